What follows belongs to an exercise in optimizing a design on an open flow for small area and few clock cycles; a production flow would make more cautious choices. RTL that was checked went through simulation tests only; none was proved equivalent to the original. Runs are listed by start time; runs that overlapped did not see each other's results, and the first one shown may already differ from the original design. The series may have gaps, and a smaller design here may also do less where the tests do not look. No functional check of the RTL was part of runs 1 and 6. Power is estimated from default activity; no workload was simulated.

[design/flow/config.mk]
export PLATFORM = sky130hd
export DESIGN_NAME = frame_codec
export DESIGN_NICKNAME = frame_codec
export VERILOG_FILES = /design/flow/design.v
export SDC_FILE = /design/flow/constraint.sdc
export NUM_CORES = 4
export LEC_CHECK = 0
export CAP_MARGIN = 20
export CORE_MARGIN = 2
export CORE_UTILIZATION = 40
export SLEW_MARGIN = 20
[design/flow/constraint.sdc]
create_clock -name core_clock -period 4.0 [get_ports {clk}]
set_input_delay 0.8000 -clock core_clock [delete_from_list [all_inputs] [get_ports {clk}]]
set_output_delay 0.8000 -clock core_clock [all_outputs]
set_load 0.01 [all_outputs]
[design/flow/design.v]
module crc16_byte (
    input  wire [15:0] crc_in,
    input  wire [7:0]  data,
    output reg  [15:0] crc_out
);
    integer i;
    always @(*) begin
        crc_out = crc_in ^ {data, 8'h00};
        for (i = 0; i < 8; i = i + 1) begin
            if (crc_out[15])
                crc_out = {crc_out[14:0], 1'b0} ^ 16'h1021;
            else
                crc_out = {crc_out[14:0], 1'b0};
        end
    end
endmodule
module crc_unit (
    input  wire        clk,
    input  wire        rst,
    input  wire        crc_init,
    input  wire        crc_valid,
    input  wire [7:0]  crc_data,
    output reg  [15:0] crc_acc
);
    wire [15:0] crc_next;
    crc16_byte u_crc (.crc_in(crc_acc), .data(crc_data), .crc_out(crc_next));
    always @(posedge clk) begin
        if (rst || crc_init)
            crc_acc <= 16'hFFFF;
        else if (crc_valid)
            crc_acc <= crc_next;
    end
endmodule
module frame_decoder (
    input  wire        clk,
    input  wire        rst,
    input  wire        rx_valid,
    input  wire [7:0]  rx_data,
    output wire        rx_ready,
    output wire        pbuf_we,
    output wire [8:0]  pbuf_addr,
    output wire [7:0]  pbuf_wdata,
    output reg         frame_valid,
    output reg  [7:0]  frame_msg,
    output reg  [9:0]  frame_len,
    input  wire        frame_ack
);
    localparam [2:0] S_SOF0    = 3'd0,
                     S_SOF1    = 3'd1,
                     S_MSG     = 3'd2,
                     S_LENHI   = 3'd3,
                     S_LENLO   = 3'd4,
                     S_PAYLOAD = 3'd5,
                     S_CRCHI   = 3'd6,
                     S_CRCLO   = 3'd7;
    localparam [15:0] MAX_PAYLOAD = 16'd512;
    reg  [2:0]  state;
    reg  [15:0] dec_crc;
    reg  [7:0]  dec_msg;
    reg  [15:0] dec_len;
    reg  [9:0]  dec_idx;
    reg  [15:0] dec_rcrc;
    wire        rx_fire = rx_valid && rx_ready;
    wire [15:0] crc_next;
    wire [15:0] len_full = {dec_len[15:8], rx_data};
    wire [15:0] rcrc_full = {dec_rcrc[15:8], rx_data};
    crc16_byte u_crc (.crc_in(dec_crc), .data(rx_data), .crc_out(crc_next));
    assign rx_ready   = !frame_valid;
    assign pbuf_we    = rx_fire && (state == S_PAYLOAD);
    assign pbuf_addr  = dec_idx[8:0];
    assign pbuf_wdata = rx_data;
    always @(posedge clk) begin
        if (rst) begin
            state       <= S_SOF0;
            dec_crc     <= 16'hFFFF;
            frame_valid <= 1'b0;
        end else begin
            if (frame_valid && frame_ack)
                frame_valid <= 1'b0;
            if (rx_fire) begin
                case (state)
                    S_SOF0: begin
                        if (rx_data == 8'hAA)
                            state <= S_SOF1;
                    end
                    S_SOF1: begin
                        if (rx_data == 8'h55) begin
                            dec_crc <= 16'hFFFF;
                            state   <= S_MSG;
                        end else begin
                            state   <= S_SOF0;
                        end
                    end
                    S_MSG: begin
                        dec_msg <= rx_data;
                        dec_crc <= crc_next;
                        state   <= S_LENHI;
                    end
                    S_LENHI: begin
                        dec_len <= {rx_data, 8'h00};
                        dec_crc <= crc_next;
                        state   <= S_LENLO;
                    end
                    S_LENLO: begin
                        dec_len <= len_full;
                        dec_crc <= crc_next;
                        dec_idx <= 10'd0;
                        if (len_full > MAX_PAYLOAD)
                            state <= S_SOF0;
                        else if (len_full == 16'd0)
                            state <= S_CRCHI;
                        else
                            state <= S_PAYLOAD;
                    end
                    S_PAYLOAD: begin
                        dec_idx <= dec_idx + 10'd1;
                        dec_crc <= crc_next;
                        if ({6'd0, dec_idx + 10'd1} == dec_len)
                            state <= S_CRCHI;
                    end
                    S_CRCHI: begin
                        dec_rcrc <= {rx_data, 8'h00};
                        state    <= S_CRCLO;
                    end
                    S_CRCLO: begin
                        dec_rcrc <= rcrc_full;
                        if (rcrc_full == dec_crc) begin
                            frame_msg   <= dec_msg;
                            frame_len   <= dec_len[9:0];
                            frame_valid <= 1'b1;
                        end
                        state <= S_SOF0;
                    end
                    default: state <= S_SOF0;
                endcase
            end
        end
    end
endmodule
module frame_encoder (
    input  wire        clk,
    input  wire        rst,
    input  wire        enc_start,
    input  wire [7:0]  enc_msg,
    input  wire [15:0] enc_len,
    output wire        enc_ready,
    output reg         enc_err,
    input  wire        pl_valid,
    input  wire [7:0]  pl_data,
    output wire        pl_ready,
    output reg         tx_valid,
    output reg  [7:0]  tx_data,
    input  wire        tx_ready
);
    localparam [3:0] E_IDLE    = 4'd0,
                     E_SOF0    = 4'd1,
                     E_SOF1    = 4'd2,
                     E_MSG     = 4'd3,
                     E_LENHI   = 4'd4,
                     E_LENLO   = 4'd5,
                     E_PAYLOAD = 4'd6,
                     E_CRCHI   = 4'd7,
                     E_CRCLO   = 4'd8;
    localparam [15:0] MAX_PAYLOAD = 16'd512;
    reg  [3:0]  state;
    reg  [7:0]  msg;
    reg  [15:0] len;
    reg  [15:0] cnt;
    reg  [15:0] enc_crc;
    wire        tx_fire = tx_valid && tx_ready;
    wire [15:0] crc_next;
    crc16_byte u_crc (.crc_in(enc_crc), .data(tx_data), .crc_out(crc_next));
    assign enc_ready = (state == E_IDLE);
    assign pl_ready  = (state == E_PAYLOAD) && tx_ready;
    always @(*) begin
        tx_valid = 1'b1;
        case (state)
            E_IDLE:    begin tx_valid = 1'b0; tx_data = 8'h00;          end
            E_SOF0:    tx_data = 8'hAA;
            E_SOF1:    tx_data = 8'h55;
            E_MSG:     tx_data = msg;
            E_LENHI:   tx_data = len[15:8];
            E_LENLO:   tx_data = len[7:0];
            E_PAYLOAD: begin tx_valid = pl_valid; tx_data = pl_data;    end
            E_CRCHI:   tx_data = enc_crc[15:8];
            E_CRCLO:   tx_data = enc_crc[7:0];
            default:   begin tx_valid = 1'b0; tx_data = 8'h00;          end
        endcase
    end
    always @(posedge clk) begin
        if (rst) begin
            state   <= E_IDLE;
            enc_err <= 1'b0;
        end else begin
            case (state)
                E_IDLE: begin
                    if (enc_start) begin
                        if (enc_len > MAX_PAYLOAD) begin
                            enc_err <= 1'b1;
                        end else begin
                            enc_err <= 1'b0;
                            msg     <= enc_msg;
                            len     <= enc_len;
                            cnt     <= 16'd0;
                            enc_crc <= 16'hFFFF;
                            state   <= E_SOF0;
                        end
                    end
                end
                E_SOF0:  if (tx_fire) state <= E_SOF1;
                E_SOF1:  if (tx_fire) state <= E_MSG;
                E_MSG: begin
                    if (tx_fire) begin
                        enc_crc <= crc_next;
                        state   <= E_LENHI;
                    end
                end
                E_LENHI: begin
                    if (tx_fire) begin
                        enc_crc <= crc_next;
                        state   <= E_LENLO;
                    end
                end
                E_LENLO: begin
                    if (tx_fire) begin
                        enc_crc <= crc_next;
                        state   <= (len == 16'd0) ? E_CRCHI : E_PAYLOAD;
                    end
                end
                E_PAYLOAD: begin
                    if (tx_fire) begin
                        enc_crc <= crc_next;
                        cnt     <= cnt + 16'd1;
                        if (cnt + 16'd1 == len)
                            state <= E_CRCHI;
                    end
                end
                E_CRCHI: if (tx_fire) state <= E_CRCLO;
                E_CRCLO: if (tx_fire) state <= E_IDLE;
                default: state <= E_IDLE;
            endcase
        end
    end
endmodule
module frame_codec (
    input  wire        clk,
    input  wire        rst,
    input  wire        crc_init,
    input  wire        crc_valid,
    input  wire [7:0]  crc_data,
    output wire [15:0] crc_acc,
    input  wire        rx_valid,
    input  wire [7:0]  rx_data,
    output wire        rx_ready,
    output wire        pbuf_we,
    output wire [8:0]  pbuf_addr,
    output wire [7:0]  pbuf_wdata,
    output wire        frame_valid,
    output wire [7:0]  frame_msg,
    output wire [9:0]  frame_len,
    input  wire        frame_ack,
    input  wire        enc_start,
    input  wire [7:0]  enc_msg,
    input  wire [15:0] enc_len,
    output wire        enc_ready,
    output wire        enc_err,
    input  wire        pl_valid,
    input  wire [7:0]  pl_data,
    output wire        pl_ready,
    output wire        tx_valid,
    output wire [7:0]  tx_data,
    input  wire        tx_ready
);
    crc_unit u_crc (
        .clk(clk), .rst(rst),
        .crc_init(crc_init), .crc_valid(crc_valid), .crc_data(crc_data),
        .crc_acc(crc_acc)
    );
    frame_decoder u_dec (
        .clk(clk), .rst(rst),
        .rx_valid(rx_valid), .rx_data(rx_data), .rx_ready(rx_ready),
        .pbuf_we(pbuf_we), .pbuf_addr(pbuf_addr), .pbuf_wdata(pbuf_wdata),
        .frame_valid(frame_valid), .frame_msg(frame_msg), .frame_len(frame_len),
        .frame_ack(frame_ack)
    );
    frame_encoder u_enc (
        .clk(clk), .rst(rst),
        .enc_start(enc_start), .enc_msg(enc_msg), .enc_len(enc_len),
        .enc_ready(enc_ready), .enc_err(enc_err),
        .pl_valid(pl_valid), .pl_data(pl_data), .pl_ready(pl_ready),
        .tx_valid(tx_valid), .tx_data(tx_data), .tx_ready(tx_ready)
    );
endmodule
[design/flow/run.sh]
#!/bin/bash
# synth_recipe.tcl (not shown) runs the flow's synth.tcl, then flattens the netlist and writes it again
# the make line also repeats each setting of config.mk as NAME=value (left out here)
make -C /OpenROAD-flow-scripts/flow DESIGN_CONFIG=/design/flow/config.mk WORK_HOME=/design/flow/orfs CLKGATE_MAP_FILE= SYNTH_SCRIPT=/design/flow/synth_recipe.tcl finish
==> reports/qor.csv, run 1 <==
stage,metric,value,unit
sta,clock_skew,9.59,ps
floorplan,die_area,0.0224,mm^2
grt,gr-usage-met2,29.1,%
grt,track_usage,19.0,%
sta,post-route-period-util,90.0,%
floorplan,io-pin-count,123,
final_layout,nets,970,
final_layout,drive_gt1_share,8.01,%
min_path,hold_end,u_dec.frame_msg[7]$_DFFE_PP_,
drt,wirelength,20500,um
grt,busiest_layer,met2,
clock_network,cts_resized,0,
setup_path,worst-setup-path-type,reg -> out,
outcome,status,"complete, no violations",
sta,hold_violations,0,
sta,setup_viol,0,
synthesis,synth.yosys.warnings,4,
min_path,hp-class,reg -> reg,
synthesis,ys.flop_type,edfxtp_1,
clock_network,clock_latency,430,ps
floorplan,die_h,150,um
floorplan,core-area,0.0210,mm^2
grt,use_met1,26.8,%
place,gp_congestion,0.806,
power_and_ir_drop,peakVddDrop,185,uV
synthesis,synth_top_area_share,41.0,%
grt,grt_max_degree,33,
power_and_ir_drop,leakage,3.57,nW
synthesis,synth-edff-count,116,
run,cap_violations,0,
place,numPortBuffers,122,
sta,period_needed,3600,ps
synthesis,syn_inst,803,
min_path,whs_path_depth,0,
place,hpwl,14600,um
clock_network,numCtsBuffers,17,
setup_path,crit_required,3200,ps
sta,rsz0062_at_grt,false,
clock_network,cts_buffer_depth,2,
drt,drc,0,
clock_network,root_buffer,clkbuf_16,
setup_path,cp.arrival,2800,ps
final_layout,n_antenna_cell,0,
clock_network,clock-sinks,157,
setup_path,path_max_fanout,23,
setup_path,r2r_end,u_enc.enc_crc[7]$_SDFFCE_PP1P_,
floorplan,rows,53,
min_path,hp-start,u_dec.dec_msg[7]$_DFFE_PP_,
sta,worst_pin_slew,985,ps
sta,timing.setup.tns,0,ps
grt,grt_pass1_wl,32900,um
clock_network,clk_pin_slew,70,ps
setup_path,cp-end-kind,output pin,
power_and_ir_drop,finalPower,0.00393,W
power_and_ir_drop,power_density,371,mW/mm^2
grt,grt_pass1_vias,6117,
floorplan,die_w,150,um
grt,grt_remaining_overflow,0,
setup_path,startpoint_type,flop,
synthesis,synth_top_area_cell,edfxtp_1,
drt,postRouteAntennaNets,0,
drt,viasPerCell,5.25,
synthesis,synth.area.top_cells,"edfxtp_1 (41%), dfxtp_1 (9.7%), xnor2_1 (7.0%), xor2_1 (5.4%), nand2_1 (3.8%)",
grt,antenna_found_initial,0,
final_layout,area_delta_synth_final,24.7,%
clock_network,post_cts_buffers,0,
sta,clock.fmax,278,MHz
clock_network,cts_tree,built,
clock_network,htree_levels,4,
drt,dr.pass1.iters,4,
clock_network,ctsHoldBuffers,0,
sta,relSlewSlack,34.1,%
sta,drv_slew,0,
synthesis,async_reset_ff_share,0,%
synthesis,syn_area_per_cell,10.6,um^2
setup_path,r2r.worst_path.cells,8,
drt,via_count,6290,
synthesis,ys_seq_area_share,50.6,%
setup_path,r2r_setup_slack,910,ps
grt,met3_usage,4.09,%
setup_path,r2r-start,u_enc.state[2]$_SDFFE_PP0P_,
synthesis,netlist_area,0.00850,mm^2
synthesis,synth-seq-cells,157,
drt,drt_iter0_markers,438,
synthesis,ys_types,67,
floorplan,start_util,40.6,%
drt,routedWlPerCell,17.1,um
-- layer usage --
metal / wire [um] / up-vias
met5: 0 / -
met1: 9690 / 3032
li1: - / 3087
met2: 9480 / 139
met4: 420 / 0
met3: 931 / 32
-- worst max-delay path by stage --
stage,endpoint,from,slack [ps]
global placement,tx_data[4],pl_data[4],660
detailed placement,tx_data[6],pl_data[6],630
finish,pl_ready,u_enc.state[2]$_SDFFE_PP0P_,400
global route,tx_data[6],u_enc.state[2]$_SDFFE_PP0P_,170
CTS,tx_data[2],u_enc.state[2]$_SDFFE_PP0P_,380
floorplan,u_dec.frame_len[0]$_DFFE_PP_,rx_data[7],330
-- critical path, cell delays in order, from the launching register on --
cell             delay, ps
dfxtp_1                880
nand2_1                310
or3_1                  410
nor2_1                 210
clkdlybuf4s50_1        580
-- flip-flops by register name, summed over array words and instances (netlist names), 8 cells and up --
signal / flops
u_dec.dec_crc: 16
u_enc.enc_crc: 16
u_dec.frame_msg: 8
u_dec.frame_len: 10
u_dec.dec_msg: 8
u_dec.dec_len: 16
u_dec.dec_rcrc: 8
u_enc.len: 16
u_enc.cnt: 16
u_enc.msg: 8
u_dec.dec_idx: 10
u_crc.crc_acc: 16
-- power breakdown --
group | switching [W] | total, W | leakage [nW] | internal (W)
registers | 0.0000293 | 0.00179 | 1.40 | 0.00176
clock network | 0.000734 | 0.00174 | 0.303 | 0.00101
logic | 0.000191 | 0.000398 | 1.87 | 0.000206
total | 0.000955 | 0.00393 | 3.57 | 0.00297
-- synth_stat cells, drive strengths merged (11+ instances only) --
cell type	instances
o21ai	39
nor3	16
mux2i	13
nand2	86
xnor2	68
dfxtp	41
edfxtp	116
inv	17
nor2b	24
nor2	43
clkbuf	24
and2	25
nor4	17
a21oi	23
buf	33
nand3	33
nand2b	11
nand4	12
xor2	52
-- cell usage in the layout, fill, tap and decap left out, types with 4 or more instances in the layout --
cell / instances
a211o_1: 5
inv_1: 17
buf_4: 23
nor2b_1: 24
nor3_1: 14
clkbuf_16: 17
edfxtp_1: 116
a21oi_1: 23
or2_2: 4
dfxtp_1: 41
a211oi_1: 5
and2_1: 25
or3_1: 6
inv_6: 5
o32ai_1: 4
xnor2_1: 68
o21ai_0: 38
nor4_1: 14
xor2_1: 52
nand4_1: 11
xnor3_1: 7
nand2_1: 86
nand3b_1: 9
inv_8: 4
nor2_1: 43
mux2i_1: 13
nand2b_1: 11
nand3_1: 33
clkdlybuf4s50_1: 122
nand4b_1: 5
or4_1: 9
and3_1: 4
-- layout make-up --
class                      count  area (um^2)
sequential                   157         4300
inverter                      17         63.8
clock buffer                  17          425
timing repair buffer         146         1410
tap                          275          344
multi-input combinational    572         3850
clock inverter                15          199
fill                        1971        10400
-- cell families after synthesis --
group | after synthesis | share of synthesized area [%]
buffers and inverters | 74 | 4.31
muxes | 14 | 1.80
AOI/OAI and AO/OA | 113 | 8.68
adders and majority gates | 2 | 0.294
xor gates and xnor gates | 127 | 14.2
DFF | 157 | 50.6
and+or+nand+nor | 316 | 20.1
-- per-stage QoR --
step / hold WS [ps] / area (um^2) / setup WS [ps] / instances / utilization [%]
after detailed placement: 406 / 9980 / 631 / 1167 / 47.6
after CTS: 421 / 10600 / 377 / 1199 / 50.6
after floorplan: 400 / 8500 / 335 / 803 / -
final: 420 / 10600 / 400 / 1199 / 50.6
after global placement: 401 / 9980 / 656 / 1167 / 47.6
after global routing: 431 / 10600 / 170 / 1199 / 50.6
==> run 2: changes to the inputs <==
--- a/design/flow/design.v
+++ b/design/flow/design.v
@@ -41,7 +41,7 @@
     output wire [8:0]  pbuf_addr,
     output wire [7:0]  pbuf_wdata,
-    output reg         frame_valid,
-    output reg  [7:0]  frame_msg,
-    output reg  [9:0]  frame_len,
+    output wire        frame_valid,
+    output wire [7:0]  frame_msg,
+    output wire [9:0]  frame_len,
     input  wire        frame_ack
 );
@@ -54,28 +54,32 @@
                      S_CRCHI   = 3'd6,
                      S_CRCLO   = 3'd7;
-    localparam [15:0] MAX_PAYLOAD = 16'd512;
     reg  [2:0]  state;
     reg  [15:0] dec_crc;
     reg  [7:0]  dec_msg;
-    reg  [15:0] dec_len;
-    reg  [9:0]  dec_idx;
-    reg  [15:0] dec_rcrc;
+    reg  [9:0]  dec_len;      
+    reg  [8:0]  dec_idx;
+    wire        held    = (state == S_SOF0) && (dec_crc == 16'd0);
     wire        rx_fire = rx_valid && rx_ready;
     wire [15:0] crc_next;
-    wire [15:0] len_full = {dec_len[15:8], rx_data};
-    wire [15:0] rcrc_full = {dec_rcrc[15:8], rx_data};
+    wire [9:0]  idx_inc = {1'b0, dec_idx} + 10'd1;
+    wire        hi_big  = |rx_data[7:2];
+    wire        len_over = (dec_len[9:8] == 2'b11) ||
+                           (dec_len[9:8] == 2'b10 && rx_data != 8'd0);
+    wire        len_zero = (dec_len[9:8] == 2'b00) && (rx_data == 8'd0);
     crc16_byte u_crc (.crc_in(dec_crc), .data(rx_data), .crc_out(crc_next));
-    assign rx_ready   = !frame_valid;
-    assign pbuf_we    = rx_fire && (state == S_PAYLOAD);
-    assign pbuf_addr  = dec_idx[8:0];
+    assign frame_valid = held;
+    assign rx_ready    = !held || frame_ack;
+    assign frame_msg   = dec_msg;
+    assign frame_len   = dec_len;
+    assign pbuf_we    = rx_valid && (state == S_PAYLOAD);
+    assign pbuf_addr  = dec_idx;
     assign pbuf_wdata = rx_data;
     always @(posedge clk) begin
         if (rst) begin
-            state       <= S_SOF0;
-            dec_crc     <= 16'hFFFF;
-            frame_valid <= 1'b0;
+            state   <= S_SOF0;
+            dec_crc <= 16'hFFFF;
         end else begin
-            if (frame_valid && frame_ack)
-                frame_valid <= 1'b0;
+            if (state == S_SOF0 && rx_ready)
+                dec_crc <= 16'hFFFF;
             if (rx_fire) begin
                 case (state)
@@ -85,10 +89,8 @@
                     end
                     S_SOF1: begin
-                        if (rx_data == 8'h55) begin
-                            dec_crc <= 16'hFFFF;
-                            state   <= S_MSG;
-                        end else begin
-                            state   <= S_SOF0;
-                        end
+                        if (rx_data == 8'h55)
+                            state <= S_MSG;
+                        else
+                            state <= S_SOF0;
                     end
                     S_MSG: begin
@@ -98,39 +100,33 @@
                     end
                     S_LENHI: begin
-                        dec_len <= {rx_data, 8'h00};
+                        dec_len <= {rx_data[1] | hi_big, rx_data[0] | hi_big, 8'h00};
                         dec_crc <= crc_next;
                         state   <= S_LENLO;
                     end
                     S_LENLO: begin
-                        dec_len <= len_full;
-                        dec_crc <= crc_next;
-                        dec_idx <= 10'd0;
-                        if (len_full > MAX_PAYLOAD)
-                            state <= S_SOF0;
-                        else if (len_full == 16'd0)
+                        dec_len[7:0] <= rx_data;
+                        dec_idx      <= 9'd0;
+                        if (len_over) begin
+                            dec_crc <= 16'hFFFF;
+                            state   <= S_SOF0;
+                        end else begin
+                            dec_crc <= crc_next;
+                            state   <= len_zero ? S_CRCHI : S_PAYLOAD;
+                        end
+                    end
+                    S_PAYLOAD: begin
+                        dec_idx <= idx_inc[8:0];
+                        dec_crc <= crc_next;
+                        if (idx_inc == dec_len)
                             state <= S_CRCHI;
-                        else
-                            state <= S_PAYLOAD;
-                    end
-                    S_PAYLOAD: begin
-                        dec_idx <= dec_idx + 10'd1;
-                        dec_crc <= crc_next;
-                        if ({6'd0, dec_idx + 10'd1} == dec_len)
-                            state <= S_CRCHI;
                     end
                     S_CRCHI: begin
-                        dec_rcrc <= {rx_data, 8'h00};
-                        state    <= S_CRCLO;
-                    end
-                    S_CRCLO: begin
-                        dec_rcrc <= rcrc_full;
-                        if (rcrc_full == dec_crc) begin
-                            frame_msg   <= dec_msg;
-                            frame_len   <= dec_len[9:0];
-                            frame_valid <= 1'b1;
-                        end
-                        state <= S_SOF0;
-                    end
-                    default: state <= S_SOF0;
+                        dec_crc <= crc_next;
+                        state   <= S_CRCLO;
+                    end
+                    default: begin       
+                        dec_crc <= crc_next;
+                        state   <= S_SOF0;
+                    end
                 endcase
             end
@@ -162,14 +158,15 @@
                      E_CRCHI   = 4'd7,
                      E_CRCLO   = 4'd8;
-    localparam [15:0] MAX_PAYLOAD = 16'd512;
     reg  [3:0]  state;
     reg  [7:0]  msg;
-    reg  [15:0] len;
-    reg  [15:0] cnt;
+    reg  [9:0]  len;
     reg  [15:0] enc_crc;
-    wire        tx_fire = tx_valid && tx_ready;
+    wire        tx_fire  = tx_valid && tx_ready;
+    wire        take     = enc_start && enc_ready;
+    wire        len_ok   = (enc_len[15:10] == 6'd0) &&
+                           !(enc_len[9] && enc_len[8:0] != 9'd0);
     wire [15:0] crc_next;
     crc16_byte u_crc (.crc_in(enc_crc), .data(tx_data), .crc_out(crc_next));
-    assign enc_ready = (state == E_IDLE);
+    assign enc_ready = (state == E_IDLE) || (state == E_CRCLO && tx_ready);
     assign pl_ready  = (state == E_PAYLOAD) && tx_ready;
     always @(*) begin
@@ -180,9 +177,9 @@
             E_SOF1:    tx_data = 8'h55;
             E_MSG:     tx_data = msg;
-            E_LENHI:   tx_data = len[15:8];
+            E_LENHI:   tx_data = {6'd0, len[9:8]};
             E_LENLO:   tx_data = len[7:0];
             E_PAYLOAD: begin tx_valid = pl_valid; tx_data = pl_data;    end
             E_CRCHI:   tx_data = enc_crc[15:8];
-            E_CRCLO:   tx_data = enc_crc[7:0];
+            E_CRCLO:   tx_data = enc_crc[15:8];
             default:   begin tx_valid = 1'b0; tx_data = 8'h00;          end
         endcase
@@ -193,44 +190,19 @@
             enc_err <= 1'b0;
         end else begin
+            if (tx_fire && state >= E_MSG)
+                enc_crc <= crc_next;
             case (state)
-                E_IDLE: begin
-                    if (enc_start) begin
-                        if (enc_len > MAX_PAYLOAD) begin
-                            enc_err <= 1'b1;
-                        end else begin
-                            enc_err <= 1'b0;
-                            msg     <= enc_msg;
-                            len     <= enc_len;
-                            cnt     <= 16'd0;
-                            enc_crc <= 16'hFFFF;
-                            state   <= E_SOF0;
-                        end
-                    end
-                end
                 E_SOF0:  if (tx_fire) state <= E_SOF1;
                 E_SOF1:  if (tx_fire) state <= E_MSG;
-                E_MSG: begin
-                    if (tx_fire) begin
-                        enc_crc <= crc_next;
-                        state   <= E_LENHI;
-                    end
-                end
-                E_LENHI: begin
-                    if (tx_fire) begin
-                        enc_crc <= crc_next;
-                        state   <= E_LENLO;
-                    end
-                end
+                E_MSG:   if (tx_fire) state <= E_LENHI;
+                E_LENHI: if (tx_fire) state <= E_LENLO;
                 E_LENLO: begin
-                    if (tx_fire) begin
-                        enc_crc <= crc_next;
-                        state   <= (len == 16'd0) ? E_CRCHI : E_PAYLOAD;
-                    end
+                    if (tx_fire)
+                        state <= (len == 10'd0) ? E_CRCHI : E_PAYLOAD;
                 end
                 E_PAYLOAD: begin
                     if (tx_fire) begin
-                        enc_crc <= crc_next;
-                        cnt     <= cnt + 16'd1;
-                        if (cnt + 16'd1 == len)
+                        len <= len - 10'd1;
+                        if (len == 10'd1)
                             state <= E_CRCHI;
                     end
@@ -240,4 +212,13 @@
                 default: state <= E_IDLE;
             endcase
+            if (take) begin
+                enc_err <= !len_ok;
+                if (len_ok) begin
+                    msg     <= enc_msg;
+                    len     <= enc_len[9:0];
+                    enc_crc <= 16'hFFFF;
+                    state   <= E_SOF0;
+                end
+            end
         end
     end
==> reports/qor.csv, run 2 <==
stage,metric,value,unit,change
setup_path,worst-setup-path-type,reg -> out,,unchanged
final_layout,drive_gt1_share,7.04,%,was 8.01%
setup_path,crit_start,u_enc.state[1]$_SDFF_PP0_,,was u_enc.state[2]$_SDFFE_PP0P_
synthesis,synth-seq-cells,101,,was 157
clock_network,post_cts_buffers,0,,unchanged
clock_network,clock_latency,350,ps,was 430 ps
final_layout,reg.largest.list,"u_crc.crc_acc (16), u_dec.dec_crc (16), u_enc.enc_crc (16)",,
sta,drv_slew,0,,unchanged
clock_network,root_buffer,clkbuf_16,,unchanged
sta,rsz0062_at_grt,false,,unchanged
synthesis,synth.area.top_cells,"edfxtp_1 (30%), dfxtp_1 (13%), xnor2_1 (7.5%), nand2_1 (5.8%), xor2_1 (4.4%)",,"was edfxtp_1 (41%), dfxtp_1 (9.7%), xnor2_1 (7.0%), xor2_1 (5.4%), nand2_1 (3.8%)"
final_layout,area_delta_synth_final,26.5,%,was 24.7%
grt,grt_max_degree,30,,was 33
floorplan,rows,44,,was 53
synthesis,synth-edff-count,61,,was 116
synthesis,syn_inst,631,,was 803
power_and_ir_drop,peakVddDrop,225,uV,was 185 uV
synthesis,synth_top_area_share,30.3,%,was 41.0%
sta,worst_pin_slew,1030,ps,was 985 ps
power_and_ir_drop,leakage,2.68,nW,was 3.57 nW
floorplan,start_util,41.2,%,was 40.6%
final_layout,nets,795,,was 970
drt,routedWlPerCell,16.9,um,was 17.1 um
clock_network,cts_buffer_depth,2,,unchanged
final_layout,layout_commonest_cell,clkdlybuf4s50_1,,unchanged
clock_network,clock-sinks,101,,was 157
grt,track_usage,19.8,%,was 19.0%
grt,grt_pass1_vias,4927,,was 6117
place,pre_cts_ws,666,ps,was 631 ps
drt,wirelength,15600,um,was 20500 um
drt,via_count,5059,,was 6290
clock_network,numCtsBuffers,9,,was 17
setup_path,crit_required,3200,ps,about the same
drt,drc,0,,unchanged
setup_path,path_max_fanout,18,,was 23
setup_path,cp.arrival,2930,ps,was 2800 ps
place,hpwl,11500,um,was 14600 um
floorplan,die_area,0.0161,mm^2,was 0.0224 mm^2
place,gp_congestion,0.889,,was 0.806
grt,antenna_found_initial,0,,unchanged
drt,viasPerCell,5.48,,was 5.25
run,cap_violations,0,,unchanged
floorplan,die_h,127,um,was 150 um
synthesis,ys.flop_type,edfxtp_1,,unchanged
synthesis,netlist_area,0.00604,mm^2,was 0.00850 mm^2
synthesis,synth_top_area_cell,edfxtp_1,,unchanged
place,numPortBuffers,122,,unchanged
setup_path,crit_path_top_delay_cell,dfxtp_1,,unchanged
synthesis,synth_most_common_cell,nand2_1,,was edfxtp_1
setup_path,cp-end-kind,output pin,,unchanged
min_path,hp-class,reg -> reg,,unchanged
floorplan,core-area,0.0146,mm^2,was 0.0210 mm^2
min_path,hp-start,u_enc.enc_err$_SDFFE_PP0P_,,was u_dec.dec_msg[7]$_DFFE_PP_
sta,setup_ws,275,ps,was 400 ps
final_layout,n_antenna_cell,0,,unchanged
setup_path,max_stage_delay,790,ps,was 880 ps
clock_network,htree_levels,3,,was 4
setup_path,critPathTopFamily,compound AO/OA/AOI/OAI gates,,was simple AND/OR/NAND/NOR gates
sta,hold_violations,0,,unchanged
power_and_ir_drop,power_density,303,mW/mm^2,was 371 mW/mm^2
sta,setup_viol,0,,unchanged
clock_network,cts_tree,built,,unchanged
synthesis,synth_common_cells,"nand2_1 (93), edfxtp_1 (61), xnor2_1 (52)",,"was edfxtp_1 (116), nand2_1 (86), xnor2_1 (68)"
synthesis,ys_seq_area_share,43.6,%,was 50.6%
grt,grt_pass1_wl,25500,um,was 32900 um
synthesis,async_reset_ff_share,0,%,unchanged
drt,dr.pass1.iters,5,,was 4
grt,grt_remaining_overflow,0,,unchanged
setup_path,worstPathCellList,"inv_2, o31ai_2, a21o_1, clkdlybuf4s50_1",,"was nand2_1, or3_1, nor2_1, clkdlybuf4s50_1"
drt,drt_iter0_markers,435,,was 438
drt,postRouteAntennaNets,0,,unchanged
sta,clock_skew,11.2,ps,was 9.59 ps
setup_path,crit_buf_inv,2,,was 1
sta,clock.fmax,268,MHz,was 278 MHz
final_layout,fillCellCount,1339,,was 1971
sta,relSlewSlack,30.9,%,was 34.1%
final_layout,fin_util,52.2,%,was 50.6%
sta,whs,510,ps,was 420 ps
final_layout,final_cell_mix,"clkdlybuf4s50_1 (122), nand2_1 (93), edfxtp_1 (61), xnor2_1 (52)",,"was clkdlybuf4s50_1 (122), edfxtp_1 (116), nand2_1 (86), xnor2_1 (68), xor2_1 (52)"
clock_network,ctsHoldBuffers,0,,unchanged
setup_path,r2r-start,u_enc.state[1]$_SDFF_PP0_,,was u_enc.state[2]$_SDFFE_PP0P_
synthesis,ys_types,87,,was 67
floorplan,io-pin-count,123,,unchanged
sta,post-route-period-util,93.1,%,was 90.0%
outcome,status,"complete, no violations",,unchanged
sta,timing.setup.tns,0,ps,unchanged
clock_network,cts_resized,0,,unchanged
synthesis,synth.yosys.warnings,4,,unchanged
sta,period_needed,3730,ps,was 3600 ps
floorplan,die_w,127,um,was 150 um
power_and_ir_drop,finalPower,0.00232,W,was 0.00393 W
clock_network,clk_pin_slew,70,ps,about the same
setup_path,startpoint_type,flop,,unchanged
synthesis,syn_area_per_cell,9.57,um^2,was 10.6 um^2
## run 2: changes by cell type after synthesis, sizes merged, moves of 9 or more
cell    change
inv         -9
edfxtp     -55
o22ai      +15
xnor2      -14
xor2       -22
and2       -15
nor2b      -12
nand3      -21
nand2       +9
buf        -16
## run 2: worst paths after layout
check	slack (ps)	to	cells after the start
worst min register to register	510	u_enc.enc_err$_SDFFE_PP0P_	2
worst max-delay path	270	tx_data[1]	4
worst min-delay path	510	u_enc.enc_err$_SDFFE_PP0P_	2
worst max register to register	1240	u_enc.enc_crc[3]$_DFFE_PN_	6
## run 2: area by class of cell
class                      count  area [um^2]  area share, %
timing repair buffer         129         1270           16.7
clock buffer                  13          269           3.52
clock inverter                 3         26.3          0.344
inverter                       9         33.8          0.442
tap                          184          230           3.01
multi-input combinational    484         3170           41.5
sequential                   101         2630           34.5
## run 2: stage by stage
| stage | std cells | cell area [um^2] |
|---|---|---|
| after global placement | 907 | 7340 |
| final | 923 | 7640 |
| after CTS | 923 | 7640 |
| after floorplan | 631 | 6040 |
| after detailed placement | 907 | 7340 |
| after global routing | 923 | 7640 |
## run 2: cell families (layout without fill, tap and decap cells)
logic type,after synthesis,in the layout,share of synthesized area [%]
AND/OR/NAND/NOR,253,253,21.7
AO/OA/AOI/OAI,132,132,14.9
flip-flops,101,101,43.6
XOR/XNOR,85,85,12.8
buffers and inverters,46,154,3.98
multiplexers,10,10,2.13
adder cells (fa/ha/maj),4,4,0.829
## run 2: routing by layer
layer / wire [um] / up-vias / part of all wire [%] / GRT usage, %
li1: - / 2490 / - / -
met1: 7150 / 2417 / 46 / 26.7
met2: 7480 / 136 / 48 / 32.3
met3: 813 / 16 / 5.2 / 4.68
met4: 197 / 0 / 1.3 / 4.91
met5: 0 / - / 0 / 0
## run 2: power breakdown
part | total, W | internal, W | leakage [nW] | switching (W)
Sequential | 0.00115 | 0.00113 | 0.935 | 0.0000281
Clock | 0.000874 | 0.000481 | 0.147 | 0.000394
Combinational | 0.000289 | 0.000154 | 1.60 | 0.000135
Total | 0.00232 | 0.00176 | 2.68 | 0.000557
## run 2: worst register-to-register path: stages, from the launching register on
cell and delay (ps):
dfxtp_1 790, inv_2 250, o31ai_2 760, o21ai_0 200
o2111ai_1 210, or2_1 200, o211ai_1 90
Testbench counts for the RTL of run 2, summed over its fixed seeds: cycles 34,439.
==> run 3: changes to the inputs <==
--- a/design/flow/config.mk
+++ b/design/flow/config.mk
@@ -6,4 +6,5 @@
 export NUM_CORES = 4
 export LEC_CHECK = 0
+export ABC_AREA = 1
 export CAP_MARGIN = 20
 export CORE_MARGIN = 2
==> reports/qor.csv, run 3 <==
stage,metric,value,unit,change
setup_path,path_max_fanout,12,,was 18
synthesis,synth_top_area_share,29.4,%,was 30.3%
power_and_ir_drop,leakage,3.44,nW,was 2.68 nW
synthesis,synth_top_area_cell,edfxtp_1,,unchanged
synthesis,synth-seq-cells,101,,unchanged
drt,postRouteAntennaNets,0,,unchanged
clock_network,ctsHoldBuffers,0,,unchanged
grt,antenna_found_initial,0,,unchanged
sta,drv_slew,0,,unchanged
power_and_ir_drop,power_frac_seq,48.7,%,was 49.8%
floorplan,die_area,0.0166,mm^2,was 0.0161 mm^2
synthesis,synth_most_common_cell,nand2_1,,unchanged
setup_path,cp.arrival,2290,ps,was 2930 ps
power_and_ir_drop,switchingPower,0.000613,W,was 0.000557 W
synthesis,synth-edff-count,61,,unchanged
run,cap_violations,0,,unchanged
power_and_ir_drop,switching_share,25.5,%,was 24.0%
synthesis,netlist_area,0.00623,mm^2,was 0.00604 mm^2
place,gp_congestion,0.865,,was 0.889
grt,grt_max_degree,43,,was 30
synthesis,ys.flop_type,edfxtp_1,,unchanged
drt,dr.pass1.iters,5,,unchanged
sta,clock.fmax,324,MHz,was 268 MHz
clock_network,clock_latency,350,ps,about the same
power_and_ir_drop,combPwrFrac,14.9,%,was 12.5%
floorplan,io-pin-count,123,,unchanged
synthesis,ys_seq_area_share,42.3,%,was 43.6%
sta,clock_skew,7.11,ps,was 11.2 ps
sta,relSlewSlack,41.4,%,was 30.9%
floorplan,core-area,0.0152,mm^2,was 0.0146 mm^2
setup_path,r2r_end,u_dec.dec_len[6]$_SDFFCE_PN0P_,,was u_enc.enc_crc[3]$_DFFE_PN_
synthesis,synth.yosys.warnings,4,,unchanged
place,hpwl,12400,um,was 11500 um
min_path,hold_end,u_crc.crc_acc[11]$_SDFFE_PP1P_,,was u_enc.enc_err$_SDFFE_PP0P_
floorplan,rows,45,,was 44
clock_network,root_buffer,clkbuf_16,,unchanged
drt,viasPerCell,4.97,,was 5.48
setup_path,cp-end-kind,output pin,,unchanged
clock_network,htree_levels,3,,unchanged
final_layout,layout_commonest_cell,nand2_1,,was clkdlybuf4s50_1
synthesis,syn_area_per_cell,7.73,um^2,was 9.57 um^2
sta,setup_ws,909,ps,was 275 ps
final_layout,multi_input_area,0.00303,mm^2,was 0.00317 mm^2
setup_path,r2r_setup_slack,1750,ps,was 1240 ps
synthesis,synth_common_cells,"nand2_1 (211), inv_1 (90), nand3_1 (64), nor2_1 (64), edfxtp_1 (61)",,"was nand2_1 (93), edfxtp_1 (61), xnor2_1 (52)"
sta,worst_pin_slew,876,ps,was 1030 ps
drt,via_count,5533,,was 5059
clock_network,cts_buffer_depth,2,,unchanged
final_layout,final_cell_mix,"nand2_1 (211), clkdlybuf4s50_1 (122), inv_1 (90), nor2_1 (64), nand3_1 (64)",,"was clkdlybuf4s50_1 (122), nand2_1 (93), edfxtp_1 (61), xnor2_1 (52)"
grt,grt_pass1_vias,5262,,was 4927
final_layout,drive_gt1_share,9.50,%,was 7.04%
sta,setup_viol,0,,unchanged
setup_path,startpoint_type,flop,,unchanged
setup_path,worst-setup-path-type,reg -> out,,unchanged
final_layout,fillCellCount,1491,,was 1339
synthesis,ys_types,42,,was 87
min_path,whs_path_depth,2,,unchanged
clock_network,cts_tree,built,,unchanged
sta,timing.setup.tns,0,ps,unchanged
floorplan,start_util,41.0,%,was 41.2%
min_path,hp-class,reg -> reg,,unchanged
min_path,hp-start,u_crc.crc_acc[11]$_SDFFE_PP1P_,,was u_enc.enc_err$_SDFFE_PP0P_
power_and_ir_drop,p_clk_share,36.5,%,was 37.7%
drt,drc,0,,unchanged
setup_path,r2r.worst_path.cells,10,,was 6
synthesis,async_reset_ff_share,0,%,unchanged
drt,wirelength,16200,um,was 15600 um
grt,track_usage,20.2,%,was 19.8%
setup_path,crit_start,u_dec.state[2]$_SDFFE_PP0P_,,was u_enc.state[1]$_SDFF_PP0_
sta,post-route-period-util,77.3,%,was 93.1%
floorplan,die_w,129,um,was 127 um
outcome,status,"complete, no violations",,unchanged
synthesis,synth.area.top_cells,"edfxtp_1 (29%), dfxtp_1 (13%), nand2_1 (13%), inv_1 (5.4%), nand3_1 (5.1%)",,"was edfxtp_1 (30%), dfxtp_1 (13%), xnor2_1 (7.5%), nand2_1 (5.8%), xor2_1 (4.4%)"
final_layout,seq_area,0.00263,mm^2,unchanged
floorplan,die_h,129,um,was 127 um
power_and_ir_drop,power_density,305,mW/mm^2,was 303 mW/mm^2
final_layout,nets,982,,was 795
place,pre_cts_ws,865,ps,was 666 ps
sta,period_needed,3090,ps,was 3730 ps
clock_network,clock-sinks,101,,unchanged
sta,rsz0062_at_grt,false,,unchanged
drt,drt_iter0_markers,388,,was 435
setup_path,crit_required,3200,ps,about the same
setup_path,r2r-start,u_dec.state[2]$_SDFFE_PP0P_,,was u_enc.state[1]$_SDFF_PP0_
grt,grt_remaining_overflow,0,,unchanged
clock_network,numCtsBuffers,9,,unchanged
place,numPortBuffers,122,,unchanged
power_and_ir_drop,peakVddDrop,200,uV,was 225 uV
final_layout,reg.largest.list,"u_crc.crc_acc (16), u_dec.dec_crc (16), u_enc.enc_crc (16)",,unchanged
power_and_ir_drop,power.internal,0.00179,W,was 0.00176 W
synthesis,syn_inst,806,,was 631
drt,routedWlPerCell,14.6,um,was 16.9 um
clock_network,post_cts_buffers,0,,unchanged
clock_network,cts_resized,0,,unchanged
clock_network,clk_pin_slew,70,ps,about the same
final_layout,area_delta_synth_final,26.3,%,was 26.5%
sta,hold_violations,0,,unchanged
grt,grt_pass1_wl,26600,um,was 25500 um
final_layout,n_antenna_cell,0,,unchanged
## run 3: area by class of cell
class                      count  area share (%)
clock buffer                  10            2.91
clock inverter                 6           0.811
inverter                     103            4.94
multi-input combinational    575            38.5
sequential                   101            33.4
tap                          188            2.99
timing repair buffer         131            16.4
## run 3: worst max path at each step
stage                                   endpoint  slack [ps]
after floorplan           u_enc.msg[0]$_DFFE_PP_        1680
after global placement    u_enc.len[1]$_DFFE_PN_         900
after detailed placement  u_enc.len[1]$_DFFE_PN_         870
after CTS                                pbuf_we         880
after global routing                     pbuf_we         820
final                                    pbuf_we         910
## run 3: stage by stage
step                area, um^2  utilization [%]  instances  hold slack [ps]  power, W
CTS                       7870             51.8       1114              518   0.00243
detailed placement        7580             49.8       1098              501   0.00155
floorplan                 6230                -        806              516   0.00140
global route              7870             51.8       1114              548   0.00251
finish                    7870             51.8       1114              514   0.00240
global placement          7580             49.8       1098              506   0.00155
## run 3: power groups by stage
| stage | Combinational [W] | Clock, W | Sequential (W) |
|---|---|---|---|
| floorplan | 0.000217 | 0 | 0.00119 |
| global placement | 0.000355 | 0 | 0.00119 |
| detailed placement | 0.000356 | 0 | 0.00119 |
| CTS | 0.000359 | 0.000899 | 0.00117 |
| global route | 0.000398 | 0.000945 | 0.00117 |
| finish | 0.000357 | 0.000875 | 0.00117 |
## run 3: critical path, stage by stage (launching register included)
cell and delay (ps):
dfxtp_1 500, inv_1 100, nor3_1 320, inv_1 310, nor2_1 160, clkdlybuf4s50_1 560
## run 3: kinds of logic after synthesis
logic type	Yosys count	share of synthesized area, %
flip-flops	101	42.3
AO/OA/AOI/OAI	91	8.72
AND/OR/NAND/NOR	426	31.6
adder cells (fa/ha/maj)	4	0.803
XOR/XNOR	54	7.59
buffers and inverters	130	9.08
## run 3: per-layer routing
layer	vias to the layer above	track usage, %	routed length, um
li1	2863	-	-
met1	2533	28.4	7730
met2	126	32.0	7440
met3	11	3.83	897
met4	0	5.69	185
met5	-	0	0
==> run 4: changes to the inputs <==
--- a/design/flow/design.v
+++ b/design/flow/design.v
@@ -159,5 +159,4 @@
                      E_CRCLO   = 4'd8;
     reg  [3:0]  state;
-    reg  [7:0]  msg;
     reg  [9:0]  len;
     reg  [15:0] enc_crc;
@@ -166,6 +165,7 @@
     wire        len_ok   = (enc_len[15:10] == 6'd0) &&
                            !(enc_len[9] && enc_len[8:0] != 9'd0);
+    wire [7:0]  crc_data = (state == E_MSG) ? 8'hFF : tx_data;
     wire [15:0] crc_next;
-    crc16_byte u_crc (.crc_in(enc_crc), .data(tx_data), .crc_out(crc_next));
+    crc16_byte u_crc (.crc_in(enc_crc), .data(crc_data), .crc_out(crc_next));
     assign enc_ready = (state == E_IDLE) || (state == E_CRCLO && tx_ready);
     assign pl_ready  = (state == E_PAYLOAD) && tx_ready;
@@ -176,5 +176,5 @@
             E_SOF0:    tx_data = 8'hAA;
             E_SOF1:    tx_data = 8'h55;
-            E_MSG:     tx_data = msg;
+            E_MSG:     tx_data = enc_crc[15:8];
             E_LENHI:   tx_data = {6'd0, len[9:8]};
             E_LENLO:   tx_data = len[7:0];
@@ -215,7 +215,6 @@
                 enc_err <= !len_ok;
                 if (len_ok) begin
-                    msg     <= enc_msg;
                     len     <= enc_len[9:0];
-                    enc_crc <= 16'hFFFF;
+                    enc_crc <= {enc_msg, 8'hFF};
                     state   <= E_SOF0;
                 end
--- a/design/flow/config.mk
+++ b/design/flow/config.mk
@@ -6,7 +6,7 @@
 export NUM_CORES = 4
 export LEC_CHECK = 0
-export ABC_AREA = 1
 export CAP_MARGIN = 20
 export CORE_MARGIN = 2
 export CORE_UTILIZATION = 40
+export CTS_BUF_LIST = sky130_fd_sc_hd__clkbuf_2 sky130_fd_sc_hd__clkbuf_4 sky130_fd_sc_hd__clkbuf_8
 export SLEW_MARGIN = 20
==> reports/qor.csv, run 4 <==
stage,metric,value,unit,change
setup_path,critPathTopFamily,flip-flops,,was buffers and inverters
synthesis,ys.flop_type,edfxtp_1,,unchanged
grt,met3_usage,4.26,%,was 3.83%
grt,grt_remaining_overflow,0,,unchanged
grt,busiest_layer,met2,,unchanged
clock_network,numCtsBuffers,9,,unchanged
synthesis,synth_most_common_cell,nand2_1,,unchanged
grt,grt_pass1_wl,24600,um,was 26600 um
floorplan,rows,43,,was 45
floorplan,io-pin-count,123,,unchanged
synthesis,synth_top_area_share,27.6,%,was 29.4%
sta,relSlewSlack,37.5,%,was 41.4%
clock_network,clock_latency,370,ps,was 350 ps
synthesis,syn_inst,625,,was 806
drt,viasPerCell,5.38,,was 4.97
clock_network,cts_buffer_depth,2,,unchanged
sta,worst_pin_slew,936,ps,was 876 ps
grt,gr-usage-met2,31.4,%,was 32.0%
place,numPortBuffers,122,,unchanged
synthesis,synth-edff-count,53,,was 61
sta,hold_violations,0,,unchanged
synthesis,synth.yosys.warnings,4,,unchanged
sta,period_needed,3640,ps,was 3090 ps
final_layout,nets,793,,was 982
drt,drc,0,,unchanged
place,pre_cts_ws,718,ps,was 865 ps
sta,setup_ws,356,ps,was 909 ps
synthesis,synth_top_area_cell,edfxtp_1,,unchanged
setup_path,startpoint_type,flop,,unchanged
floorplan,core-area,0.0140,mm^2,was 0.0152 mm^2
final_layout,final_cells,917,,was 1114
final_layout,n_antenna_cell,0,,unchanged
floorplan,start_util,41.2,%,was 41.0%
sta,setup_viol,0,,unchanged
synthesis,async_reset_ff_share,0,%,unchanged
clock_network,root_buffer,clkbuf_8,,was clkbuf_16
sta,rsz0062_at_grt,false,,unchanged
power_and_ir_drop,peakVddDrop,141,uV,was 200 uV
floorplan,die_h,124,um,was 129 um
sta,post-route-period-util,91.1,%,was 77.3%
floorplan,die_w,124,um,was 129 um
clock_network,clock-sinks,93,,was 101
power_and_ir_drop,leakage,2.50,nW,was 3.44 nW
final_layout,layout_commonest_cell,clkdlybuf4s50_1,,was nand2_1
setup_path,worstPathCellList,"nand2b_1, nor3_1, o21bai_1, a21o_1, clkdlybuf4s50_1",,"was inv_1, nor3_1, inv_1, nor2_1, clkdlybuf4s50_1"
run,cap_violations,0,,unchanged
clock_network,ctsHoldBuffers,0,,unchanged
drt,routedWlPerCell,16.6,um,was 14.6 um
grt,antenna_found_initial,2,,was 0
synthesis,synth_common_cells,"nand2_1 (96), xnor2_1 (54), edfxtp_1 (53)",,"was nand2_1 (211), inv_1 (90), nand3_1 (64), nor2_1 (64), edfxtp_1 (61)"
setup_path,max_stage_delay,950,ps,was 560 ps
setup_path,path_max_fanout,26,,was 12
final_layout,drive_gt1_share,6.78,%,was 9.50%
clock_network,htree_levels,3,,unchanged
drt,dr.pass1.iters,6,,was 5
synthesis,ys_types,71,,was 42
synthesis,netlist_area,0.00577,mm^2,was 0.00623 mm^2
sta,clock.fmax,274,MHz,was 324 MHz
sta,timing.setup.tns,0,ps,unchanged
min_path,hp-class,reg -> reg,,unchanged
grt,use_met1,28.6,%,was 28.4%
synthesis,synth-seq-cells,93,,was 101
grt,grt_pass1_vias,4794,,was 5262
drt,postRouteAntennaNets,0,,unchanged
final_layout,area_delta_synth_final,26.2,%,was 26.3%
setup_path,crit_buf_inv,1,,was 3
power_and_ir_drop,finalPower,0.00199,W,was 0.00240 W
clock_network,cts_tree,built,,unchanged
clock_network,cts_resized,0,,unchanged
clock_network,post_cts_buffers,0,,unchanged
synthesis,syn_area_per_cell,9.23,um^2,was 7.73 um^2
synthesis,ys_seq_area_share,41.5,%,was 42.3%
final_layout,final_cell_mix,"clkdlybuf4s50_1 (122), nand2_1 (96), xnor2_1 (54), edfxtp_1 (53), dfxtp_1 (40)",,"was nand2_1 (211), clkdlybuf4s50_1 (122), inv_1 (90), nor2_1 (64), nand3_1 (64)"
final_layout,fin_util,52.0,%,was 51.8%
place,dp.cells,901,,was 1098
place,gp_congestion,0.840,,was 0.865
sta,drv_slew,0,,unchanged
floorplan,die_area,0.0154,mm^2,was 0.0166 mm^2
setup_path,cp-end-kind,output pin,,unchanged
place,hpwl,11500,um,was 12400 um
outcome,status,"complete, no violations",,unchanged
grt,track_usage,20.4,%,was 20.2%
final_layout,reg.largest.list,"u_crc.crc_acc (16), u_dec.dec_crc (16), u_enc.enc_crc (16)",,unchanged
drt,wirelength,15200,um,was 16200 um
sta,clock_skew,12.7,ps,was 7.11 ps
power_and_ir_drop,power_density,274,mW/mm^2,was 305 mW/mm^2
setup_path,worst-setup-path-type,reg -> out,,unchanged
drt,drt_iter0_markers,367,,was 388
clock_network,clk_pin_slew,90,ps,was 70 ps
setup_path,crit_path_top_delay_cell,dfxtp_1,,was clkdlybuf4s50_1
synthesis,synth.area.top_cells,"edfxtp_1 (28%), dfxtp_1 (14%), xnor2_1 (8.2%), nand2_1 (6.2%), xor2_1 (5.0%)",,"was edfxtp_1 (29%), dfxtp_1 (13%), nand2_1 (13%), inv_1 (5.4%), nand3_1 (5.1%)"
drt,via_count,4929,,was 5533
setup_path,cp.arrival,2840,ps,was 2290 ps
grt,grt_max_degree,30,,was 43
setup_path,crit_required,3200,ps,about the same
==> run 4: layout make-up <==
| type | instances | area (um^2) |
|---|---|---|
| sequential | 93 | 2390 |
| fill | 1362 | 6710 |
| clock buffer | 9 | 124 |
| inverter | 13 | 48.8 |
| multi-input combinational | 478 | 3090 |
| clock inverter | 7 | 63.8 |
| timing repair buffer | 137 | 1330 |
| tap | 180 | 225 |
==> run 4: kinds of logic after synthesis <==
| logic type | synth area share [%] |
|---|---|
| DFF | 41.5 |
| adders and majority gates | 0.868 |
| buffers and inverters | 5.12 |
| xor gates and xnor gates | 13.8 |
| muxes | 2.13 |
| and+or+nand+nor | 20.6 |
| AOI/OAI and AO/OA | 16.0 |
==> run 4: tightest hold or removal path, cell delays in order, from the launching register on <==
cell,delay (ps)
dfxtp_1,310
a21oi_1,110
nor3_1,50
==> run 4: power by group <==
group	internal [W]	leakage, nW	switching [W]
Combinational	0.000161	1.56	0.000142
Clock	0.000285	0.0945	0.000341
Sequential	0.00103	0.846	0.0000294
==> run 4: per-layer routing <==
layer	share of wire (%)	wire length (um)	vias to the layer above
li1	-	-	2454
met2	46	6980	144
met4	1.3	203	2
met5	0.079	12	-
met1	47	7100	2312
met3	6.1	933	17
==> run 4: through the flow <==
stage	instance area, um^2	hold slack [ps]
floorplan	5770	493
global placement	7090	502
detailed placement	7090	499
CTS	7270	514
global route	7280	560
finish	7280	516
==> run 4: worst paths after layout <==
path	from	endpoint	slack, ps	cells past startpoint
min reg2reg	u_enc.enc_err$_SDFFE_PP0P_	u_enc.enc_err$_SDFFE_PP0P_	520	2
max reg2reg	u_enc.state[1]$_SDFF_PP0_	u_enc.enc_crc[13]$_DFFE_PN_	1030	8
min	u_enc.enc_err$_SDFFE_PP0P_	u_enc.enc_err$_SDFFE_PP0P_	520	2
max	u_enc.state[2]$_SDFF_PP0_	tx_data[1]	360	5
Testbench counts for the RTL of run 4, summed over its fixed seeds: cycles 34,439.
==> run 5: changes to the inputs <==
==> design/flow/flow/run.sh (new file) <==
#!/bin/bash
# Own layout flow: the standard ORFS flow (standard.sh, unchanged synthesis),
# with the port buffers made as the smallest buffer cell instead of the
# default pick, and no dummy loads in the clock tree.
set -euo pipefail
export BUFFER_PORTS_ARGS="-buffer_cell sky130_fd_sc_hd__buf_1"
export CTS_ARGS="-sink_clustering_enable -repair_clock_nets -dont_use_dummy_load -buf_list sky130_fd_sc_hd__clkbuf_8"
bash standard.sh finish > flow_make.log 2>&1
==> design/flow/standard.sh (new file) <==
#!/bin/bash
# synth_recipe.tcl (not shown) runs the flow's synth.tcl, then flattens the netlist and writes it again
# the make line also repeats each setting of config.mk as NAME=value (left out here)
make -C /OpenROAD-flow-scripts/flow DESIGN_CONFIG=/design/flow/config.mk WORK_HOME=/design/flow/orfs CLKGATE_MAP_FILE= SYNTH_SCRIPT=/design/flow/synth_recipe.tcl "${@:-finish}"
--- a/design/flow/config.mk
+++ b/design/flow/config.mk
@@ -9,4 +9,4 @@
 export CORE_MARGIN = 2
 export CORE_UTILIZATION = 40
-export CTS_BUF_LIST = sky130_fd_sc_hd__clkbuf_2 sky130_fd_sc_hd__clkbuf_4 sky130_fd_sc_hd__clkbuf_8
+export CTS_BUF_LIST = sky130_fd_sc_hd__clkbuf_8
 export SLEW_MARGIN = 20
removed: design/flow/run.sh
==> reports/qor.csv, run 5 <==
stage,metric,value,unit,change
outcome,status,"complete, no violations",,unchanged
drt,drc,0,,unchanged
floorplan,io-pin-count,123,,unchanged
synthesis,synth_comb_area_leader,simple AND/OR/NAND/NOR gates,,unchanged
place,dp.cells,894,,was 901
synthesis,synth-edff-count,53,,unchanged
synthesis,netlist_area,0.00577,mm^2,unchanged
sta,hold_violations,0,,unchanged
synthesis,async_reset_ff_share,0,%,unchanged
power_and_ir_drop,peakVddDrop,120,uV,was 141 uV
drt,routedWlPerCell,16.2,um,was 16.6 um
sta,post-route-period-util,79.2,%,was 91.1%
synthesis,synthMuxAreaShare,2.13,%,unchanged
final_layout,reg.largest.list,"u_crc.crc_acc (16), u_dec.dec_crc (16), u_enc.enc_crc (16)",,unchanged
drt,drt_iter0_markers,372,,was 367
final_layout,final_cell_mix,"buf_1 (121), nand2_1 (96), xnor2_1 (54), edfxtp_1 (53), dfxtp_1 (40)",,"was clkdlybuf4s50_1 (122), nand2_1 (96), xnor2_1 (54), edfxtp_1 (53), dfxtp_1 (40)"
power_and_ir_drop,power_frac_seq,58.9,%,was 53.4%
drt,postRouteAntennaNets,0,,unchanged
clock_network,cts_resized,0,,unchanged
sta,worst_pin_slew,977,ps,was 936 ps
final_layout,n_antenna_cell,0,,unchanged
synthesis,synth_common_cells,"nand2_1 (96), xnor2_1 (54), edfxtp_1 (53)",,unchanged
grt,antenna_found_initial,1,,was 2
sta,period_needed,3170,ps,was 3640 ps
floorplan,die_w,124,um,unchanged
place,numPortBuffers,122,,unchanged
floorplan,die_area,0.0154,mm^2,unchanged
clock_network,clock-sinks,93,,unchanged
clock_network,clk_pin_slew,80,ps,was 90 ps
grt,grt_max_degree,30,,unchanged
synthesis,ys_types,71,,unchanged
power_and_ir_drop,power_density,282,mW/mm^2,was 274 mW/mm^2
grt,track_usage,19.3,%,was 20.4%
drt,dr.pass1.iters,5,,was 6
clock_network,ctsHoldBuffers,0,,unchanged
synthesis,synth_xor_area_share,13.8,%,unchanged
setup_path,worstPathCellList,"nand2b_1, nor3_1, o21bai_1, a21o_1, buf_1",,"was nand2b_1, nor3_1, o21bai_1, a21o_1, clkdlybuf4s50_1"
final_layout,layout_commonest_cell,buf_1,,was clkdlybuf4s50_1
power_and_ir_drop,switching_share,25.7,%,about the same
sta,drv_slew,0,,unchanged
setup_path,worst-setup-path-type,reg -> out,,unchanged
synthesis,synth_top_area_cell,edfxtp_1,,unchanged
sta,clock_skew,18.3,ps,was 12.7 ps
drt,viasPerCell,5.40,,was 5.38
synthesis,syn_area_per_cell,9.23,um^2,unchanged
floorplan,core-area,0.0140,mm^2,unchanged
sta,relSlewSlack,34.7,%,was 37.5%
clock_network,cts_tree,built,,unchanged
drt,via_count,4877,,was 4929
sta,setup_viol,0,,unchanged
grt,grt_remaining_overflow,0,,unchanged
floorplan,rows,43,,unchanged
final_layout,final_cells,903,,was 917
synthesis,synth.area.top_cells,"edfxtp_1 (28%), dfxtp_1 (14%), xnor2_1 (8.2%), nand2_1 (6.2%), xor2_1 (5.0%)",,unchanged
grt,grt_pass1_wl,23100,um,was 24600 um
power_and_ir_drop,p_clk_share,27.6,%,was 31.4%
power_and_ir_drop,leakage,2.10,nW,was 2.50 nW
clock_network,root_buffer,clkbuf_8,,unchanged
synthesis,synth.yosys.warnings,4,,unchanged
run,cap_violations,0,,unchanged
setup_path,cp.arrival,2370,ps,was 2840 ps
sta,rsz0062_at_grt,false,,unchanged
setup_path,crit_required,3200,ps,about the same
place,gp_congestion,0.854,,was 0.840
synthesis,ys_seq_area_share,41.5,%,unchanged
setup_path,max_stage_delay,900,ps,was 950 ps
grt,grt_pass1_vias,4621,,was 4794
setup_path,startpoint_type,flop,,unchanged
floorplan,die_h,124,um,unchanged
power_and_ir_drop,finalPower,0.00181,W,was 0.00199 W
final_layout,area_delta_synth_final,10.9,%,was 26.2%
setup_path,path_max_fanout,26,,unchanged
floorplan,start_util,41.2,%,unchanged
synthesis,synthSimpleGateAreaFrac,20.6,%,unchanged
power_and_ir_drop,switchingPower,0.000464,W,was 0.000513 W
power_and_ir_drop,combPwrFrac,13.6,%,was 15.2%
power_and_ir_drop,power.internal,0.00134,W,was 0.00148 W
clock_network,post_cts_buffers,0,,unchanged
synthesis,ys.flop_type,edfxtp_1,,unchanged
min_path,hp-class,reg -> reg,,unchanged
synthesis,syn_inst,625,,unchanged
synthesis,synth_top_area_share,27.6,%,unchanged
setup_path,crit_path_top_delay_cell,dfxtp_1,,unchanged
synthesis,synthAdderAreaFrac,0.868,%,unchanged
clock_network,numCtsBuffers,9,,unchanged
synthesis,synth-compound-area-share,16.0,%,unchanged
drt,wirelength,14700,um,was 15200 um
synthesis,synth-seq-cells,93,,unchanged
final_layout,nets,786,,was 793
final_layout,drive_gt1_share,5.26,%,was 6.78%
clock_network,htree_levels,3,,unchanged
place,hpwl,11100,um,was 11500 um
sta,timing.setup.tns,0,ps,unchanged
clock_network,cts_buffer_depth,2,,unchanged
sta,clock.fmax,316,MHz,was 274 MHz
setup_path,cp-end-kind,output pin,,unchanged
clock_network,clock_latency,360,ps,was 370 ps
synthesis,synth_most_common_cell,nand2_1,,unchanged
run 5: area by class of cell:
| class | instances | area [um^2] |
|---|---|---|
| Inverter | 13 | 48.8 |
| Tap cell | 180 | 225 |
| Fill cell | 1388 | 7590 |
| Timing Repair Buffer | 130 | 519 |
| Clock buffer | 9 | 124 |
| Sequential cell | 93 | 2390 |
| Multi-Input combinational cell | 478 | 3090 |
run 5: critical path, delay by kind of cell (launching register included):
| family | cells | cell delay [ps] |
|---|---|---|
| AO/OA/AOI/OAI | 2 | 310 |
| buffers and inverters | 1 | 150 |
| flip-flops | 1 | 900 |
| AND/OR/NAND/NOR | 2 | 650 |
run 5: path summary, 6_finish.rpt:
check	from	endpoint	slack (ps)	depth (start not counted)
worst max-delay path	u_enc.state[2]$_SDFF_PP0_	tx_data[1]	830	5
worst min-delay path	u_enc.enc_err$_SDFFE_PP0P_	u_enc.enc_err$_SDFFE_PP0P_	530	2
worst max register to register	u_enc.state[1]$_SDFF_PP0_	u_enc.enc_crc[13]$_DFFE_PN_	940	8
worst min register to register	u_enc.enc_err$_SDFFE_PP0P_	u_enc.enc_err$_SDFFE_PP0P_	530	2
run 5: power by group through the flow:
| stage | logic [W] | clock network (W) | registers, W |
|---|---|---|---|
| after global routing | 0.000273 | 0.000548 | 0.00107 |
| after global placement | 0.000241 | 0 | 0.00108 |
| after floorplan | 0.000174 | 0 | 0.00108 |
| after CTS | 0.000247 | 0.000515 | 0.00106 |
| after detailed placement | 0.000245 | 0 | 0.00108 |
| final | 0.000245 | 0.000498 | 0.00106 |
run 5: metrics by stage:
| step | hold slack [ps] | util, % | instance area [um^2] | setup WS [ps] |
|---|---|---|---|---|
| 4_1_cts | 535 | 45.7 | 6390 | 850 |
| 5_1_grt | 562 | 45.7 | 6400 | 615 |
| 6_report | 534 | 45.7 | 6400 | 832 |
| 2_1_floorplan | 493 | - | 5770 | 1550 |
| 3_5_place_dp | 508 | 44.8 | 6270 | 822 |
| 3_3_place_gp | 500 | 44.8 | 6270 | 1020 |
run 5: logic make-up (layout without fill, tap and decap cells):
| group | after synthesis | in the layout |
|---|---|---|
| simple gates | 239 | 239 |
| compound gates | 134 | 134 |
| flops | 93 | 93 |
| xor+xnor | 89 | 89 |
| buf+inv | 54 | 152 |
| mux | 12 | 12 |
| fa+ha+maj | 4 | 4 |
run 5: routing by layer:
metal	vias to the layer above	global-route usage [%]	share of wire, %
met5	-	0	0.089
met4	2	5.48	1.2
met3	15	4.53	7.2
met2	142	29.9	45
met1	2298	26.9	46
li1	2420	-	-
==> run 6: changes to the inputs <==
--- a/design/flow/design.v
+++ b/design/flow/design.v
@@ -82,4 +82,8 @@
             if (state == S_SOF0 && rx_ready)
                 dec_crc <= 16'hFFFF;
+            if (state == S_PAYLOAD)
+                dec_idx <= dec_idx + {8'd0, rx_valid};
+            else
+                dec_idx <= 9'd0;
             if (rx_fire) begin
                 case (state)
@@ -106,5 +110,4 @@
                     S_LENLO: begin
                         dec_len[7:0] <= rx_data;
-                        dec_idx      <= 9'd0;
                         if (len_over) begin
                             dec_crc <= 16'hFFFF;
@@ -116,5 +119,4 @@
                     end
                     S_PAYLOAD: begin
-                        dec_idx <= idx_inc[8:0];
                         dec_crc <= crc_next;
                         if (idx_inc == dec_len)
@@ -165,4 +167,5 @@
     wire        len_ok   = (enc_len[15:10] == 6'd0) &&
                            !(enc_len[9] && enc_len[8:0] != 9'd0);
+    wire        len_zero = (len == 10'd0);
     wire [7:0]  crc_data = (state == E_MSG) ? 8'hFF : tx_data;
     wire [15:0] crc_next;
@@ -198,11 +201,13 @@
                 E_LENHI: if (tx_fire) state <= E_LENLO;
                 E_LENLO: begin
-                    if (tx_fire)
-                        state <= (len == 10'd0) ? E_CRCHI : E_PAYLOAD;
+                    if (tx_fire) begin
+                        len   <= len - 10'd1;
+                        state <= len_zero ? E_CRCHI : E_PAYLOAD;
+                    end
                 end
                 E_PAYLOAD: begin
                     if (tx_fire) begin
                         len <= len - 10'd1;
-                        if (len == 10'd1)
+                        if (len_zero)
                             state <= E_CRCHI;
                     end
--- a/design/flow/config.mk
+++ b/design/flow/config.mk
@@ -9,4 +9,3 @@
 export CORE_MARGIN = 2
 export CORE_UTILIZATION = 40
-export CTS_BUF_LIST = sky130_fd_sc_hd__clkbuf_8
 export SLEW_MARGIN = 20
==> reports/qor.csv, run 6 <==
stage,metric,value,unit,change
sta,drv_slew,0,,unchanged
power_and_ir_drop,leakage,2.11,nW,was 2.10 nW
place,numPortBuffers,122,,unchanged
final_layout,final_cell_mix,"buf_1 (121), nand2_1 (92), edfxtp_1 (53), xnor2_1 (50), dfxtp_1 (40)",,"was buf_1 (121), nand2_1 (96), xnor2_1 (54), edfxtp_1 (53), dfxtp_1 (40)"
floorplan,io-pin-count,123,,unchanged
synthesis,synth-seq-cells,93,,unchanged
synthesis,async_reset_ff_share,0,%,unchanged
clock_network,cts_resized,0,,unchanged
clock_network,cts_buffer_depth,2,,unchanged
final_layout,fillCellCount,1406,,was 1388
drt,via_count,4978,,was 4877
clock_network,clk_pin_slew,80,ps,about the same
synthesis,ys.flop_type,edfxtp_1,,unchanged
power_and_ir_drop,power_density,287,mW/mm^2,was 282 mW/mm^2
synthesis,syn_inst,630,,was 625
synthesis,ys_types,65,,was 71
final_layout,fin_util,45.6,%,was 45.7%
place,place_area,0.00623,mm^2,was 0.00627 mm^2
synthesis,synth-edff-count,53,,unchanged
synthesis,synth_xor_area_share,12.7,%,was 13.8%
drt,wirelength,14700,um,about the same
clock_network,ctsHoldBuffers,0,,unchanged
final_layout,final_area,0.00636,mm^2,was 0.00640 mm^2
sta,hold_violations,0,,unchanged
final_layout,area_delta_synth_final,11.4,%,was 10.9%
floorplan,die_area,0.0152,mm^2,was 0.0154 mm^2
synthesis,synth_top_area_cell,edfxtp_1,,unchanged
synthesis,synthSimpleGateAreaFrac,21.0,%,was 20.6%
floorplan,core-area,0.0139,mm^2,was 0.0140 mm^2
sta,clock_skew,17.6,ps,was 18.3 ps
setup_path,worst-setup-path-type,reg -> reg,,was reg -> out
power_and_ir_drop,finalPower,0.00183,W,was 0.00181 W
grt,grt_pass1_wl,22900,um,was 23100 um
sta,setup_viol,0,,unchanged
synthesis,synth.yosys.warnings,4,,unchanged
sta,clock.fmax,300,MHz,was 316 MHz
outcome,status,"complete, no violations",,unchanged
drt,routedWlPerCell,16.3,um,was 16.2 um
grt,grt_max_degree,48,,was 30
clock_network,clock-sinks,93,,unchanged
synthesis,netlist_area,0.00571,mm^2,was 0.00577 mm^2
sta,post-route-period-util,83.3,%,was 79.2%
grt,grt_pass1_vias,4451,,was 4621
drt,viasPerCell,5.52,,was 5.40
grt,track_usage,19.2,%,was 19.3%
synthesis,synthAdderAreaFrac,1.10,%,was 0.868%
setup_path,crit_required,4110,ps,was 3200 ps
drt,dr.pass1.iters,7,,was 5
floorplan,die_w,123,um,was 124 um
setup_path,startpoint_type,flop,,unchanged
min_path,hp-class,reg -> reg,,unchanged
synthesis,synth.area.top_cells,"edfxtp_1 (28%), dfxtp_1 (14%), xnor2_1 (7.7%), nand2_1 (6.0%), xor2_1 (4.8%)",,"was edfxtp_1 (28%), dfxtp_1 (14%), xnor2_1 (8.2%), nand2_1 (6.2%), xor2_1 (5.0%)"
final_layout,nets,786,,unchanged
place,gp_congestion,0.892,,was 0.854
sta,relSlewSlack,30.2,%,was 34.7%
synthesis,synth_comb_area_leader,simple AND/OR/NAND/NOR gates,,unchanged
clock_network,post_cts_buffers,0,,unchanged
synthesis,synth_common_cells,"nand2_1 (92), edfxtp_1 (53), xnor2_1 (50)",,"was nand2_1 (96), xnor2_1 (54), edfxtp_1 (53)"
synthesis,syn_area_per_cell,9.06,um^2,was 9.23 um^2
sta,period_needed,3330,ps,was 3170 ps
final_layout,layout_commonest_cell,buf_1,,unchanged
grt,antenna_found_initial,0,,was 1
final_layout,n_antenna_cell,0,,unchanged
place,hpwl,10900,um,was 11100 um
setup_path,cp-end-kind,flop,,was output pin
floorplan,start_util,41.0,%,was 41.2%
setup_path,path_max_fanout,19,,was 26
floorplan,die_h,123,um,was 124 um
setup_path,r2r_setup_slack,670,ps,was 940 ps
clock_network,numCtsBuffers,9,,unchanged
final_layout,reg.largest.list,"u_crc.crc_acc (16), u_dec.dec_crc (16), u_enc.enc_crc (16)",,unchanged
floorplan,rows,43,,unchanged
clock_network,clock_latency,370,ps,was 360 ps
synthesis,synth_most_common_cell,nand2_1,,unchanged
clock_network,root_buffer,clkbuf_8,,unchanged
sta,timing.setup.tns,0,ps,unchanged
final_layout,drive_gt1_share,4.57,%,was 5.26%
synthesis,synth_top_area_share,27.9,%,was 27.6%
run,cap_violations,0,,unchanged
clock_network,htree_levels,3,,unchanged
synthesis,synthMuxAreaShare,2.32,%,was 2.13%
power_and_ir_drop,peakVddDrop,163,uV,was 120 uV
drt,drc,0,,unchanged
synthesis,ys_seq_area_share,41.9,%,was 41.5%
grt,grt_remaining_overflow,0,,unchanged
setup_path,cp.arrival,3450,ps,was 2370 ps
drt,drt_iter0_markers,510,,was 372
sta,rsz0062_at_grt,false,,unchanged
clock_network,cts_tree,built,,unchanged
drt,postRouteAntennaNets,0,,unchanged
synthesis,synth-compound-area-share,16.0,%,about the same
sta,worst_pin_slew,1040,ps,was 977 ps
run 6: final cells by class:
class	instances	area (um^2)	area share [%]
Tap cell	180	225	3.54
Multi-Input combinational cell	477	3050	48.0
Timing Repair Buffer	130	519	8.16
Sequential cell	93	2390	37.6
Clock buffer	9	124	1.95
Inverter	13	48.8	0.767
run 6: power by group:
group | total [W] | leakage [nW] | internal (W) | switching (W)
clock network | 0.000501 | 0.0647 | 0.000202 | 0.000299
logic | 0.000249 | 1.20 | 0.000105 | 0.000144
registers | 0.00108 | 0.851 | 0.00104 | 0.0000367
total | 0.00183 | 2.11 | 0.00135 | 0.000479
run 6: metrics by stage:
step,hold WS [ps],std cells,worst slack (ps)
after floorplan,493,630,1210
after global placement,504,893,778
after detailed placement,512,893,727
after CTS,532,902,702
after global routing,569,902,504
final,529,902,666
run 6: path summary, 6_finish.rpt:
kind                                                startpoint                              to  cells past startpoint
worst max-delay path                 u_enc.state[0]$_SDFF_PP0_          u_enc.len[6]$_DFFE_PN_                      7
worst min-delay path            u_crc.crc_acc[11]$_SDFFE_PP1P_  u_crc.crc_acc[11]$_SDFFE_PP1P_                      2
worst max register to register       u_enc.state[0]$_SDFF_PP0_          u_enc.len[6]$_DFFE_PN_                      7
worst min register to register  u_crc.crc_acc[11]$_SDFFE_PP1P_  u_crc.crc_acc[11]$_SDFFE_PP1P_                      2
run 6: metal layers:
layer  part of all wire (%)  global-route usage (%)  wire [um]
met2                     46                    29.9       6780
met1                     46                    27.1       6780
met5                      0                       0          0
met3                    6.4                    3.60        947
met4                    1.2                    5.61        182
run 6: critical path, cell delays in order (launching register included):
cell and delay (ps):
dfxtp_1 700, nor2b_1 540, a21oi_1 70, or3_1 480, or4_4 500, or3_4 360
xnor2_2 130, mux2_1 300
run 6: logic make-up after synthesis:
group,after synthesis
AND/OR/NAND/NOR,238
multiplexers,13
AO/OA/AOI/OAI,139
flip-flops,93
XOR/XNOR,82
buffers and inverters,60
adder cells (fa/ha/maj),5
==> run 7: changes to the inputs <==
--- a/design/flow/design.v
+++ b/design/flow/design.v
@@ -50,7 +50,6 @@
                      S_MSG     = 3'd2,
                      S_LENHI   = 3'd3,
-                     S_LENLO   = 3'd4,
-                     S_PAYLOAD = 3'd5,
-                     S_CRCHI   = 3'd6,
+                     S_LENLO   = 3'd5,
+                     S_PAYLOAD = 3'd6,
                      S_CRCLO   = 3'd7;
     reg  [2:0]  state;
@@ -58,13 +57,11 @@
     reg  [7:0]  dec_msg;
     reg  [9:0]  dec_len;      
-    reg  [8:0]  dec_idx;
+    reg  [9:0]  dec_idx;
     wire        held    = (state == S_SOF0) && (dec_crc == 16'd0);
     wire        rx_fire = rx_valid && rx_ready;
     wire [15:0] crc_next;
-    wire [9:0]  idx_inc = {1'b0, dec_idx} + 10'd1;
     wire        hi_big  = |rx_data[7:2];
     wire        len_over = (dec_len[9:8] == 2'b11) ||
                            (dec_len[9:8] == 2'b10 && rx_data != 8'd0);
-    wire        len_zero = (dec_len[9:8] == 2'b00) && (rx_data == 8'd0);
     crc16_byte u_crc (.crc_in(dec_crc), .data(rx_data), .crc_out(crc_next));
     assign frame_valid = held;
@@ -72,6 +69,6 @@
     assign frame_msg   = dec_msg;
     assign frame_len   = dec_len;
-    assign pbuf_we    = rx_valid && (state == S_PAYLOAD);
-    assign pbuf_addr  = dec_idx;
+    assign pbuf_we    = rx_valid && (state == S_PAYLOAD) && !dec_idx[9];
+    assign pbuf_addr  = dec_idx[8:0];
     assign pbuf_wdata = rx_data;
     always @(posedge clk) begin
@@ -83,7 +80,7 @@
                 dec_crc <= 16'hFFFF;
             if (state == S_PAYLOAD)
-                dec_idx <= dec_idx + {8'd0, rx_valid};
+                dec_idx <= dec_idx + {9'd0, rx_valid};
             else
-                dec_idx <= 9'd0;
+                dec_idx <= 10'd0;
             if (rx_fire) begin
                 case (state)
@@ -115,15 +112,11 @@
                         end else begin
                             dec_crc <= crc_next;
-                            state   <= len_zero ? S_CRCHI : S_PAYLOAD;
+                            state   <= S_PAYLOAD;
                         end
                     end
                     S_PAYLOAD: begin
                         dec_crc <= crc_next;
-                        if (idx_inc == dec_len)
-                            state <= S_CRCHI;
-                    end
-                    S_CRCHI: begin
-                        dec_crc <= crc_next;
-                        state   <= S_CRCLO;
+                        if (dec_idx == dec_len)
+                            state <= S_CRCLO;
                     end
                     default: begin       
@@ -176,5 +169,5 @@
         tx_valid = 1'b1;
         case (state)
-            E_IDLE:    begin tx_valid = 1'b0; tx_data = 8'h00;          end
+            E_IDLE:    begin tx_valid = 1'b0; tx_data = enc_crc[15:8];  end
             E_SOF0:    tx_data = 8'hAA;
             E_SOF1:    tx_data = 8'h55;
@@ -185,5 +178,5 @@
             E_CRCHI:   tx_data = enc_crc[15:8];
             E_CRCLO:   tx_data = enc_crc[15:8];
-            default:   begin tx_valid = 1'b0; tx_data = 8'h00;          end
+            default:   begin tx_valid = 1'b0; tx_data = enc_crc[15:8];  end
         endcase
     end
@@ -193,5 +186,5 @@
             enc_err <= 1'b0;
         end else begin
-            if (tx_fire && state >= E_MSG)
+            if (tx_fire && state != E_IDLE && state != E_SOF0 && state != E_SOF1)
                 enc_crc <= crc_next;
             case (state)
==> design/flow/flow/run.sh (replaced) <==
#!/bin/bash
# Own layout flow: the standard ORFS flow (standard.sh, unchanged synthesis)
# with three changes to how the layout is made:
#  - the port buffers are the smallest buffer cell (buf_1) instead of the
#    default pick;
#  - the buffers synthesis put on pass-through wires become buf_1 too;
#  - no dummy loads in the clock tree; power recovery (downsizing of gates
#    off the critical paths) after global routing.
# make's full output goes to flow_make.log; ORFS keeps each step's log in
# orfs/logs/.
set -euo pipefail
here=$(cd "$(dirname "$0")" && pwd)
export BUFFER_PORTS_ARGS="-buffer_cell sky130_fd_sc_hd__buf_1"
export PRE_GLOBAL_PLACE_TCL="$here/pre_place.tcl"
export CTS_ARGS="-sink_clustering_enable -repair_clock_nets -dont_use_dummy_load -buf_list sky130_fd_sc_hd__clkbuf_8"
export RECOVER_POWER=100
bash standard.sh finish > flow_make.log 2>&1
==> design/flow/flow/pre_place.tcl (new file) <==
# Before port buffering: the buffers synthesis put on pass-through wires
# (input port straight to output port) become the smallest buffer cell.
foreach inst [get_cells *] {
  set m [get_property $inst ref_name]
  if {[regexp {^sky130_fd_sc_hd__buf_([2-9]|1[0-9])$} $m]} {
    puts "pre_place: [get_property $inst full_name] $m -> sky130_fd_sc_hd__buf_1"
    replace_cell $inst sky130_fd_sc_hd__buf_1
  }
}
==> reports/qor.csv, run 7 <==
stage,metric,value,unit,change
synthesis,netlist_area,0.00558,mm^2,was 0.00571 mm^2
grt,met3_usage,4.63,%,was 3.60%
synthesis,ys_seq_area_share,43.4,%,was 41.9%
synthesis,syn_area_per_cell,9.11,um^2,was 9.06 um^2
setup_path,r2r-start,u_enc.state[2]$_SDFF_PP0_,,was u_enc.state[0]$_SDFF_PP0_
clock_network,cts_tree,built,,unchanged
place,numPortBuffers,122,,unchanged
synthesis,synth.yosys.warnings,4,,unchanged
sta,setup_ws,602,ps,was 666 ps
final_layout,area_delta_synth_final,10.8,%,was 11.4%
drt,drc,0,,unchanged
setup_path,crit_start,u_enc.state[2]$_SDFF_PP0_,,was u_enc.state[0]$_SDFF_PP0_
setup_path,r2r_end,u_enc.enc_crc[13]$_DFFE_PN_,,was u_enc.len[6]$_DFFE_PN_
min_path,hp-class,reg -> reg,,unchanged
floorplan,die_h,122,um,was 123 um
clock_network,numCtsBuffers,9,,unchanged
drt,viasPerCell,5.33,,was 5.52
sta,post-route-period-util,84.9,%,was 83.3%
synthesis,synth-edff-count,54,,was 53
final_layout,layout_commonest_cell,buf_1,,unchanged
drt,via_count,4713,,was 4978
grt,grt_pass1_vias,4562,,was 4451
synthesis,synth_most_common_cell,nand2_1,,unchanged
setup_path,cp-end-kind,output pin,,was flop
clock_network,cts_resized,0,,unchanged
setup_path,path_max_fanout,26,,was 19
floorplan,rows,43,,unchanged
grt,antenna_found_initial,0,,unchanged
synthesis,synth-seq-cells,94,,was 93
power_and_ir_drop,finalPower,0.00189,W,was 0.00183 W
sta,hold_violations,0,,unchanged
setup_path,r2r.worst_path.cells,8,,was 7
final_layout,n_antenna_cell,0,,unchanged
sta,clock_skew,22.4,ps,was 17.6 ps
floorplan,die_area,0.0149,mm^2,was 0.0152 mm^2
outcome,status,"complete, but fails checks",,"was complete, no violations"
clock_network,clk_pin_slew,90,ps,was 80 ps
final_layout,drive_gt1_share,2.70,%,was 4.57%
sta,setup_viol,0,,unchanged
grt,busiest_layer,met2,,unchanged
clock_network,clock-sinks,94,,was 93
sta,timing.setup.tns,0,ps,unchanged
min_path,whs_path_depth,2,,unchanged
setup_path,crit_required,3200,ps,was 4110 ps
setup_path,r2r_setup_slack,840,ps,was 670 ps
power_and_ir_drop,power_density,305,mW/mm^2,was 287 mW/mm^2
setup_path,cp.arrival,2600,ps,was 3450 ps
drt,routedWlPerCell,15.9,um,was 16.3 um
outcome,so_faults,"max-capacitance violations, max-slew violations",,
place,hpwl,10300,um,was 10900 um
sta,relSlewSlack,-75.6,%,was 30.2%
floorplan,start_util,40.5,%,was 41.0%
synthesis,async_reset_ff_share,0,%,unchanged
run,cap_violations,1,,was 0
floorplan,io-pin-count,123,,unchanged
clock_network,root_buffer,clkbuf_8,,unchanged
final_layout,fillCellCount,1403,,was 1406
floorplan,die_w,122,um,was 123 um
synthesis,syn_inst,613,,was 630
power_and_ir_drop,leakage,1.97,nW,was 2.11 nW
final_layout,final_cell_mix,"buf_1 (111), nand2_1 (93), xnor2_1 (58), edfxtp_1 (54), nor2_1 (43)",,"was buf_1 (121), nand2_1 (92), edfxtp_1 (53), xnor2_1 (50), dfxtp_1 (40)"
setup_path,startpoint_type,flop,,unchanged
floorplan,core-area,0.0138,mm^2,was 0.0139 mm^2
grt,gr-usage-met2,32.3,%,was 29.9%
final_layout,reg.largest.list,"u_crc.crc_acc (16), u_dec.dec_crc (16), u_enc.enc_crc (16)",,unchanged
place,pre_cts_ws,893,ps,was 727 ps
setup_path,worst-setup-path-type,reg -> out,,was reg -> reg
clock_network,ctsHoldBuffers,0,,unchanged
grt,grt_remaining_overflow,0,,unchanged
synthesis,synth_common_cells,"nand2_1 (92), xnor2_1 (58), edfxtp_1 (54)",,"was nand2_1 (92), edfxtp_1 (53), xnor2_1 (50)"
sta,rsz0062_at_grt,false,,unchanged
synthesis,synth_top_area_cell,edfxtp_1,,unchanged
synthesis,ys.flop_type,edfxtp_1,,unchanged
synthesis,ys_types,55,,was 65
clock_network,post_cts_buffers,0,,unchanged
power_and_ir_drop,peakVddDrop,181,uV,was 163 uV
synthesis,synth.area.top_cells,"edfxtp_1 (29%), dfxtp_1 (14%), xnor2_1 (9.1%), nand2_1 (6.2%), xor2_1 (5.5%)",,"was edfxtp_1 (28%), dfxtp_1 (14%), xnor2_1 (7.7%), nand2_1 (6.0%), xor2_1 (4.8%)"
setup_path,critPathCapture,tx_data[7],,was u_enc.len[6]$_DFFE_PN_
sta,drv_slew,47,,was 0
final_layout,nets,768,,was 786
drt,dr.pass1.iters,6,,was 7
synthesis,synth_top_area_share,29.1,%,was 27.9%
drt,wirelength,14100,um,was 14700 um
sta,whs,516,ps,was 529 ps
clock_network,clock_latency,360,ps,was 370 ps
place,gp_congestion,0.907,,was 0.892
clock_network,htree_levels,3,,unchanged
drt,drt_iter0_markers,468,,was 510
grt,use_met1,25.0,%,was 27.1%
sta,period_needed,3400,ps,was 3330 ps
drt,postRouteAntennaNets,0,,unchanged
grt,track_usage,19.3,%,was 19.2%
grt,grt_max_degree,47,,was 48
sta,clock.fmax,294,MHz,was 300 MHz
clock_network,cts_buffer_depth,2,,unchanged
grt,grt_pass1_wl,22700,um,was 22900 um
sta,worst_pin_slew,2630,ps,was 1040 ps
[run 7: changes by cell type after synthesis, sizes merged, moves of 7 or more]
cell / change
a21oi: +9
and3: -10
buf: +7
clkbuf: -9
nand3: -10
nor2: +8
nor3: +7
o211ai: -8
or4: -7
xnor2: +7
[run 7: power breakdown]
group	switching, W	internal, W
registers	0.0000418	0.00106
logic	0.000163	0.000122
clock network	0.000299	0.000202
[run 7: layout make-up]
| cell class | count | area, um^2 | share of cell area (%) |
|---|---|---|---|
| Clock buffer | 9 | 124 | 2.00 |
| Inverter | 9 | 33.8 | 0.546 |
| Multi-Input combinational cell | 465 | 2890 | 46.7 |
| Sequential cell | 94 | 2420 | 39.2 |
| Tap cell | 180 | 225 | 3.64 |
| Timing Repair Buffer | 128 | 489 | 7.91 |
[run 7: layer usage]
metal / share of wire (%) / up-vias
li1: - / 2347
met1: 45 / 2164
met3: 7.4 / 10
met4: 0.87 / 0
met5: 0 / -
met2: 47 / 192
[run 7: cells by family after synthesis]
logic type | synth area share [%]
flip-flops | 43.4
multiplexers | 1.43
adder cells (fa/ha/maj) | 0.897
XOR/XNOR | 14.6
AND/OR/NAND/NOR | 19.2
AO/OA/AOI/OAI | 15.4
buffers and inverters | 5.07
[run 7: per-stage QoR]
stage	utilization, %	instances	cell area, um^2
2_1_floorplan	-	613	5580
3_3_place_gp	44.1	876	6070
3_5_place_dp	44.1	876	6070
4_1_cts	45.0	885	6200
5_1_grt	44.9	885	6180
6_report	44.9	885	6180
[run 7: how the worst min path moves through the flow]
stage,slack [ps],from,end
finish,520,u_enc.enc_err$_SDFFE_PP0P_,u_enc.enc_err$_SDFFE_PP0P_
global route,560,u_crc.crc_acc[14]$_SDFFE_PP1P_,u_crc.crc_acc[14]$_SDFFE_PP1P_
CTS,520,u_enc.enc_err$_SDFFE_PP0P_,u_enc.enc_err$_SDFFE_PP0P_
detailed placement,500,u_enc.enc_err$_SDFFE_PP0P_,u_enc.enc_err$_SDFFE_PP0P_
global placement,500,u_enc.enc_err$_SDFFE_PP0P_,u_enc.enc_err$_SDFFE_PP0P_
floorplan,500,u_dec.dec_crc[14]$_SDFF_PP1_,u_dec.dec_crc[14]$_SDFF_PP1_
[run 7: worst max-delay path, cell delays in order, from the launching register on]
cell and delay [ps]:
dfxtp_1 910, nor3_1 210, nor3_1 740, o22a_1 250, buf_1 150
Testbench counts for the RTL of run 7, summed over its fixed seeds: cycles 34,439.
==> run 8: changes to the inputs <==
--- a/design/flow/flow/run.sh
+++ b/design/flow/flow/run.sh
@@ -14,4 +14,4 @@
 export PRE_GLOBAL_PLACE_TCL="$here/pre_place.tcl"
 export CTS_ARGS="-sink_clustering_enable -repair_clock_nets -dont_use_dummy_load -buf_list sky130_fd_sc_hd__clkbuf_8"
-export RECOVER_POWER=100
+export RECOVER_POWER=${RECOVER_POWER:-100}
 bash standard.sh finish > flow_make.log 2>&1
==> design/flow/flow/pre_place.tcl (replaced) <==
# Before port buffering: the buffers synthesis put on pass-through wires
# (input port straight to output port) become the smallest buffer cell.
foreach inst [get_cells *] {
  set m [get_property $inst ref_name]
  if {![regexp {^sky130_fd_sc_hd__buf_([2-9]|1[0-9])$} $m]} { continue }
  set out [get_pins -of_objects $inst -filter "direction == output"]
  set net [get_nets -of_objects $out]
  set ports [get_ports -quiet -of_objects $net]
  set drives_port 0
  foreach p $ports { if {[get_property $p direction] eq "output"} { set drives_port 1 } }
  if {$drives_port} {
    puts "pre_place: [get_property $inst full_name] $m -> sky130_fd_sc_hd__buf_1"
    replace_cell $inst sky130_fd_sc_hd__buf_1
  }
}
==> reports/qor.csv, run 8 <==
stage,metric,value,unit,change
final_layout,multi_input_area,0.00289,mm^2,unchanged
drt,via_count,4713,,unchanged
synthesis,synth_top_area_cell,edfxtp_1,,unchanged
power_and_ir_drop,leakage,1.97,nW,unchanged
drt,wirelength,14100,um,unchanged
setup_path,worstPathCellList,"nor3_1, nor3_1, o22a_1, buf_1",,unchanged
sta,setup_viol,0,,unchanged
sta,hold_violations,0,,unchanged
setup_path,crit_required,3200,ps,about the same
place,hpwl,10300,um,unchanged
synthesis,synth-seq-cells,94,,unchanged
synthesis,synth_most_common_cell,nand2_1,,unchanged
drt,dr.pass1.iters,6,,unchanged
floorplan,die_w,122,um,unchanged
synthesis,ys_seq_area_share,43.4,%,unchanged
outcome,status,"complete, but fails checks",,unchanged
clock_network,htree_levels,3,,unchanged
drt,postRouteAntennaNets,0,,unchanged
drt,routedWlPerCell,15.9,um,unchanged
final_layout,drive_gt1_share,2.70,%,unchanged
floorplan,start_util,40.5,%,unchanged
clock_network,cts_tree,built,,unchanged
drt,viasPerCell,5.33,,unchanged
clock_network,clock-sinks,94,,unchanged
setup_path,worst-setup-path-type,reg -> out,,unchanged
place,dp.cells,876,,unchanged
grt,grt_max_degree,47,,unchanged
floorplan,io-pin-count,123,,unchanged
final_layout,fillCellCount,1403,,unchanged
run,cap_violations,1,,unchanged
synthesis,syn_inst,613,,unchanged
setup_path,startpoint_type,flop,,unchanged
grt,grt_remaining_overflow,0,,unchanged
setup_path,path_max_fanout,26,,unchanged
setup_path,cp.arrival,2600,ps,about the same
synthesis,synth.yosys.warnings,4,,unchanged
setup_path,crit_buf_inv,1,,unchanged
synthesis,synth.area.top_cells,"edfxtp_1 (29%), dfxtp_1 (14%), xnor2_1 (9.1%), nand2_1 (6.2%), xor2_1 (5.5%)",,unchanged
setup_path,crit_top_cell,nor3_1,,unchanged
sta,clock.fmax,294,MHz,unchanged
final_layout,n_antenna_cell,0,,unchanged
drt,drt_iter0_markers,468,,unchanged
power_and_ir_drop,power_density,305,mW/mm^2,unchanged
clock_network,cts_resized,0,,unchanged
sta,relSlewSlack,-75.6,%,unchanged
min_path,hp-class,reg -> reg,,unchanged
synthesis,syn_area_per_cell,9.11,um^2,unchanged
final_layout,final_cell_mix,"buf_1 (111), nand2_1 (93), xnor2_1 (58), edfxtp_1 (54), nor2_1 (43)",,unchanged
final_layout,nets,768,,unchanged
floorplan,rows,43,,unchanged
grt,grt_pass1_vias,4562,,unchanged
sta,rsz0062_at_grt,false,,unchanged
clock_network,clk_pin_slew,90,ps,about the same
clock_network,root_buffer,clkbuf_8,,unchanged
clock_network,clock_latency,360,ps,about the same
clock_network,post_cts_buffers,0,,unchanged
sta,drv_slew,47,,unchanged
clock_network,ctsHoldBuffers,0,,unchanged
grt,track_usage,19.3,%,unchanged
setup_path,crit_path_top_delay_cell,dfxtp_1,,unchanged
sta,period_needed,3400,ps,unchanged
floorplan,core-area,0.0138,mm^2,unchanged
clock_network,numCtsBuffers,9,,unchanged
clock_network,cts_buffer_depth,2,,unchanged
grt,antenna_found_initial,0,,unchanged
synthesis,netlist_area,0.00558,mm^2,unchanged
outcome,so_faults,"max-capacitance violations, max-slew violations",,unchanged
setup_path,cp-end-kind,output pin,,unchanged
floorplan,die_h,122,um,unchanged
synthesis,async_reset_ff_share,0,%,unchanged
final_layout,area_delta_synth_final,10.8,%,unchanged
final_layout,reg.largest.list,"u_crc.crc_acc (16), u_dec.dec_crc (16), u_enc.enc_crc (16)",,unchanged
synthesis,synth_common_cells,"nand2_1 (92), xnor2_1 (58), edfxtp_1 (54)",,unchanged
final_layout,final_cells,885,,unchanged
floorplan,die_area,0.0149,mm^2,unchanged
sta,post-route-period-util,84.9,%,unchanged
sta,clock_skew,22.4,ps,unchanged
place,gp_congestion,0.907,,unchanged
sta,worst_pin_slew,2630,ps,unchanged
synthesis,ys_types,55,,unchanged
setup_path,max_stage_delay,910,ps,about the same
place,numPortBuffers,122,,unchanged
power_and_ir_drop,peakVddDrop,181,uV,unchanged
setup_path,critPathTopFamily,simple AND/OR/NAND/NOR gates,,unchanged
final_layout,layout_commonest_cell,buf_1,,unchanged
grt,grt_pass1_wl,22700,um,unchanged
synthesis,ys.flop_type,edfxtp_1,,unchanged
sta,timing.setup.tns,0,ps,unchanged
drt,drc,0,,unchanged
synthesis,synth_top_area_share,29.1,%,unchanged
final_layout,seq_area,0.00242,mm^2,unchanged
synthesis,synth-edff-count,54,,unchanged
-- run 8: kinds of logic after synthesis --
group | count (synthesis) | synth area share [%]
AOI/OAI and AO/OA | 132 | 15.4
xor gates and xnor gates | 93 | 14.6
adders and majority gates | 4 | 0.897
buffers and inverters | 54 | 5.07
DFF | 94 | 43.4
muxes | 8 | 1.43
and+or+nand+nor | 228 | 19.2
-- run 8: worst paths after layout --
kind | startpoint | cells after the start | to | slack [ps]
worst min register to register | u_enc.enc_err$_SDFFE_PP0P_ | 2 | u_enc.enc_err$_SDFFE_PP0P_ | 520
worst max register to register | u_enc.state[2]$_SDFF_PP0_ | 8 | u_enc.enc_crc[13]$_DFFE_PN_ | 840
worst min-delay path | u_enc.enc_err$_SDFFE_PP0P_ | 2 | u_enc.enc_err$_SDFFE_PP0P_ | 520
worst max-delay path | u_enc.state[2]$_SDFF_PP0_ | 4 | tx_data[7] | 600
-- run 8: power by group --
part           total, W  internal [W]  switching, W
registers       0.00110       0.00106     0.0000418
clock network  0.000502      0.000202      0.000299
logic          0.000285      0.000122      0.000163
total           0.00189       0.00138      0.000504
-- run 8: stage by stage --
step / hold WS [ps] / total power [W] / instance area [um^2] / setup slack (ps) / utilization (%)
2_1_floorplan: 498 / 0.00132 / 5580 / 1210 / -
3_3_place_gp: 499 / 0.00140 / 6070 / 1040 / 44.1
3_5_place_dp: 501 / 0.00141 / 6070 / 893 / 44.1
4_1_cts: 520 / 0.00191 / 6200 / 654 / 45.0
5_1_grt: 557 / 0.00198 / 6180 / 343 / 44.9
6_report: 516 / 0.00189 / 6180 / 602 / 44.9
-- run 8: per-layer routing --
metal	global-route usage (%)	routed length [um]
met3	4.63	1040
met1	25.0	6340
met4	5.53	122
met2	32.3	6590
met5	0	0
-- run 8: layout make-up --
cell class / instances / share of cell area (%)
flip-flops and latches: 94 / 39.2
well taps: 180 / 3.64
clock buffers: 9 / 2.00
inverters: 9 / 0.546
multi-input cells: 465 / 46.7
repair buffers: 128 / 7.91
-- run 8: worst min-delay path, delay by kind of cell, from the launching register on --
kind               cells  cell delay (ps)
and+or+nand+nor        1               50
AOI/OAI and AO/OA      1              110
DFF                    1              320
==> run 9: changes to the inputs <==
--- a/design/flow/flow/run.sh
+++ b/design/flow/flow/run.sh
@@ -14,4 +14,4 @@
 export PRE_GLOBAL_PLACE_TCL="$here/pre_place.tcl"
 export CTS_ARGS="-sink_clustering_enable -repair_clock_nets -dont_use_dummy_load -buf_list sky130_fd_sc_hd__clkbuf_8"
-export RECOVER_POWER=${RECOVER_POWER:-100}
+export RECOVER_POWER=${RECOVER_POWER:-0}
 bash standard.sh finish > flow_make.log 2>&1
==> reports/qor.csv, run 9 <==
stage,metric,value,unit,change
drt,via_count,4708,,was 4713
synthesis,ys_seq_area_share,43.4,%,unchanged
place,dp.cells,876,,unchanged
floorplan,core-area,0.0138,mm^2,unchanged
floorplan,die_h,122,um,unchanged
drt,drt_iter0_markers,421,,was 468
sta,whs,515,ps,was 516 ps
clock_network,clk_pin_slew,90,ps,about the same
sta,hold_violations,0,,unchanged
drt,wirelength,14000,um,was 14100 um
sta,timing.setup.tns,0,ps,unchanged
clock_network,cts_resized,0,,unchanged
floorplan,rows,43,,unchanged
final_layout,fillCellCount,1402,,was 1403
synthesis,synth.yosys.warnings,4,,unchanged
drt,dr.pass1.iters,5,,was 6
floorplan,die_area,0.0149,mm^2,unchanged
final_layout,layout_commonest_cell,buf_1,,unchanged
setup_path,worst-setup-path-type,reg -> out,,unchanged
clock_network,cts_buffer_depth,2,,unchanged
place,gp_congestion,0.907,,unchanged
power_and_ir_drop,finalPower,0.00189,W,about the same
clock_network,cts_tree,built,,unchanged
drt,drc,0,,unchanged
setup_path,crit_buf_inv,1,,unchanged
synthesis,netlist_area,0.00558,mm^2,unchanged
min_path,hp-class,reg -> reg,,unchanged
synthesis,synth.area.top_cells,"edfxtp_1 (29%), dfxtp_1 (14%), xnor2_1 (9.1%), nand2_1 (6.2%), xor2_1 (5.5%)",,unchanged
setup_path,cp-end-kind,output pin,,unchanged
sta,post-route-period-util,84.0,%,was 84.9%
synthesis,synth-edff-count,54,,unchanged
synthesis,synth_most_common_cell,nand2_1,,unchanged
final_layout,reg.largest.list,"u_crc.crc_acc (16), u_dec.dec_crc (16), u_enc.enc_crc (16)",,unchanged
grt,grt_remaining_overflow,0,,unchanged
synthesis,syn_inst,613,,unchanged
final_layout,nets,768,,unchanged
grt,grt_pass1_vias,4562,,unchanged
synthesis,synth-seq-cells,94,,unchanged
synthesis,ys_types,55,,unchanged
place,hpwl,10300,um,unchanged
sta,relSlewSlack,32.9,%,was -75.6%
sta,setup_viol,0,,unchanged
clock_network,clock_latency,360,ps,about the same
final_layout,n_antenna_cell,0,,unchanged
setup_path,cp.arrival,2560,ps,was 2600 ps
floorplan,io-pin-count,123,,unchanged
sta,period_needed,3360,ps,was 3400 ps
power_and_ir_drop,peakVddDrop,181,uV,about the same
clock_network,root_buffer,clkbuf_8,,unchanged
sta,rsz0062_at_grt,false,,unchanged
final_layout,final_cell_mix,"buf_1 (121), nand2_1 (92), xnor2_1 (58), edfxtp_1 (54), nor2_1 (43)",,"was buf_1 (111), nand2_1 (93), xnor2_1 (58), edfxtp_1 (54), nor2_1 (43)"
setup_path,worstPathCellList,"nor3_1, nor3_1, o22a_1, buf_1",,unchanged
grt,antenna_found_initial,0,,unchanged
grt,grt_max_degree,47,,unchanged
drt,viasPerCell,5.32,,was 5.33
place,numPortBuffers,122,,unchanged
power_and_ir_drop,power_density,304,mW/mm^2,was 305 mW/mm^2
synthesis,ys.flop_type,edfxtp_1,,unchanged
clock_network,htree_levels,3,,unchanged
final_layout,drive_gt1_share,3.40,%,was 2.70%
grt,grt_pass1_wl,22700,um,unchanged
grt,track_usage,19.3,%,unchanged
drt,postRouteAntennaNets,0,,unchanged
final_layout,area_delta_synth_final,11.1,%,was 10.8%
setup_path,critPathTopFamily,simple AND/OR/NAND/NOR gates,,unchanged
sta,clock_skew,21.1,ps,was 22.4 ps
synthesis,synth_top_area_share,29.1,%,unchanged
drt,routedWlPerCell,15.9,um,about the same
outcome,status,"complete, no violations",,"was complete, but fails checks"
synthesis,synth_top_area_cell,edfxtp_1,,unchanged
run,cap_violations,0,,was 1
synthesis,async_reset_ff_share,0,%,unchanged
setup_path,crit_top_cell,nor3_1,,unchanged
place,pre_cts_ws,893,ps,unchanged
synthesis,synth_common_cells,"nand2_1 (92), xnor2_1 (58), edfxtp_1 (54)",,unchanged
floorplan,start_util,40.5,%,unchanged
setup_path,path_max_fanout,26,,unchanged
setup_path,max_stage_delay,890,ps,was 910 ps
sta,worst_pin_slew,1000,ps,was 2630 ps
setup_path,crit_required,3200,ps,about the same
final_layout,final_cells,885,,unchanged
clock_network,clock-sinks,94,,unchanged
clock_network,ctsHoldBuffers,0,,unchanged
clock_network,post_cts_buffers,0,,unchanged
sta,drv_slew,0,,was 47
synthesis,syn_area_per_cell,9.11,um^2,unchanged
floorplan,die_w,122,um,unchanged
setup_path,crit_path_top_delay_cell,dfxtp_1,,unchanged
power_and_ir_drop,leakage,2.00,nW,was 1.97 nW
clock_network,numCtsBuffers,9,,unchanged
final_layout,multi_input_area,0.00289,mm^2,about the same
sta,setup_ws,642,ps,was 602 ps
sta,clock.fmax,298,MHz,was 294 MHz
setup_path,startpoint_type,flop,,unchanged
final_layout,seq_area,0.00242,mm^2,unchanged
## run 9: changes by cell type in the layout (fill, tap and decap cells not counted), sizes merged
cell    previous run  this run
buf              113       127
clkbuf            24        10
## run 9: final cells by class
class	instances	area share, %
clock buffers	9	2.00
inverters	9	0.545
multi-input cells	465	46.6
flip-flops and latches	94	39.1
well taps	180	3.63
repair buffers	128	8.13
## run 9: tightest hold or removal path: cells and delay by family, from the launching register on
kind            cells  cell delay, ps
simple gates        1              50
flops               1             320
compound gates      1             110
## run 9: metrics by stage
stage | util [%] | area [um^2]
floorplan | - | 5580
global placement | 44.1 | 6070
detailed placement | 44.1 | 6070
CTS | 45.0 | 6200
global route | 45.0 | 6200
finish | 45.0 | 6200
## run 9: power breakdown
group	switching, W	internal [W]	total (W)	leakage (nW)
Clock	0.000300	0.000202	0.000503	0.0647
Sequential	0.0000416	0.00106	0.00110	0.840
Combinational	0.000164	0.000122	0.000286	1.09
Total	0.000505	0.00138	0.00189	2.00
## run 9: cells by family after synthesis
family	after synthesis	share of synthesized area [%]
compound gates	132	15.4
simple gates	228	19.2
xor+xnor	93	14.6
fa+ha+maj	4	0.897
buf+inv	54	5.07
mux	8	1.43
flops	94	43.4
## run 9: per-layer routing
metal | up-vias | part of all wire, % | track usage [%] | wire (um)
met5 | - | 0 | 0 | 0
met4 | 0 | 0.88 | 5.53 | 123
met3 | 10 | 7.1 | 4.63 | 1000
met2 | 169 | 47 | 32.3 | 6550
met1 | 2181 | 45 | 25.0 | 6370
li1 | 2348 | - | - | -
## run 9: final timing paths
kind / start / to / slack [ps] / cells past startpoint
hold / removal: u_enc.enc_err$_SDFFE_PP0P_ / u_enc.enc_err$_SDFFE_PP0P_ / 520 / 2
setup / recovery: u_enc.state[2]$_SDFF_PP0_ / tx_data[7] / 640 / 4
setup reg to reg: u_enc.state[0]$_SDFF_PP0_ / u_enc.enc_crc[6]$_DFFE_PN_ / 870 / 7
hold reg to reg: u_enc.enc_err$_SDFFE_PP0P_ / u_enc.enc_err$_SDFFE_PP0P_ / 520 / 2
==> run 10: changes to the inputs <==
--- a/design/flow/flow/run.sh
+++ b/design/flow/flow/run.sh
@@ -5,6 +5,5 @@
 #    default pick;
 #  - the buffers synthesis put on pass-through wires become buf_1 too;
-#  - no dummy loads in the clock tree; power recovery (downsizing of gates
-#    off the critical paths) after global routing.
+#  - the clock tree is built from clkbuf_8 without dummy loads.
 # make's full output goes to flow_make.log; ORFS keeps each step's log in
 # orfs/logs/.
@@ -14,4 +13,3 @@
 export PRE_GLOBAL_PLACE_TCL="$here/pre_place.tcl"
 export CTS_ARGS="-sink_clustering_enable -repair_clock_nets -dont_use_dummy_load -buf_list sky130_fd_sc_hd__clkbuf_8"
-export RECOVER_POWER=${RECOVER_POWER:-0}
 bash standard.sh finish > flow_make.log 2>&1
==> reports/qor.csv, run 10 <==
stage,metric,value,unit,change
floorplan,io-pin-count,123,,unchanged
sta,relSlewSlack,32.9,%,unchanged
setup_path,path_max_fanout,26,,unchanged
synthesis,ys_types,55,,unchanged
setup_path,cp.arrival,2560,ps,about the same
sta,drv_slew,0,,unchanged
clock_network,post_cts_buffers,0,,unchanged
drt,viasPerCell,5.32,,unchanged
clock_network,cts_buffer_depth,2,,unchanged
setup_path,crit_required,3200,ps,about the same
final_layout,layout_commonest_cell,buf_1,,unchanged
synthesis,synth-seq-cells,94,,unchanged
final_layout,n_antenna_cell,0,,unchanged
final_layout,final_area,0.00620,mm^2,unchanged
floorplan,rows,43,,unchanged
sta,clock.fmax,298,MHz,unchanged
place,place_area,0.00607,mm^2,unchanged
drt,routedWlPerCell,15.9,um,unchanged
setup_path,max_stage_delay,890,ps,about the same
power_and_ir_drop,power_density,304,mW/mm^2,unchanged
synthesis,ys.flop_type,edfxtp_1,,unchanged
setup_path,worst-setup-path-type,reg -> out,,unchanged
drt,dr.pass1.iters,5,,unchanged
sta,clock_skew,21.1,ps,unchanged
grt,grt_remaining_overflow,0,,unchanged
final_layout,reg.largest.list,"u_crc.crc_acc (16), u_dec.dec_crc (16), u_enc.enc_crc (16)",,unchanged
sta,whs,515,ps,unchanged
clock_network,clock_latency,360,ps,about the same
setup_path,crit_path_top_delay_cell,dfxtp_1,,unchanged
sta,worst_pin_slew,1000,ps,unchanged
grt,grt_max_degree,47,,unchanged
final_layout,fillCellCount,1402,,unchanged
final_layout,final_cell_mix,"buf_1 (121), nand2_1 (92), xnor2_1 (58), edfxtp_1 (54), nor2_1 (43)",,unchanged
floorplan,start_util,40.5,%,unchanged
clock_network,clk_pin_slew,90,ps,about the same
drt,wirelength,14000,um,unchanged
clock_network,cts_tree,built,,unchanged
synthesis,syn_inst,613,,unchanged
synthesis,synth_top_area_share,29.1,%,unchanged
sta,hold_violations,0,,unchanged
final_layout,drive_gt1_share,3.40,%,unchanged
setup_path,crit_top_cell,nor3_1,,unchanged
min_path,whs_path_depth,2,,unchanged
drt,via_count,4708,,unchanged
sta,timing.setup.tns,0,ps,unchanged
synthesis,synth.area.top_cells,"edfxtp_1 (29%), dfxtp_1 (14%), xnor2_1 (9.1%), nand2_1 (6.2%), xor2_1 (5.5%)",,unchanged
final_layout,area_delta_synth_final,11.1,%,unchanged
clock_network,htree_levels,3,,unchanged
synthesis,synth.yosys.warnings,4,,unchanged
setup_path,worstPathCellList,"nor3_1, nor3_1, o22a_1, buf_1",,unchanged
place,numPortBuffers,122,,unchanged
grt,track_usage,19.3,%,unchanged
sta,rsz0062_at_grt,false,,unchanged
floorplan,die_h,122,um,unchanged
grt,antenna_found_initial,0,,unchanged
power_and_ir_drop,peakVddDrop,181,uV,unchanged
sta,setup_viol,0,,unchanged
place,gp_congestion,0.907,,unchanged
synthesis,synth_most_common_cell,nand2_1,,unchanged
clock_network,root_buffer,clkbuf_8,,unchanged
synthesis,ys_seq_area_share,43.4,%,unchanged
floorplan,core-area,0.0138,mm^2,unchanged
drt,postRouteAntennaNets,0,,unchanged
floorplan,die_w,122,um,unchanged
power_and_ir_drop,leakage,2.00,nW,unchanged
drt,drc,0,,unchanged
floorplan,die_area,0.0149,mm^2,unchanged
setup_path,cp-end-kind,output pin,,unchanged
synthesis,netlist_area,0.00558,mm^2,unchanged
grt,grt_pass1_wl,22700,um,unchanged
setup_path,r2r.worst_path.cells,7,,unchanged
setup_path,startpoint_type,flop,,unchanged
synthesis,synth_common_cells,"nand2_1 (92), xnor2_1 (58), edfxtp_1 (54)",,unchanged
run,cap_violations,0,,unchanged
synthesis,syn_area_per_cell,9.11,um^2,unchanged
synthesis,synth_top_area_cell,edfxtp_1,,unchanged
synthesis,async_reset_ff_share,0,%,unchanged
synthesis,synth-edff-count,54,,unchanged
clock_network,numCtsBuffers,9,,unchanged
grt,grt_pass1_vias,4562,,unchanged
min_path,hp-class,reg -> reg,,unchanged
clock_network,ctsHoldBuffers,0,,unchanged
place,hpwl,10300,um,unchanged
outcome,status,"complete, no violations",,unchanged
sta,post-route-period-util,84.0,%,unchanged
sta,period_needed,3360,ps,unchanged
final_layout,nets,768,,unchanged
drt,drt_iter0_markers,421,,unchanged
clock_network,cts_resized,0,,unchanged
clock_network,clock-sinks,94,,unchanged
[run 10: final timing paths]
kind / startpoint / end / slack, ps
setup reg to reg: u_enc.state[0]$_SDFF_PP0_ / u_enc.enc_crc[6]$_DFFE_PN_ / 870
setup / recovery: u_enc.state[2]$_SDFF_PP0_ / tx_data[7] / 640
hold reg to reg: u_enc.enc_err$_SDFFE_PP0P_ / u_enc.enc_err$_SDFFE_PP0P_ / 520
hold / removal: u_enc.enc_err$_SDFFE_PP0P_ / u_enc.enc_err$_SDFFE_PP0P_ / 520
[run 10: critical path, delay by kind of cell, from the launching register on]
family / cells / cell delay (ps)
simple gates: 2 / 930
flops: 1 / 890
compound gates: 1 / 240
buf+inv: 1 / 150
[run 10: layout make-up]
class	instances	area [um^2]	area share, %
Clock buffer	9	124	2.00
Inverter	9	33.8	0.545
Multi-Input combinational cell	465	2890	46.6
Sequential cell	94	2420	39.1
Tap cell	180	225	3.63
Timing Repair Buffer	128	504	8.13
[run 10: logic make-up (layout without fill, tap and decap cells)]
logic type	Yosys count	in the layout	synth area share, %
simple gates	228	228	19.2
flops	94	94	43.4
xor+xnor	93	93	14.6
fa+ha+maj	4	4	0.897
compound gates	132	132	15.4
buf+inv	54	146	5.07
mux	8	8	1.43
[run 10: per-stage QoR]
stage | total power, W | std cells | util (%) | setup slack, ps
after global routing | 0.00198 | 885 | 45.0 | 343
after floorplan | 0.00132 | 613 | - | 1210
after CTS | 0.00191 | 885 | 45.0 | 654
after detailed placement | 0.00141 | 876 | 44.1 | 893
after global placement | 0.00140 | 876 | 44.1 | 1040
final | 0.00189 | 885 | 45.0 | 642
[run 10: report_power, final]
group | switching, W | internal, W | total, W
Combinational | 0.000164 | 0.000122 | 0.000286
Sequential | 0.0000416 | 0.00106 | 0.00110
Clock | 0.000300 | 0.000202 | 0.000503
Total | 0.000505 | 0.00138 | 0.00189
[run 10: metal layers]
layer | vias to the layer above | share of wire, % | GRT usage (%)
li1 | 2348 | - | -
met1 | 2181 | 45 | 25.0
met2 | 169 | 47 | 32.3
met3 | 10 | 7.1 | 4.63
met4 | 0 | 0.88 | 5.53
met5 | - | 0 | 0
==> run 11: changes to the inputs <==
==> design/flow/flow/run.sh (replaced) <==
#!/bin/bash
# Own layout flow: the standard ORFS flow (standard.sh) with these changes
# to how the layout is made:
#  - synthesis is the standard flow's own script, but ABC maps the logic for area
#    (flow/synth.tcl, flow/abc_area.script);
#  - the port buffers are the smallest buffer cell (buf_1) instead of the
#    default pick;
#  - the buffers synthesis put on pass-through wires become buf_1 too;
#  - the clock tree is built from clkbuf_8 without dummy loads.
# make's full output goes to flow_make.log; ORFS keeps each step's log in
# orfs/logs/.
set -euo pipefail
here=$(cd "$(dirname "$0")" && pwd)
work=$(pwd)
export OWN_ABC_SCRIPT="$here/abc_area.script"
export FLOW_SYNTH_TCL="$work/synth_recipe.tcl"
export BUFFER_PORTS_ARGS="-buffer_cell sky130_fd_sc_hd__buf_1"
export PRE_GLOBAL_PLACE_TCL="$here/pre_place.tcl"
export CTS_ARGS="-sink_clustering_enable -repair_clock_nets -dont_use_dummy_load -buf_list sky130_fd_sc_hd__clkbuf_8"
# standard.sh with the synthesis script pointed at flow/synth.tcl
sed "s#SYNTH_SCRIPT=[^ ]*#SYNTH_SCRIPT=$here/synth.tcl#" standard.sh > own_standard.sh
grep -q "SYNTH_SCRIPT=$here/synth.tcl" own_standard.sh
bash own_standard.sh finish > flow_make.log 2>&1
==> design/flow/flow/abc_area.script (new file) <==
strash
dch
map -a
strash
dch
map -a
strash
dch
map -a
strash
dch
map -a
strash
dch
map -a
strash
dch
map -a
strash
dch
map -a
strash
dch
map -a
topo
dnsize
==> design/flow/flow/synth.tcl (new file) <==
# The standard flow's synthesis (synth_recipe.tcl, sourced unchanged) with one change: ABC
# maps the logic with an area-oriented script (abc_area.script beside this
# file) instead of ORFS's delay-oriented one.  Flip-flops are mapped before
# ABC runs, so the registers are the standard synthesis's.
proc abc {args} {
  set i [lsearch -exact $args -script]
  if {$i >= 0} { lset args [expr {$i + 1}] $::env(OWN_ABC_SCRIPT) }
  puts "own flow: abc $args"
  yosys abc {*}$args
}
source $::env(FLOW_SYNTH_TCL)
==> reports/qor.csv, run 11 <==
stage,metric,value,unit,change
outcome,status,"complete, no violations",,unchanged
power_and_ir_drop,combPwrFrac,26.3,%,was 15.2%
floorplan,rows,41,,was 43
power_and_ir_drop,power_frac_seq,51.7,%,was 58.2%
power_and_ir_drop,p_clk_share,22.0,%,was 26.6%
clock_network,clk_pin_slew,80,ps,was 90 ps
drt,wirelength,13800,um,was 14000 um
final_layout,drive_gt1_share,2.59,%,was 3.40%
min_path,hp-class,reg -> reg,,unchanged
drt,drc,0,,unchanged
final_layout,nets,797,,was 768
synthesis,synth_common_cells,"nand2_1 (99), clkinv_1 (68), nor2_1 (61)",,"was nand2_1 (92), xnor2_1 (58), edfxtp_1 (54)"
setup_path,worst-setup-path-type,reg -> reg,,was reg -> out
sta,setup_viol,0,,unchanged
clock_network,numCtsBuffers,9,,unchanged
clock_network,htree_levels,3,,unchanged
setup_path,critPathCapture,u_enc.enc_crc[8]$_DFFE_PN_,,was tx_data[7]
floorplan,start_util,41.1,%,was 40.5%
synthesis,synth_top_area_share,31.2,%,was 29.1%
power_and_ir_drop,power.internal,0.00152,W,was 0.00138 W
final_layout,area_delta_synth_final,13.9,%,was 11.1%
synthesis,syn_area_per_cell,8.49,um^2,was 9.11 um^2
place,gp_congestion,0.893,,was 0.907
synthesis,ys_seq_area_share,46.5,%,was 43.4%
sta,clock_skew,20.3,ps,was 21.1 ps
clock_network,post_cts_buffers,0,,unchanged
drt,dr.pass1.iters,4,,was 5
floorplan,die_h,118,um,was 122 um
sta,whs,509,ps,was 515 ps
synthesis,synth_most_common_cell,nand2_1,,unchanged
grt,grt_remaining_overflow,0,,unchanged
clock_network,cts_buffer_depth,2,,unchanged
setup_path,startpoint_type,flop,,unchanged
drt,routedWlPerCell,15.3,um,was 15.9 um
power_and_ir_drop,leakage,2.00,nW,about the same
final_layout,final_cell_mix,"buf_1 (122), nand2_1 (99), clkinv_1 (68), nor2_1 (61), edfxtp_1 (54)",,"was buf_1 (121), nand2_1 (92), xnor2_1 (58), edfxtp_1 (54), nor2_1 (43)"
drt,via_count,4773,,was 4708
drt,postRouteAntennaNets,0,,unchanged
grt,antenna_found_initial,0,,unchanged
power_and_ir_drop,switchingPower,0.000767,W,was 0.000505 W
clock_network,clock-sinks,94,,unchanged
clock_network,ctsHoldBuffers,0,,unchanged
sta,rsz0062_at_grt,false,,unchanged
place,hpwl,10600,um,was 10300 um
final_layout,n_antenna_cell,0,,unchanged
drt,drt_iter0_markers,354,,was 421
sta,post-route-period-util,75.0,%,was 84.0%
synthesis,synth.yosys.warnings,4,,unchanged
setup_path,path_max_fanout,8,,was 26
setup_path,r2r.worst_path.cells,14,,was 7
setup_path,crit_required,4230,ps,was 3200 ps
drt,viasPerCell,5.27,,was 5.32
grt,grt_pass1_vias,4640,,was 4562
sta,timing.setup.tns,0,ps,unchanged
floorplan,io-pin-count,123,,unchanged
synthesis,synth_top_area_cell,edfxtp_1,,unchanged
synthesis,syn_inst,613,,unchanged
place,numPortBuffers,122,,unchanged
grt,track_usage,19.9,%,was 19.3%
sta,clock.fmax,333,MHz,was 298 MHz
sta,period_needed,3000,ps,was 3360 ps
synthesis,synth-edff-count,54,,unchanged
final_layout,fillCellCount,1301,,was 1402
setup_path,cp-end-kind,flop,,was output pin
clock_network,clock_latency,360,ps,about the same
power_and_ir_drop,switching_share,33.5,%,was 26.8%
synthesis,netlist_area,0.00520,mm^2,was 0.00558 mm^2
setup_path,r2r-start,u_enc.state[0]$_SDFF_PP0_,,unchanged
clock_network,root_buffer,clkbuf_8,,unchanged
final_layout,reg.largest.list,"u_crc.crc_acc (16), u_dec.dec_crc (16), u_enc.enc_crc (16)",,unchanged
synthesis,ys.flop_type,edfxtp_1,,unchanged
setup_path,crit_start,u_enc.state[0]$_SDFF_PP0_,,was u_enc.state[2]$_SDFF_PP0_
synthesis,synth-seq-cells,94,,unchanged
setup_path,r2r_setup_slack,1000,ps,was 870 ps
synthesis,ys_types,32,,was 55
sta,drv_slew,0,,unchanged
power_and_ir_drop,power_density,386,mW/mm^2,was 304 mW/mm^2
synthesis,synth.area.top_cells,"edfxtp_1 (31%), dfxtp_1 (15%), nand2_1 (7.1%), xor2_1 (6.4%), a21oi_1 (4.9%)",,"was edfxtp_1 (29%), dfxtp_1 (14%), xnor2_1 (9.1%), nand2_1 (6.2%), xor2_1 (5.5%)"
clock_network,cts_tree,built,,unchanged
grt,grt_pass1_wl,22200,um,was 22700 um
synthesis,async_reset_ff_share,0,%,unchanged
power_and_ir_drop,peakVddDrop,189,uV,was 181 uV
run,cap_violations,0,,unchanged
sta,worst_pin_slew,1030,ps,was 1000 ps
sta,hold_violations,0,,unchanged
floorplan,core-area,0.0127,mm^2,was 0.0138 mm^2
grt,grt_max_degree,49,,was 47
clock_network,cts_resized,0,,unchanged
sta,relSlewSlack,30.8,%,was 32.9%
setup_path,cp.arrival,3230,ps,was 2560 ps
setup_path,r2r_end,u_enc.enc_crc[8]$_DFFE_PN_,,was u_enc.enc_crc[6]$_DFFE_PN_
floorplan,die_w,118,um,was 122 um
floorplan,die_area,0.0139,mm^2,was 0.0149 mm^2
final_layout,layout_commonest_cell,buf_1,,unchanged
run 11: how the worst min path moves through the flow:
stage | from | to | slack, ps | depth (start not counted)
2_1_floorplan | u_dec.state[2]$_SDFFE_PP0P_ | u_dec.state[2]$_SDFFE_PP0P_ | 480 | 2
3_5_place_dp | u_crc.crc_acc[15]$_SDFFE_PP1P_ | u_crc.crc_acc[15]$_SDFFE_PP1P_ | 510 | 2
6_report | u_crc.crc_acc[15]$_SDFFE_PP1P_ | u_crc.crc_acc[15]$_SDFFE_PP1P_ | 510 | 2
5_1_grt | u_crc.crc_acc[15]$_SDFFE_PP1P_ | u_crc.crc_acc[15]$_SDFFE_PP1P_ | 540 | 2
3_3_place_gp | u_crc.crc_acc[3]$_SDFFE_PP1P_ | u_crc.crc_acc[3]$_SDFFE_PP1P_ | 500 | 2
4_1_cts | u_crc.crc_acc[15]$_SDFFE_PP1P_ | u_crc.crc_acc[15]$_SDFFE_PP1P_ | 520 | 2
run 11: power by group through the flow:
stage | registers (W) | logic [W] | clock network [W]
floorplan | 0.00119 | 0.000449 | 0
global placement | 0.00120 | 0.000594 | 0
detailed placement | 0.00120 | 0.000602 | 0
CTS | 0.00118 | 0.000604 | 0.000524
global route | 0.00119 | 0.000681 | 0.000553
finish | 0.00118 | 0.000602 | 0.000503
run 11: area by class of cell:
type                       instances  area, um^2  share of cell area [%]
clock buffer                       9         124                    2.09
inverter                          68         255                    4.31
multi-input combinational        434        2400                    40.5
sequential                        94        2420                    40.9
tap                              172         215                    3.63
timing repair buffer             129         510                    8.61
run 11: worst max-delay path: stages, from the launching register on:
cell and delay (ps):
dfxtp_1 380, clkinv_1 130, nor2_1 120, buf_4 160
clkinv_1 80, nand3_1 300, nand2_1 120, nand4_1 110
xor2_1 340, clkinv_1 140, o21ai_0 480, o21ai_0 190
o22ai_1 170, nor2_1 60, nor2_1 90
run 11: through the flow:
step / std cells / worst slack, ps / cell area [um^2] / total power [W] / util [%]
after floorplan: 613 / 628 / 5200 / 0.00164 / -
after global placement: 897 / 831 / 5800 / 0.00180 / 45.8
after detailed placement: 897 / 854 / 5800 / 0.00181 / 45.8
after CTS: 906 / 1020 / 5930 / 0.00231 / 46.8
after global routing: 906 / 640 / 5930 / 0.00243 / 46.8
final: 906 / 1000 / 5930 / 0.00229 / 46.8
run 11: logic make-up (layout without fill, tap and decap cells):
logic type               count (synthesis)  after routing  share of synthesized area, %
AO/OA/AOI/OAI                          140            140                          15.7
adder cells (fa/ha/maj)                  4              4                         0.962
XOR/XNOR                                67             67                          11.3
AND/OR/NAND/NOR                        223            223                          18.1
flip-flops                              94             94                          46.5
buffers and inverters                   85            206                          7.36
run 11: metal layers:
metal  up-vias  track usage [%]  routed length, um
li1       2366                -                  -
met1      2235             25.2               6080
met2       142             32.6               6620
met3        30             3.63                736
met4         0             9.79                382
met5         -                0                  0
==> run 12: changes to the inputs <==
--- a/design/flow/design.v
+++ b/design/flow/design.v
@@ -101,5 +101,5 @@
                     end
                     S_LENHI: begin
-                        dec_len <= {rx_data[1] | hi_big, rx_data[0] | hi_big, 8'h00};
+                        dec_len[9:8] <= {rx_data[1] | hi_big, rx_data[0] | hi_big};
                         dec_crc <= crc_next;
                         state   <= S_LENLO;
==> reports/qor.csv, run 12 <==
stage,metric,value,unit,change
outcome,status,"complete, no violations",,unchanged
setup_path,r2r-start,u_enc.state[2]$_SDFF_PP0_,,was u_enc.state[0]$_SDFF_PP0_
drt,wl_met3,875,um,was 736 um
clock_network,cts_buffer_depth,2,,unchanged
place,gp_congestion,0.905,,was 0.893
place,dp.cells,894,,was 897
drt,dr.pass1.iters,5,,was 4
synthesis,netlist_area,0.00516,mm^2,was 0.00520 mm^2
synthesis,syn_area_per_cell,8.44,um^2,was 8.49 um^2
setup_path,r2r_setup_slack,790,ps,was 1000 ps
min_path,hp-class,reg -> reg,,unchanged
sta,post-route-period-util,80.2,%,was 75.0%
drt,via_count,4669,,was 4773
synthesis,async_reset_ff_share,0,%,unchanged
drt,wl_met2,6060,um,was 6620 um
clock_network,post_cts_buffers,0,,unchanged
drt,routedWlPerCell,14.8,um,was 15.3 um
setup_path,critPathCapture,u_enc.enc_crc[8]$_DFFE_PN_,,unchanged
final_layout,layout_commonest_cell,buf_1,,unchanged
setup_path,path_max_fanout,21,,was 8
final_layout,drive_gt1_share,3.15,%,was 2.59%
setup_path,crit_start,u_enc.state[2]$_SDFF_PP0_,,was u_enc.state[0]$_SDFF_PP0_
synthesis,synth_common_cells,"nand2_1 (119), nor2_1 (60), clkinv_1 (58)",,"was nand2_1 (99), clkinv_1 (68), nor2_1 (61)"
run,cap_violations,0,,unchanged
synthesis,synth_top_area_share,31.4,%,was 31.2%
sta,drv_slew,0,,unchanged
final_layout,reg.largest.list,"u_crc.crc_acc (16), u_dec.dec_crc (16), u_enc.enc_crc (16)",,unchanged
synthesis,synth-edff-count,54,,unchanged
floorplan,core-area,0.0126,mm^2,was 0.0127 mm^2
power_and_ir_drop,power_density,386,mW/mm^2,about the same
synthesis,synth-seq-cells,94,,unchanged
setup_path,r2r_end,u_enc.enc_crc[8]$_DFFE_PN_,,unchanged
floorplan,rows,41,,unchanged
setup_path,cp-end-kind,flop,,unchanged
clock_network,cts_resized,0,,unchanged
sta,setup_viol,0,,unchanged
drt,drt-met1-wl,6180,um,was 6080 um
sta,clock_skew,22.7,ps,was 20.3 ps
final_layout,nets,794,,was 797
sta,hold_violations,0,,unchanged
clock_network,htree_levels,3,,unchanged
setup_path,crit_required,4110,ps,was 4230 ps
grt,grt_max_degree,47,,was 49
floorplan,die_area,0.0138,mm^2,was 0.0139 mm^2
floorplan,start_util,40.9,%,was 41.1%
grt,antenna_found_initial,1,,was 0
place,hpwl,10200,um,was 10600 um
clock_network,cts_tree,built,,unchanged
power_and_ir_drop,peakVddDrop,202,uV,was 189 uV
synthesis,ys.flop_type,edfxtp_1,,unchanged
drt,wirelength,13400,um,was 13800 um
place,place_area,0.00576,mm^2,was 0.00580 mm^2
drt,viasPerCell,5.17,,was 5.27
sta,rsz0062_at_grt,false,,unchanged
drt,postRouteAntennaNets,0,,unchanged
grt,grt_pass1_wl,21600,um,was 22200 um
setup_path,r2r.worst_path.cells,16,,was 14
setup_path,startpoint_type,flop,,unchanged
clock_network,root_buffer,clkbuf_8,,unchanged
synthesis,synth_top_area_cell,edfxtp_1,,unchanged
floorplan,io-pin-count,123,,unchanged
clock_network,ctsHoldBuffers,0,,unchanged
final_layout,area_delta_synth_final,13.9,%,about the same
synthesis,ys_types,32,,unchanged
floorplan,die_w,118,um,about the same
final_layout,fin_util,46.6,%,was 46.8%
final_layout,n_antenna_cell,0,,unchanged
power_and_ir_drop,leakage,2.01,nW,was 2.00 nW
sta,whs,500,ps,was 509 ps
drt,drc,0,,unchanged
final_layout,final_cell_mix,"buf_1 (122), nand2_1 (119), nor2_1 (60), clkinv_1 (58), edfxtp_1 (54)",,"was buf_1 (122), nand2_1 (99), clkinv_1 (68), nor2_1 (61), edfxtp_1 (54)"
synthesis,synth.yosys.warnings,4,,unchanged
sta,relSlewSlack,53.5,%,was 30.8%
synthesis,synth.area.top_cells,"edfxtp_1 (31%), dfxtp_1 (16%), nand2_1 (8.7%), xor2_1 (5.4%), a21oi_1 (4.8%)",,"was edfxtp_1 (31%), dfxtp_1 (15%), nand2_1 (7.1%), xor2_1 (6.4%), a21oi_1 (4.9%)"
clock_network,clock_latency,370,ps,was 360 ps
final_layout,final_cells,903,,was 906
grt,grt_pass1_vias,4444,,was 4640
synthesis,ys_seq_area_share,46.9,%,was 46.5%
clock_network,clock-sinks,94,,unchanged
grt,grt_remaining_overflow,0,,unchanged
setup_path,cp.arrival,3320,ps,was 3230 ps
clock_network,clk_pin_slew,80,ps,about the same
place,numPortBuffers,122,,unchanged
sta,worst_pin_slew,693,ps,was 1030 ps
synthesis,synth_most_common_cell,nand2_1,,unchanged
clock_network,numCtsBuffers,9,,unchanged
floorplan,die_h,118,um,about the same
drt,highest_layer,met5,,was met4
setup_path,worst-setup-path-type,reg -> reg,,unchanged
drt,drt_iter0_markers,373,,was 354
final_layout,final_area,0.00588,mm^2,was 0.00593 mm^2
sta,period_needed,3210,ps,was 3000 ps
sta,clock.fmax,312,MHz,was 333 MHz
synthesis,syn_inst,612,,was 613
grt,track_usage,19.2,%,was 19.9%
sta,timing.setup.tns,0,ps,unchanged
[run 12: changes by cell type in the layout (fill, tap and decap cells not counted), moves of 3 or more]
cell and change:
o2111ai_1 +3, clkinv_1 -10, or2_2 +3, nor4_1 +3, a22oi_1 -3, o21ai_0 -4
o211ai_1 -3, xor2_1 -6, xnor2_1 -3, nand2_1 +20
[run 12: final cells by class]
| type | instances | area (um^2) |
|---|---|---|
| clock buffers | 9 | 124 |
| fillers | 1307 | 6740 |
| flip-flops and latches | 94 | 2420 |
| inverters | 58 | 218 |
| repair buffers | 127 | 495 |
| multi-input cells | 443 | 2410 |
| well taps | 172 | 215 |
[run 12: kinds of logic (layout without fill, tap and decap cells)]
| family | count (synthesis) | count (layout) | share of synthesized area, % |
|---|---|---|---|
| simple gates | 250 | 250 | 20.6 |
| flops | 94 | 94 | 46.9 |
| fa+ha+maj | 4 | 4 | 0.970 |
| buf+inv | 75 | 194 | 6.69 |
| xor+xnor | 58 | 58 | 9.84 |
| compound gates | 131 | 131 | 15.0 |
[run 12: metal layers]
| metal | track usage [%] | up-vias |
|---|---|---|
| li1 | - | 2364 |
| met1 | 25.2 | 2137 |
| met2 | 30.2 | 145 |
| met3 | 4.65 | 21 |
| met4 | 8.13 | 2 |
| met5 | 0 | - |
[run 12: per-stage QoR]
step	power [W]	setup slack, ps
finish	0.00227	792
global route	0.00241	465
CTS	0.00229	862
detailed placement	0.00179	865
global placement	0.00179	1050
floorplan	0.00163	729
[run 12: critical path: stages (launching register included)]
cell and delay (ps):
dfxtp_1 350, clkinv_1 100, nor2_1 290, nand2_1 160, clkinv_1 190, a21oi_1 90, o211ai_1 110, nand2_1 170
a21oi_1 160, buf_4 200, clkinv_1 450, nor2_1 230, nand2_1 130, o21ai_0 110, o22ai_1 90, nor2_1 90
nor2_1 50
[run 12: report_power, final]
group / leakage (nW) / internal, W / switching [W]
Clock: 0.0647 / 0.000202 / 0.000297
Sequential: 0.846 / 0.00111 / 0.0000791
Combinational: 1.10 / 0.000208 / 0.000379
[run 12: worst min path at each step]
stage | from | endpoint | slack [ps] | cells after the start
floorplan | u_dec.dec_crc[2]$_SDFF_PP1_ | u_dec.dec_crc[2]$_SDFF_PP1_ | 460 | 2
global placement | u_dec.dec_crc[2]$_SDFF_PP1_ | u_dec.dec_crc[2]$_SDFF_PP1_ | 480 | 2
detailed placement | u_dec.dec_crc[2]$_SDFF_PP1_ | u_dec.dec_crc[2]$_SDFF_PP1_ | 490 | 2
CTS | u_dec.dec_crc[2]$_SDFF_PP1_ | u_dec.dec_crc[2]$_SDFF_PP1_ | 510 | 2
global route | u_dec.dec_crc[2]$_SDFF_PP1_ | u_dec.dec_crc[2]$_SDFF_PP1_ | 530 | 2
finish | u_dec.dec_crc[2]$_SDFF_PP1_ | u_dec.dec_crc[2]$_SDFF_PP1_ | 500 | 2
Testbench counts for the RTL of run 12, summed over its fixed seeds: cycles 34,439.
==> run 13: changes to the inputs <==
--- a/design/flow/design.v
+++ b/design/flow/design.v
@@ -50,7 +50,7 @@
                      S_MSG     = 3'd2,
                      S_LENHI   = 3'd3,
-                     S_LENLO   = 3'd5,
-                     S_PAYLOAD = 3'd6,
-                     S_CRCLO   = 3'd7;
+                     S_LENLO   = 3'd4,
+                     S_PAYLOAD = 3'd5,
+                     S_CRCLO   = 3'd6;
     reg  [2:0]  state;
     reg  [15:0] dec_crc;
==> reports/qor.csv, run 13 <==
stage,metric,value,unit,change
outcome,status,"complete, no violations",,unchanged
sta,period_needed,3300,ps,was 3210 ps
grt,grt_pass1_vias,4263,,was 4444
sta,timing.setup.tns,0,ps,unchanged
clock_network,clock-sinks,94,,unchanged
sta,post-route-period-util,82.5,%,was 80.2%
floorplan,start_util,40.6,%,was 40.9%
final_layout,fin_util,46.4,%,was 46.6%
drt,drt-met1-wl,6120,um,was 6180 um
sta,hold_violations,0,,unchanged
setup_path,startpoint_type,flop,,unchanged
synthesis,syn_area_per_cell,8.63,um^2,was 8.44 um^2
min_path,hold_end,u_crc.crc_acc[13]$_SDFFE_PP1P_,,was u_dec.dec_crc[2]$_SDFF_PP1_
drt,viasPerCell,5.26,,was 5.17
final_layout,final_cell_mix,"buf_1 (122), nand2_1 (102), nor2_1 (54), edfxtp_1 (54), clkinv_1 (53)",,"was buf_1 (122), nand2_1 (119), nor2_1 (60), clkinv_1 (58), edfxtp_1 (54)"
synthesis,synth_top_area_share,31.7,%,was 31.4%
final_layout,drive_gt1_share,2.66,%,was 3.15%
min_path,hp-class,reg -> reg,,unchanged
drt,wirelength,13000,um,was 13400 um
drt,drc,0,,unchanged
power_and_ir_drop,leakage,1.92,nW,was 2.01 nW
synthesis,synth-seq-cells,94,,unchanged
clock_network,numCtsBuffers,9,,unchanged
floorplan,core-area,0.0126,mm^2,about the same
final_layout,layout_commonest_cell,buf_1,,unchanged
clock_network,cts_buffer_depth,2,,unchanged
sta,relSlewSlack,31.5,%,was 53.5%
synthesis,ys_seq_area_share,47.4,%,was 46.9%
sta,setup_ws,698,ps,was 792 ps
clock_network,root_buffer,clkbuf_8,,unchanged
synthesis,synth_most_common_cell,nand2_1,,unchanged
drt,wl_met3,746,um,was 875 um
clock_network,cts_tree,built,,unchanged
synthesis,syn_inst,592,,was 612
sta,setup_viol,0,,unchanged
synthesis,netlist_area,0.00511,mm^2,was 0.00516 mm^2
final_layout,nets,776,,was 794
floorplan,die_area,0.0137,mm^2,was 0.0138 mm^2
sta,whs,515,ps,was 500 ps
drt,highest_layer,met4,,was met5
setup_path,max_stage_delay,690,ps,was 450 ps
setup_path,crit_path_top_delay_cell,nor3_1,,was clkinv_1
drt,via_count,4659,,was 4669
sta,rsz0062_at_grt,false,,unchanged
setup_path,cp.arrival,3400,ps,was 3320 ps
floorplan,io-pin-count,123,,unchanged
grt,grt_pass1_wl,20400,um,was 21600 um
min_path,hp-start,u_crc.crc_acc[13]$_SDFFE_PP1P_,,was u_dec.dec_crc[2]$_SDFF_PP1_
drt,wl_met2,5990,um,was 6060 um
setup_path,worst-setup-path-type,reg -> reg,,unchanged
setup_path,r2r_setup_slack,700,ps,was 790 ps
drt,routedWlPerCell,14.7,um,was 14.8 um
final_layout,final_cells,885,,was 903
synthesis,synth-edff-count,54,,unchanged
place,hpwl,9750,um,was 10200 um
place,gp_congestion,0.949,,was 0.905
place,numPortBuffers,122,,unchanged
clock_network,htree_levels,3,,unchanged
clock_network,clock_latency,360,ps,was 370 ps
min_path,whs_path_depth,2,,unchanged
run,cap_violations,0,,unchanged
final_layout,reg.largest.list,"u_crc.crc_acc (16), u_dec.dec_crc (16), u_enc.enc_crc (16)",,unchanged
final_layout,n_antenna_cell,0,,unchanged
power_and_ir_drop,power_density,311,mW/mm^2,was 386 mW/mm^2
grt,track_usage,19.0,%,was 19.2%
clock_network,ctsHoldBuffers,0,,unchanged
drt,dr.pass1.iters,5,,unchanged
sta,clock_skew,19.4,ps,was 22.7 ps
drt,postRouteAntennaNets,0,,unchanged
floorplan,rows,41,,unchanged
setup_path,r2r.worst_path.cells,12,,was 16
drt,drt_iter0_markers,426,,was 373
clock_network,cts_resized,0,,unchanged
sta,drv_slew,0,,unchanged
place,pre_cts_ws,790,ps,was 865 ps
setup_path,crit_required,4100,ps,was 4110 ps
sta,clock.fmax,303,MHz,was 312 MHz
synthesis,synth_common_cells,"nand2_1 (102), edfxtp_1 (54), nor2_1 (54)",,"was nand2_1 (119), nor2_1 (60), clkinv_1 (58)"
place,dp.cells,876,,was 894
grt,grt_max_degree,31,,was 47
grt,antenna_found_initial,0,,was 1
synthesis,ys.flop_type,edfxtp_1,,unchanged
clock_network,post_cts_buffers,0,,unchanged
floorplan,die_h,117,um,was 118 um
setup_path,cp-end-kind,flop,,unchanged
floorplan,die_w,117,um,was 118 um
synthesis,async_reset_ff_share,0,%,unchanged
grt,grt_remaining_overflow,0,,unchanged
power_and_ir_drop,peakVddDrop,179,uV,was 202 uV
synthesis,synth_top_area_cell,edfxtp_1,,unchanged
setup_path,path_max_fanout,9,,was 21
sta,worst_pin_slew,1020,ps,was 693 ps
synthesis,ys_types,28,,was 32
synthesis,synth.yosys.warnings,4,,unchanged
setup_path,worstPathCellList,"clkinv_1, nor2_1, clkinv_1, nor3_1, o21ai_0, nor2_1, nand3_1, or2_2, nor2_1, nand2_1, o21ai_0, a22oi_1",,"was clkinv_1, nor2_1, nand2_1, clkinv_1, a21oi_1, o211ai_1, nand2_1, a21oi_1, buf_4, clkinv_1, nor2_1, nand2_1, o21ai_0, o22ai_1, nor2_1, nor2_1"
clock_network,clk_pin_slew,90,ps,was 80 ps
synthesis,synth.area.top_cells,"edfxtp_1 (32%), dfxtp_1 (16%), nand2_1 (7.5%), xor2_1 (6.0%), xnor2_1 (4.6%)",,"was edfxtp_1 (31%), dfxtp_1 (16%), nand2_1 (8.7%), xor2_1 (5.4%), a21oi_1 (4.8%)"
setup_path,r2r-start,u_enc.state[2]$_SDFF_PP0_,,unchanged
setup_path,r2r_end,u_enc.len[9]$_DFFE_PN_,,was u_enc.enc_crc[8]$_DFFE_PN_
setup_path,crit_top_cell,nor2_1,,unchanged
final_layout,area_delta_synth_final,14.1,%,was 13.9%
## run 13: layout make-up
| cell class | instances | area, um^2 |
|---|---|---|
| tap | 172 | 215 |
| timing repair buffer | 129 | 510 |
| sequential | 94 | 2420 |
| clock buffer | 9 | 124 |
| inverter | 53 | 199 |
| multi-input combinational | 428 | 2360 |
| fill | 1264 | 6740 |
## run 13: worst max-delay path: cells and delay by family, from the launching register on
| kind | cells | cell delay (ps) |
|---|---|---|
| simple gates | 7 | 1790 |
| compound gates | 3 | 620 |
| flops | 1 | 370 |
| buf+inv | 2 | 250 |
## run 13: per-layer routing
layer	track usage, %	up-vias
li1	-	2314
met1	25.8	2191
met3	3.76	12
met4	6.75	0
met5	0	-
met2	30.4	142
## run 13: how the worst max path moves through the flow
stage | start | endpoint | slack (ps) | cells past startpoint
6_report | u_enc.state[2]$_SDFF_PP0_ | u_enc.len[9]$_DFFE_PN_ | 700 | 12
5_1_grt | u_enc.state[2]$_SDFF_PP0_ | u_enc.len[9]$_DFFE_PN_ | 360 | 12
4_1_cts | u_enc.state[2]$_SDFF_PP0_ | u_enc.len[9]$_DFFE_PN_ | 780 | 12
3_5_place_dp | u_enc.state[2]$_SDFF_PP0_ | u_enc.len[9]$_DFFE_PN_ | 790 | 12
3_3_place_gp | enc_len[13] | u_enc.enc_crc[13]$_DFFE_PN_ | 930 | 8
2_1_floorplan | enc_len[0] | u_enc.len[9]$_DFFE_PN_ | 560 | 7
## run 13: stage by stage
step	power, W	area, um^2
after floorplan	0.00126	5110
after global placement	0.00133	5710
after detailed placement	0.00134	5710
after CTS	0.00184	5830
after global routing	0.00191	5830
final	0.00182	5830
## run 13: power by group
part | internal, W | switching, W | leakage (nW) | total (W)
registers | 0.00105 | 0.0000275 | 0.847 | 0.00108
clock network | 0.000202 | 0.000298 | 0.0647 | 0.000500
logic | 0.0000887 | 0.000148 | 1.01 | 0.000236
## run 13: cell families after synthesis
kind of cell | after synthesis | synth area share (%)
adders and majority gates | 4 | 0.980
buffers and inverters | 70 | 6.39
AOI/OAI and AO/OA | 139 | 15.9
and+or+nand+nor | 223 | 18.6
DFF | 94 | 47.4
xor gates and xnor gates | 62 | 10.6
Testbench counts for the RTL of run 13, summed over its fixed seeds: cycles 34,439.
==> run 14: changes to the inputs <==
--- a/design/flow/config.mk
+++ b/design/flow/config.mk
@@ -8,4 +8,4 @@
 export CAP_MARGIN = 20
 export CORE_MARGIN = 2
-export CORE_UTILIZATION = 40
+export CORE_UTILIZATION = 65
 export SLEW_MARGIN = 20
==> reports/qor.csv, run 14 <==
stage,metric,value,unit,change
synthesis,synth_top_area_cell,edfxtp_1,,unchanged
drt,wirelength,12100,um,was 13000 um
place,pre_cts_ws,789,ps,was 790 ps
drt,viasPerCell,5.77,,was 5.26
place,numPortBuffers,122,,unchanged
synthesis,async_reset_ff_share,0,%,unchanged
final_layout,fin_util,74.5,%,was 46.4%
synthesis,synthAdderAreaFrac,0.980,%,unchanged
floorplan,rows,32,,was 41
sta,whs,514,ps,was 515 ps
synthesis,synth_common_cells,"nand2_1 (102), edfxtp_1 (54), nor2_1 (54)",,unchanged
clock_network,ctsHoldBuffers,0,,unchanged
sta,worst_pin_slew,1030,ps,was 1020 ps
floorplan,io-pin-count,123,,unchanged
drt,postRouteAntennaNets,0,,unchanged
setup_path,cp.arrival,3410,ps,was 3400 ps
final_layout,n_antenna_cell,0,,unchanged
sta,period_needed,3360,ps,was 3300 ps
synthesis,synth.area.top_cells,"edfxtp_1 (32%), dfxtp_1 (16%), nand2_1 (7.5%), xor2_1 (6.0%), xnor2_1 (4.6%)",,unchanged
drt,via_count,4693,,was 4659
clock_network,cts_tree,built,,unchanged
setup_path,worst-setup-path-type,reg -> reg,,unchanged
floorplan,die_w,92.7,um,was 117 um
floorplan,die_h,92.7,um,was 117 um
synthesis,synth.yosys.warnings,4,,unchanged
power_and_ir_drop,peakVddDrop,222,uV,was 179 uV
final_layout,final_cell_mix,"buf_1 (122), nand2_1 (102), nor2_1 (54), edfxtp_1 (54), clkinv_1 (53)",,unchanged
drt,drt_iter0_markers,314,,was 426
sta,rsz0062_at_grt,false,,unchanged
sta,timing.setup.tns,0,ps,unchanged
min_path,hp-class,reg -> reg,,unchanged
final_layout,final_area,0.00573,mm^2,was 0.00583 mm^2
sta,clock.fmax,297,MHz,was 303 MHz
grt,grt_remaining_overflow,0,,unchanged
clock_network,post_cts_buffers,0,,unchanged
sta,relSlewSlack,30.8,%,was 31.5%
floorplan,start_util,66.5,%,was 40.6%
final_layout,reg.largest.list,"u_crc.crc_acc (16), u_dec.dec_crc (16), u_enc.enc_crc (16)",,unchanged
synthesis,syn_area_per_cell,8.63,um^2,unchanged
grt,grt_pass1_vias,4262,,was 4263
final_layout,fillCellCount,629,,was 1264
power_and_ir_drop,power_density,316,mW/mm^2,was 311 mW/mm^2
grt,grt_max_degree,50,,was 31
outcome,status,"complete, no violations",,unchanged
grt,grt_pass1_wl,19500,um,was 20400 um
synthesis,synth_xor_area_share,10.6,%,unchanged
clock_network,htree_levels,3,,unchanged
synthesis,ys_types,28,,unchanged
final_layout,layout_commonest_cell,buf_1,,unchanged
synthesis,synth_comb_area_leader,simple AND/OR/NAND/NOR gates,,unchanged
sta,setup_viol,0,,unchanged
clock_network,cts_buffer_depth,2,,unchanged
run,cap_violations,0,,unchanged
place,hpwl,9030,um,was 9750 um
sta,post-route-period-util,84.1,%,was 82.5%
clock_network,root_buffer,clkbuf_8,,unchanged
setup_path,r2r_setup_slack,640,ps,was 700 ps
clock_network,clock-sinks,94,,unchanged
drt,dr.pass1.iters,5,,unchanged
clock_network,clock_latency,350,ps,was 360 ps
final_layout,area_delta_synth_final,12.1,%,was 14.1%
place,place_area,0.00560,mm^2,was 0.00571 mm^2
grt,track_usage,28.3,%,was 19.0%
clock_network,cts_resized,0,,unchanged
synthesis,synthMuxAreaShare,0,%,unchanged
sta,setup_ws,635,ps,was 698 ps
sta,drv_slew,0,,unchanged
setup_path,cp-end-kind,flop,,unchanged
power_and_ir_drop,leakage,1.91,nW,was 1.92 nW
sta,hold_violations,0,,unchanged
synthesis,syn_inst,592,,unchanged
sta,clock_skew,28.1,ps,was 19.4 ps
synthesis,synth_most_common_cell,nand2_1,,unchanged
clock_network,numCtsBuffers,9,,unchanged
synthesis,synthSimpleGateAreaFrac,18.6,%,unchanged
floorplan,die_area,0.00858,mm^2,was 0.0137 mm^2
final_layout,drive_gt1_share,2.39,%,was 2.66%
synthesis,synth-compound-area-share,15.9,%,unchanged
synthesis,netlist_area,0.00511,mm^2,unchanged
synthesis,synth_top_area_share,31.7,%,unchanged
drt,routedWlPerCell,14.9,um,was 14.7 um
synthesis,ys.flop_type,edfxtp_1,,unchanged
synthesis,synth-seq-cells,94,,unchanged
drt,drc,0,,unchanged
setup_path,startpoint_type,flop,,unchanged
clock_network,clk_pin_slew,90,ps,about the same
floorplan,core-area,0.00769,mm^2,was 0.0126 mm^2
setup_path,path_max_fanout,9,,unchanged
synthesis,synth-edff-count,54,,unchanged
setup_path,crit_required,4050,ps,was 4100 ps
final_layout,nets,774,,was 776
place,gp_congestion,0.922,,was 0.949
grt,antenna_found_initial,0,,unchanged
synthesis,ys_seq_area_share,47.4,%,unchanged
run 14: cell counts after synthesis:
No cell type changed its count.
run 14: layout make-up:
cell class / count / area [um^2] / area share (%)
multi-input combinational: 428 / 2360 / 41.2
timing repair buffer: 127 / 495 / 8.65
sequential: 94 / 2420 / 42.3
tap: 102 / 128 / 2.23
inverter: 53 / 199 / 3.47
clock buffer: 9 / 124 / 2.16
run 14: per-layer routing:
metal / GRT usage (%) / routed length, um / part of all wire (%) / up-vias
met4: 9.93 / 216 / 1.8 / 0
met5: 0 / 0 / 0 / -
met1: 39.5 / 5350 / 44 / 2158
li1: - / - / - / 2313
met3: 5.13 / 915 / 7.6 / 23
met2: 44.8 / 5640 / 47 / 199
run 14: where the power goes:
group / internal (W) / switching [W] / leakage (nW)
logic: 0.0000881 / 0.000146 / 1.00
registers: 0.00105 / 0.0000287 / 0.847
clock network: 0.000203 / 0.000292 / 0.0647
run 14: cell families (layout without fill, tap and decap cells):
logic type,Yosys count,count (layout)
buffers and inverters,70,189
xor gates and xnor gates,62,62
AOI/OAI and AO/OA,139,139
adders and majority gates,4,4
and+or+nand+nor,223,223
DFF,94,94
run 14: worst paths after layout:
| kind | start | to | cells after the start |
|---|---|---|---|
| max | u_enc.state[2]$_SDFF_PP0_ | u_enc.len[9]$_DFFE_PN_ | 12 |
| min | u_crc.crc_acc[3]$_SDFFE_PP1P_ | u_crc.crc_acc[3]$_SDFFE_PP1P_ | 2 |
| max reg2reg | u_enc.state[2]$_SDFF_PP0_ | u_enc.len[9]$_DFFE_PN_ | 12 |
| min reg2reg | u_crc.crc_acc[3]$_SDFFE_PP1P_ | u_crc.crc_acc[3]$_SDFFE_PP1P_ | 2 |
run 14: worst max-delay path, stage by stage (launching register included):
cell and delay [ps]:
dfxtp_1 370, clkinv_1 90, nor2_1 170, clkinv_1 130, nor3_1 750, o21ai_0 370, nor2_1 220, nand3_1 100
or2_2 300, nor2_1 230, nand2_1 100, o21ai_0 150, a22oi_1 80
run 14: metrics by stage:
| step | power (W) | std cells |
|---|---|---|
| finish | 0.00181 | 813 |
| global route | 0.00188 | 813 |
| CTS | 0.00181 | 813 |
| detailed placement | 0.00133 | 804 |
| global placement | 0.00133 | 804 |
| floorplan | 0.00126 | 592 |
==> run 15: changes to the inputs <==
--- a/design/flow/flow/abc_area.script
+++ b/design/flow/flow/abc_area.script
@@ -23,4 +23,9 @@
 dch
 map -a
+strash
+&get -n
+&dch
+&nf -a -R 1000
+&put
 topo
 dnsize
==> reports/qor.csv, run 15 <==
stage,metric,value,unit,change
synthesis,ys.flop_type,edfxtp_1,,unchanged
synthesis,syn_inst,538,,was 592
run,cap_violations,0,,unchanged
grt,grt_max_degree,31,,was 50
synthesis,ys_seq_area_share,47.9,%,was 47.4%
floorplan,rows,32,,unchanged
min_path,hold_end,u_crc.crc_acc[3]$_SDFFE_PP1P_,,unchanged
setup_path,r2r_end,u_enc.len[5]$_DFFE_PN_,,was u_enc.len[9]$_DFFE_PN_
sta,worst_pin_slew,974,ps,was 1030 ps
drt,viasPerCell,5.91,,was 5.77
place,numPortBuffers,122,,unchanged
sta,hold_violations,0,,unchanged
place,hpwl,8720,um,was 9030 um
sta,clock.fmax,289,MHz,was 297 MHz
sta,drv_slew,0,,unchanged
grt,grt_pass1_wl,19300,um,was 19500 um
grt,antenna_found_initial,0,,unchanged
clock_network,cts_tree,built,,unchanged
floorplan,io-pin-count,123,,unchanged
sta,rsz0062_at_grt,false,,unchanged
setup_path,r2r.worst_path.cells,12,,unchanged
floorplan,die_w,92.2,um,was 92.7 um
power_and_ir_drop,power_frac_seq,59.3,%,was 59.7%
min_path,whs_path_depth,2,,unchanged
grt,busiest_layer,met2,,unchanged
min_path,hp-class,reg -> reg,,unchanged
drt,postRouteAntennaNets,0,,unchanged
grt,use_met1,37.6,%,was 39.5%
floorplan,die_h,92.2,um,was 92.7 um
sta,clock_skew,33.3,ps,was 28.1 ps
synthesis,ys_types,45,,was 28
clock_network,root_buffer,clkbuf_8,,unchanged
place,gp_congestion,0.914,,was 0.922
sta,relSlewSlack,34.8,%,was 30.8%
final_layout,final_cells,762,,was 813
setup_path,r2r-start,u_enc.state[3]$_SDFF_PP0_,,was u_enc.state[2]$_SDFF_PP0_
power_and_ir_drop,p_clk_share,26.8,%,was 27.3%
clock_network,htree_levels,3,,unchanged
clock_network,cts_buffer_depth,2,,unchanged
final_layout,drive_gt1_share,2.88,%,was 2.39%
sta,setup_viol,0,,unchanged
setup_path,cp-end-kind,flop,,unchanged
synthesis,synth_most_common_cell,nand2_1,,unchanged
power_and_ir_drop,power.internal,0.00136,W,was 0.00134 W
synthesis,synth.yosys.warnings,4,,unchanged
synthesis,synth_top_area_share,32.1,%,was 31.7%
synthesis,async_reset_ff_share,0,%,unchanged
synthesis,synth_top_area_cell,edfxtp_1,,unchanged
final_layout,nets,723,,was 774
drt,wirelength,11800,um,was 12100 um
drt,drt_iter0_markers,318,,was 314
final_layout,area_delta_synth_final,12.9,%,was 12.1%
clock_network,ctsHoldBuffers,0,,unchanged
clock_network,clk_pin_slew,90,ps,about the same
synthesis,synth_common_cells,"nand2_1 (83), edfxtp_1 (54), nor2_1 (47), xnor2_1 (47), dfxtp_1 (40)",,"was nand2_1 (102), edfxtp_1 (54), nor2_1 (54)"
clock_network,post_cts_buffers,0,,unchanged
sta,timing.setup.tns,0,ps,unchanged
clock_network,clock_latency,360,ps,was 350 ps
floorplan,start_util,66.1,%,was 66.5%
grt,grt_pass1_vias,4224,,was 4262
outcome,status,"complete, no violations",,unchanged
setup_path,crit_required,4090,ps,was 4050 ps
power_and_ir_drop,switching_share,25.5,%,was 25.8%
power_and_ir_drop,leakage,1.93,nW,was 1.91 nW
clock_network,cts_resized,0,,unchanged
sta,period_needed,3460,ps,was 3360 ps
power_and_ir_drop,switchingPower,0.000466,W,about the same
grt,gr-usage-met2,47.7,%,was 44.8%
setup_path,r2r_setup_slack,540,ps,was 640 ps
drt,routedWlPerCell,15.5,um,was 14.9 um
clock_network,numCtsBuffers,9,,unchanged
drt,drc,0,,unchanged
setup_path,startpoint_type,flop,,unchanged
drt,via_count,4506,,was 4693
final_layout,layout_commonest_cell,buf_1,,unchanged
floorplan,die_area,0.00850,mm^2,was 0.00858 mm^2
drt,dr.pass1.iters,5,,unchanged
final_layout,n_antenna_cell,0,,unchanged
clock_network,clock-sinks,94,,unchanged
sta,post-route-period-util,86.4,%,was 84.1%
synthesis,syn_area_per_cell,9.40,um^2,was 8.63 um^2
synthesis,synth.area.top_cells,"edfxtp_1 (32%), dfxtp_1 (16%), xnor2_1 (8.1%), nand2_1 (6.2%), xor2_1 (4.5%)",,"was edfxtp_1 (32%), dfxtp_1 (16%), nand2_1 (7.5%), xor2_1 (6.0%), xnor2_1 (4.6%)"
synthesis,synth-seq-cells,94,,unchanged
final_layout,reg.largest.list,"u_crc.crc_acc (16), u_dec.dec_crc (16), u_enc.enc_crc (16)",,unchanged
place,dp.cells,753,,was 804
grt,met3_usage,3.70,%,was 5.13%
floorplan,core-area,0.00765,mm^2,was 0.00769 mm^2
synthesis,synth-edff-count,54,,unchanged
min_path,hp-start,u_crc.crc_acc[3]$_SDFFE_PP1P_,,unchanged
setup_path,cp.arrival,3550,ps,was 3410 ps
setup_path,worst-setup-path-type,reg -> reg,,unchanged
grt,grt_remaining_overflow,0,,unchanged
power_and_ir_drop,peakVddDrop,222,uV,about the same
power_and_ir_drop,power_density,320,mW/mm^2,was 316 mW/mm^2
power_and_ir_drop,combPwrFrac,13.9,%,was 12.9%
grt,track_usage,28.2,%,was 28.3%
final_layout,fillCellCount,585,,was 629
final_layout,final_cell_mix,"buf_1 (122), nand2_1 (83), edfxtp_1 (54), nor2_1 (47), xnor2_1 (47)",,"was buf_1 (122), nand2_1 (102), nor2_1 (54), edfxtp_1 (54), clkinv_1 (53)"
setup_path,path_max_fanout,10,,was 9
synthesis,netlist_area,0.00505,mm^2,was 0.00511 mm^2
## run 15: critical path, stage by stage (launching register included)
cell      delay (ps)
dfxtp_1          390
nand2b_1         240
nor2_1           460
a211oi_1         180
a31oi_1          310
o21ai_0          290
clkinv_1         120
nand2_1           90
nor4_1           540
clkinv_1         170
o21ai_0          200
nand3_1           90
o21a_1           120
## run 15: worst max path at each step
stage,from,to,cells after the start
floorplan,u_enc.state[3]$_SDFF_PP0_,u_enc.len[5]$_DFFE_PN_,12
global placement,u_enc.state[3]$_SDFF_PP0_,u_enc.len[5]$_DFFE_PN_,12
detailed placement,u_enc.state[3]$_SDFF_PP0_,u_enc.len[5]$_DFFE_PN_,12
CTS,u_enc.state[3]$_SDFF_PP0_,u_enc.len[5]$_DFFE_PN_,12
global route,u_enc.state[3]$_SDFF_PP0_,u_enc.len[5]$_DFFE_PN_,12
finish,u_enc.state[3]$_SDFF_PP0_,u_enc.len[5]$_DFFE_PN_,12
## run 15: area by class of cell
class                   instances  area [um^2]  area share, %
multi-input cells             409         2450           42.9
inverters                      18         67.6           1.18
repair buffers                130          518           9.08
well taps                     102          128           2.24
clock buffers                   9          124           2.17
flip-flops and latches         94         2420           42.4
## run 15: power groups by stage
stage	Sequential, W	Combinational, W	Clock [W]
6_report	0.00108	0.000254	0.000489
5_1_grt	0.00109	0.000281	0.000530
3_5_place_dp	0.00110	0.000250	0
2_1_floorplan	0.00110	0.000176	0
3_3_place_gp	0.00110	0.000245	0
4_1_cts	0.00108	0.000253	0.000499
## run 15: layer usage
metal | part of all wire (%) | vias to the layer above
met5 | 0 | -
met4 | 1.4 | 0
met2 | 49 | 169
met3 | 5.4 | 23
li1 | - | 2194
met1 | 44 | 2120
## run 15: per-stage QoR
| step | setup slack, ps | total power (W) | util [%] | instance area [um^2] | hold slack [ps] |
|---|---|---|---|---|---|
| floorplan | 1110 | 0.00128 | - | 5050 | 498 |
| global placement | 806 | 0.00135 | 72.9 | 5570 | 497 |
| detailed placement | 600 | 0.00135 | 72.9 | 5570 | 510 |
| CTS | 592 | 0.00183 | 74.5 | 5700 | 526 |
| global route | 116 | 0.00190 | 74.6 | 5710 | 541 |
| finish | 544 | 0.00183 | 74.6 | 5710 | 523 |
## run 15: cell families after synthesis
| kind of cell | share of synthesized area (%) |
|---|---|
| compound gates | 15.3 |
| buf+inv | 3.86 |
| mux | 1.19 |
| flops | 47.9 |
| fa+ha+maj | 0.990 |
| simple gates | 18.1 |
| xor+xnor | 12.6 |
==> run 16: changes to the inputs <==
--- a/design/flow/config.mk
+++ b/design/flow/config.mk
@@ -6,6 +6,6 @@
 export NUM_CORES = 4
 export LEC_CHECK = 0
-export CAP_MARGIN = 20
+export CAP_MARGIN = 0
 export CORE_MARGIN = 2
 export CORE_UTILIZATION = 65
-export SLEW_MARGIN = 20
+export SLEW_MARGIN = 0
==> reports/qor.csv, run 16 <==
stage,metric,value,unit,change
outcome,status,"complete, no violations",,unchanged
clock_network,root_buffer,clkbuf_8,,unchanged
synthesis,ys_seq_area_share,47.9,%,unchanged
synthesis,synth-seq-cells,94,,unchanged
drt,drt_iter0_markers,287,,was 318
setup_path,cp.arrival,3560,ps,was 3550 ps
grt,grt_max_degree,31,,unchanged
drt,viasPerCell,5.87,,was 5.91
power_and_ir_drop,power_density,320,mW/mm^2,about the same
grt,grt_pass1_vias,4224,,unchanged
synthesis,synth.area.top_cells,"edfxtp_1 (32%), dfxtp_1 (16%), xnor2_1 (8.1%), nand2_1 (6.2%), xor2_1 (4.5%)",,unchanged
setup_path,r2r_end,u_enc.len[5]$_DFFE_PN_,,unchanged
drt,wirelength,11800,um,about the same
sta,relSlewSlack,23.9,%,was 34.8%
sta,worst_pin_slew,1130,ps,was 974 ps
power_and_ir_drop,p_clk_share,26.8,%,about the same
sta,period_needed,3470,ps,was 3460 ps
floorplan,die_h,92.2,um,unchanged
sta,clock_skew,31.4,ps,was 33.3 ps
power_and_ir_drop,peakVddDrop,223,uV,was 222 uV
power_and_ir_drop,power.internal,0.00136,W,about the same
place,numPortBuffers,122,,unchanged
min_path,whs_path_depth,2,,unchanged
place,gp_congestion,0.914,,unchanged
power_and_ir_drop,switching_share,25.5,%,about the same
place,hpwl,8720,um,unchanged
sta,drv_slew,0,,unchanged
power_and_ir_drop,switchingPower,0.000465,W,was 0.000466 W
clock_network,clock-sinks,94,,unchanged
drt,dr.pass1.iters,5,,unchanged
synthesis,synth_common_cells,"nand2_1 (83), edfxtp_1 (54), nor2_1 (47), xnor2_1 (47), dfxtp_1 (40)",,unchanged
clock_network,post_cts_buffers,0,,unchanged
grt,grt_pass1_wl,19300,um,unchanged
synthesis,synth_most_common_cell,nand2_1,,unchanged
sta,rsz0062_at_grt,false,,unchanged
grt,track_usage,28.2,%,unchanged
clock_network,numCtsBuffers,9,,unchanged
final_layout,fillCellCount,585,,unchanged
final_layout,n_antenna_cell,0,,unchanged
sta,post-route-period-util,86.6,%,was 86.4%
sta,clock.fmax,289,MHz,about the same
clock_network,cts_resized,0,,unchanged
run,cap_violations,0,,unchanged
synthesis,synth.yosys.warnings,4,,unchanged
power_and_ir_drop,leakage,1.93,nW,about the same
final_layout,reg.largest.list,"u_crc.crc_acc (16), u_dec.dec_crc (16), u_enc.enc_crc (16)",,unchanged
setup_path,worst-setup-path-type,reg -> reg,,unchanged
synthesis,syn_inst,538,,unchanged
place,dp.cells,753,,unchanged
setup_path,r2r-start,u_enc.state[3]$_SDFF_PP0_,,unchanged
synthesis,ys.flop_type,edfxtp_1,,unchanged
final_layout,area_delta_synth_final,12.7,%,was 12.9%
final_layout,layout_commonest_cell,buf_1,,unchanged
setup_path,crit_required,4100,ps,was 4090 ps
setup_path,startpoint_type,flop,,unchanged
final_layout,drive_gt1_share,2.58,%,was 2.88%
drt,routedWlPerCell,15.5,um,about the same
clock_network,clock_latency,360,ps,about the same
clock_network,cts_tree,built,,unchanged
sta,hold_violations,0,,unchanged
power_and_ir_drop,power_frac_seq,59.3,%,about the same
synthesis,netlist_area,0.00505,mm^2,unchanged
synthesis,syn_area_per_cell,9.40,um^2,unchanged
clock_network,ctsHoldBuffers,0,,unchanged
clock_network,clk_pin_slew,90,ps,about the same
drt,via_count,4470,,was 4506
final_layout,final_cells,762,,unchanged
setup_path,cp-end-kind,flop,,unchanged
drt,postRouteAntennaNets,0,,unchanged
setup_path,path_max_fanout,10,,unchanged
floorplan,die_area,0.00850,mm^2,unchanged
place,place_area,0.00557,mm^2,unchanged
min_path,hold_end,u_crc.crc_acc[3]$_SDFFE_PP1P_,,unchanged
final_layout,nets,723,,unchanged
setup_path,r2r.worst_path.cells,12,,unchanged
floorplan,die_w,92.2,um,unchanged
min_path,hp-start,u_crc.crc_acc[3]$_SDFFE_PP1P_,,unchanged
synthesis,async_reset_ff_share,0,%,unchanged
floorplan,start_util,66.1,%,unchanged
grt,grt_remaining_overflow,0,,unchanged
grt,antenna_found_initial,0,,unchanged
clock_network,cts_buffer_depth,2,,unchanged
drt,drc,0,,unchanged
sta,timing.setup.tns,0,ps,unchanged
final_layout,final_cell_mix,"buf_1 (122), nand2_1 (83), edfxtp_1 (54), nor2_1 (47), xnor2_1 (47)",,unchanged
clock_network,htree_levels,3,,unchanged
sta,setup_viol,0,,unchanged
min_path,hp-class,reg -> reg,,unchanged
synthesis,ys_types,45,,unchanged
setup_path,r2r_setup_slack,530,ps,was 540 ps
floorplan,rows,32,,unchanged
synthesis,synth_top_area_cell,edfxtp_1,,unchanged
floorplan,core-area,0.00765,mm^2,unchanged
floorplan,io-pin-count,123,,unchanged
final_layout,final_area,0.00570,mm^2,was 0.00571 mm^2
power_and_ir_drop,combPwrFrac,13.9,%,about the same
synthesis,synth_top_area_share,32.1,%,unchanged
synthesis,synth-edff-count,54,,unchanged
## run 16: through the flow
stage	utilization [%]	worst slack [ps]	hold slack [ps]	total power, W
2_1_floorplan	-	1110	498	0.00128
3_3_place_gp	72.9	806	497	0.00135
3_5_place_dp	72.9	600	510	0.00135
4_1_cts	74.5	592	526	0.00183
5_1_grt	74.5	116	541	0.00190
6_report	74.5	535	523	0.00183
## run 16: metal layers
layer	global-route usage (%)	share of wire [%]	vias up
li1	-	-	2193
met1	37.6	45	2109
met2	47.7	49	152
met3	3.70	5.3	16
met4	9.45	1.3	0
met5	0	0	-
## run 16: logic make-up (layout without fill, tap and decap cells)
group | after synthesis | count (layout) | synth area share [%]
and+or+nand+nor | 202 | 202 | 18.1
xor gates and xnor gates | 73 | 73 | 12.6
AOI/OAI and AO/OA | 124 | 124 | 15.3
DFF | 94 | 94 | 47.9
buffers and inverters | 35 | 157 | 3.86
adders and majority gates | 4 | 4 | 0.990
muxes | 6 | 6 | 1.19
## run 16: how the worst max path moves through the flow
| stage | from | end | slack [ps] |
|---|---|---|---|
| 6_report | u_enc.state[3]$_SDFF_PP0_ | u_enc.len[5]$_DFFE_PN_ | 530 |
| 5_1_grt | u_enc.state[3]$_SDFF_PP0_ | u_enc.len[5]$_DFFE_PN_ | 120 |
| 4_1_cts | u_enc.state[3]$_SDFF_PP0_ | u_enc.len[5]$_DFFE_PN_ | 590 |
| 3_5_place_dp | u_enc.state[3]$_SDFF_PP0_ | u_enc.len[5]$_DFFE_PN_ | 600 |
| 3_3_place_gp | u_enc.state[3]$_SDFF_PP0_ | u_enc.len[5]$_DFFE_PN_ | 810 |
| 2_1_floorplan | u_enc.state[3]$_SDFF_PP0_ | u_enc.len[5]$_DFFE_PN_ | 1110 |
## run 16: power by group through the flow
stage | combinational, W | clock [W] | sequential (W)
finish | 0.000254 | 0.000488 | 0.00108
global route | 0.000280 | 0.000530 | 0.00109
detailed placement | 0.000250 | 0 | 0.00110
CTS | 0.000253 | 0.000499 | 0.00108
floorplan | 0.000176 | 0 | 0.00110
global placement | 0.000245 | 0 | 0.00110
## run 16: worst max-delay path, stage by stage (launching register included)
cell	delay, ps
dfxtp_1	390
nand2b_1	240
nor2_1	460
a211oi_1	180
a31oi_1	320
o21ai_0	300
clkinv_1	120
nand2_1	90
nor4_1	540
clkinv_1	160
o21ai_0	210
nand3_1	90
o21a_1	120
## run 16: cell type report
cell class              count  area [um^2]  share of cell area [%]
multi-input cells         409         2440                    42.8
flip-flops and latches     94         2420                    42.5
repair buffers            130          518                    9.09
well taps                 102          128                    2.24
clock buffers               9          124                    2.17
inverters                  18         67.6                    1.19
==> run 17: changes to the inputs <==
--- a/design/flow/config.mk
+++ b/design/flow/config.mk
@@ -6,6 +6,7 @@
 export NUM_CORES = 4
 export LEC_CHECK = 0
-export CAP_MARGIN = 0
+export CAP_MARGIN = 20
 export CORE_MARGIN = 2
 export CORE_UTILIZATION = 65
-export SLEW_MARGIN = 0
+export GPL_TIMING_DRIVEN = 0
+export SLEW_MARGIN = 20
==> reports/qor.csv, run 17 <==
stage,metric,value,unit,change
outcome,status,"complete, no violations",,unchanged
clock_network,root_buffer,clkbuf_8,,unchanged
synthesis,ys_types,45,,unchanged
power_and_ir_drop,combPwrFrac,14.0,%,was 13.9%
clock_network,clk_pin_slew,90,ps,about the same
clock_network,cts_tree,built,,unchanged
grt,grt_max_degree,27,,was 31
synthesis,synth_common_cells,"nand2_1 (83), edfxtp_1 (54), nor2_1 (47), xnor2_1 (47), dfxtp_1 (40)",,unchanged
power_and_ir_drop,switchingPower,0.000474,W,was 0.000465 W
setup_path,worst-setup-path-type,reg -> reg,,unchanged
power_and_ir_drop,p_clk_share,27.1,%,was 26.8%
sta,relSlewSlack,30.2,%,was 23.9%
drt,via_count,4539,,was 4470
power_and_ir_drop,peakVddDrop,203,uV,was 223 uV
grt,track_usage,28.5,%,was 28.2%
sta,drv_slew,0,,unchanged
final_layout,drive_gt1_share,2.53,%,was 2.58%
drt,wirelength,12000,um,was 11800 um
setup_path,worstPathCellList,"nand2b_1, nor2_1, a211oi_1, a31oi_1, o21ai_0, clkinv_1, nand2_1, nor4_2, nand3_1, o21ai_0, a31oi_1",,"was nand2b_1, nor2_1, a211oi_1, a31oi_1, o21ai_0, clkinv_1, nand2_1, nor4_1, clkinv_1, o21ai_0, nand3_1, o21a_1"
sta,post-route-period-util,85.1,%,was 86.6%
floorplan,die_h,92.2,um,unchanged
final_layout,area_delta_synth_final,13.9,%,was 12.7%
final_layout,nets,736,,was 723
clock_network,numCtsBuffers,9,,unchanged
power_and_ir_drop,power_density,319,mW/mm^2,was 320 mW/mm^2
drt,drt_iter0_markers,282,,was 287
sta,period_needed,3400,ps,was 3470 ps
place,gp_congestion,0.934,,was 0.914
final_layout,final_cell_mix,"buf_1 (139), nand2_1 (83), edfxtp_1 (54), xnor2_1 (47), nor2_1 (46)",,"was buf_1 (122), nand2_1 (83), edfxtp_1 (54), nor2_1 (47), xnor2_1 (47)"
drt,dr.pass1.iters,5,,unchanged
setup_path,crit_required,4060,ps,was 4100 ps
synthesis,ys.flop_type,edfxtp_1,,unchanged
power_and_ir_drop,finalPower,0.00184,W,was 0.00183 W
synthesis,synth-seq-cells,94,,unchanged
clock_network,cts_buffer_depth,2,,unchanged
setup_path,crit_buf_inv,1,,was 2
run,cap_violations,0,,unchanged
power_and_ir_drop,power_frac_seq,58.9,%,was 59.3%
grt,grt_pass1_wl,19600,um,was 19300 um
clock_network,htree_levels,3,,unchanged
sta,timing.setup.tns,0,ps,unchanged
synthesis,ys_seq_area_share,47.9,%,unchanged
synthesis,async_reset_ff_share,0,%,unchanged
clock_network,clock_latency,360,ps,about the same
setup_path,cp-end-kind,flop,,unchanged
clock_network,ctsHoldBuffers,0,,unchanged
clock_network,clock-sinks,94,,unchanged
power_and_ir_drop,power.internal,0.00136,W,about the same
synthesis,syn_inst,538,,unchanged
sta,clock_skew,24.8,ps,was 31.4 ps
synthesis,synth_top_area_share,32.1,%,unchanged
sta,rsz0062_at_grt,false,,unchanged
setup_path,crit_path_top_delay_cell,nor2_1,,was nor4_1
place,hpwl,8790,um,was 8720 um
drt,drc,0,,unchanged
setup_path,startpoint_type,flop,,unchanged
setup_path,critPathTopFamily,simple AND/OR/NAND/NOR gates,,unchanged
synthesis,synth.yosys.warnings,4,,unchanged
setup_path,path_max_fanout,10,,unchanged
final_layout,final_cells,775,,was 762
grt,antenna_found_initial,0,,unchanged
grt,grt_pass1_vias,4266,,was 4224
drt,routedWlPerCell,15.5,um,about the same
floorplan,start_util,66.1,%,unchanged
synthesis,synth_most_common_cell,nand2_1,,unchanged
power_and_ir_drop,leakage,1.94,nW,was 1.93 nW
final_layout,n_antenna_cell,0,,unchanged
floorplan,rows,32,,unchanged
place,place_area,0.00562,mm^2,was 0.00557 mm^2
floorplan,die_area,0.00850,mm^2,unchanged
synthesis,synth-edff-count,54,,unchanged
sta,setup_viol,0,,unchanged
place,dp.cells,765,,was 753
sta,hold_violations,0,,unchanged
place,numPortBuffers,122,,unchanged
synthesis,synth.area.top_cells,"edfxtp_1 (32%), dfxtp_1 (16%), xnor2_1 (8.1%), nand2_1 (6.2%), xor2_1 (4.5%)",,unchanged
drt,viasPerCell,5.86,,was 5.87
floorplan,die_w,92.2,um,unchanged
final_layout,final_area,0.00576,mm^2,was 0.00570 mm^2
sta,worst_pin_slew,1040,ps,was 1130 ps
synthesis,netlist_area,0.00505,mm^2,unchanged
drt,postRouteAntennaNets,0,,unchanged
synthesis,syn_area_per_cell,9.40,um^2,unchanged
min_path,hp-class,reg -> reg,,unchanged
power_and_ir_drop,switching_share,25.8,%,was 25.5%
synthesis,synth_top_area_cell,edfxtp_1,,unchanged
final_layout,fin_util,75.3,%,was 74.5%
grt,grt_remaining_overflow,0,,unchanged
setup_path,max_stage_delay,470,ps,was 540 ps
floorplan,core-area,0.00765,mm^2,unchanged
final_layout,layout_commonest_cell,buf_1,,unchanged
sta,clock.fmax,294,MHz,was 289 MHz
final_layout,reg.largest.list,"u_crc.crc_acc (16), u_dec.dec_crc (16), u_enc.enc_crc (16)",,unchanged
floorplan,io-pin-count,123,,unchanged
setup_path,cp.arrival,3470,ps,was 3560 ps
[run 17: cell counts after synthesis]
No cell type changed its count.
[run 17: worst paths after layout]
kind,startpoint,end,slack [ps],depth (start not counted)
worst min-delay path,u_crc.crc_acc[13]$_SDFFE_PP1P_,u_crc.crc_acc[13]$_SDFFE_PP1P_,540,2
worst max-delay path,u_enc.state[3]$_SDFF_PP0_,u_enc.len[9]$_DFFE_PN_,600,11
worst max register to register,u_enc.state[3]$_SDFF_PP0_,u_enc.len[9]$_DFFE_PN_,600,11
worst min register to register,u_crc.crc_acc[13]$_SDFFE_PP1P_,u_crc.crc_acc[13]$_SDFFE_PP1P_,540,2
[run 17: layout make-up]
type	count	area (um^2)
well taps	102	128
multi-input cells	409	2450
fillers	612	1890
clock buffers	9	124
inverters	18	68.8
plain buffers	17	63.8
flip-flops and latches	94	2420
repair buffers	126	502
[run 17: worst reg2reg max path: stages, from the launching register on]
cell and delay [ps]:
dfxtp_1 400, nand2b_1 240, nor2_1 470, a211oi_1 190, a31oi_1 360, o21ai_0 340, clkinv_1 130, nand2_1 100
nor4_2 400, nand3_1 160, o21ai_0 200, a31oi_1 120
[run 17: metrics by stage]
stage,hold WS (ps),setup WS (ps)
2_1_floorplan,498,1110
3_3_place_gp,497,480
3_5_place_dp,521,412
4_1_cts,537,394
5_1_grt,560,254
6_report,535,595
[run 17: logic make-up (layout without fill, tap and decap cells)]
| logic type | after synthesis | after routing | synth area share (%) |
|---|---|---|---|
| xor+xnor | 73 | 73 | 12.6 |
| compound gates | 124 | 124 | 15.3 |
| flops | 94 | 94 | 47.9 |
| fa+ha+maj | 4 | 4 | 0.990 |
| mux | 6 | 6 | 1.19 |
| simple gates | 202 | 202 | 18.1 |
| buf+inv | 35 | 170 | 3.86 |
[run 17: routing by layer]
metal / global-route usage, % / share of wire, % / vias to the layer above
li1: - / - / 2216
met1: 36.9 / 43 / 2151
met2: 49.4 / 50 / 155
met3: 4.19 / 5.9 / 17
met4: 8.83 / 1.2 / 0
met5: 0 / 0 / -
[run 17: what timing repair did]
item / in CTS / in global routing
endpoints found under the setup margin: 0 / 2
setup buffers: 0 / 0
resized for setup: 0 / 1
[run 17: power by group through the flow]
| stage | combinational [W] | sequential, W | clock (W) |
|---|---|---|---|
| finish | 0.000257 | 0.00108 | 0.000498 |
| global route | 0.000284 | 0.00109 | 0.000529 |
| global placement | 0.000247 | 0.00110 | 0 |
| floorplan | 0.000176 | 0.00110 | 0 |
| detailed placement | 0.000254 | 0.00110 | 0 |
| CTS | 0.000257 | 0.00108 | 0.000499 |
==> run 18: changes to the inputs <==
--- a/design/flow/flow/run.sh
+++ b/design/flow/flow/run.sh
@@ -15,4 +15,5 @@
 export OWN_ABC_SCRIPT="$here/abc_area.script"
 export FLOW_SYNTH_TCL="$work/synth_recipe.tcl"
+export REMOVE_ABC_BUFFERS=1
 export BUFFER_PORTS_ARGS="-buffer_cell sky130_fd_sc_hd__buf_1"
 export PRE_GLOBAL_PLACE_TCL="$here/pre_place.tcl"
==> reports/qor.csv, run 18 <==
stage,metric,value,unit,change
setup_path,crit_required,4100,ps,was 4060 ps
clock_network,ctsHoldBuffers,0,,unchanged
min_path,hold_end,u_enc.enc_err$_SDFFE_PP0P_,,was u_crc.crc_acc[13]$_SDFFE_PP1P_
clock_network,cts_resized,0,,unchanged
setup_path,r2r_setup_slack,450,ps,was 600 ps
synthesis,synth_common_cells,"nand2_1 (83), edfxtp_1 (54), nor2_1 (47), xnor2_1 (47), dfxtp_1 (40)",,unchanged
sta,worst_pin_slew,999,ps,was 1040 ps
min_path,hp-class,reg -> reg,,unchanged
clock_network,post_cts_buffers,0,,unchanged
final_layout,reg.largest.list,"u_crc.crc_acc (16), u_dec.dec_crc (16), u_enc.enc_crc (16)",,unchanged
drt,routedWlPerCell,15.7,um,was 15.5 um
clock_network,cts_buffer_depth,2,,unchanged
min_path,hp-start,u_enc.enc_err$_SDFFE_PP0P_,,was u_crc.crc_acc[13]$_SDFFE_PP1P_
drt,wl_met2,5750,um,was 5990 um
floorplan,io-pin-count,123,,unchanged
synthesis,netlist_area,0.00505,mm^2,unchanged
power_and_ir_drop,peakVddDrop,269,uV,was 203 uV
setup_path,max_stage_delay,570,ps,was 470 ps
clock_network,root_buffer,clkbuf_8,,unchanged
clock_network,cts_tree,built,,unchanged
drt,dr.pass1.iters,5,,unchanged
synthesis,synth-seq-cells,94,,unchanged
sta,post-route-period-util,88.8,%,was 85.1%
clock_network,numCtsBuffers,9,,unchanged
floorplan,die_h,92.2,um,unchanged
floorplan,die_w,92.2,um,unchanged
final_layout,final_cell_mix,"buf_1 (122), nand2_1 (83), edfxtp_1 (54), xnor2_1 (47), nor2_1 (46)",,"was buf_1 (139), nand2_1 (83), edfxtp_1 (54), xnor2_1 (47), nor2_1 (46)"
synthesis,async_reset_ff_share,0,%,unchanged
sta,setup_viol,0,,unchanged
outcome,status,"complete, no violations",,unchanged
grt,antenna_found_initial,0,,unchanged
setup_path,worstPathCellList,"nand2b_1, nor3_1, a211oi_1, a31oi_1, o21ai_0, clkinv_1, nand2_1, nor4_1, clkinv_1, o21ai_0, nand3_1, o21a_1",,"was nand2b_1, nor2_1, a211oi_1, a31oi_1, o21ai_0, clkinv_1, nand2_1, nor4_2, nand3_1, o21ai_0, a31oi_1"
place,gp_congestion,0.917,,was 0.934
synthesis,synth.yosys.warnings,4,,unchanged
sta,drv_slew,0,,unchanged
clock_network,htree_levels,3,,unchanged
synthesis,ys.flop_type,edfxtp_1,,unchanged
final_layout,fin_util,74.4,%,was 75.3%
drt,drt_iter0_markers,274,,was 282
sta,hold_violations,0,,unchanged
drt,wirelength,11900,um,was 12000 um
clock_network,clock-sinks,94,,unchanged
synthesis,syn_area_per_cell,9.40,um^2,unchanged
grt,grt_pass1_vias,4151,,was 4266
setup_path,r2r.worst_path.cells,12,,was 11
sta,clock.fmax,281,MHz,was 294 MHz
synthesis,ys_seq_area_share,47.9,%,unchanged
power_and_ir_drop,leakage,1.91,nW,was 1.94 nW
final_layout,layout_commonest_cell,buf_1,,unchanged
grt,track_usage,28.3,%,was 28.5%
drt,drt-met1-wl,5160,um,was 5150 um
setup_path,critPathTopFamily,simple AND/OR/NAND/NOR gates,,unchanged
sta,rsz0062_at_grt,false,,unchanged
synthesis,syn_inst,538,,unchanged
setup_path,crit_buf_inv,2,,was 1
final_layout,n_antenna_cell,0,,unchanged
sta,period_needed,3550,ps,was 3400 ps
floorplan,start_util,66.1,%,unchanged
setup_path,crit_path_top_delay_cell,nor3_1,,was nor2_1
final_layout,area_delta_synth_final,12.6,%,was 13.9%
floorplan,rows,32,,unchanged
place,hpwl,8720,um,was 8790 um
power_and_ir_drop,finalPower,0.00183,W,was 0.00184 W
setup_path,path_max_fanout,8,,was 10
final_layout,drive_gt1_share,2.60,%,was 2.53%
drt,viasPerCell,5.94,,was 5.86
run,cap_violations,0,,unchanged
grt,grt_max_degree,38,,was 27
drt,postRouteAntennaNets,0,,unchanged
floorplan,core-area,0.00765,mm^2,unchanged
synthesis,synth_most_common_cell,nand2_1,,unchanged
setup_path,r2r-start,u_enc.state[0]$_SDFF_PP0_,,was u_enc.state[3]$_SDFF_PP0_
grt,grt_remaining_overflow,0,,unchanged
drt,wl_met3,723,um,was 703 um
sta,relSlewSlack,33.2,%,was 30.2%
synthesis,synth_top_area_share,32.1,%,unchanged
clock_network,clock_latency,360,ps,about the same
setup_path,cp.arrival,3650,ps,was 3470 ps
sta,clock_skew,21.8,ps,was 24.8 ps
synthesis,synth.area.top_cells,"edfxtp_1 (32%), dfxtp_1 (16%), xnor2_1 (8.1%), nand2_1 (6.2%), xor2_1 (4.5%)",,unchanged
place,numPortBuffers,122,,unchanged
drt,via_count,4499,,was 4539
setup_path,worst-setup-path-type,reg -> reg,,unchanged
floorplan,die_area,0.00850,mm^2,unchanged
synthesis,ys_types,45,,unchanged
setup_path,cp-end-kind,flop,,unchanged
setup_path,startpoint_type,flop,,unchanged
min_path,whs_path_depth,2,,unchanged
synthesis,synth-edff-count,54,,unchanged
setup_path,r2r_end,u_enc.len[5]$_DFFE_PN_,,was u_enc.len[9]$_DFFE_PN_
sta,timing.setup.tns,0,ps,unchanged
grt,grt_pass1_wl,19300,um,was 19600 um
power_and_ir_drop,power_density,322,mW/mm^2,was 319 mW/mm^2
final_layout,nets,718,,was 736
clock_network,clk_pin_slew,80,ps,was 90 ps
setup_path,crit_cells,12,,was 11
synthesis,synth_top_area_cell,edfxtp_1,,unchanged
drt,highest_layer,met4,,unchanged
drt,drc,0,,unchanged
run 18: cell type report:
| class | count | area [um^2] |
|---|---|---|
| Clock buffer | 9 | 124 |
| Fill cell | 591 | 1950 |
| Inverter | 18 | 68.8 |
| Multi-Input combinational cell | 409 | 2450 |
| Sequential cell | 94 | 2420 |
| Tap cell | 102 | 128 |
| Timing Repair Buffer | 125 | 497 |
run 18: power by group:
part	switching, W	internal, W
clock network	0.000291	0.000202
registers	0.0000303	0.00105
logic	0.000151	0.000106
total	0.000472	0.00136
run 18: worst max path at each step:
stage	endpoint	slack [ps]	startpoint
final	u_enc.len[5]$_DFFE_PN_	450	u_enc.state[0]$_SDFF_PP0_
after global routing	u_enc.len[9]$_DFFE_PN_	60	u_enc.state[0]$_SDFF_PP0_
after CTS	u_enc.len[5]$_DFFE_PN_	520	u_enc.state[3]$_SDFF_PP0_
after detailed placement	u_enc.len[5]$_DFFE_PN_	560	u_enc.state[3]$_SDFF_PP0_
after global placement	u_enc.enc_crc[13]$_DFFE_PN_	480	rst
after floorplan	u_enc.len[5]$_DFFE_PN_	1110	u_enc.state[3]$_SDFF_PP0_
run 18: cell families (layout without fill, tap and decap cells):
family	Yosys count	count (layout)	share of synthesized area, %
XOR/XNOR	73	73	12.6
multiplexers	6	6	1.19
AND/OR/NAND/NOR	202	202	18.1
flip-flops	94	94	47.9
AO/OA/AOI/OAI	124	124	15.3
adder cells (fa/ha/maj)	4	4	0.990
buffers and inverters	35	152	3.86
run 18: metal layers:
layer	track usage [%]	vias up
li1	-	2186
met1	36.8	2110
met2	47.5	180
met3	4.35	23
met4	11.7	0
met5	0	-
run 18: per-stage QoR:
stage | setup WS (ps) | instance area (um^2) | instances | hold WS [ps]
global placement | 480 | 5510 | 745 | 496
detailed placement | 558 | 5560 | 748 | 511
CTS | 524 | 5680 | 757 | 525
floorplan | 1110 | 4930 | 521 | 498
finish | 447 | 5690 | 757 | 521
global route | 56.1 | 5690 | 757 | 540
run 18: worst reg2reg max path, cell delays in order, from the launching register on:
cell and delay [ps]:
dfxtp_1 400, nand2b_1 210, nor3_1 570, a211oi_1 150
a31oi_1 330, o21ai_0 310, clkinv_1 120, nand2_1 90
nor4_1 560, clkinv_1 150, o21ai_0 180, nand3_1 90
o21a_1 150
==> run 19: changes to the inputs <==
--- a/design/flow/flow/abc_area.script
+++ b/design/flow/flow/abc_area.script
@@ -1,3 +1,6 @@
 strash
+&get -n
+&deepsyn -I 1 -J 100
+&put
 dch
 map -a
==> reports/qor.csv, run 19 <==
stage,metric,value,unit,change
outcome,status,"complete, no violations",,unchanged
clock_network,cts_tree,built,,unchanged
clock_network,ctsHoldBuffers,0,,unchanged
synthesis,synth-seq-cells,94,,unchanged
setup_path,cp-end-kind,flop,,unchanged
sta,whs,508,ps,was 521 ps
min_path,hp-class,reg -> reg,,unchanged
sta,timing.setup.tns,0,ps,unchanged
min_path,whs_path_depth,1,,was 2
clock_network,numCtsBuffers,9,,unchanged
setup_path,path_max_fanout,11,,was 8
place,dp.cells,729,,was 748
synthesis,synth_most_common_cell,nor2_1,,was nand2_1
drt,drc,0,,unchanged
synthesis,synth_common_cells,"nor2_1 (81), edfxtp_1 (54), dfxtp_1 (40)",,"was nand2_1 (83), edfxtp_1 (54), nor2_1 (47), xnor2_1 (47), dfxtp_1 (40)"
setup_path,worst-setup-path-type,reg -> reg,,unchanged
grt,grt_remaining_overflow,0,,unchanged
final_layout,n_antenna_cell,0,,unchanged
grt,track_usage,28.4,%,was 28.3%
sta,relSlewSlack,31.6,%,was 33.2%
clock_network,clock_latency,370,ps,was 360 ps
drt,postRouteAntennaNets,0,,unchanged
sta,post-route-period-util,79.9,%,was 88.8%
synthesis,ys_types,46,,was 45
setup_path,startpoint_type,flop,,unchanged
synthesis,ys_seq_area_share,48.8,%,was 47.9%
final_layout,layout_commonest_cell,buf_1,,unchanged
sta,drv_slew,0,,unchanged
sta,worst_pin_slew,1020,ps,was 999 ps
synthesis,syn_area_per_cell,9.47,um^2,was 9.40 um^2
sta,hold_violations,0,,unchanged
synthesis,synth-edff-count,54,,unchanged
synthesis,netlist_area,0.00496,mm^2,was 0.00505 mm^2
clock_network,cts_resized,0,,unchanged
final_layout,drive_gt1_share,1.88,%,was 2.60%
final_layout,area_delta_synth_final,11.9,%,was 12.6%
clock_network,clock-sinks,94,,unchanged
place,hpwl,8670,um,was 8720 um
place,numPortBuffers,122,,unchanged
place,gp_congestion,0.891,,was 0.917
synthesis,synth.yosys.warnings,4,,unchanged
sta,period_needed,3200,ps,was 3550 ps
setup_path,crit_required,4060,ps,was 4100 ps
final_layout,fillCellCount,569,,was 591
drt,routedWlPerCell,15.7,um,about the same
grt,grt_max_degree,40,,was 38
drt,viasPerCell,5.98,,was 5.94
floorplan,rows,31,,was 32
run,cap_violations,0,,unchanged
floorplan,start_util,67.7,%,was 66.1%
drt,dr.pass1.iters,5,,unchanged
setup_path,cp.arrival,3260,ps,was 3650 ps
final_layout,final_cell_mix,"buf_1 (122), nor2_1 (80), edfxtp_1 (54), dfxtp_1 (40), xnor2_1 (39)",,"was buf_1 (122), nand2_1 (83), edfxtp_1 (54), xnor2_1 (47), nor2_1 (46)"
sta,setup_viol,0,,unchanged
sta,clock.fmax,313,MHz,was 281 MHz
clock_network,clk_pin_slew,100,ps,was 80 ps
power_and_ir_drop,leakage,1.75,nW,was 1.91 nW
final_layout,final_cells,738,,was 757
synthesis,synth_top_area_share,32.7,%,was 32.1%
grt,antenna_found_initial,0,,unchanged
power_and_ir_drop,peakVddDrop,287,uV,was 269 uV
clock_network,post_cts_buffers,0,,unchanged
floorplan,die_w,91.4,um,was 92.2 um
synthesis,ys.flop_type,edfxtp_1,,unchanged
power_and_ir_drop,power_density,361,mW/mm^2,was 322 mW/mm^2
final_layout,nets,702,,was 718
sta,rsz0062_at_grt,false,,unchanged
drt,wirelength,11600,um,was 11900 um
floorplan,die_h,91.4,um,was 92.2 um
drt,drt_iter0_markers,341,,was 274
synthesis,synth_top_area_cell,edfxtp_1,,unchanged
grt,grt_pass1_vias,4202,,was 4151
floorplan,core-area,0.00733,mm^2,was 0.00765 mm^2
setup_path,r2r.worst_path.cells,10,,was 12
final_layout,fin_util,75.7,%,was 74.4%
clock_network,cts_buffer_depth,2,,unchanged
synthesis,async_reset_ff_share,0,%,unchanged
floorplan,die_area,0.00834,mm^2,was 0.00850 mm^2
synthesis,synth.area.top_cells,"edfxtp_1 (33%), dfxtp_1 (16%), xnor2_1 (6.9%), nor2_1 (6.1%), a21oi_1 (3.5%)",,"was edfxtp_1 (32%), dfxtp_1 (16%), xnor2_1 (8.1%), nand2_1 (6.2%), xor2_1 (4.5%)"
floorplan,io-pin-count,123,,unchanged
clock_network,htree_levels,3,,unchanged
drt,via_count,4410,,was 4499
final_layout,reg.largest.list,"u_crc.crc_acc (16), u_dec.dec_crc (16), u_enc.enc_crc (16)",,unchanged
sta,clock_skew,25.1,ps,was 21.8 ps
synthesis,syn_inst,524,,was 538
grt,grt_pass1_wl,19300,um,about the same
clock_network,root_buffer,clkbuf_8,,unchanged
## run 19: cell types whose count changed after synthesis, sizes merged, moves of 4 or more
cell / before / now
nand2: 83 / 33
and2: 0 / 4
a31oi: 7 / 12
nor2: 47 / 81
o21ai: 28 / 23
o221a: 1 / 6
a211oi: 1 / 5
xnor2: 47 / 39
mux2i: 6 / 1
o21a: 1 / 12
o211ai: 11 / 1
nand3: 11 / 15
xor2: 26 / 18
## run 19: path summary, 6_finish.rpt
check | end | slack [ps] | start
worst max-delay path | u_enc.len[5]$_DFFE_PN_ | 800 | u_enc.state[2]$_SDFF_PP0_
worst min-delay path | u_crc.crc_acc[15]$_SDFFE_PP1P_ | 510 | u_crc.crc_acc[7]$_SDFFE_PP1P_
worst max register to register | u_enc.len[5]$_DFFE_PN_ | 800 | u_enc.state[2]$_SDFF_PP0_
worst min register to register | u_crc.crc_acc[15]$_SDFFE_PP1P_ | 510 | u_crc.crc_acc[7]$_SDFFE_PP1P_
## run 19: through the flow
step | instance area (um^2) | total power (W) | setup WS (ps)
finish | 5550 | 0.00200 | 803
global route | 5550 | 0.00209 | 494
CTS | 5550 | 0.00200 | 833
detailed placement | 5430 | 0.00152 | 787
global placement | 5410 | 0.00151 | -132
floorplan | 4830 | 0.00139 | 1030
## run 19: routing by layer
layer | up-vias | global-route usage (%) | routed length (um)
met2 | 208 | 48.7 | 5810
met1 | 2031 | 35.8 | 4830
met4 | 0 | 8.84 | 176
met5 | - | 0 | 0
met3 | 26 | 6.39 | 780
li1 | 2145 | - | -
## run 19: area by class of cell
type,count,area (um^2),area share (%)
Inverter,17,65.1,1.17
Sequential cell,94,2420,43.7
Tap cell,99,124,2.23
Timing Repair Buffer,123,465,8.39
Multi-Input combinational cell,396,2350,42.3
Clock buffer,9,124,2.23
## run 19: cell families after synthesis
kind of cell	synth area share [%]
buffers and inverters	3.86
multiplexers	0.202
AO/OA/AOI/OAI	16.9
XOR/XNOR	10.1
flip-flops	48.8
AND/OR/NAND/NOR	19.1
adder cells (fa/ha/maj)	1.01
## run 19: power breakdown
part	leakage (nW)	internal, W	total [W]	switching [W]
clock	0.0647	0.000202	0.000497	0.000295
combinational	0.841	0.000145	0.000371	0.000226
sequential	0.847	0.00108	0.00113	0.0000521
total	1.75	0.00143	0.00200	0.000573
## run 19: worst max-delay path, cell delays in order (launching register included)
cell	delay (ps)
dfxtp_1	420
nor3_1	400
xor2_1	120
nor2_1	140
nand2_1	120
or2_0	300
nor4_1	560
clkinv_1	190
or3_1	360
o21ai_0	180
a31oi_1	110
==> run 20: changes to the inputs <==
--- a/design/flow/design.v
+++ b/design/flow/design.v
@@ -77,5 +77,5 @@
             dec_crc <= 16'hFFFF;
         end else begin
-            if (state == S_SOF0 && rx_ready)
+            if ((state == S_SOF0 || state == S_SOF1) && rx_ready)
                 dec_crc <= 16'hFFFF;
             if (state == S_PAYLOAD)
@@ -212,9 +212,7 @@
             if (take) begin
                 enc_err <= !len_ok;
-                if (len_ok) begin
-                    len     <= enc_len[9:0];
-                    enc_crc <= {enc_msg, 8'hFF};
-                    state   <= E_SOF0;
-                end
+                len     <= enc_len[9:0];
+                enc_crc <= {enc_msg, 8'hFF};
+                state   <= len_ok ? E_SOF0 : E_IDLE;
             end
         end
==> reports/qor.csv, run 20 <==
stage,metric,value,unit,change
setup_path,worst-setup-path-type,reg -> reg,,unchanged
place,hpwl,8430,um,was 8670 um
power_and_ir_drop,power_density,400,mW/mm^2,was 361 mW/mm^2
place,numPortBuffers,122,,unchanged
grt,grt_max_degree,41,,was 40
drt,wl_met2,5600,um,was 5810 um
final_layout,area_delta_synth_final,12.5,%,was 11.9%
sta,hold_violations,0,,unchanged
drt,drc,0,,unchanged
setup_path,crit_path_top_delay_cell,a21oi_2,,was nor4_1
clock_network,clock_latency,350,ps,was 370 ps
power_and_ir_drop,leakage,1.80,nW,was 1.75 nW
drt,routedWlPerCell,15.4,um,was 15.7 um
clock_network,post_cts_buffers,0,,unchanged
clock_network,clk_pin_slew,70,ps,was 100 ps
synthesis,synth_most_common_cell,nor2_1,,unchanged
setup_path,cp.arrival,3220,ps,was 3260 ps
sta,clock_skew,29.2,ps,was 25.1 ps
final_layout,nets,679,,was 702
synthesis,synth.yosys.warnings,4,,unchanged
grt,track_usage,27.1,%,was 28.4%
clock_network,numCtsBuffers,9,,unchanged
drt,via_count,4181,,was 4410
outcome,status,"complete, no violations",,unchanged
floorplan,die_w,90.4,um,was 91.4 um
sta,clock.fmax,307,MHz,was 313 MHz
min_path,hp-class,reg -> reg,,unchanged
grt,grt_pass1_vias,3899,,was 4202
floorplan,die_h,90.4,um,was 91.4 um
power_and_ir_drop,combPwrFrac,24.4,%,was 18.5%
synthesis,synth-seq-cells,94,,unchanged
drt,viasPerCell,5.85,,was 5.98
drt,drt-met1-wl,4640,um,was 4830 um
synthesis,ys_seq_area_share,49.9,%,was 48.8%
setup_path,max_stage_delay,680,ps,was 560 ps
synthesis,synth-edff-count,54,,unchanged
final_layout,final_cells,715,,was 738
sta,worst_pin_slew,797,ps,was 1020 ps
drt,highest_layer,met4,,unchanged
place,gp_congestion,0.872,,was 0.891
clock_network,cts_resized,0,,unchanged
floorplan,rows,31,,unchanged
final_layout,reg.largest.list,"u_crc.crc_acc (16), u_dec.dec_crc (16), u_enc.enc_crc (16)",,unchanged
clock_network,root_buffer,clkbuf_8,,unchanged
grt,grt_remaining_overflow,0,,unchanged
drt,wl_met3,662,um,was 780 um
power_and_ir_drop,switchingPower,0.000656,W,was 0.000573 W
sta,whs,486,ps,was 508 ps
power_and_ir_drop,finalPower,0.00218,W,was 0.00200 W
floorplan,start_util,66.9,%,was 67.7%
run,cap_violations,0,,unchanged
floorplan,die_area,0.00817,mm^2,was 0.00834 mm^2
synthesis,synth_common_cells,"nor2_1 (60), edfxtp_1 (54), a21oi_1 (47)",,"was nor2_1 (81), edfxtp_1 (54), dfxtp_1 (40)"
sta,post-route-period-util,81.5,%,was 79.9%
synthesis,syn_inst,501,,was 524
drt,drt_iter0_markers,298,,was 341
drt,wirelength,11000,um,was 11600 um
sta,relSlewSlack,46.7,%,was 31.6%
synthesis,synth_top_area_share,33.4,%,was 32.7%
floorplan,core-area,0.00725,mm^2,was 0.00733 mm^2
power_and_ir_drop,p_clk_share,22.0,%,was 24.8%
grt,antenna_found_initial,0,,unchanged
clock_network,clock-sinks,94,,unchanged
final_layout,n_antenna_cell,0,,unchanged
sta,period_needed,3260,ps,was 3200 ps
synthesis,syn_area_per_cell,9.68,um^2,was 9.47 um^2
drt,postRouteAntennaNets,0,,unchanged
clock_network,cts_tree,built,,unchanged
synthesis,ys.flop_type,edfxtp_1,,unchanged
final_layout,layout_commonest_cell,buf_1,,unchanged
synthesis,ys_types,42,,was 46
final_layout,drive_gt1_share,2.27,%,was 1.88%
final_layout,final_cell_mix,"buf_1 (122), nor2_1 (60), edfxtp_1 (54), a21oi_1 (46)",,"was buf_1 (122), nor2_1 (80), edfxtp_1 (54), dfxtp_1 (40), xnor2_1 (39)"
sta,rsz0062_at_grt,false,,unchanged
power_and_ir_drop,switching_share,30.1,%,was 28.6%
setup_path,crit_required,3960,ps,was 4060 ps
place,dp.cells,706,,was 729
synthesis,synth_top_area_cell,edfxtp_1,,unchanged
synthesis,synth.area.top_cells,"edfxtp_1 (33%), dfxtp_1 (17%), xnor2_1 (5.4%), a21oi_1 (4.8%), nor2_1 (4.6%)",,"was edfxtp_1 (33%), dfxtp_1 (16%), xnor2_1 (6.9%), nor2_1 (6.1%), a21oi_1 (3.5%)"
drt,dr.pass1.iters,5,,unchanged
floorplan,io-pin-count,123,,unchanged
sta,drv_slew,0,,unchanged
power_and_ir_drop,power_frac_seq,53.7,%,was 56.6%
synthesis,netlist_area,0.00485,mm^2,was 0.00496 mm^2
synthesis,async_reset_ff_share,0,%,unchanged
grt,grt_pass1_wl,18200,um,was 19300 um
clock_network,cts_buffer_depth,2,,unchanged
setup_path,path_max_fanout,40,,was 11
setup_path,startpoint_type,flop,,unchanged
setup_path,worstPathCellList,"nor3_1, o21a_1, nand2_2, a21oi_2, and2_0",,"was nor3_1, xor2_1, nor2_1, nand2_1, or2_0, nor4_1, clkinv_1, or3_1, o21ai_0, a31oi_1"
clock_network,ctsHoldBuffers,0,,unchanged
sta,setup_viol,0,,unchanged
power_and_ir_drop,peakVddDrop,301,uV,was 287 uV
clock_network,htree_levels,3,,unchanged
setup_path,cp-end-kind,flop,,unchanged
power_and_ir_drop,power.internal,0.00153,W,was 0.00143 W
[run 20: cell types whose count changed after synthesis, sizes merged, moves of 7 or more]
cell	previous run	this run
nor3	26	19
nor2	81	60
nand2	33	41
o21ai	23	13
a21oi	35	47
xnor2	39	30
[run 20: layout make-up]
cell class	instances	area, um^2
multi-input cells	369	2240
inverters	21	78.8
clock buffers	9	124
repair buffers	123	469
well taps	99	124
fillers	585	1800
flip-flops and latches	94	2420
[run 20: cell families (layout without fill, tap and decap cells)]
family	after synthesis	in the layout	share of synthesized area, %
fa+ha+maj	4	4	1.03
buf+inv	38	153	4.25
compound gates	121	121	16.0
simple gates	188	188	18.6
xor+xnor	54	54	9.75
mux	2	2	0.413
flops	94	94	49.9
[run 20: critical path, delay by kind of cell, from the launching register on]
kind	cells	cell delay (ps)
compound gates	2	960
simple gates	3	1520
flops	1	390
[run 20: power groups by stage]
stage	Sequential [W]	Combinational, W	Clock [W]
after CTS	0.00117	0.000531	0.000493
final	0.00117	0.000532	0.000480
after global routing	0.00118	0.000595	0.000526
after floorplan	0.00118	0.000365	0
after detailed placement	0.00119	0.000525	0
after global placement	0.00119	0.000507	0
[run 20: final timing paths]
kind / startpoint / endpoint / slack, ps / depth (start not counted)
worst max-delay path: u_enc.state[0]$_SDFFE_PP0P_ / u_enc.len[2]$_DFFE_PP_ / 740 / 5
worst max register to register: u_enc.state[0]$_SDFFE_PP0P_ / u_enc.len[2]$_DFFE_PP_ / 740 / 5
worst min-delay path: u_enc.enc_err$_SDFFE_PP0P_ / u_enc.enc_err$_SDFFE_PP0P_ / 490 / 2
worst min register to register: u_enc.enc_err$_SDFFE_PP0P_ / u_enc.enc_err$_SDFFE_PP0P_ / 490 / 2
[run 20: layer usage]
layer | global-route usage (%) | vias to the layer above
met1 | 34.5 | 1980
met3 | 4.59 | 13
li1 | - | 2047
met5 | 0 | -
met2 | 47.2 | 141
met4 | 8.97 | 0
[run 20: metrics by stage]
step / TNS [ps] / cell area, um^2 / setup slack [ps] / util, %
final: 0 / 5460 / 740 / 75.2
after global routing: 0 / 5460 / 455 / 75.2
after CTS: 0 / 5450 / 753 / 75.2
after detailed placement: 0 / 5330 / 576 / 73.5
after global placement: -5250 / 5310 / -526 / 73.2
after floorplan: 0 / 4720 / 544 / -
Testbench counts for the RTL of run 20, summed over its fixed seeds: cycles 34,439.
==> run 21: changes to the inputs <==
--- a/design/flow/flow/run.sh
+++ b/design/flow/flow/run.sh
@@ -2,9 +2,12 @@
 # Own layout flow: the standard ORFS flow (standard.sh) with these changes
 # to how the layout is made:
-#  - synthesis is the standard flow's own script, but ABC maps the logic for area
-#    (flow/synth.tcl, flow/abc_area.script);
+#  - synthesis is the standard flow's own script (synth_recipe.tcl, unchanged), except that
+#    ABC maps the logic for area: flow/synth.tcl swaps in
+#    flow/abc_area.script (AIG restructuring with &deepsyn, then repeated
+#    area-only mapping); flip-flops are mapped before ABC, so the registers
+#    are the standard synthesis's;
 #  - the port buffers are the smallest buffer cell (buf_1) instead of the
-#    default pick;
-#  - the buffers synthesis put on pass-through wires become buf_1 too;
+#    default pick, and the buffers synthesis put on pass-through wires
+#    become buf_1 too (flow/pre_place.tcl);
 #  - the clock tree is built from clkbuf_8 without dummy loads.
 # make's full output goes to flow_make.log; ORFS keeps each step's log in
==> reports/qor.csv, run 21 <==
stage,metric,value,unit,change
grt,track_usage,27.1,%,unchanged
drt,via_count,4181,,unchanged
grt,grt_pass1_wl,18200,um,unchanged
power_and_ir_drop,power.internal,0.00153,W,unchanged
sta,setup_ws,740,ps,unchanged
min_path,hold_end,u_enc.enc_err$_SDFFE_PP0P_,,unchanged
final_layout,final_area,0.00546,mm^2,unchanged
drt,routedWlPerCell,15.4,um,unchanged
sta,rsz0062_at_grt,false,,unchanged
setup_path,r2r_setup_slack,740,ps,about the same
grt,antenna_found_initial,0,,unchanged
clock_network,clock_latency,350,ps,about the same
drt,wirelength,11000,um,unchanged
synthesis,synth_common_cells,"nor2_1 (60), edfxtp_1 (54), a21oi_1 (47)",,unchanged
place,gp_congestion,0.872,,unchanged
final_layout,drive_gt1_share,2.27,%,unchanged
sta,clock_skew,29.2,ps,unchanged
power_and_ir_drop,power_density,400,mW/mm^2,unchanged
clock_network,clk_pin_slew,70,ps,about the same
power_and_ir_drop,combPwrFrac,24.4,%,about the same
place,dp.cells,706,,unchanged
drt,drc,0,,unchanged
final_layout,reg.largest.list,"u_crc.crc_acc (16), u_dec.dec_crc (16), u_enc.enc_crc (16)",,unchanged
synthesis,synth_most_common_cell,nor2_1,,unchanged
floorplan,die_area,0.00817,mm^2,unchanged
setup_path,path_max_fanout,40,,unchanged
floorplan,rows,31,,unchanged
sta,drv_slew,0,,unchanged
drt,dr.pass1.iters,5,,unchanged
power_and_ir_drop,power_frac_seq,53.7,%,about the same
place,hpwl,8430,um,unchanged
grt,grt_remaining_overflow,0,,unchanged
sta,whs,486,ps,unchanged
sta,clock.fmax,307,MHz,unchanged
clock_network,cts_buffer_depth,2,,unchanged
final_layout,nets,679,,unchanged
outcome,status,"complete, no violations",,unchanged
power_and_ir_drop,peakVddDrop,301,uV,unchanged
setup_path,cp.arrival,3220,ps,about the same
synthesis,synth-edff-count,54,,unchanged
synthesis,syn_inst,501,,unchanged
final_layout,layout_commonest_cell,buf_1,,unchanged
sta,post-route-period-util,81.5,%,unchanged
floorplan,io-pin-count,123,,unchanged
sta,timing.setup.tns,0,ps,unchanged
clock_network,cts_tree,built,,unchanged
place,numPortBuffers,122,,unchanged
setup_path,r2r.worst_path.cells,5,,unchanged
power_and_ir_drop,leakage,1.80,nW,unchanged
synthesis,synth-seq-cells,94,,unchanged
setup_path,startpoint_type,flop,,unchanged
synthesis,ys.flop_type,edfxtp_1,,unchanged
synthesis,synth.yosys.warnings,4,,unchanged
sta,period_needed,3260,ps,unchanged
setup_path,cp-end-kind,flop,,unchanged
power_and_ir_drop,switching_share,30.1,%,unchanged
floorplan,die_h,90.4,um,unchanged
floorplan,core-area,0.00725,mm^2,unchanged
synthesis,ys_types,42,,unchanged
synthesis,synth_top_area_cell,edfxtp_1,,unchanged
final_layout,n_antenna_cell,0,,unchanged
sta,relSlewSlack,46.7,%,unchanged
place,place_area,0.00533,mm^2,unchanged
sta,hold_violations,0,,unchanged
clock_network,cts_resized,0,,unchanged
floorplan,die_w,90.4,um,unchanged
setup_path,crit_required,3960,ps,about the same
clock_network,root_buffer,clkbuf_8,,unchanged
place,pre_cts_ws,576,ps,unchanged
synthesis,syn_area_per_cell,9.68,um^2,unchanged
drt,drt_iter0_markers,298,,unchanged
setup_path,worst-setup-path-type,reg -> reg,,unchanged
synthesis,netlist_area,0.00485,mm^2,unchanged
min_path,hp-start,u_enc.enc_err$_SDFFE_PP0P_,,unchanged
floorplan,start_util,66.9,%,unchanged
drt,viasPerCell,5.85,,unchanged
run,cap_violations,0,,unchanged
sta,setup_viol,0,,unchanged
final_layout,area_delta_synth_final,12.5,%,unchanged
setup_path,r2r-start,u_enc.state[0]$_SDFFE_PP0P_,,unchanged
grt,grt_max_degree,41,,unchanged
power_and_ir_drop,switchingPower,0.000656,W,unchanged
setup_path,r2r_end,u_enc.len[2]$_DFFE_PP_,,unchanged
synthesis,ys_seq_area_share,49.9,%,unchanged
grt,grt_pass1_vias,3899,,unchanged
final_layout,final_cells,715,,unchanged
clock_network,post_cts_buffers,0,,unchanged
clock_network,ctsHoldBuffers,0,,unchanged
synthesis,synth_top_area_share,33.4,%,unchanged
clock_network,htree_levels,3,,unchanged
synthesis,async_reset_ff_share,0,%,unchanged
clock_network,numCtsBuffers,9,,unchanged
synthesis,synth.area.top_cells,"edfxtp_1 (33%), dfxtp_1 (17%), xnor2_1 (5.4%), a21oi_1 (4.8%), nor2_1 (4.6%)",,unchanged
power_and_ir_drop,p_clk_share,22.0,%,about the same
min_path,hp-class,reg -> reg,,unchanged
clock_network,clock-sinks,94,,unchanged
drt,postRouteAntennaNets,0,,unchanged
final_layout,final_cell_mix,"buf_1 (122), nor2_1 (60), edfxtp_1 (54), a21oi_1 (46)",,unchanged
sta,worst_pin_slew,797,ps,unchanged
min_path,whs_path_depth,2,,unchanged
## run 21: metrics by stage
step,power (W),util (%)
global route,0.00230,75.2
detailed placement,0.00172,73.5
floorplan,0.00155,-
global placement,0.00169,73.2
finish,0.00218,75.2
CTS,0.00219,75.2
## run 21: worst max-delay path: stages (launching register included)
cell and delay, ps:
dfxtp_1 390, nor3_1 430, o21a_1 280, nand2_2 440, a21oi_2 680, and2_0 650
## run 21: worst max-delay path by stage
stage	startpoint	endpoint	slack [ps]
after floorplan	tx_ready	u_enc.len[0]$_DFFE_PP_	540
after global placement	tx_ready	u_enc.len[5]$_DFFE_PP_	-530
after detailed placement	tx_ready	u_enc.len[5]$_DFFE_PP_	580
after CTS	u_enc.state[0]$_SDFFE_PP0P_	u_enc.len[2]$_DFFE_PP_	750
after global routing	u_enc.state[0]$_SDFFE_PP0P_	u_enc.len[2]$_DFFE_PP_	460
final	u_enc.state[0]$_SDFFE_PP0P_	u_enc.len[2]$_DFFE_PP_	740
## run 21: cell type report
cell class | instances | area, um^2
multi-input cells | 369 | 2240
fillers | 585 | 1800
clock buffers | 9 | 124
flip-flops and latches | 94 | 2420
well taps | 99 | 124
inverters | 21 | 78.8
repair buffers | 123 | 469
## run 21: cells by family (layout without fill, tap and decap cells)
family	Yosys count	after routing	synth area share (%)
AO/OA/AOI/OAI	121	121	16.0
XOR/XNOR	54	54	9.75
adder cells (fa/ha/maj)	4	4	1.03
buffers and inverters	38	153	4.25
flip-flops	94	94	49.9
multiplexers	2	2	0.413
AND/OR/NAND/NOR	188	188	18.6
## run 21: power groups by stage
stage | Sequential, W | Clock, W | Combinational [W]
2_1_floorplan | 0.00118 | 0 | 0.000365
3_3_place_gp | 0.00119 | 0 | 0.000507
3_5_place_dp | 0.00119 | 0 | 0.000525
4_1_cts | 0.00117 | 0.000493 | 0.000531
5_1_grt | 0.00118 | 0.000526 | 0.000595
6_report | 0.00117 | 0.000480 | 0.000532
## run 21: metal layers
| layer | GRT usage (%) | up-vias | routed length (um) |
|---|---|---|---|
| met1 | 34.5 | 1980 | 4640 |
| met5 | 0 | - | 0 |
| met4 | 8.97 | 0 | 130 |
| met3 | 4.59 | 13 | 662 |
| li1 | - | 2047 | - |
| met2 | 47.2 | 141 | 5600 |
==> run 22: changes to the inputs <==
==> design/flow/flow/pre_place.tcl (replaced) <==
# Before port buffering: the buffers synthesis put on pass-through wires
# (input port straight to output port) are removed; port buffering then
# gives the input and the output port a buffer each, as every other port.
set pass {}
foreach inst [get_cells *] {
  set m [get_property $inst ref_name]
  if {![regexp {^sky130_fd_sc_hd__buf_[0-9]+$} $m]} { continue }
  set out [get_pins -of_objects $inst -filter "direction == output"]
  set net [get_nets -of_objects $out]
  set drives_port 0
  foreach p [get_ports -quiet -of_objects $net] {
    if {[get_property $p direction] eq "output"} { set drives_port 1 }
  }
  if {$drives_port} { lappend pass $inst }
}
puts "pre_place: removing [llength $pass] pass-through buffers"
if {[llength $pass] > 0} { remove_buffers $pass }
foreach inst $pass {
  if {![catch {get_property $inst ref_name} m]} {
    puts "pre_place: [get_property $inst full_name] kept, made sky130_fd_sc_hd__buf_1"
    replace_cell $inst sky130_fd_sc_hd__buf_1
  }
}
==> reports/qor.csv, run 22 <==
stage,metric,value,unit,change
outcome,status,"complete, no violations",,unchanged
final_layout,final_cells,715,,unchanged
final_layout,final_area,0.00546,mm^2,unchanged
sta,period_needed,3260,ps,unchanged
place,gp_congestion,0.872,,unchanged
setup_path,startpoint_type,flop,,unchanged
drt,viasPerCell,5.85,,unchanged
setup_path,max_stage_delay,680,ps,about the same
final_layout,reg.largest.list,"u_crc.crc_acc (16), u_dec.dec_crc (16), u_enc.enc_crc (16)",,unchanged
floorplan,die_w,90.4,um,unchanged
run,cap_violations,0,,unchanged
floorplan,start_util,66.9,%,unchanged
floorplan,rows,31,,unchanged
synthesis,ys_types,42,,unchanged
drt,wirelength,11000,um,unchanged
drt,dr.pass1.iters,5,,unchanged
floorplan,die_area,0.00817,mm^2,unchanged
synthesis,syn_inst,501,,unchanged
sta,drv_slew,0,,unchanged
grt,grt_pass1_wl,18200,um,unchanged
floorplan,core-area,0.00725,mm^2,unchanged
min_path,hold_end,u_enc.enc_err$_SDFFE_PP0P_,,unchanged
floorplan,io-pin-count,123,,unchanged
synthesis,synth.area.top_cells,"edfxtp_1 (33%), dfxtp_1 (17%), xnor2_1 (5.4%), a21oi_1 (4.8%), nor2_1 (4.6%)",,unchanged
synthesis,synth-seq-cells,94,,unchanged
clock_network,cts_tree,built,,unchanged
setup_path,crit_required,3960,ps,about the same
final_layout,n_antenna_cell,0,,unchanged
clock_network,htree_levels,3,,unchanged
synthesis,synth_most_common_cell,nor2_1,,unchanged
drt,via_count,4181,,unchanged
clock_network,clock-sinks,94,,unchanged
synthesis,ys.flop_type,edfxtp_1,,unchanged
setup_path,worst-setup-path-type,reg -> reg,,unchanged
final_layout,final_cell_mix,"buf_1 (122), nor2_1 (60), edfxtp_1 (54), a21oi_1 (46)",,unchanged
sta,setup_viol,0,,unchanged
final_layout,area_delta_synth_final,12.5,%,unchanged
drt,routedWlPerCell,15.4,um,unchanged
clock_network,post_cts_buffers,0,,unchanged
place,numPortBuffers,122,,unchanged
setup_path,path_max_fanout,40,,unchanged
clock_network,numCtsBuffers,9,,unchanged
sta,post-route-period-util,81.5,%,unchanged
clock_network,clock_latency,350,ps,about the same
place,dp.cells,706,,unchanged
synthesis,synth.yosys.warnings,4,,unchanged
synthesis,ys_seq_area_share,49.9,%,unchanged
final_layout,layout_commonest_cell,buf_1,,unchanged
synthesis,netlist_area,0.00485,mm^2,unchanged
grt,antenna_found_initial,0,,unchanged
setup_path,cp-end-kind,flop,,unchanged
synthesis,synth_common_cells,"nor2_1 (60), edfxtp_1 (54), a21oi_1 (47)",,unchanged
power_and_ir_drop,leakage,1.80,nW,unchanged
min_path,hp-class,reg -> reg,,unchanged
setup_path,cp.arrival,3220,ps,about the same
drt,drc,0,,unchanged
clock_network,cts_buffer_depth,2,,unchanged
clock_network,root_buffer,clkbuf_8,,unchanged
sta,clock_skew,29.2,ps,unchanged
clock_network,clk_pin_slew,70,ps,about the same
drt,postRouteAntennaNets,0,,unchanged
grt,grt_max_degree,41,,unchanged
setup_path,r2r.worst_path.cells,5,,unchanged
min_path,whs_path_depth,2,,unchanged
clock_network,cts_resized,0,,unchanged
setup_path,r2r-start,u_enc.state[0]$_SDFFE_PP0P_,,unchanged
clock_network,ctsHoldBuffers,0,,unchanged
synthesis,syn_area_per_cell,9.68,um^2,unchanged
synthesis,synth-edff-count,54,,unchanged
sta,relSlewSlack,46.7,%,unchanged
sta,clock.fmax,307,MHz,unchanged
sta,hold_violations,0,,unchanged
grt,track_usage,27.1,%,unchanged
setup_path,r2r_end,u_enc.len[2]$_DFFE_PP_,,unchanged
setup_path,worstPathCellList,"nor3_1, o21a_1, nand2_2, a21oi_2, and2_0",,unchanged
synthesis,async_reset_ff_share,0,%,unchanged
synthesis,synth_top_area_cell,edfxtp_1,,unchanged
drt,drt_iter0_markers,298,,unchanged
grt,grt_remaining_overflow,0,,unchanged
place,hpwl,8430,um,unchanged
power_and_ir_drop,finalPower,0.00218,W,unchanged
synthesis,synth_top_area_share,33.4,%,unchanged
final_layout,drive_gt1_share,2.27,%,unchanged
setup_path,r2r_setup_slack,740,ps,about the same
sta,worst_pin_slew,797,ps,unchanged
place,place_area,0.00533,mm^2,unchanged
grt,grt_pass1_vias,3899,,unchanged
floorplan,die_h,90.4,um,unchanged
power_and_ir_drop,peakVddDrop,301,uV,unchanged
min_path,hp-start,u_enc.enc_err$_SDFFE_PP0P_,,unchanged
setup_path,crit_path_top_delay_cell,a21oi_2,,unchanged
final_layout,nets,679,,unchanged
power_and_ir_drop,power_density,400,mW/mm^2,unchanged
sta,rsz0062_at_grt,false,,unchanged
run 22: power by group:
group / switching (W) / internal [W] / leakage [nW]
Combinational: 0.000325 / 0.000207 / 0.903
Sequential: 0.0000540 / 0.00112 / 0.832
Clock: 0.000278 / 0.000202 / 0.0647
Total: 0.000656 / 0.00153 / 1.80
run 22: worst max path at each step:
stage / startpoint / endpoint
CTS: u_enc.state[0]$_SDFFE_PP0P_ / u_enc.len[2]$_DFFE_PP_
finish: u_enc.state[0]$_SDFFE_PP0P_ / u_enc.len[2]$_DFFE_PP_
detailed placement: tx_ready / u_enc.len[5]$_DFFE_PP_
global placement: tx_ready / u_enc.len[5]$_DFFE_PP_
floorplan: tx_ready / u_enc.len[0]$_DFFE_PP_
global route: u_enc.state[0]$_SDFFE_PP0P_ / u_enc.len[2]$_DFFE_PP_
run 22: worst max-delay path: cells and delay by family (launching register included):
family | cells | cell delay (ps)
AND/OR/NAND/NOR | 3 | 1520
AO/OA/AOI/OAI | 2 | 960
flip-flops | 1 | 390
run 22: cell type report:
cell class,count,area [um^2]
Sequential cell,94,2420
Multi-Input combinational cell,369,2240
Fill cell,585,1800
Timing Repair Buffer,123,469
Clock buffer,9,124
Tap cell,99,124
Inverter,21,78.8
run 22: kinds of logic (layout without fill, tap and decap cells):
logic type               Yosys count  count (layout)  synth area share, %
AO/OA/AOI/OAI                    121             121                 16.0
XOR/XNOR                          54              54                 9.75
adder cells (fa/ha/maj)            4               4                 1.03
buffers and inverters             38             153                 4.25
flip-flops                        94              94                 49.9
multiplexers                       2               2                0.413
AND/OR/NAND/NOR                  188             188                 18.6
run 22: stage by stage:
step	setup WS [ps]	TNS, ps	utilization [%]	hold WS [ps]
floorplan	544	0	-	484
global placement	-526	-5250	73.2	461
detailed placement	576	0	73.5	475
CTS	753	0	75.2	490
global route	455	0	75.2	526
finish	740	0	75.2	486
run 22: routing by layer:
| layer | global-route usage, % | vias up | routed length (um) |
|---|---|---|---|
| met1 | 34.5 | 1980 | 4640 |
| li1 | - | 2047 | - |
| met5 | 0 | - | 0 |
| met2 | 47.2 | 141 | 5600 |
| met4 | 8.97 | 0 | 130 |
| met3 | 4.59 | 13 | 662 |
==> run 23: changes to the inputs <==
--- a/design/flow/flow/run.sh
+++ b/design/flow/flow/run.sh
@@ -8,6 +8,5 @@
 #    are the standard synthesis's;
 #  - the port buffers are the smallest buffer cell (buf_1) instead of the
-#    default pick, and the buffers synthesis put on pass-through wires
-#    become buf_1 too (flow/pre_place.tcl);
+#    default pick;
 #  - the clock tree is built from clkbuf_8 without dummy loads.
 # make's full output goes to flow_make.log; ORFS keeps each step's log in
@@ -20,5 +19,4 @@
 export REMOVE_ABC_BUFFERS=1
 export BUFFER_PORTS_ARGS="-buffer_cell sky130_fd_sc_hd__buf_1"
-export PRE_GLOBAL_PLACE_TCL="$here/pre_place.tcl"
 export CTS_ARGS="-sink_clustering_enable -repair_clock_nets -dont_use_dummy_load -buf_list sky130_fd_sc_hd__clkbuf_8"
 # standard.sh with the synthesis script pointed at flow/synth.tcl
removed: design/flow/flow/pre_place.tcl
==> reports/qor.csv, run 23 <==
stage,metric,value,unit,change
min_path,hp-class,reg -> reg,,unchanged
floorplan,io-pin-count,123,,unchanged
final_layout,area_delta_synth_final,12.5,%,unchanged
sta,rsz0062_at_grt,false,,unchanged
setup_path,worst-setup-path-type,reg -> reg,,unchanged
synthesis,synth-seq-cells,94,,unchanged
final_layout,layout_commonest_cell,buf_1,,unchanged
sta,clock.fmax,307,MHz,unchanged
setup_path,startpoint_type,flop,,unchanged
clock_network,clk_pin_slew,70,ps,about the same
sta,relSlewSlack,46.7,%,unchanged
power_and_ir_drop,finalPower,0.00218,W,unchanged
drt,drt_iter0_markers,298,,unchanged
synthesis,syn_inst,501,,unchanged
drt,dr.pass1.iters,5,,unchanged
sta,hold_violations,0,,unchanged
place,numPortBuffers,122,,unchanged
setup_path,critPathTopFamily,simple AND/OR/NAND/NOR gates,,unchanged
drt,postRouteAntennaNets,0,,unchanged
setup_path,crit_required,3960,ps,about the same
floorplan,die_h,90.4,um,unchanged
drt,drc,0,,unchanged
synthesis,ys.flop_type,edfxtp_1,,unchanged
final_layout,final_cell_mix,"buf_1 (122), nor2_1 (60), edfxtp_1 (54), a21oi_1 (46)",,unchanged
synthesis,netlist_area,0.00485,mm^2,unchanged
final_layout,final_area,0.00546,mm^2,unchanged
drt,via_count,4181,,unchanged
synthesis,ys_seq_area_share,49.9,%,unchanged
synthesis,synth_most_common_cell,nor2_1,,unchanged
sta,clock_skew,29.2,ps,unchanged
place,place_area,0.00533,mm^2,unchanged
setup_path,cp.arrival,3220,ps,about the same
sta,drv_slew,0,,unchanged
setup_path,crit_buf_inv,0,,unchanged
synthesis,async_reset_ff_share,0,%,unchanged
synthesis,synth.area.top_cells,"edfxtp_1 (33%), dfxtp_1 (17%), xnor2_1 (5.4%), a21oi_1 (4.8%), nor2_1 (4.6%)",,unchanged
setup_path,crit_path_top_delay_cell,a21oi_2,,unchanged
grt,grt_pass1_wl,18200,um,unchanged
drt,viasPerCell,5.85,,unchanged
sta,setup_viol,0,,unchanged
setup_path,cp-end-kind,flop,,unchanged
clock_network,cts_resized,0,,unchanged
final_layout,n_antenna_cell,0,,unchanged
final_layout,nets,679,,unchanged
synthesis,syn_area_per_cell,9.68,um^2,unchanged
sta,worst_pin_slew,797,ps,unchanged
grt,track_usage,27.1,%,unchanged
floorplan,core-area,0.00725,mm^2,unchanged
clock_network,htree_levels,3,,unchanged
clock_network,post_cts_buffers,0,,unchanged
synthesis,synth-edff-count,54,,unchanged
run,cap_violations,0,,unchanged
floorplan,die_area,0.00817,mm^2,unchanged
power_and_ir_drop,power_density,400,mW/mm^2,unchanged
synthesis,synth_common_cells,"nor2_1 (60), edfxtp_1 (54), a21oi_1 (47)",,unchanged
setup_path,crit_start,u_enc.state[0]$_SDFFE_PP0P_,,unchanged
final_layout,reg.largest.list,"u_crc.crc_acc (16), u_dec.dec_crc (16), u_enc.enc_crc (16)",,unchanged
clock_network,clock-sinks,94,,unchanged
power_and_ir_drop,leakage,1.80,nW,unchanged
power_and_ir_drop,peakVddDrop,301,uV,unchanged
grt,grt_max_degree,41,,unchanged
synthesis,synth_top_area_share,33.4,%,unchanged
floorplan,rows,31,,unchanged
floorplan,start_util,66.9,%,unchanged
outcome,status,"complete, no violations",,unchanged
sta,post-route-period-util,81.5,%,unchanged
synthesis,synth_top_area_cell,edfxtp_1,,unchanged
place,gp_congestion,0.872,,unchanged
setup_path,r2r-start,u_enc.state[0]$_SDFFE_PP0P_,,unchanged
sta,period_needed,3260,ps,unchanged
sta,whs,486,ps,unchanged
clock_network,clock_latency,350,ps,about the same
clock_network,cts_tree,built,,unchanged
grt,grt_pass1_vias,3899,,unchanged
clock_network,numCtsBuffers,9,,unchanged
final_layout,drive_gt1_share,2.27,%,unchanged
clock_network,cts_buffer_depth,2,,unchanged
clock_network,ctsHoldBuffers,0,,unchanged
grt,grt_remaining_overflow,0,,unchanged
drt,wirelength,11000,um,unchanged
place,hpwl,8430,um,unchanged
floorplan,die_w,90.4,um,unchanged
drt,routedWlPerCell,15.4,um,unchanged
setup_path,path_max_fanout,40,,unchanged
setup_path,worstPathCellList,"nor3_1, o21a_1, nand2_2, a21oi_2, and2_0",,unchanged
synthesis,synth.yosys.warnings,4,,unchanged
clock_network,root_buffer,clkbuf_8,,unchanged
grt,antenna_found_initial,0,,unchanged
min_path,hp-start,u_enc.enc_err$_SDFFE_PP0P_,,unchanged
synthesis,ys_types,42,,unchanged
setup_path,max_stage_delay,680,ps,about the same
run 23: cell type report:
| class | count | area, um^2 |
|---|---|---|
| fill | 585 | 1800 |
| tap | 99 | 124 |
| sequential | 94 | 2420 |
| inverter | 21 | 78.8 |
| timing repair buffer | 123 | 469 |
| clock buffer | 9 | 124 |
| multi-input combinational | 369 | 2240 |
run 23: metal layers:
layer  vias to the layer above  share of wire (%)  global-route usage, %
met5                         -                  0                      0
met4                         0                1.2                   8.97
met3                        13                6.0                   4.59
met2                       141                 51                   47.2
met1                      1980                 42                   34.5
li1                       2047                  -                      -
run 23: kinds of logic after synthesis:
kind of cell / after synthesis / share of synthesized area (%)
compound gates: 121 / 16.0
buf+inv: 38 / 4.25
mux: 2 / 0.413
flops: 94 / 49.9
xor+xnor: 54 / 9.75
fa+ha+maj: 4 / 1.03
simple gates: 188 / 18.6
run 23: path summary, 6_finish.rpt:
path                                     end  slack (ps)  cells after the start
setup / recovery      u_enc.len[2]$_DFFE_PP_         740                      5
hold / removal    u_enc.enc_err$_SDFFE_PP0P_         490                      2
hold reg to reg   u_enc.enc_err$_SDFFE_PP0P_         490                      2
setup reg to reg      u_enc.len[2]$_DFFE_PP_         740                      5
run 23: through the flow:
stage / cells / worst slack (ps) / utilization, % / setup TNS (ps)
after global routing: 715 / 455 / 75.2 / 0
after detailed placement: 706 / 576 / 73.5 / 0
after global placement: 705 / -526 / 73.2 / -5250
after CTS: 715 / 753 / 75.2 / 0
final: 715 / 740 / 75.2 / 0
after floorplan: 484 / 544 / - / 0
run 23: worst reg2reg max path, cell delays in order (launching register included):
cell and delay, ps:
dfxtp_1 390, nor3_1 430, o21a_1 280, nand2_2 440, a21oi_2 690, and2_0 650
run 23: report_power, final:
group | leakage, nW | switching [W] | internal (W)
logic | 0.903 | 0.000325 | 0.000207
clock network | 0.0647 | 0.000278 | 0.000202
registers | 0.832 | 0.0000540 | 0.00112

-- afterwards: timing with drivers on the ports --
In the flow no input, the clock included, has a driving cell. The finished layouts below were timed again as built, in two steps. Step 1 assumes that a clkbuf_16 drives the clock port and a buf_2 every other input. Step 2 also shifts input and output timing later by t, the mid clock arrival at the registers, as if the neighbouring blocks saw the same clock. Three values: ideal ports, drivers, drivers and shift; two values: the first two.
| run | t, ns | setup WS [ns] | worst slew at a driven data input, ns |
|---|---|---|---|
| run 1 | 0.465 | 0.400 / 0.357 / 0.623 | 0.06 |
| run 2 | 0.384 | 0.275 / 0.234 / 0.618 | 0.07 |
| run 3 | 0.385 | 0.909 / 0.869 / 0.894 | 0.07 |
| run 4 | 0.396 | 0.356 / 0.322 / 0.618 | 0.07 |
| run 5 | 0.384 | 0.832 / 0.797 / 0.826 | 0.06 |
| run 6 | 0.397 | 0.666 / 0.666 / 0.666 | 0.06 |
| run 7 | 0.384 | 0.602 / 0.568 / 0.388 | 0.05 |
| run 8 | 0.384 | 0.602 / 0.568 / 0.388 | 0.05 |
| run 9 | 0.384 | 0.642 / 0.608 / 0.870 | 0.05 |
| run 10 | 0.384 | 0.642 / 0.608 / 0.870 | 0.05 |
| run 11 | 0.390 | 1.001 / 1.001 / 0.781 | 0.05 |
| run 12 | 0.389 | 0.792 / 0.792 / 0.792 | 0.07 |
| run 13 | 0.387 | 0.698 / 0.698 / 0.698 | 0.06 |
| run 14 | 0.368 | 0.635 / 0.635 / 0.635 | 0.04 |
| run 15 | 0.378 | 0.544 / 0.544 / 0.544 | 0.04 |
| run 16 | 0.380 | 0.535 / 0.535 / 0.535 | 0.04 |
| run 17 | 0.373 | 0.595 / 0.595 / 0.595 | 0.04 |
| run 18 | 0.382 | 0.447 / 0.447 / 0.447 | 0.04 |
| run 19 | 0.382 | 0.803 / 0.803 / 0.718 | 0.04 |
| run 20 | 0.371 | 0.740 / 0.740 / 0.549 | 0.05 |
| run 21 | 0.371 | 0.740 / 0.740 / 0.549 | 0.05 |
| run 22 | 0.371 | 0.740 / 0.740 / 0.549 | 0.05 |
| run 23 | 0.371 | 0.740 / 0.740 / 0.549 | 0.05 |
The setup slack of run 11, which loses most, moves by 0.000 ns with the drivers and by -0.220 ns with both steps.
